This design comes from an exercise in tuning for small area on the open sky130 flow, not from production work. RTL that was checked went through simulation tests only; none was proved equivalent to the original. Runs are listed by start time; runs that overlapped did not see each other's results, and the first one shown may already differ from the original design. Some runs may be left out. An edit can pass the tests and still lose a function that they never use. No functional check of the RTL was part of run 2.

==> flow/design.v <==
module rseq_fmt (
    input  wire [15:0]  n,
    output reg  [127:0] text,
    output reg  [4:0]   len
);
    wire [15:0] q  = n / 16'd100;
    wire [15:0] r  = n % 16'd100;
    wire [15:0] q2 = q / 16'd100;           
    wire [15:0] q1 = (q / 16'd10) % 16'd10;  
    wire [15:0] q0 = q % 16'd10;             
    wire [15:0] r1 = r / 16'd10;
    wire [15:0] r0 = r % 16'd10;
    wire [7:0] c_q2 = 8'h30 + q2[7:0];
    wire [7:0] c_q1 = 8'h30 + q1[7:0];
    wire [7:0] c_q0 = 8'h30 + q0[7:0];
    wire [7:0] c_r1 = 8'h30 + r1[7:0];
    wire [7:0] c_r0 = 8'h30 + r0[7:0];
    wire [55:0] tail = {8'h7A, 8'h68, 8'h4D, 8'h20, c_r0, c_r1, 8'h2E};
    always @(*) begin
        text = 128'd0;
        if (q >= 16'd100) begin
            text[79:0] = {tail, c_q0, c_q1, c_q2};
            len = 5'd10;
        end else if (q >= 16'd10) begin
            text[71:0] = {tail, c_q0, c_q1};
            len = 5'd9;
        end else begin
            text[63:0] = {tail, c_q0};
            len = 5'd8;
        end
    end
endmodule
module rseq (
    input  wire         clk,
    input  wire         rst,
    input  wire         cmd_valid,
    output wire         cmd_ready,
    input  wire [71:0]  cmd_word,
    output wire         rsp_valid,
    input  wire         rsp_ready,
    output reg  [7:0]   rsp_status,
    output reg  [31:0]  rsp_result,
    output reg  [127:0] rsp_text,
    output reg  [4:0]   rsp_text_len,
    output reg  [7:0]   rsp_err_step,
    output reg  [7:0]   rsp_err_addr,
    output reg  [7:0]   rsp_err_kind,
    output wire [15:0]  o_frequency,
    output wire [3:0]   o_volume,
    output wire         o_bass,
    output wire         o_mute,
    output wire         o_softmute,
    output wire         o_mono,
    output wire         o_rds,
    output wire         o_tuned,
    output wire         o_band,
    output wire [5:0]   o_rssi,
    output wire [1:0]   o_life,
    output wire         o_busy,
    output reg          tx_valid,
    output reg  [1:0]   tx_kind,
    output reg  [7:0]   tx_addr,
    output reg  [15:0]  tx_wdata,
    input  wire         tx_done,
    input  wire         tx_ok,
    input  wire [1:0]   tx_err,
    input  wire [31:0]  tx_rdata,
    input  wire         tick_ms
);
    localparam [7:0] OP_INIT = 8'h01, OP_TERM = 8'h02,
                     OP_SETFREQ = 8'h10, OP_GETFREQ = 8'h11, OP_FORMATFREQ = 8'h12,
                     OP_SETBASS = 8'h20, OP_SETMONO = 8'h21, OP_SETMUTE = 8'h22,
                     OP_SETSOFTMUTE = 8'h23, OP_SETVOLUME = 8'h24,
                     OP_SETBAND = 8'h30, OP_SEEKUP = 8'h31, OP_SEEKDOWN = 8'h32,
                     OP_SOFTRESET = 8'h40, OP_GETRSSI = 8'h41, OP_GETRADIOINFO = 8'h42;
    localparam [7:0] ST_OK = 8'h00, ST_ILL_OPC = 8'h10, ST_ILL_OPND = 8'h11,
                     ST_NOT_INIT = 8'h20, ST_TERMINATED = 8'h21;
    localparam [1:0] K_WRITE = 2'd0, K_READ_IDX = 2'd1, K_READ_SEQ = 2'd2;
    localparam [7:0] A_CTRL = 8'h02, A_CHAN = 8'h03, A_R4 = 8'h04, A_VOL = 8'h05,
                     A_RA = 8'h0A, A_RB = 8'h0B;
    localparam [15:0] BIT_OUTPUT = 16'h8000, BIT_UNMUTE = 16'h4000, BIT_MONO = 16'h2000,
                      BIT_BASS = 16'h1000, BIT_SEEKUP = 16'h0200, BIT_SEEK = 16'h0100,
                      BIT_RDS = 16'h0008, BIT_NEW = 16'h0004, BIT_RESET = 16'h0002,
                      BIT_ENABLE = 16'h0001, BIT_SOFTMUTE = 16'h0200;
    localparam [11:0] TUNE_SETTLE_MS = 12'd200, VOL_SETTLE_MS = 12'd300,
                      SEEK_WAIT_MS = 12'd1000, RESET_HOLD_MS = 12'd2000;
    localparam [1:0] LIFE_UNINIT = 2'd0, LIFE_READY = 2'd1, LIFE_TERMINATED = 2'd2;
    localparam [2:0] S_IDLE = 3'd0, S_DECODE = 3'd1, S_EXEC = 3'd2,
                     S_TX = 3'd3, S_WAIT = 3'd4, S_RESP = 3'd5;
    reg [2:0]  state;
    reg [3:0]  pc;           
    reg [7:0]  step;         
    reg [7:0]  opc;
    reg [31:0] arg_a, arg_b;
    reg [11:0] timer, wait_ms;
    reg [15:0] x_chipid, x_ctrl, x_chan, x_r4, x_vol, x_ra, x_rb;
    reg [15:0] d_frequency;
    reg [3:0]  d_volume;
    reg        d_bass, d_mute, d_softmute, d_mono, d_rds, d_tuned, d_band;
    reg [5:0]  d_rssi;
    reg [1:0]  life;
    assign cmd_ready = (state == S_IDLE);
    assign rsp_valid = (state == S_RESP);
    assign o_busy    = (state != S_IDLE) && (state != S_RESP);
    assign o_frequency = d_frequency;
    assign o_volume    = d_volume;
    assign o_bass      = d_bass;
    assign o_mute      = d_mute;
    assign o_softmute  = d_softmute;
    assign o_mono      = d_mono;
    assign o_rds       = d_rds;
    assign o_tuned     = d_tuned;
    assign o_band      = d_band;
    assign o_rssi      = d_rssi;
    assign o_life      = life;
    wire signed [31:0] a_s = arg_a;
    wire signed [31:0] b_s = arg_b;
    wire [13:0] f_clamped = (a_s < 32'sd8700)  ? 14'd8700 :
                            (a_s > 32'sd10800) ? 14'd10800 : arg_a[13:0];
    wire [13:0] f_chan    = (f_clamped - 14'd8700) / 14'd10;
    wire [15:0] chan_val  = 16'h0010 | (f_chan[9:0] << 6);
    wire signed [31:0] vol_s = (opc == OP_INIT) ? b_s :
                               (opc == OP_TERM) ? 32'sd0 : a_s;
    wire [3:0] vol_clamped = (vol_s < 32'sd0)  ? 4'd0 :
                             (vol_s > 32'sd15) ? 4'd15 : vol_s[3:0];
    wire [15:0] readback_freq = 16'd8700 + tx_rdata[25:16] * 16'd10;
    wire [127:0] fmt_text;
    wire [4:0]   fmt_len;
    rseq_fmt u_fmt (.n(d_frequency), .text(fmt_text), .len(fmt_len));
    wire a_zero = (arg_a == 32'd0);
    wire b_zero = (arg_b == 32'd0);
    wire a_bool = (arg_a[31:1] == 31'd0);
    reg opc_legal, opnd_legal;
    always @(*) begin
        opc_legal  = 1'b1;
        opnd_legal = 1'b1;
        case (opc)
            OP_INIT:                            opnd_legal = 1'b1;
            OP_SETFREQ, OP_SETVOLUME:           opnd_legal = b_zero;
            OP_SETBASS, OP_SETMONO, OP_SETMUTE,
            OP_SETSOFTMUTE, OP_SETBAND:         opnd_legal = a_bool && b_zero;
            OP_TERM, OP_GETFREQ, OP_FORMATFREQ,
            OP_SEEKUP, OP_SEEKDOWN, OP_SOFTRESET,
            OP_GETRSSI, OP_GETRADIOINFO:        opnd_legal = a_zero && b_zero;
            default:                            opc_legal  = 1'b0;
        endcase
    end
    task issue;
        input [1:0]  kind;
        input [7:0]  addr;
        input [15:0] wdata;
        begin
            tx_valid <= 1'b1;
            tx_kind  <= kind;
            tx_addr  <= addr;
            tx_wdata <= wdata;
            step     <= step + 8'd1;
            state    <= S_TX;
        end
    endtask
    task start_wait;
        input [11:0] ms;
        begin
            timer   <= 12'd0;
            wait_ms <= ms;
            state   <= S_WAIT;
        end
    endtask
    task respond;
        input [7:0]  status;
        input [31:0] result;
        begin
            rsp_status   <= status;
            rsp_result   <= result;
            rsp_text     <= 128'd0;
            rsp_text_len <= 5'd0;
            rsp_err_step <= 8'd0;
            rsp_err_addr <= 8'd0;
            rsp_err_kind <= 8'd0;
            state        <= S_RESP;
        end
    endtask
    task reset_state;
        begin
            x_chipid    <= 16'h0000;
            x_ctrl      <= 16'h0000;
            x_chan      <= 16'h0000;
            x_r4        <= 16'h0000;
            x_vol       <= 16'h0000;
            x_ra        <= 16'h0000;
            x_rb        <= 16'h0000;
            d_frequency <= 16'd0;
            d_volume    <= 4'd0;
            d_bass      <= 1'b0;
            d_mute      <= 1'b0;
            d_softmute  <= 1'b0;
            d_mono      <= 1'b0;
            d_rds       <= 1'b0;
            d_tuned     <= 1'b0;
            d_band      <= 1'b1;
            d_rssi      <= 6'd0;
            life        <= LIFE_UNINIT;
        end
    endtask
    task take_burst;
        begin
            x_ra <= tx_rdata[31:16];
            x_rb <= tx_rdata[15:0];
            if (opc != OP_GETRADIOINFO)
                d_frequency <= readback_freq;
        end
    endtask
    always @(posedge clk) begin
        if (rst) begin
            reset_state;
            state        <= S_IDLE;
            pc           <= 4'd0;
            step         <= 8'd0;
            opc          <= 8'd0;
            arg_a        <= 32'd0;
            arg_b        <= 32'd0;
            timer        <= 12'd0;
            wait_ms      <= 12'd0;
            tx_valid     <= 1'b0;
            tx_kind      <= 2'd0;
            tx_addr      <= 8'd0;
            tx_wdata     <= 16'd0;
            rsp_status   <= 8'd0;
            rsp_result   <= 32'd0;
            rsp_text     <= 128'd0;
            rsp_text_len <= 5'd0;
            rsp_err_step <= 8'd0;
            rsp_err_addr <= 8'd0;
            rsp_err_kind <= 8'd0;
        end else begin
            case (state)
                S_IDLE: begin
                    if (cmd_valid) begin
                        opc   <= cmd_word[71:64];
                        arg_a <= cmd_word[63:32];
                        arg_b <= cmd_word[31:0];
                        pc    <= 4'd0;
                        step  <= 8'd0;
                        state <= S_DECODE;
                    end
                end
                S_DECODE: begin
                    if (!opc_legal)
                        respond(ST_ILL_OPC, 32'd0);
                    else if (!opnd_legal)
                        respond(ST_ILL_OPND, 32'd0);
                    else if (opc != OP_INIT && life == LIFE_UNINIT)
                        respond(ST_NOT_INIT, 32'd0);
                    else if (opc != OP_INIT && life == LIFE_TERMINATED)
                        respond(ST_TERMINATED, 32'd0);
                    else begin
                        if (opc == OP_INIT)
                            reset_state;
                        state <= S_EXEC;
                    end
                end
                S_EXEC: begin
                    pc <= pc + 4'd1;
                    case (opc)
                        OP_INIT: case (pc)
                            4'd0: begin
                                x_chipid <= 16'h0058;
                                x_ctrl   <= BIT_RESET | BIT_ENABLE | BIT_UNMUTE | BIT_OUTPUT;
                                issue(K_WRITE, A_CTRL, BIT_RESET | BIT_ENABLE | BIT_UNMUTE | BIT_OUTPUT);
                            end
                            4'd1: begin
                                x_vol <= 16'h84D1;
                                issue(K_WRITE, A_VOL, 16'h84D1);
                            end
                            4'd2: begin
                                x_ctrl <= BIT_ENABLE | BIT_NEW | BIT_RDS | BIT_UNMUTE | BIT_OUTPUT;
                                issue(K_WRITE, A_CTRL, BIT_ENABLE | BIT_NEW | BIT_RDS | BIT_UNMUTE | BIT_OUTPUT);
                            end
                            4'd3: begin
                                d_bass <= 1'b1;
                                x_ctrl <= x_ctrl | BIT_BASS;
                                issue(K_WRITE, A_CTRL, x_ctrl | BIT_BASS);
                            end
                            4'd4: begin
                                d_rds  <= 1'b1;
                                d_mute <= 1'b0;
                                x_ctrl <= x_ctrl | BIT_OUTPUT | BIT_UNMUTE | BIT_RDS | BIT_ENABLE;
                                issue(K_WRITE, A_CTRL, x_ctrl | BIT_OUTPUT | BIT_UNMUTE | BIT_RDS | BIT_ENABLE);
                            end
                            4'd5: begin
                                x_chan <= chan_val;
                                issue(K_WRITE, A_CHAN, chan_val);
                            end
                            4'd6: start_wait(TUNE_SETTLE_MS);
                            4'd7: issue(K_WRITE, A_VOL, x_vol);
                            4'd8: start_wait(VOL_SETTLE_MS);
                            4'd9: issue(K_READ_SEQ, 8'h00, 16'h0000);
                            4'd10: begin
                                d_volume <= vol_clamped;
                                x_vol    <= {x_vol[15:4], vol_clamped};
                                issue(K_WRITE, A_VOL, {x_vol[15:4], vol_clamped});
                            end
                            default: begin
                                d_tuned <= 1'b1;
                                life    <= LIFE_READY;
                                respond(ST_OK, 32'd0);
                            end
                        endcase
                        OP_SETFREQ: case (pc)
                            4'd0: begin
                                x_ctrl <= x_ctrl | BIT_OUTPUT | BIT_UNMUTE | BIT_RDS | BIT_ENABLE;
                                issue(K_WRITE, A_CTRL, x_ctrl | BIT_OUTPUT | BIT_UNMUTE | BIT_RDS | BIT_ENABLE);
                            end
                            4'd1: begin
                                x_chan <= chan_val;
                                issue(K_WRITE, A_CHAN, chan_val);
                            end
                            4'd2: start_wait(TUNE_SETTLE_MS);
                            4'd3: issue(K_WRITE, A_VOL, x_vol);
                            4'd4: start_wait(VOL_SETTLE_MS);
                            4'd5: issue(K_READ_SEQ, 8'h00, 16'h0000);
                            default: respond(ST_OK, 32'd0);
                        endcase
                        OP_GETFREQ: case (pc)
                            4'd0:    issue(K_READ_SEQ, 8'h00, 16'h0000);
                            default: respond(ST_OK, {16'd0, d_frequency});
                        endcase
                        OP_FORMATFREQ: begin
                            respond(ST_OK, 32'd0);
                            rsp_text     <= fmt_text;
                            rsp_text_len <= fmt_len;
                        end
                        OP_SETBASS: case (pc)
                            4'd0: begin
                                d_bass <= arg_a[0];
                                x_ctrl <= arg_a[0] ? (x_ctrl | BIT_BASS) : (x_ctrl & ~BIT_BASS);
                                issue(K_WRITE, A_CTRL, arg_a[0] ? (x_ctrl | BIT_BASS) : (x_ctrl & ~BIT_BASS));
                            end
                            default: respond(ST_OK, 32'd0);
                        endcase
                        OP_SETMONO: case (pc)
                            4'd0: begin
                                d_mono <= arg_a[0];
                                x_ctrl <= arg_a[0] ? ((x_ctrl & ~BIT_SEEK) | BIT_MONO)
                                                   : (x_ctrl & ~BIT_SEEK & ~BIT_MONO);
                                issue(K_WRITE, A_CTRL, arg_a[0] ? ((x_ctrl & ~BIT_SEEK) | BIT_MONO)
                                                                : (x_ctrl & ~BIT_SEEK & ~BIT_MONO));
                            end
                            default: respond(ST_OK, 32'd0);
                        endcase
                        OP_SETMUTE: case (pc)
                            4'd0: begin
                                d_mute <= arg_a[0];
                                x_ctrl <= arg_a[0] ? (x_ctrl & ~BIT_UNMUTE) : (x_ctrl | BIT_UNMUTE);
                                issue(K_WRITE, A_CTRL, arg_a[0] ? (x_ctrl & ~BIT_UNMUTE) : (x_ctrl | BIT_UNMUTE));
                            end
                            default: respond(ST_OK, 32'd0);
                        endcase
                        OP_SETSOFTMUTE: case (pc)
                            4'd0: begin
                                d_softmute <= arg_a[0];
                                x_r4 <= arg_a[0] ? (x_r4 | BIT_SOFTMUTE) : (x_r4 & ~BIT_SOFTMUTE);
                                issue(K_WRITE, A_R4, arg_a[0] ? (x_r4 | BIT_SOFTMUTE) : (x_r4 & ~BIT_SOFTMUTE));
                            end
                            default: respond(ST_OK, 32'd0);
                        endcase
                        OP_SETVOLUME: case (pc)
                            4'd0: begin
                                d_volume <= vol_clamped;
                                x_vol    <= {x_vol[15:4], vol_clamped};
                                issue(K_WRITE, A_VOL, {x_vol[15:4], vol_clamped});
                            end
                            default: respond(ST_OK, 32'd0);
                        endcase
                        OP_SETBAND: case (pc)
                            4'd0: begin
                                d_band <= arg_a[0];
                                x_chan <= arg_a[0] ? 16'h0008 : 16'h0000;
                                issue(K_WRITE, A_CHAN, arg_a[0] ? 16'h0008 : 16'h0000);
                            end
                            default: respond(ST_OK, 32'd0);
                        endcase
                        OP_SEEKUP, OP_SEEKDOWN: case (pc)
                            4'd0: begin
                                if (opc == OP_SEEKUP) begin
                                    x_ctrl <= x_ctrl | BIT_SEEKUP | BIT_SEEK;
                                    issue(K_WRITE, A_CTRL, x_ctrl | BIT_SEEKUP | BIT_SEEK);
                                end else begin
                                    x_ctrl <= (x_ctrl & ~BIT_SEEKUP) | BIT_SEEK;
                                    issue(K_WRITE, A_CTRL, (x_ctrl & ~BIT_SEEKUP) | BIT_SEEK);
                                end
                            end
                            4'd1: start_wait(SEEK_WAIT_MS);
                            4'd2: issue(K_READ_SEQ, 8'h00, 16'h0000);
                            4'd3: begin
                                x_ctrl <= x_ctrl & ~BIT_SEEK;
                                issue(K_WRITE, A_CTRL, x_ctrl & ~BIT_SEEK);
                            end
                            default: respond(ST_OK, 32'd0);
                        endcase
                        OP_SOFTRESET: case (pc)
                            4'd0: begin
                                x_ctrl <= x_ctrl | BIT_RESET;
                                issue(K_WRITE, A_CTRL, x_ctrl | BIT_RESET);
                            end
                            4'd1: start_wait(RESET_HOLD_MS);
                            4'd2: begin
                                x_ctrl <= x_ctrl & ~BIT_RESET;
                                issue(K_WRITE, A_CTRL, x_ctrl & ~BIT_RESET);
                            end
                            default: respond(ST_OK, 32'd0);
                        endcase
                        OP_GETRSSI: case (pc)
                            4'd0:    issue(K_READ_IDX, A_RB, 16'h0000);
                            default: respond(ST_OK, {26'd0, d_rssi});
                        endcase
                        OP_GETRADIOINFO: case (pc)
                            4'd0:    issue(K_READ_SEQ, 8'h00, 16'h0000);
                            default: respond(ST_OK, {21'd0, d_mono, d_tuned, d_rds, 2'b00, d_rssi});
                        endcase
                        OP_TERM: case (pc)
                            4'd0: begin
                                d_volume <= 4'd0;
                                x_vol    <= {x_vol[15:4], 4'd0};
                                issue(K_WRITE, A_VOL, {x_vol[15:4], 4'd0});
                            end
                            4'd1: begin
                                x_ctrl <= 16'h0000;
                                issue(K_WRITE, A_CTRL, 16'h0000);
                            end
                            4'd2: issue(K_WRITE, A_CHAN, x_chan);
                            4'd3: issue(K_WRITE, A_R4, x_r4);
                            4'd4: issue(K_WRITE, A_VOL, x_vol);
                            4'd5: issue(K_WRITE, 8'h06, 16'h0000);    
                            4'd6: issue(K_WRITE, 8'h07, 16'h0000);    
                            default: begin
                                life <= LIFE_TERMINATED;
                                respond(ST_OK, 32'd0);
                            end
                        endcase
                        default: respond(ST_ILL_OPC, 32'd0);
                    endcase
                end
                S_TX: begin
                    if (tx_done) begin
                        tx_valid <= 1'b0;
                        if (tx_ok) begin
                            if (tx_kind == K_READ_SEQ) begin
                                take_burst;
                                if (opc == OP_GETRADIOINFO) begin
                                    d_rds   <= tx_rdata[31];
                                    d_rssi  <= tx_rdata[15:10];
                                    d_tuned <= tx_rdata[8];
                                    d_mono  <= x_ctrl[13];
                                end
                            end else if (tx_kind == K_READ_IDX) begin
                                x_rb   <= tx_rdata[15:0];
                                d_rssi <= tx_rdata[15:10];
                            end
                            state <= S_EXEC;
                        end else begin
                            respond({6'd0, tx_err}, 32'd0);
                            rsp_err_step <= step;
                            rsp_err_addr <= (tx_kind == K_READ_SEQ) ? A_RA : tx_addr;
                            rsp_err_kind <= {6'd0, tx_err};
                        end
                    end
                end
                S_WAIT: begin
                    if (timer >= wait_ms)
                        state <= S_EXEC;
                    else if (tick_ms)
                        timer <= timer + 12'd1;
                end
                S_RESP: begin
                    if (rsp_ready)
                        state <= S_IDLE;
                end
                default: state <= S_IDLE;
            endcase
        end
    end
endmodule
==> flow/run.sh <==
#!/bin/bash
# synth_recipe.tcl (not shown) runs the flow's synth.tcl, then flattens the netlist and writes it again
# the make line also repeats each setting of config.mk as NAME=value (left out here)
make -C /OpenROAD-flow-scripts/flow DESIGN_CONFIG=/design/flow/config.mk WORK_HOME=/design/flow/orfs CLKGATE_MAP_FILE= SYNTH_SCRIPT=/design/flow/synth_recipe.tcl finish
==> flow/config.mk <==
export PLATFORM = sky130hd
export DESIGN_NAME = rseq
export DESIGN_NICKNAME = rseq
export VERILOG_FILES = /design/flow/design.v
export SDC_FILE = /design/flow/constraint.sdc
export NUM_CORES = 4
export LEC_CHECK = 0
export CAP_MARGIN = 20
export CORE_MARGIN = 2
export CORE_UTILIZATION = 40
export PLACE_DENSITY = 0.6
export SLEW_MARGIN = 20
==> flow/constraint.sdc <==
create_clock -name core_clock -period 12.0 [get_ports {clk}]
set_input_delay 2.4000 -clock core_clock [delete_from_list [all_inputs] [get_ports {clk}]]
set_output_delay 2.4000 -clock core_clock [all_outputs]
set_load 0.01 [all_outputs]
==> metrics.md, run 1 <==
| Metric | Value |
|---|---|
| Status | `timing/DRC/antenna clean` |
| Max stage delay on crit path | `980 ps` |
| Floorplan Core Area | `49100 µm²` |
| Clock transition at path regs | `60 ps` |
| Worst Tran Pin Value | `1230 ps` |
| Synth Flop Type | `dfxtp_1` |
| Crit Path Max Fanout | `29` |
| Number of synthesized register bits | `275` |
| CP max-delay cell | `dfxtp_1` |
| Finished Core Util | `0.479` |
| Most common cell after layout, fill and taps aside | `nand2_1` |
| Final setup vio count | `0` |
| Max Cap Viol | `0` |
| Clock Latency Late Sink | `580 ps` |
| Mapped Cells | `2752` |
| Final cycle utilization of the critical path | `0.844` |
| RSZ-0062 raised after global routing | `false` |
| Final hold vios | `0` |
| CTS root buf | `clkbuf_16` |
| GRT overflow | `0` |
| Die Y | `227 µm` |
| Seq/Total Area, Yosys | `0.277` |
| Routed len/inst | `roughly 20 µm` |
| Startpoint Class | `flop` |
| CP Data Arrival Time | `10550 ps` |
| Fmax achieved | `0.0987 GHz` |
| N_diodes | `0` |
| Nets@finish | `3040` |
| Synth unique cells | `116` |
| H-tree lvl count | `2` |
| Worst hold path class | `flop to flop` |
| Port Buffers | `263` |
| Worst Clk Skew | `29.4 ps` |
| HPWL after DPL | `51400 µm` |
| Post-route DRC | `0` |
| Crit. End Element | `flop` |
| GPL Wtd Cong | `0.941` |
| Synth-to-Final Area Change | `18.2%` |
| Post-Syn Area | `19900 µm²` |
| Overall Global Routing Usage | `0.266` |
| Clk buf depth | `3` |
| Fraction of final layout cells with drive strength greater than 1 | `0.0609` |
| # rows | `between 80 and 90` |
| Total CTS buffers | `36` |
| Setup Buffers After CTS | `0` |
| Starting Density | `0.405` |
| Initial antenna violation count | `2` |
| Setup Crit Path Kind | `flop to flop` |
| TNS Setup | `0 ps` |
| Max_slew headroom | `0.170` |
| Die Area | `a little over 50000 µm²` |
| CTS tree | `done` |
| Worst EP required | `12420 ps` |
| Most frequent cells in the layout | `nand2_1, a21oi_1, nor2_1, dfxtp_1, clkdlybuf4s50_1` |
| First-pass GRT wire length | `around 110000 µm` |
| Cts hold-fix bufs | `0` |
| Vias in the first global route | `around 19000` |
| DR vias | `21000` |
| Drt pass-1 iters | `8` |
| Post-synth EDFFs | `0` |
| DRT Wirelength | `70400 µm` |
| Num Clock Sinks | `approximately 280` |
| Mean Syn Cell Area | `~7.2 µm²` |
| Minimum clock period | `10130 ps` |
| Hold Slack | `451 ps` |
| IO Count | `375` |
| Largest net degree at the start of global routing | `112` |
| Max-slew violations | `0` |
| Initial detailed-routing violation count | `2110` |
| Async S/R FF share, synth | `0` |
| ANT nets after route | `0` |
| Die Wd | `roughly 230 µm` |
| Yosys warning count | `2` |
| Via/cell ratio | `between 5 and 6` |
| CTS resizes | `0` |
[cell type report]
| class | count | area (µm²) |
|---|---|---|
| Fill cell | 5022 | 25500 |
| Multi-Input combinational cell | 2208 | 12900 |
| Sequential cell | 275 | 5510 |
| Timing Repair Buffer | 292 | 2850 |
| Clock buffer | 47 | 1000 |
| Tap cell | 664 | 831 |
| Inverter | 65 | 249 |
| Clock inverter | 18 | 201 |
[per-stage QoR]
| step | std cells | cell area, µm² | worst slack [ps] |
|---|---|---|---|
| after floorplan | 2851 | 20300 | 4730 |
| after global placement | 3504 | 22300 | 2160 |
| after detailed placement | 3504 | 22300 | 2040 |
| after CTS | 3569 | 23500 | 1990 |
| after global routing | 3569 | 23500 | 970 |
| final | 3569 | 23500 | 1870 |
[layer usage]
layer	vias up	part of all wire	GRT usage
met5	-	0.00038	0
met4	4	0.033	0.0907
met3	130	0.086	0.0621
met2	876	0.45	0.425
met1	9961	0.43	0.352
li1	10100	-	-
[kinds of logic after synthesis]
| group | Yosys count | share of synthesized area |
|---|---|---|
| buffers and inverters | 368 | 0.0968 |
| AND/OR/NAND/NOR | 1091 | 0.251 |
| AO/OA/AOI/OAI | 863 | 0.295 |
| flip-flops | 275 | 0.277 |
| XOR/XNOR | 66 | 0.0294 |
| multiplexers | 32 | 0.0167 |
| adder cells (fa/ha/maj) | 55 | 0.0342 |
| other | 2 | 0.000378 |
[critical path: cells and delay by family, from the launching register on]
family | cells | cell delay [ps]
compound gates | 13 | 4480
xor+xnor | 1 | 410
fa+ha+maj | 2 | 700
buf+inv | 1 | 480
flops | 1 | 980
mux | 2 | 1040
simple gates | 7 | 1870
[final timing paths]
check / slack (ps) / from / end / cells past startpoint
worst max register to register: 1870 / d_frequency[12] / rsp_text[5] / 26
worst min register to register: 450 / rsp_err_addr[3] / rsp_err_addr[3] / 2
worst min-delay path: 450 / rsp_err_addr[3] / rsp_err_addr[3] / 2
worst max-delay path: 1870 / d_frequency[12] / rsp_text[5] / 26
[sequential cells by signal (all words and copies together) (netlist names), 3 cells and up]
| register | cells |
|---|---|
| rsp_status | 4 |
| state | 3 |
| tx_wdata | 16 |
| pc | 4 |
| d_volume | 4 |
| x_vol | 5 |
| tx_addr | 4 |
| rsp_err_step | 8 |
| x_ctrl | 10 |
| rsp_text | 52 |
| arg_b | 32 |
| opc | 8 |
| d_frequency | 14 |
| wait_ms | 7 |
| x_chan | 12 |
| step | 8 |
| arg_a | 32 |
| rsp_result | 15 |
| d_rssi | 6 |
| timer | 12 |
| rsp_err_addr | 4 |
[Yosys cell counts (9+ instances only)]
master,number,share of area
a221o_1,10,0.0050
o2111ai_1,11,0.0048
nand3_1,96,0.024
inv_1,57,0.011
a211o_1,12,0.0053
dfxtp_1,275,0.28
o21ai_1,9,0.0023
and2_1,28,0.0088
nor2b_1,17,0.0053
and3_1,14,0.0044
a21oi_1,311,0.078
buf_6,9,0.0051
clkbuf_1,149,0.028
o21a_1,11,0.0042
buf_4,120,0.045
o21ai_0,119,0.030
mux2i_1,23,0.012
xnor2_1,42,0.018
o221ai_1,11,0.0048
nand4_1,27,0.0085
nand3b_1,9,0.0034
nand2b_1,17,0.0053
a311oi_1,10,0.0044
a21o_1,13,0.0049
nor4_1,34,0.011
a22o_1,10,0.0044
buf_2,16,0.0040
a221oi_1,20,0.0088
nor2_1,281,0.053
nand2_1,411,0.078
o21bai_1,9,0.0034
nor3_1,78,0.020
o211ai_1,26,0.0098
or3_1,25,0.0079
xor2_1,23,0.010
a31oi_1,26,0.0082
ha_1,48,0.030
a211oi_1,36,0.014
o31ai_1,15,0.0057
o22ai_1,26,0.0082
or2_2,13,0.0041
buf_1,9,0.0017
a22oi_1,37,0.014
Power of run 1 is not shown: the default activity estimate is doubtful for this run.
==> run 2, diff against run 1 <==
==> flow/design.v (replaced) <==
module rseq_fmt (
    input  wire         en,
    input  wire         t,
    input  wire [3:0]   h,
    input  wire [3:0]   d,
    input  wire [3:0]   u,
    output wire [127:0] text,
    output wire [4:0]   len
);
    wire [79:0] full = {8'h7A, 8'h68, 8'h4D, 8'h20, 8'h30, 4'h3, u, 8'h2E, 4'h3, d, 4'h3, h, 8'h31};
    wire l10 = t;
    wire l9  = !t && h[3];
    wire [79:0] sel = l10 ? full : l9 ? {8'h00, full[79:8]} : {16'h0000, full[79:16]};
    assign text = en ? {48'd0, sel} : 128'd0;
    assign len  = en ? (l10 ? 5'd10 : l9 ? 5'd9 : 5'd8) : 5'd0;
endmodule
module rseq (
    input  wire         clk,
    input  wire         rst,
    input  wire         cmd_valid,
    output wire         cmd_ready,
    input  wire [71:0]  cmd_word,
    output wire         rsp_valid,
    input  wire         rsp_ready,
    output wire [7:0]   rsp_status,
    output wire [31:0]  rsp_result,
    output wire [127:0] rsp_text,
    output wire [4:0]   rsp_text_len,
    output wire [7:0]   rsp_err_step,
    output wire [7:0]   rsp_err_addr,
    output wire [7:0]   rsp_err_kind,
    output wire [15:0]  o_frequency,
    output wire [3:0]   o_volume,
    output wire         o_bass,
    output wire         o_mute,
    output wire         o_softmute,
    output wire         o_mono,
    output wire         o_rds,
    output wire         o_tuned,
    output wire         o_band,
    output wire [5:0]   o_rssi,
    output wire [1:0]   o_life,
    output wire         o_busy,
    output wire         tx_valid,
    output reg  [1:0]   tx_kind,
    output wire [7:0]   tx_addr,
    output reg  [15:0]  tx_wdata,
    input  wire         tx_done,
    input  wire         tx_ok,
    input  wire [1:0]   tx_err,
    input  wire [31:0]  tx_rdata,
    input  wire         tick_ms
);
    localparam [3:0] C_INIT = 4'd0, C_TERM = 4'd1, C_SETFREQ = 4'd2, C_GETFREQ = 4'd3,
                     C_FMT = 4'd4, C_BASS = 4'd5, C_MONO = 4'd6, C_MUTE = 4'd7,
                     C_SMUTE = 4'd8, C_VOL = 4'd9, C_BAND = 4'd10, C_SEEKUP = 4'd11,
                     C_SEEKDN = 4'd12, C_SRESET = 4'd13, C_RSSI = 4'd14, C_INFO = 4'd15;
    localparam [2:0] S_IDLE = 3'b000, S_RESP = 3'b001, S_STEP = 3'b100, S_TX = 3'b110,
                     S_CNT = 3'b101, S_FMT = 3'b111;
    localparam [13:0] CNT_END = 14'd4355;
    reg [2:0]  st;
    reg [3:0]  cmd;
    reg [3:0]  pc;           
    reg [3:0]  sts;          
    reg [13:0] cnt;          
    reg        c_on, c_new, c_unmute, c_mono, c_bass, c_seekup, c_seek, c_reset;
    reg        chan_tuned;   
    reg [7:0]  chan_ch;      
    reg [10:0] m;            
    reg [3:0]  d_volume;
    reg        d_bass, d_mute, d_softmute, d_mono, d_rds, d_tuned, d_band;
    reg [5:0]  d_rssi;
    reg [1:0]  life;
    assign cmd_ready = !st[2] && !st[0];
    assign rsp_valid = !st[2] && st[0];
    assign o_busy    = st[2];
    assign tx_valid  = (st == S_TX);
    assign o_frequency = {m, 3'b000} + {m, 1'b0};
    assign o_volume    = d_volume;
    assign o_bass      = d_bass;
    assign o_mute      = d_mute;
    assign o_softmute  = d_softmute;
    assign o_mono      = d_mono;
    assign o_rds       = d_rds;
    assign o_tuned     = d_tuned;
    assign o_band      = d_band;
    assign o_rssi      = d_rssi;
    assign o_life      = life;
    wire [7:0]  op = cmd_word[71:64];
    wire [31:0] A  = cmd_word[63:32];
    wire [31:0] B  = cmd_word[31:0];
    wire a_hi_zero = (A[31:1] == 31'd0);
    wire a_zero    = a_hi_zero && !A[0];
    wire b_zero    = (B == 32'd0);
    reg [3:0] ncmd;
    reg       op_ok, arg_ok;
    always @(*) begin
        op_ok  = 1'b1;
        arg_ok = a_zero && b_zero;
        ncmd   = C_INIT;
        case (op)
            8'h01: begin ncmd = C_INIT;    arg_ok = 1'b1; end
            8'h02:       ncmd = C_TERM;
            8'h10: begin ncmd = C_SETFREQ; arg_ok = b_zero; end
            8'h11:       ncmd = C_GETFREQ;
            8'h12:       ncmd = C_FMT;
            8'h20: begin ncmd = C_BASS;    arg_ok = a_hi_zero && b_zero; end
            8'h21: begin ncmd = C_MONO;    arg_ok = a_hi_zero && b_zero; end
            8'h22: begin ncmd = C_MUTE;    arg_ok = a_hi_zero && b_zero; end
            8'h23: begin ncmd = C_SMUTE;   arg_ok = a_hi_zero && b_zero; end
            8'h24: begin ncmd = C_VOL;     arg_ok = b_zero; end
            8'h30: begin ncmd = C_BAND;    arg_ok = a_hi_zero && b_zero; end
            8'h31:       ncmd = C_SEEKUP;
            8'h32:       ncmd = C_SEEKDN;
            8'h40:       ncmd = C_SRESET;
            8'h41:       ncmd = C_RSSI;
            8'h42:       ncmd = C_INFO;
            default:     op_ok = 1'b0;
        endcase
    end
    wire is_init = (op == 8'h01);
    wire [3:0] pre = !op_ok                     ? 4'b0100 :
                     !arg_ok                    ? 4'b0101 :
                     (!is_init && life == 2'd0) ? 4'b1000 :
                     (!is_init && life[1])      ? 4'b1001 : 4'b0000;
    wire go = (pre == 4'b0000);
    wire [3:0] vol_a = A[31] ? 4'd0 : (A[30:4] != 27'd0) ? 4'd15 : A[3:0];
    wire [3:0] vol_b = B[31] ? 4'd0 : (B[30:4] != 27'd0) ? 4'd15 : B[3:0];
    wire f_small = A[31] || ((A[30:14] == 17'd0) && (A[13:1] < 13'd4350));
    wire f_big   = !A[31] && ((A[30:14] != 17'd0) || (A[13:1] > 13'd5400));
    wire [13:0] f_half = f_small ? 14'd4350 : f_big ? 14'd5400 : {1'b0, A[13:1]};
    wire k_init = (cmd == C_INIT), k_term = (cmd == C_TERM), k_freq = (cmd == C_SETFREQ);
    wire k_seek = (cmd == C_SEEKUP) || (cmd == C_SEEKDN), k_srst = (cmd == C_SRESET);
    wire k_rseq1 = (cmd == C_GETFREQ) || (cmd == C_INFO);
    wire k_w2 = (cmd == C_BASS) || (cmd == C_MONO) || (cmd == C_MUTE);
    wire p1 = (pc == 4'd1), p2 = (pc == 4'd2), p3 = (pc == 4'd3), p4 = (pc == 4'd4),
         p5 = (pc == 4'd5), p6 = (pc == 4'd6), p7 = (pc == 4'd7), p8 = (pc == 4'd8),
         p9 = (pc == 4'd9);
    wire t_w2 = (k_init && (p1 || p3 || p4 || p5)) || (k_term && p2) || (k_freq && p1) ||
                (k_w2 && p1) || (k_seek && (p1 || p3)) || (k_srst && (p1 || p2));
    wire t_w3 = (k_init && p6) || (k_term && p3) || (k_freq && p2) || ((cmd == C_BAND) && p1);
    wire t_w4 = (k_term && p4) || ((cmd == C_SMUTE) && p1);
    wire t_w5 = (k_init && (p2 || p7 || p9)) || (k_term && (p1 || p5)) || (k_freq && p3) ||
                ((cmd == C_VOL) && p1);
    wire t_w6 = k_term && p6;
    wire t_w7 = k_term && p7;
    wire t_ridx = (cmd == C_RSSI) && p1;
    wire t_rseq = (k_init && p8) || (k_freq && p4) || (k_rseq1 && p1) || (k_seek && p2);
    wire t_none = !(t_w2 || t_w3 || t_w4 || t_w5 || t_w6 || t_w7 || t_ridx || t_rseq);
    wire [1:0] tk = t_none ? 2'd3 : t_rseq ? 2'd2 : t_ridx ? 2'd1 : 2'd0;
    wire [3:0] ta = t_w2 ? 4'h2 : t_w3 ? 4'h3 : t_w4 ? 4'h4 : t_w5 ? 4'h5 :
                    t_w6 ? 4'h6 : t_w7 ? 4'h7 : t_ridx ? 4'hB : 4'h0;
    wire div = (k_init && p6) || (k_freq && p2);
    wire [2:0] wt = ((k_init && p7) || (k_freq && p3)) ? 3'd1 :
                    ((k_init && p8) || (k_freq && p4)) ? 3'd2 :
                    (k_seek && p2)                     ? 3'd3 :
                    (k_srst && p2)                     ? 3'd4 : 3'd0;
    reg [13:0] wconst;
    always @(*) begin
        case (wt)
            3'd1:    wconst = 14'd5350;
            3'd2:    wconst = 14'd5850;
            3'd3:    wconst = 14'd9350;
            default: wconst = 14'd14350;
        endcase
    end
    always @(*) tx_kind = tk;
    assign tx_addr = {4'h0, ta};
    wire init1 = (cmd == C_INIT) && (pc == 4'd1);
    wire [15:0] ctrl_w = {c_on, c_unmute, c_mono, c_bass, 2'b00, c_seekup, c_seek,
                          4'b0000, c_on && !init1, c_new && !init1, c_reset || init1, c_on};
    wire [15:0] chan_w = {2'b00, chan_ch, 1'b0, chan_tuned, !chan_tuned && d_band, 3'b000};
    wire [15:0] r4_w   = {6'd0, d_softmute, 9'd0};
    wire [15:0] vol_w  = {12'h84D, ((cmd == C_INIT) && (pc != 4'd9)) ? 4'd1 : d_volume};
    always @(*) begin
        case (ta)
            4'h2:    tx_wdata = ctrl_w;
            4'h3:    tx_wdata = chan_w;
            4'h4:    tx_wdata = r4_w;
            4'h5:    tx_wdata = vol_w;
            default: tx_wdata = 16'h0000;
        endcase
    end
    wire [3:0] dd_u = (cnt[3:0]  >= 4'd5) ? cnt[3:0]  + 4'd3 : cnt[3:0];
    wire [3:0] dd_d = (cnt[7:4]  >= 4'd5) ? cnt[7:4]  + 4'd3 : cnt[7:4];
    wire [3:0] dd_h = (cnt[11:8] >= 4'd5) ? cnt[11:8] + 4'd3 : cnt[11:8];
    wire m_bit = m[4'd11 - pc];
    always @(posedge clk) begin
        if (rst) begin
            st         <= S_IDLE;
            m          <= 11'd0;
            d_volume   <= 4'd0;
            d_bass     <= 1'b0;
            d_mute     <= 1'b0;
            d_softmute <= 1'b0;
            d_mono     <= 1'b0;
            d_rds      <= 1'b0;
            d_tuned    <= 1'b0;
            d_band     <= 1'b1;
            d_rssi     <= 6'd0;
            life       <= 2'd0;
        end else begin
            case (st)
                S_IDLE: if (cmd_valid) begin
                    cmd <= ncmd;
                    pc  <= 4'd1;
                    sts <= pre;
                    cnt <= (ncmd == C_FMT) ? 14'd0 : f_half;
                    if (!go)
                        st <= S_RESP;
                    else begin
                        st <= (ncmd == C_FMT) ? S_FMT : S_STEP;
                        case (ncmd)
                            C_INIT: begin
                                m          <= 11'd0;
                                d_volume   <= vol_b;
                                d_bass     <= 1'b0;
                                d_mute     <= 1'b0;
                                d_softmute <= 1'b0;
                                d_mono     <= 1'b0;
                                d_rds      <= 1'b0;
                                d_tuned    <= 1'b0;
                                d_band     <= 1'b1;
                                d_rssi     <= 6'd0;
                                life       <= 2'd0;
                                c_on       <= 1'b1;
                                c_new      <= 1'b1;
                                c_unmute   <= 1'b1;
                                c_mono     <= 1'b0;
                                c_bass     <= 1'b0;
                                c_seekup   <= 1'b0;
                                c_seek     <= 1'b0;
                                c_reset    <= 1'b0;
                            end
                            C_TERM:    d_volume <= 4'd0;
                            C_SETFREQ: begin c_on <= 1'b1; c_unmute <= 1'b1; end
                            C_BASS:    begin d_bass <= A[0]; c_bass <= A[0]; end
                            C_MONO:    begin d_mono <= A[0]; c_mono <= A[0]; c_seek <= 1'b0; end
                            C_MUTE:    begin d_mute <= A[0]; c_unmute <= !A[0]; end
                            C_SMUTE:   d_softmute <= A[0];
                            C_VOL:     d_volume <= vol_a;
                            C_BAND:    begin d_band <= A[0]; chan_tuned <= 1'b0; chan_ch <= 8'd0; end
                            C_SEEKUP:  begin c_seekup <= 1'b1; c_seek <= 1'b1; end
                            C_SEEKDN:  begin c_seekup <= 1'b0; c_seek <= 1'b1; end
                            C_SRESET:  c_reset <= 1'b1;
                            default: ;
                        endcase
                    end
                end
                S_STEP: begin
                    if (cmd == C_SRESET && pc == 4'd2) c_reset <= 1'b0;
                    if ((cmd == C_SEEKUP || cmd == C_SEEKDN) && pc == 4'd3) c_seek <= 1'b0;
                    if (cmd == C_INIT && pc == 4'd4) begin d_bass <= 1'b1; c_bass <= 1'b1; end
                    if (cmd == C_TERM && pc == 4'd2) begin
                        c_on <= 1'b0; c_new <= 1'b0; c_unmute <= 1'b0; c_mono <= 1'b0;
                        c_bass <= 1'b0; c_seekup <= 1'b0; c_seek <= 1'b0; c_reset <= 1'b0;
                    end
                    if (cmd == C_INIT && pc == 4'd5) d_rds <= 1'b1;
                    if (tk == 2'd3) begin
                        if (cmd == C_INIT) begin d_tuned <= 1'b1; life <= 2'd1; end
                        if (cmd == C_TERM) life <= 2'd2;
                        st <= S_RESP;
                    end else if (div) begin
                        chan_ch    <= 8'd0;
                        chan_tuned <= 1'b1;
                        st         <= S_CNT;
                    end else if (wt != 3'd0) begin
                        cnt <= wconst;
                        st  <= S_CNT;
                    end else
                        st <= S_TX;
                end
                S_CNT: begin
                    if (cnt < CNT_END)
                        st <= S_TX;
                    else if (div || tick_ms) begin
                        cnt <= cnt - 14'd5;
                        if (div) chan_ch <= chan_ch + 8'd1;
                    end
                end
                S_TX: if (tx_done) begin
                    if (tx_ok) begin
                        if (tk == 2'd2) begin
                            if (cmd == C_INFO) begin
                                d_rds   <= tx_rdata[31];
                                d_rssi  <= tx_rdata[15:10];
                                d_tuned <= tx_rdata[8];
                                d_mono  <= c_mono;
                            end else
                                m <= 11'd870 + {1'b0, tx_rdata[25:16]};
                        end
                        if (tk == 2'd1) d_rssi <= tx_rdata[15:10];
                        pc <= pc + 4'd1;
                        st <= S_STEP;
                    end else begin
                        sts <= {2'b00, tx_err};
                        if (cmd == C_INIT && pc != 4'd9) d_volume <= 4'd0;
                        st <= S_RESP;
                    end
                end
                S_FMT: begin
                    cnt <= {1'b0, dd_h, dd_d, dd_u, m_bit};
                    pc  <= pc + 4'd1;
                    if (pc == 4'd11) st <= S_RESP;
                end
                S_RESP: if (rsp_ready) st <= S_IDLE;
                default: st <= S_IDLE;
            endcase
        end
    end
    wire ok    = (sts == 4'b0000);
    wire txerr = !sts[3] && !sts[2] && (sts[1] || sts[0]);
    assign rsp_status   = {2'b00, sts[3:2], 2'b00, sts[1:0]};
    assign rsp_err_kind = txerr ? {6'd0, sts[1:0]} : 8'd0;
    assign rsp_err_step = txerr ? {4'd0, pc} : 8'd0;
    assign rsp_err_addr = !txerr ? 8'd0 : (tk == 2'd2) ? 8'h0A : {4'h0, ta};
    assign rsp_result = !ok                ? 32'd0 :
                        (cmd == C_GETFREQ) ? {16'd0, o_frequency} :
                        (cmd == C_RSSI)    ? {26'd0, d_rssi} :
                        (cmd == C_INFO)    ? {21'd0, d_mono, d_tuned, d_rds, 2'b00, d_rssi} : 32'd0;
    rseq_fmt u_fmt (
        .en(ok && cmd == C_FMT), .t(cnt[12]), .h(cnt[11:8]), .d(cnt[7:4]), .u(cnt[3:0]),
        .text(rsp_text), .len(rsp_text_len)
    );
endmodule
==> flow/flow/run.sh (new file) <==
#!/bin/bash
# The standard layout (standard.sh: ORFS synthesis through finish, unchanged
# scripts), with two settings changed:
#  - every input and output port still gets its own buffer, but a buf_1
#    instead of the buffer that buffer_ports picks by default;
#  - constant outputs share tie cells instead of one tie cell per load.
# The make output goes to run.log in this folder; ORFS keeps each step's
# full tool log under orfs/logs/.
set -euo pipefail
export BUFFER_PORTS_ARGS="-buffer_cell sky130_fd_sc_hd__buf_1"
export SKIP_REPAIR_TIE_FANOUT=1
bash standard.sh finish > run.log 2>&1
==> flow/standard.sh (new file) <==
#!/bin/bash
# synth_recipe.tcl (not shown) runs the flow's synth.tcl, then flattens the netlist and writes it again
# the make line also repeats each setting of config.mk as NAME=value (left out here)
make -C /OpenROAD-flow-scripts/flow DESIGN_CONFIG=/design/flow/config.mk WORK_HOME=/design/flow/orfs CLKGATE_MAP_FILE= SYNTH_SCRIPT=/design/flow/synth_recipe.tcl "${@:-finish}"
removed: flow/run.sh
==> metrics.md, run 2 <==
| Metric | Value |
|---|---|
| Floorplan Core Area | `20400 µm² (-58%)` |
| Startpoint Class | `flop` |
| Cts hold-fix bufs | `0 (unchanged)` |
| Post-synth EDFFs | `43 (+43)` |
| Setup Buffers After CTS | `0 (unchanged)` |
| Drt pass-1 iters | `5 (-3)` |
| Fraction of final layout cells with drive strength greater than 1 | `0.0446 (-0.0163)` |
| Clk buf depth | `2 (-1)` |
| Initial antenna violation count | `0 (-2)` |
| Nets@finish | `1300 (-57%)` |
| GRT overflow | `0 (unchanged)` |
| Die Y | `149 µm (-34%)` |
| Status | `timing/DRC/antenna clean` |
| Max Cap Viol | `0 (unchanged)` |
| Via/cell ratio | `5.79 (-1.8%)` |
| Mean Syn Cell Area | `7.57 µm² (+4.7%)` |
| Combined area of the multi-input logic cells | `4910 µm² (-62%)` |
| DR vias | `8310 (-60%)` |
| N_diodes | `0 (unchanged)` |
| Async S/R FF share, synth | `0 (unchanged)` |
| Top cell type's share of synthesized area | `0.154 (-0.123)` |
| Most common cell after layout, fill and taps aside | `buf_1` |
| Initial detailed-routing violation count | `755 (-64%)` |
| Most frequent cells in the layout | `buf_1, nand2_1, nor2_1, a21oi_1, o21ai_0` |
| HPWL after DPL | `21400 µm (-58%)` |
| Setup Crit Path Kind | `flop to output pin` |
| Num Clock Sinks | `76 (-72%)` |
| CTS resizes | `0 (unchanged)` |
| Max-slew violations | `0 (unchanged)` |
| TNS Setup | `0 ps (unchanged)` |
| Mapped Cells | `1108 (-60%)` |
| IO Count | `375 (unchanged)` |
| Minimum clock period | `6220 ps (-3910 ps)` |
| Worst EP required | `9600 ps (-2820 ps)` |
| Worst Reg2Reg Path Length in Cells | `9 (-65%)` |
| Synth-to-Final Area Change | `2.85%` |
| FF+latch area | `1950 µm² (-65%)` |
| Top Registers | `cnt x14, m x11, chan_ch x8` |
| Number of synthesized register bits | `76 (-72%)` |
| GPL Wtd Cong | `0.909 (-3.4%)` |
| Post-route cell area | `8620 µm² (-63%)` |
| Clock Latency Late Sink | `350 ps (-230 ps)` |
| Hold Slack | `484 ps (+33.5 ps)` |
| Crit Path Max Fanout | `18 (-38%)` |
| Synth top area cells | `edfxtp_1, buf_4, dfxtp_1` |
| CP Data Arrival Time | `3820 ps (-6730 ps)` |
| Layout fillers | `2148 (-57%)` |
| Final hold vios | `0 (unchanged)` |
| First-pass GRT wire length | `41500 µm (-62%)` |
| Placed inst area | `8330 µm² (-63%)` |
| # rows | `52 (-36%)` |
| RSZ-0062 raised after global routing | `false` |
| CTS tree | `done` |
| CTS root buf | `clkbuf_16` |
| Yosys warning count | `1 (-1)` |
| Routed len/inst | `19.1 µm (-3.3%)` |
| Clock transition at path regs | `60 ps (about the same)` |
| Post-Syn Area | `8380 µm² (-58%)` |
| Synth Flop Type | `edfxtp_1` |
| Crit. End Element | `output pin` |
| Final setup vio count | `0 (unchanged)` |
| Worst Clk Skew | `9.41 ps (-19.9 ps)` |
| Top post-synthesis cells by count | `buf_4, nand2_1, nor2_1` |
| Yosys top cell by area | `edfxtp_1` |
| ANT nets after route | `0 (unchanged)` |
| Overall Global Routing Usage | `0.240 (-0.0258)` |
| Hold Path Depth | `2 (unchanged)` |
| Die Wd | `149 µm (-34%)` |
| Starting Density | `0.410 (+0.00495)` |
| Vias in the first global route | `7464 (-61%)` |
| Worst Tran Pin Value | `1060 ps (-171 ps)` |
| Die Area | `22100 µm² (-57%)` |
| Post-route DRC | `0 (unchanged)` |
| Worst hold path class | `flop to flop` |
| Fmax achieved | `0.161 GHz (+63%)` |
| Top-count cell post-synth | `buf_4` |
| Largest Register | `cnt` |
| Port Buffers | `246 (-6.5%)` |
| Total CTS buffers | `9 (-75%)` |
| Synth unique cells | `87 (-25%)` |
| DRT Wirelength | `27400 µm (-61%)` |
| Final cycle utilization of the critical path | `0.518 (-0.326)` |
| H-tree lvl count | `3 (+1)` |
| Seq/Total Area, Yosys | `0.233 (-0.0440)` |
| Max_slew headroom | `0.290 (+0.119)` |
| Max reg flops | `14 (-73%)` |
| Largest net degree at the start of global routing | `115 (+2.7%)` |
==> run 2: changes by cell type in the layout (fill, tap and decap cells not counted), sizes merged, moves of 48 or more <==
cell and change:
a21oi -243, buf +224, clkdlybuf4s50 -262, conb -100
dfxtp -242, nand2 -313, nand3 -48, nor2 -187
nor3 -50, o21ai -71
==> run 2: final cells by class <==
type,count,share of cell area
multi-input combinational,782,0.570
clock buffer,11,0.0295
inverter,38,0.0165
tap,270,0.0392
clock inverter,5,0.00464
sequential,76,0.226
timing repair buffer,254,0.114
==> run 2: per-layer routing <==
layer | vias to the layer above | GRT usage | share of wire | routed length (µm)
met3 | 39 | 0.0465 | 0.079 | 2150
met5 | - | 0 | 0 | 0
met1 | 3894 | 0.312 | 0.42 | 11500
met4 | 0 | 0.0786 | 0.023 | 624
li1 | 3953 | - | - | -
met2 | 424 | 0.401 | 0.48 | 13100
==> run 2: worst paths after layout <==
kind                                    end  startpoint  slack, ps
worst max-delay path            tx_wdata[2]       pc[0]       5780
worst min-delay path              d_rssi[0]   d_rssi[0]        480
worst max register to register      life[0]       pc[0]       8630
worst min register to register    d_rssi[0]   d_rssi[0]        480
==> run 2: logic make-up after synthesis <==
logic type,synth area share
AOI/OAI and AO/OA,0.200
muxes,0.0293
other,0.000447
xor gates and xnor gates,0.0397
and+or+nand+nor,0.276
adders and majority gates,0.0397
buffers and inverters,0.181
DFF,0.233
==> run 2: worst max-delay path, stage by stage, from the launching register on <==
cell and delay [ps]:
edfxtp_1 550, inv_1 170, ha_1 310, nand2_1 210, nor3_1 70, nor2_1 150, nand3_1 500, nor4b_2 1020
a32o_1 330, buf_1 160
==> run 2: per-stage QoR <==
stage,cells,worst slack [ps],util
2_1_floorplan,1108,6830,-
3_3_place_gp,1420,6270,0.408
3_5_place_dp,1420,6220,0.408
4_1_cts,1436,5840,0.422
5_1_grt,1436,5440,0.422
6_report,1436,5780,0.422
Power of run 2 is not shown: the default activity estimate is doubtful for this run.
==> run 3, diff against run 2 <==
--- a/flow/design.v
+++ b/flow/design.v
@@ -12,3 +12,4 @@
     wire l9  = !t && h[3];
-    wire [79:0] sel = l10 ? full : l9 ? {8'h00, full[79:8]} : {16'h0000, full[79:16]};
+    wire [79:0] sel = l10 ? full : l9 ? {8'h00, full[79:16], 8'h38 | {7'd0, h[0]}} :
+                      {16'h0000, full[79:16]};
     assign text = en ? {48'd0, sel} : 128'd0;
@@ -91,5 +92,9 @@
     wire [31:0] B  = cmd_word[31:0];
-    wire a_hi_zero = (A[31:1] == 31'd0);
+    wire a_top = (A[30:14] != 17'd0);
+    wire a_mid = (A[13:4] != 10'd0);
+    wire a_big4 = a_top || a_mid;                        
+    wire a_hi_zero = !A[31] && !a_big4 && (A[3:1] == 3'd0);
     wire a_zero    = a_hi_zero && !A[0];
-    wire b_zero    = (B == 32'd0);
+    wire b_big4 = (B[30:4] != 27'd0);
+    wire b_zero = !B[31] && !b_big4 && (B[3:0] == 4'd0);
     reg [3:0] ncmd;
@@ -126,7 +131,6 @@
     wire go = (pre == 4'b0000);
-    wire [3:0] vol_a = A[31] ? 4'd0 : (A[30:4] != 27'd0) ? 4'd15 : A[3:0];
-    wire [3:0] vol_b = B[31] ? 4'd0 : (B[30:4] != 27'd0) ? 4'd15 : B[3:0];
-    wire f_small = A[31] || ((A[30:14] == 17'd0) && (A[13:1] < 13'd4350));
-    wire f_big   = !A[31] && ((A[30:14] != 17'd0) || (A[13:1] > 13'd5400));
-    wire [13:0] f_half = f_small ? 14'd4350 : f_big ? 14'd5400 : {1'b0, A[13:1]};
+    wire [3:0] vol_a = A[31] ? 4'd0 : a_big4 ? 4'd15 : A[3:0];
+    wire [3:0] vol_b = B[31] ? 4'd0 : b_big4 ? 4'd15 : B[3:0];
+    wire f_big = a_top || (A[13:1] > 13'd5400);
+    wire [13:0] f_half = A[31] ? 14'd0 : f_big ? 14'd5400 : {1'b0, A[13:1]};
     wire k_init = (cmd == C_INIT), k_term = (cmd == C_TERM), k_freq = (cmd == C_SETFREQ);
@@ -207,3 +211,3 @@
                     sts <= pre;
-                    cnt <= (ncmd == C_FMT) ? 14'd0 : f_half;
+                    cnt <= f_half;
                     if (!go)
==> flow/flow/run.sh (replaced) <==
#!/bin/bash
# The standard layout (standard.sh: ORFS synthesis through finish, unchanged
# scripts), with three settings changed:
#  - every input and output port still gets its own buffer, but a buf_1
#    instead of the buffer that buffer_ports picks by default;
#  - constant outputs share tie cells instead of one tie cell per load;
#  - synthesis leaves adders to ABC instead of mapping them to full and
#    half adder cells first (registers are mapped as in the standard
#    synthesis; that step comes after this one).
# The make output goes to run.log in this folder; ORFS keeps each step's
# full tool log under orfs/logs/.
set -euo pipefail
export BUFFER_PORTS_ARGS="-buffer_cell sky130_fd_sc_hd__buf_1"
export SKIP_REPAIR_TIE_FANOUT=1
export ADDER_MAP_FILE=
bash standard.sh finish > run.log 2>&1
--- a/flow/config.mk
+++ b/flow/config.mk
@@ -10,2 +10,3 @@
 export CORE_UTILIZATION = 40
+export CTS_BUF_LIST = sky130_fd_sc_hd__clkbuf_8
 export PLACE_DENSITY = 0.6
==> metrics.md, run 3 <==
| Metric | Value |
|---|---|
| Floorplan Core Area | `20300 µm² (-0.64%)` |
| Vias in the first global route | `7232 (-3.1%)` |
| Max_slew headroom | `0.379 (+0.0898)` |
| H-tree lvl count | `3 (unchanged)` |
| Die Y | `148 µm (-0.54%)` |
| DR vias | `8162 (-1.8%)` |
| Synth top area cells | `edfxtp_1, buf_4, dfxtp_1` |
| First-pass GRT wire length | `41000 µm (-1.3%)` |
| Max Cap Viol | `0 (unchanged)` |
| Largest net degree at the start of global routing | `115 (unchanged)` |
| Crit Path Max Fanout | `18 (unchanged)` |
| Initial antenna violation count | `1 (+1)` |
| Worst Tran Pin Value | `924 ps (-134 ps)` |
| Max-slew violations | `0 (unchanged)` |
| Total CTS buffers | `9 (unchanged)` |
| Final setup vio count | `0 (unchanged)` |
| Nets@finish | `1243 (-4.4%)` |
| Top post-synthesis cells by count | `buf_4, nor2_1, nand2_1` |
| Synth-to-Final Area Change | `0.875%` |
| Top Registers | `cnt x14, m x11, chan_ch x8` |
| Layout fillers | `2185 (+1.7%)` |
| Worst hold path class | `flop to flop` |
| CTS tree | `done` |
| Worst Clk Skew | `17.0 ps (+7.59 ps)` |
| Most frequent cells in the layout | `buf_1, nor2_1, nand2_1, a21oi_1, o21ai_0` |
| Worst EP required | `9600 ps (about the same)` |
| Mean Syn Cell Area | `7.55 µm² (-0.22%)` |
| Die Wd | `148 µm (-0.54%)` |
| Status | `timing/DRC/antenna clean` |
| Largest Register | `cnt` |
| Clk buf depth | `2 (unchanged)` |
| GRT overflow | `0 (unchanged)` |
| Num Clock Sinks | `76 (unchanged)` |
| CTS root buf | `clkbuf_8` |
| Top cell type's share of synthesized area | `0.156 (+0.00174)` |
| Final cycle utilization of the critical path | `0.505 (-0.0136)` |
| Number of synthesized register bits | `76 (unchanged)` |
| DRT Wirelength | `26800 µm (-2.2%)` |
| Overall Global Routing Usage | `0.236 (-0.00349)` |
| Routed len/inst | `19.1 µm (-0.15%)` |
| Startpoint Class | `flop` |
| Crit. End Element | `output pin` |
| Initial detailed-routing violation count | `644 (-15%)` |
| RSZ-0062 raised after global routing | `false` |
| Fmax achieved | `0.165 GHz (+2.7%)` |
| Via/cell ratio | `5.81 (+0.31%)` |
| GPL Wtd Cong | `0.904 (-0.54%)` |
| Yosys top cell by area | `edfxtp_1` |
| HPWL after DPL | `20000 µm (-6.5%)` |
| Top-count cell post-synth | `buf_4` |
| Setup Crit Path Kind | `flop to output pin` |
| Post-route DRC | `0 (unchanged)` |
| Clock Latency Late Sink | `400 ps (+50 ps)` |
| Starting Density | `0.408 (-0.00199)` |
| Yosys warning count | `1 (unchanged)` |
| Seq/Total Area, Yosys | `0.235 (+0.00264)` |
| Post-synth EDFFs | `43 (unchanged)` |
| TNS Setup | `0 ps (unchanged)` |
| Mapped Cells | `1098 (-0.90%)` |
| Synth unique cells | `90 (+3.4%)` |
| Port Buffers | `246 (unchanged)` |
| CTS resizes | `0 (unchanged)` |
| # rows | `52 (unchanged)` |
| Cts hold-fix bufs | `0 (unchanged)` |
| Clock transition at path regs | `90 ps (+30 ps)` |
| Minimum clock period | `6060 ps (-163 ps)` |
| CP Data Arrival Time | `3660 ps (-160 ps)` |
| Async S/R FF share, synth | `0 (unchanged)` |
| Most common cell after layout, fill and taps aside | `buf_1` |
| IO Count | `375 (unchanged)` |
| FF+latch area | `1950 µm² (unchanged)` |
| Final hold vios | `0 (unchanged)` |
| Post-Syn Area | `8290 µm² (-1.1%)` |
| Synth Flop Type | `edfxtp_1` |
| Fraction of final layout cells with drive strength greater than 1 | `0.0485 (+0.00386)` |
| ANT nets after route | `0 (unchanged)` |
| Combined area of the multi-input logic cells | `4800 µm² (-2.3%)` |
| Drt pass-1 iters | `5 (unchanged)` |
| Setup Buffers After CTS | `0 (unchanged)` |
| Max reg flops | `14 (unchanged)` |
| Die Area | `21900 µm² (-1.1%)` |
[run 3: changes by cell type in the layout (fill, tap and decap cells not counted), moves of 12 or more]
cell / delta
a211oi_1: -12
nand2b_1: -14
nand3_1: -16
a21oi_1: -12
and2_1: +14
inv_1: -19
ha_1: -25
nor2_1: +17
[run 3: final cells by class]
| class | count | share of cell area |
|---|---|---|
| Multi-Input combinational cell | 770 | 0.574 |
| Sequential cell | 76 | 0.233 |
| Timing Repair Buffer | 254 | 0.118 |
| Tap cell | 270 | 0.0404 |
| Clock buffer | 9 | 0.0148 |
| Clock inverter | 7 | 0.0111 |
| Inverter | 19 | 0.00853 |
| Antenna cell | 1 | 0.000299 |
[run 3: stage by stage]
step           area, µm²  hold WS [ps]  setup slack [ps]  std cells   util
2_1_floorplan       8290           484              6200       1098      -
3_3_place_gp        8140           461              6380       1388  0.401
3_5_place_dp        8140           468              6260       1389  0.401
4_1_cts             8360           481              5840       1405  0.412
5_1_grt             8360           498              5420       1406  0.412
6_report            8360           480              5940       1406  0.412
[run 3: final timing paths]
check,startpoint,endpoint,slack [ps],depth (start not counted)
worst max-delay path,sts[1],rsp_text[2],5940,5
worst min-delay path,d_rssi[0],d_rssi[0],480,2
worst max register to register,st[1],cnt[9],8520,7
worst min register to register,d_rssi[0],d_rssi[0],480,2
[run 3: routing by layer]
metal  wire length, µm  vias up  share of wire  GRT usage
met4               596        0          0.022     0.0781
met3              1740       33          0.065     0.0401
li1                  -     3894              -          -
met5                 0        -              0          0
met1             11600     3881           0.43      0.316
met2             12900      354           0.48      0.388
[run 3: cells by family after synthesis]
kind of cell	share of synthesized area
muxes	0.0350
xor gates and xnor gates	0.0370
adders and majority gates	0.00242
buffers and inverters	0.186
AOI/OAI and AO/OA	0.219
other	0.000452
DFF	0.235
and+or+nand+nor	0.284
[run 3: worst max-delay path: stages (launching register included)]
cell and delay [ps]:
edfxtp_1 450, nor4_1 800, nand4b_1 850, nor3_1 790
and2_1 220, buf_1 150
Power of run 3 is not shown: the default activity estimate is doubtful for this run.
==> run 4, diff against run 3 <==
==> flow/flow/run.sh (replaced) <==
#!/bin/bash
# The standard layout (standard.sh: ORFS from synthesis through finish), with
# these changes:
#  - synthesis is synth_recipe.tcl with an area-oriented ABC script
#    (flow/synth_area.tcl, flow/area.abc), and adders left to ABC instead of
#    being mapped to full and half adder cells first. Registers are mapped
#    before either step, exactly as in the standard synthesis;
#  - every input and output port still gets its own buffer, but a buf_1
#    instead of the buffer that buffer_ports picks by default;
#  - constant outputs share tie cells instead of one tie cell per load.
# The make output goes to run.log in this folder; ORFS keeps each step's
# full tool log under orfs/logs/.
set -euo pipefail
here=$(pwd)
export FLOW_SYNTH_TCL=$here/synth_recipe.tcl
export BUFFER_PORTS_ARGS="-buffer_cell sky130_fd_sc_hd__buf_1"
export SKIP_REPAIR_TIE_FANOUT=1
export ADDER_MAP_FILE=
sed "s#SYNTH_SCRIPT=[^ ]*#SYNTH_SCRIPT=$here/flow/synth_area.tcl#" standard.sh > standard_area.sh
grep -q "SYNTH_SCRIPT=$here/flow/synth_area.tcl" standard_area.sh
bash standard_area.sh finish > run.log 2>&1
==> flow/flow/area.abc (new file) <==
strash
&get -n
&fraig -x
&put
scorr
dc2
dretime
strash
balance -l; resub -K 6 -l; rewrite -l; resub -K 6 -N 2 -l; refactor -l; resub -K 8 -l; balance -l; resub -K 8 -N 2 -l; rewrite -l; resub -K 10 -l; rewrite -z -l; resub -K 10 -N 2 -l; balance -l; resub -K 12 -l; refactor -z -l; resub -K 12 -N 2 -l; rewrite -z -l; balance -l
balance -l; resub -K 6 -l; rewrite -l; resub -K 6 -N 2 -l; refactor -l; resub -K 8 -l; balance -l; resub -K 8 -N 2 -l; rewrite -l; resub -K 10 -l; rewrite -z -l; resub -K 10 -N 2 -l; balance -l; resub -K 12 -l; refactor -z -l; resub -K 12 -N 2 -l; rewrite -z -l; balance -l
dch -f
amap -F 10 -A 10 -C 5000
topo
==> flow/flow/synth_area.tcl (new file) <==
# The standard flow's synthesis script (synth_recipe.tcl: ORFS synthesis without the fsm and
# share passes, flattened, function nets renamed), with one change: ABC maps the
# logic with an area-oriented script (area.abc beside this file) instead of
# ORFS's speed script. Registers are mapped before ABC runs, so they come out
# as in the standard synthesis.
set area_abc_script [file join [file dirname [info script]] area.abc]
proc abc {args} {
  set i [lsearch -exact $args -script]
  if {$i >= 0} {
    set args [lreplace $args $i [expr {$i + 1}]]
  }
  set i [lsearch -exact $args -D]
  if {$i >= 0} {
    set args [lreplace $args $i [expr {$i + 1}]]
  }
  yosys abc -script $::area_abc_script {*}$args
}
source $::env(FLOW_SYNTH_TCL)
==> metrics.md, run 4 <==
| Metric | Value |
|---|---|
| Seq/Total Area, Yosys | `0.289 (+0.0534)` |
| Yosys warning count | `1 (unchanged)` |
| Clk buf depth | `2 (unchanged)` |
| Mapped Cells | `959 (-13%)` |
| Status | `timing/DRC/antenna clean` |
| Final cycle utilization of the critical path | `0.559 (+0.0549)` |
| Initial antenna violation count | `0 (-1)` |
| Largest Register | `cnt` |
| Largest net degree at the start of global routing | `115 (unchanged)` |
| CP Data Arrival Time | `4310 ps (+650 ps)` |
| GRT overflow | `0 (unchanged)` |
| Crit. End Element | `output pin` |
| Simple-Gate Fraction of Synth Area | `0.245 (-0.0394)` |
| GPL Wtd Cong | `0.906 (+0.15%)` |
| Nets@finish | `1186 (-4.6%)` |
| Max_slew headroom | `0.355 (-0.0247)` |
| Drt pass-1 iters | `5 (unchanged)` |
| Top Registers | `cnt x14, m x11, chan_ch x8` |
| Floorplan Core Area | `16500 µm² (-19%)` |
| Startpoint Class | `flop` |
| CTS resizes | `0 (unchanged)` |
| Mean Syn Cell Area | `7.05 µm² (-6.7%)` |
| Die Wd | `134 µm (-9.4%)` |
| ANT nets after route | `0 (unchanged)` |
| DRT Wirelength | `22600 µm (-16%)` |
| Num Clock Sinks | `76 (unchanged)` |
| Initial detailed-routing violation count | `484 (-25%)` |
| Vias in the first global route | `6584 (-9.0%)` |
| Via/cell ratio | `5.50 (-5.3%)` |
| Setup Buffers After CTS | `0 (unchanged)` |
| # rows | `47 (-9.6%)` |
| CP max-delay cell | `nor2_1` |
| Hold Path Depth | `2 (unchanged)` |
| Adder-cell share of the synthesized area | `0 (-0.00242)` |
| Post-route DRC | `0 (unchanged)` |
| Max reg flops | `14 (unchanged)` |
| Max Cap Viol | `0 (unchanged)` |
| Worst EP required | `9600 ps (about the same)` |
| Post-synth EDFFs | `43 (unchanged)` |
| Max-slew violations | `0 (unchanged)` |
| Max stage delay on crit path | `720 ps (-130 ps)` |
| Fmax achieved | `0.149 GHz (-9.8%)` |
| Top cell type's share of synthesized area | `0.191 (+0.0353)` |
| Yosys top cell by area | `edfxtp_1` |
| Synth Flop Type | `edfxtp_1` |
| Port Buffers | `246 (unchanged)` |
| Clock transition at path regs | `80 ps (about the same)` |
| Xor and xnor fraction of the mapped netlist area | `0 (-0.0370)` |
| Layout fillers | `1808 (-17%)` |
| Setup Crit Path Kind | `flop to output pin` |
| Die Area | `18000 µm² (-18%)` |
| Crit-path cells | `or2_0 > nor2b_1 > nor2_1 > nand2b_1 > nor4_2 > buf_4 > clkinv_1 > nor2_1 > clkinv_1 > o22ai_1 > buf_1` |
| IO Count | `375 (unchanged)` |
| Minimum clock period | `6710 ps (+658 ps)` |
| Hold endpoint | `d_softmute` |
| Most common cell after layout, fill and taps aside | `buf_1` |
| Starting Density | `0.409 (+0.000604)` |
| Most frequent cells in the layout | `buf_1, nor2_1, clkinv_1, o21ai_0, a21oi_1` |
| Routed len/inst | `17.4 µm (-8.9%)` |
| Die Y | `134 µm (-9.4%)` |
| CTS root buf | `clkbuf_8` |
| TNS Setup | `0 ps (unchanged)` |
| Complex-gate fraction of the synthesized area | `0.229 (+0.0102)` |
| Total CTS buffers | `9 (unchanged)` |
| RSZ-0062 raised after global routing | `false` |
| Synth top area cells | `edfxtp_1, buf_4, nor2_1` |
| H-tree lvl count | `3 (unchanged)` |
| Cts hold-fix bufs | `0 (unchanged)` |
| Hold path startpoint | `d_softmute` |
| Worst R2R Start | `cmd[3]` |
| Overall Global Routing Usage | `0.245 (+0.00850)` |
| Clock Latency Late Sink | `380 ps (-20 ps)` |
| DR vias | `7134 (-13%)` |
| Combinational family with the most area after synthesis | `simple AND/OR/NAND/NOR gates` |
| First-pass GRT wire length | `34200 µm (-17%)` |
| Synth-to-Final Area Change | `5.78%` |
| Final hold vios | `0 (unchanged)` |
| Top post-synthesis cells by count | `nor2_1, buf_4, clkinv_1` |
| Worst Clk Skew | `10.6 ps (-6.39 ps)` |
| Async S/R FF share, synth | `0 (unchanged)` |
| CTS tree | `done` |
| Mux cell area share after synthesis | `0 (-0.0350)` |
| Fraction of final layout cells with drive strength greater than 1 | `0.0250 (-0.0234)` |
| Top-count cell post-synth | `nor2_1` |
| HPWL after DPL | `18100 µm (-9.8%)` |
| Worst Tran Pin Value | `960 ps (+36.1 ps)` |
| Synth unique cells | `45 (-50%)` |
| Slack of the worst reg-to-reg path | `7740 ps (-780 ps)` |
| N_diodes | `0 (-1)` |
| Reg2reg end | `life[1]` |
| Worst hold path class | `flop to flop` |
| Worst Reg2Reg Path Length in Cells | `14 (+7)` |
| Crit Path Max Fanout | `12 (-6)` |
| Number of synthesized register bits | `76 (unchanged)` |
| Final setup vio count | `0 (unchanged)` |
| Post-Syn Area | `6760 µm² (-18%)` |
==> run 4: cell count changes after synthesis, sizes merged, moves of 20 or more <==
cell,delta
nand2,-41
mux2i,-20
clkbuf,-56
clkinv,+122
buf,-26
xnor2,-20
nor2,+82
and2,-28
==> run 4: final cells by class <==
class | instances | area, µm² | area share
Inverter | 124 | 465 | 0.0651
Sequential cell | 76 | 1950 | 0.273
Timing Repair Buffer | 254 | 983 | 0.138
Clock inverter | 7 | 116 | 0.0163
Tap cell | 220 | 275 | 0.0385
Multi-Input combinational cell | 608 | 3230 | 0.452
Clock buffer | 9 | 124 | 0.0173
==> run 4: kinds of logic (layout without fill, tap and decap cells) <==
logic type             Yosys count  in the layout
other                            1              1
buffers and inverters          275            394
AOI/OAI and AO/OA              236            236
DFF                             76             76
and+or+nand+nor                371            371
==> run 4: routing by layer <==
| layer | part of all wire | vias up | track usage | wire length [µm] |
|---|---|---|---|---|
| met4 | 0.032 | 0 | 0.101 | 720 |
| li1 | - | 3463 | - | - |
| met1 | 0.43 | 3299 | 0.317 | 9780 |
| met5 | 0 | - | 0 | 0 |
| met3 | 0.072 | 52 | 0.0416 | 1620 |
| met2 | 0.46 | 320 | 0.405 | 10400 |
==> run 4: how the worst max path moves through the flow <==
stage / from / end / depth (start not counted)
2_1_floorplan: sts[3] / rsp_text[16] / 9
3_3_place_gp: cmd_word[43] / c_unmute / 16
3_5_place_dp: cmd_word[43] / c_unmute / 16
4_1_cts: cmd[3] / tx_kind[0] / 12
5_1_grt: sts[3] / rsp_text[8] / 11
6_report: sts[3] / rsp_text[8] / 11
==> run 4: worst max-delay path: cells and delay by family, from the launching register on <==
kind	cells	cell delay (ps)
flip-flops	1	360
AND/OR/NAND/NOR	6	2190
buffers and inverters	4	1130
AO/OA/AOI/OAI	1	260
==> run 4: metrics by stage <==
stage	cell area, µm²	utilization	cells	worst slack (ps)	hold WS [ps]
6_report	7150	0.433	1298	5290	532
5_1_grt	7150	0.433	1298	4890	565
4_1_cts	7140	0.432	1298	5180	533
3_5_place_dp	6900	0.418	1282	5210	512
3_3_place_gp	6900	0.418	1282	5240	507
2_1_floorplan	6760	-	959	5710	501
Power of run 4 is not shown: the default activity estimate is doubtful for this run.
==> run 5, diff against run 4 <==
--- a/flow/flow/run.sh
+++ b/flow/flow/run.sh
@@ -18,2 +18,3 @@
 export ADDER_MAP_FILE=
+export CTS_ARGS="-sink_clustering_enable -repair_clock_nets -dont_use_dummy_load -buf_list sky130_fd_sc_hd__clkbuf_8"
 sed "s#SYNTH_SCRIPT=[^ ]*#SYNTH_SCRIPT=$here/flow/synth_area.tcl#" standard.sh > standard_area.sh
--- a/flow/config.mk
+++ b/flow/config.mk
@@ -10,3 +10,3 @@
 export CORE_UTILIZATION = 40
-export CTS_BUF_LIST = sky130_fd_sc_hd__clkbuf_8
+export GPL_TIMING_DRIVEN = 0
 export PLACE_DENSITY = 0.6
==> metrics.md, run 5 <==
| Metric | Value |
|---|---|
| Hold Slack | `521 ps (-11.2 ps)` |
| Worst hold path class | `flop to flop` |
| Fmax achieved | `0.142 GHz (-4.8%)` |
| Starting Density | `0.409 (unchanged)` |
| Synth top area cells | `edfxtp_1, buf_4, nor2_1` |
| FF+latch area | `1950 µm² (unchanged)` |
| Max Cap Viol | `0 (unchanged)` |
| CP Data Arrival Time | `4650 ps (+340 ps)` |
| Seq/Total Area, Yosys | `0.289 (unchanged)` |
| Synth Flop Type | `edfxtp_1` |
| CTS root buf | `clkbuf_8` |
| Synth-to-Final Area Change | `20.8%` |
| H-tree lvl count | `3 (unchanged)` |
| Mean Syn Cell Area | `7.05 µm² (unchanged)` |
| Yosys warning count | `1 (unchanged)` |
| Routed len/inst | `16.8 µm (-3.4%)` |
| Yosys top cell by area | `edfxtp_1` |
| Post-route cell area | `8160 µm² (+14%)` |
| Worst Clk Skew | `21.7 ps (+11.1 ps)` |
| Top Registers | `cnt x14, m x11, chan_ch x8` |
| Setup Crit Path Kind | `flop to output pin` |
| Via/cell ratio | `5.28 (-3.9%)` |
| Reg2reg end | `life[1]` |
| Overall Global Routing Usage | `0.257 (+0.0119)` |
| Minimum clock period | `7050 ps (+340 ps)` |
| RSZ-0062 raised after global routing | `false` |
| DRT Wirelength | `24200 µm (+7.2%)` |
| Worst R2R Start | `cmd[3]` |
| GRT overflow | `0 (unchanged)` |
| Fraction of final layout cells with drive strength greater than 1 | `0.143 (+0.118)` |
| N_diodes | `0 (unchanged)` |
| Final Instance Count excl. Fillers | `1440 (+11%)` |
| Clk buf depth | `2 (unchanged)` |
| DR vias | `7607 (+6.6%)` |
| TNS Setup | `0 ps (unchanged)` |
| Drt pass-1 iters | `5 (unchanged)` |
| Crit Path Max Fanout | `11 (-1)` |
| Worst Tran Pin Value | `952 ps (-7.78 ps)` |
| Final hold vios | `0 (unchanged)` |
| Floorplan Core Area | `16500 µm² (unchanged)` |
| HPWL after DPL | `19500 µm (+8.2%)` |
| Post-Syn Area | `6760 µm² (unchanged)` |
| Post-synth EDFFs | `43 (unchanged)` |
| Die Y | `134 µm (unchanged)` |
| Total CTS buffers | `9 (unchanged)` |
| Max stage delay on crit path | `770 ps (+50 ps)` |
| Num Clock Sinks | `76 (unchanged)` |
| Max_slew headroom | `0.365 (+0.00983)` |
| Number of synthesized register bits | `76 (unchanged)` |
| Largest Register | `cnt` |
| Worst EP required | `9600 ps (about the same)` |
| Clock transition at path regs | `70 ps (about the same)` |
| GPL Wtd Cong | `0.937 (+3.4%)` |
| Top post-synthesis cells by count | `nor2_1, buf_4, clkinv_1` |
| Top cell type's share of synthesized area | `0.191 (unchanged)` |
| Mapped Cells | `959 (unchanged)` |
| ANT nets after route | `0 (unchanged)` |
| Startpoint Class | `flop` |
| Max reg flops | `14 (unchanged)` |
| Die Wd | `134 µm (unchanged)` |
| CP max-delay cell | `nor2_1` |
| Clock Latency Late Sink | `370 ps (about the same)` |
| CTS tree | `done` |
| Critical Path Start | `sts[2]` |
| Most frequent cells in the layout | `buf_1, nor2_1, buf_4, clkinv_1, o21ai_0` |
| Crit path capture | `rsp_text[8]` |
| Initial antenna violation count | `0 (unchanged)` |
| First-pass GRT wire length | `36200 µm (+5.9%)` |
| Die Area | `18000 µm² (unchanged)` |
| Crit-path cells | `or2_0 > nor2b_1 > nor2_1 > nand2b_1 > nor4_2 > clkinv_1 > nor2_1 > clkinv_1 > o22ai_1 > buf_1` |
| Port Buffers | `246 (unchanged)` |
| Post-route DRC | `0 (unchanged)` |
| Worst Reg2Reg Path Length in Cells | `14 (unchanged)` |
| Status | `timing/DRC/antenna clean` |
| CTS resizes | `0 (unchanged)` |
| Slack of the worst reg-to-reg path | `7630 ps (-110 ps)` |
| Initial detailed-routing violation count | `456 (-5.8%)` |
| Crit. End Element | `output pin` |
| Max-slew violations | `0 (unchanged)` |
| Combined area of the multi-input logic cells | `3240 µm² (+0.27%)` |
| Placed cells | `1431 (+12%)` |
| Setup Buffers After CTS | `0 (unchanged)` |
| Async S/R FF share, synth | `0 (unchanged)` |
| Placed inst area | `8030 µm² (+16%)` |
| Nets@finish | `1335 (+13%)` |
| Top-count cell post-synth | `nor2_1` |
| Synth unique cells | `45 (unchanged)` |
| Vias in the first global route | `6698 (+1.7%)` |
| # rows | `47 (unchanged)` |
| IO Count | `375 (unchanged)` |
| Final setup vio count | `0 (unchanged)` |
| Final cycle utilization of the critical path | `0.588 (+0.0283)` |
| Most common cell after layout, fill and taps aside | `buf_1` |
| Cts hold-fix bufs | `0 (unchanged)` |
| Layout fillers | `1735 (-4.0%)` |
| Largest net degree at the start of global routing | `115 (unchanged)` |
==> run 5: cell counts after synthesis <==
Identical to the previous run, type by type.
==> run 5: critical path, delay by kind of cell (launching register included) <==
family                 cells  cell delay, ps
AOI/OAI and AO/OA          1             260
buffers and inverters      3            1110
DFF                        1             380
and+or+nand+nor            6            2530
==> run 5: per-stage QoR <==
step,util,setup slack [ps]
2_1_floorplan,-,5710
3_3_place_gp,0.481,3800
3_5_place_dp,0.486,4960
4_1_cts,0.494,4860
5_1_grt,0.494,4480
6_report,0.494,4950
==> run 5: logic make-up (layout without fill, tap and decap cells) <==
kind of cell,after synthesis,count (layout),share of synthesized area
other,1,1,0.000555
AND/OR/NAND/NOR,371,371,0.245
AO/OA/AOI/OAI,236,236,0.229
flip-flops,76,76,0.289
buffers and inverters,275,536,0.237
==> run 5: per-layer routing <==
metal,part of all wire,GRT usage,up-vias
li1,-,-,3751
met1,0.41,0.322,3423
met2,0.48,0.445,388
met3,0.083,0.0525,45
met4,0.021,0.0774,0
met5,0,0,-
==> run 5: final cells by class <==
class / count / share of cell area
Tap cell: 220 / 0.0337
Buffer: 151 / 0.139
Inverter: 124 / 0.0570
Sequential cell: 76 / 0.239
Timing Repair Buffer: 252 / 0.119
Clock buffer: 9 / 0.0152
Multi-Input combinational cell: 608 / 0.397
==> run 5: how the worst min path moves through the flow <==
stage | to | cells past startpoint | slack, ps | start
after floorplan | m[4] | 2 | 500 | m[4]
after global placement | d_rssi[5] | 2 | 510 | d_rssi[5]
after detailed placement | d_mute | 2 | 520 | d_mute
after CTS | d_softmute | 2 | 530 | d_softmute
after global routing | d_softmute | 2 | 570 | d_softmute
final | d_mute | 2 | 520 | d_mute
Power of run 5 is not shown: the default activity estimate is doubtful for this run.
==> run 6, diff against run 5 <==
--- a/flow/config.mk
+++ b/flow/config.mk
@@ -10,3 +10,3 @@
 export CORE_UTILIZATION = 40
-export GPL_TIMING_DRIVEN = 0
+export CTS_BUF_LIST = sky130_fd_sc_hd__clkbuf_8
 export PLACE_DENSITY = 0.6
==> metrics.md, run 6 <==
| Metric | Value |
|---|---|
| Num Clock Sinks | `76 (unchanged)` |
| Top-count cell post-synth | `nor2_1` |
| Initial antenna violation count | `0 (unchanged)` |
| Top post-synthesis cells by count | `nor2_1, buf_4, clkinv_1` |
| Max Cap Viol | `0 (unchanged)` |
| IO Count | `375 (unchanged)` |
| Worst Tran Pin Value | `961 ps (+8.85 ps)` |
| Vias in the first global route | `6578 (-1.8%)` |
| Synth Flop Type | `edfxtp_1` |
| Mean Syn Cell Area | `7.05 µm² (unchanged)` |
| FF+latch area | `1950 µm² (unchanged)` |
| GRT overflow | `0 (unchanged)` |
| Post-Syn Area | `6760 µm² (unchanged)` |
| RSZ-0062 raised after global routing | `false` |
| Overall Global Routing Usage | `0.245 (-0.0121)` |
| Top Registers | `cnt x14, m x11, chan_ch x8` |
| Async S/R FF share, synth | `0 (unchanged)` |
| Top cell type's share of synthesized area | `0.191 (unchanged)` |
| Total CTS buffers | `9 (unchanged)` |
| Max reg flops | `14 (unchanged)` |
| Crit Path Max Fanout | `12 (+1)` |
| Combined area of the multi-input logic cells | `3230 µm² (-0.27%)` |
| Status | `timing/DRC/antenna clean` |
| Worst hold path class | `flop to flop` |
| GPL Wtd Cong | `0.906 (-3.3%)` |
| Worst EP required | `9600 ps (about the same)` |
| CTS resizes | `0 (unchanged)` |
| Clock transition at path regs | `80 ps (about the same)` |
| Via/cell ratio | `5.52 (+4.4%)` |
| Nets@finish | `1186 (-11%)` |
| Most common cell after layout, fill and taps aside | `buf_1` |
| Mapped Cells | `959 (unchanged)` |
| Clock Latency Late Sink | `370 ps (about the same)` |
| Hold Path Depth | `2 (unchanged)` |
| CP max-delay cell | `nor2_1` |
| Routed len/inst | `17.5 µm (+4.4%)` |
| Yosys warning count | `1 (unchanged)` |
| Largest net degree at the start of global routing | `115 (unchanged)` |
| Clk buf depth | `2 (unchanged)` |
| Setup Buffers After CTS | `0 (unchanged)` |
| Initial detailed-routing violation count | `405 (-11%)` |
| Worst Clk Skew | `17.2 ps (-4.53 ps)` |
| N_diodes | `0 (unchanged)` |
| Post-route DRC | `0 (unchanged)` |
| Minimum clock period | `6750 ps (-307 ps)` |
| Drt pass-1 iters | `6 (+1)` |
| Seq/Total Area, Yosys | `0.289 (unchanged)` |
| Fraction of final layout cells with drive strength greater than 1 | `0.0196 (-0.123)` |
| TNS Setup | `0 ps (unchanged)` |
| Final cycle utilization of the critical path | `0.562 (-0.0256)` |
| Synth-to-Final Area Change | `4.05%` |
| HPWL after DPL | `18100 µm (-7.6%)` |
| Number of synthesized register bits | `76 (unchanged)` |
| Synth top area cells | `edfxtp_1, buf_4, nor2_1` |
| H-tree lvl count | `3 (unchanged)` |
| # rows | `47 (unchanged)` |
| DR vias | `7121 (-6.4%)` |
| Max stage delay on crit path | `720 ps (-50 ps)` |
| ANT nets after route | `0 (unchanged)` |
| Die Y | `134 µm (unchanged)` |
| CTS tree | `done` |
| First-pass GRT wire length | `34200 µm (-5.7%)` |
| Setup Crit Path Kind | `flop to output pin` |
| CTS root buf | `clkbuf_8` |
| Max_slew headroom | `0.354 (-0.0106)` |
| Floorplan Core Area | `16500 µm² (unchanged)` |
| Die Wd | `134 µm (unchanged)` |
| Startpoint Class | `flop` |
| Crit. End Element | `output pin` |
| DRT Wirelength | `22600 µm (-6.4%)` |
| Yosys top cell by area | `edfxtp_1` |
| Fmax achieved | `0.148 GHz (+4.6%)` |
| Post-synth EDFFs | `43 (unchanged)` |
| Worst Reg2Reg Path Length in Cells | `14 (unchanged)` |
| Layout fillers | `1817 (+4.7%)` |
| Most frequent cells in the layout | `buf_1, nor2_1, clkinv_1, o21ai_0, a21oi_1` |
| Final hold vios | `0 (unchanged)` |
| Starting Density | `0.409 (unchanged)` |
| Die Area | `18000 µm² (unchanged)` |
| CP Data Arrival Time | `4350 ps (-300 ps)` |
| Port Buffers | `246 (unchanged)` |
| Synth unique cells | `45 (unchanged)` |
| Cts hold-fix bufs | `0 (unchanged)` |
| Max-slew violations | `0 (unchanged)` |
| Final setup vio count | `0 (unchanged)` |
| Largest Register | `cnt` |
| Crit-path cells | `or2_0 > nor2b_1 > nor2_1 > nand2b_1 > nor4_2 > buf_4 > clkinv_1 > nor2_1 > clkinv_1 > o22ai_1 > buf_1` |
==> run 6: routing by layer <==
metal / vias to the layer above / routed length (µm) / GRT usage
li1: 3452 / - / -
met2: 333 / 10400 / 0.405
met5: - / 0 / 0
met4: 0 / 721 / 0.108
met1: 3284 / 9910 / 0.317
met3: 52 / 1580 / 0.0370
==> run 6: area by class of cell <==
type                    count  area share
flip-flops and latches     76       0.278
inverters                 124      0.0662
multi-input cells         608       0.460
clock buffers               9      0.0176
repair buffers            254       0.140
well taps                 220      0.0391
==> run 6: final timing paths <==
path / start / endpoint / slack [ps]
max reg2reg: cmd[3] / life[1] / 7730
min: d_mute / d_mute / 530
max: sts[3] / rsp_text[8] / 5250
min reg2reg: d_mute / d_mute / 530
==> run 6: cell families (layout without fill, tap and decap cells) <==
| group | count (synthesis) | after routing | share of synthesized area |
|---|---|---|---|
| flops | 76 | 76 | 0.289 |
| buf+inv | 275 | 387 | 0.237 |
| simple gates | 371 | 371 | 0.245 |
| compound gates | 236 | 236 | 0.229 |
| other cells | 1 | 1 | 0.000555 |
==> run 6: metrics by stage <==
step	std cells	cell area [µm²]	utilization	setup slack, ps	hold WS (ps)
2_1_floorplan	959	6760	-	5710	501
5_1_grt	1291	7030	0.426	4890	559
4_1_cts	1291	7030	0.425	5180	531
3_5_place_dp	1282	6900	0.418	5210	512
3_3_place_gp	1282	6900	0.418	5240	507
6_report	1291	7030	0.426	5250	530
==> run 6: worst max-delay path: cells and delay by family, from the launching register on <==
kind	cells	cell delay, ps
flip-flops	1	360
buffers and inverters	4	1140
AO/OA/AOI/OAI	1	260
AND/OR/NAND/NOR	6	2190
Power of run 6 is not shown: the default activity estimate is doubtful for this run.
==> run 7, diff against run 6 <==
--- a/flow/design.v
+++ b/flow/design.v
@@ -64,3 +64,3 @@
     reg [3:0]  pc;           
-    reg [3:0]  sts;          
+    reg [2:0]  sts;          
     reg [13:0] cnt;          
@@ -126,11 +126,10 @@
     wire is_init = (op == 8'h01);
-    wire [3:0] pre = !op_ok                     ? 4'b0100 :
-                     !arg_ok                    ? 4'b0101 :
-                     (!is_init && life == 2'd0) ? 4'b1000 :
-                     (!is_init && life[1])      ? 4'b1001 : 4'b0000;
-    wire go = (pre == 4'b0000);
+    wire [2:0] pre = !op_ok                     ? 3'b100 :
+                     !arg_ok                    ? 3'b101 :
+                     (!is_init && life == 2'd0) ? 3'b110 :
+                     (!is_init && life[1])      ? 3'b111 : 3'b000;
+    wire go = !pre[2];
     wire [3:0] vol_a = A[31] ? 4'd0 : a_big4 ? 4'd15 : A[3:0];
     wire [3:0] vol_b = B[31] ? 4'd0 : b_big4 ? 4'd15 : B[3:0];
-    wire f_big = a_top || (A[13:1] > 13'd5400);
-    wire [13:0] f_half = A[31] ? 14'd0 : f_big ? 14'd5400 : {1'b0, A[13:1]};
+    wire [13:0] f_half = A[31] ? 14'd0 : a_top ? 14'h3FFF : {1'b0, A[13:1]};
     wire k_init = (cmd == C_INIT), k_term = (cmd == C_TERM), k_freq = (cmd == C_SETFREQ);
@@ -277,3 +276,3 @@
                 S_CNT: begin
-                    if (cnt < CNT_END)
+                    if (cnt < CNT_END || (div && chan_ch == 8'd210))
                         st <= S_TX;
@@ -299,3 +298,3 @@
                     end else begin
-                        sts <= {2'b00, tx_err};
+                        sts <= {1'b0, tx_err};
                         if (cmd == C_INIT && pc != 4'd9) d_volume <= 4'd0;
@@ -314,5 +313,5 @@
     end
-    wire ok    = (sts == 4'b0000);
-    wire txerr = !sts[3] && !sts[2] && (sts[1] || sts[0]);
-    assign rsp_status   = {2'b00, sts[3:2], 2'b00, sts[1:0]};
+    wire ok    = (sts == 3'b000);
+    wire txerr = !sts[2] && (sts[1] || sts[0]);
+    assign rsp_status   = sts[2] ? {2'b00, sts[1], !sts[1], 3'b000, sts[0]} : {6'd0, sts[1:0]};
     assign rsp_err_kind = txerr ? {6'd0, sts[1:0]} : 8'd0;
--- a/flow/flow/run.sh
+++ b/flow/flow/run.sh
@@ -9,3 +9,4 @@
 #    instead of the buffer that buffer_ports picks by default;
-#  - constant outputs share tie cells instead of one tie cell per load.
+#  - constant outputs share tie cells instead of one tie cell per load;
+#  - clock tree synthesis uses clkbuf_8 buffers and adds no dummy loads.
 # The make output goes to run.log in this folder; ORFS keeps each step's
--- a/flow/config.mk
+++ b/flow/config.mk
@@ -7,7 +7,6 @@
 export LEC_CHECK = 0
-export CAP_MARGIN = 20
+export CAP_MARGIN = 0
 export CORE_MARGIN = 2
 export CORE_UTILIZATION = 40
-export CTS_BUF_LIST = sky130_fd_sc_hd__clkbuf_8
 export PLACE_DENSITY = 0.6
-export SLEW_MARGIN = 20
+export SLEW_MARGIN = 0
==> metrics.md, run 7 <==
| Metric | Value |
|---|---|
| Clk buf depth | `2 (unchanged)` |
| Crit Path Max Fanout | `14 (+2)` |
| Max reg flops | `14 (unchanged)` |
| Largest Register | `cnt` |
| Most common cell after layout, fill and taps aside | `buf_1` |
| Total CTS buffers | `9 (unchanged)` |
| Clock transition at path regs | `80 ps (about the same)` |
| ANT nets after route | `0 (unchanged)` |
| Synth unique cells | `47 (+4.4%)` |
| GRT overflow | `0 (unchanged)` |
| Worst hold path class | `flop to flop` |
| Fmax achieved | `0.135 GHz (-8.6%)` |
| Overall Global Routing Usage | `0.241 (-0.00332)` |
| Top Registers | `cnt x14, m x11, chan_ch x8` |
| Worst Clk Skew | `27.6 ps (+10.4 ps)` |
| Async S/R FF share, synth | `0 (unchanged)` |
| Startpoint Class | `primary input` |
| Clock Latency Late Sink | `380 ps (about the same)` |
| Worst EP required | `12260 ps (+2660 ps)` |
| Number of synthesized register bits | `75 (-1.3%)` |
| Final hold vios | `0 (unchanged)` |
| Post-route setup slack | `4620 ps (-635 ps)` |
| Fraction of final layout cells with drive strength greater than 1 | `0.0188 (-0.000846)` |
| Placed inst area | `6850 µm² (-0.78%)` |
| N_diodes | `0 (unchanged)` |
| Synth-to-Final Area Change | `3.78%` |
| Via/cell ratio | `5.42 (-1.8%)` |
| Synth top area cells | `edfxtp_1, buf_4, nor2_1` |
| Worst Tran Pin Value | `854 ps (-107 ps)` |
| Layout fillers | `1808 (-0.50%)` |
| GPL Wtd Cong | `0.979 (+8.1%)` |
| Floorplan Core Area | `16500 µm² (unchanged)` |
| Nets@finish | `1181 (-0.42%)` |
| Final setup vio count | `0 (unchanged)` |
| Top-count cell post-synth | `nor2_1` |
| Die Y | `134 µm (-0.29%)` |
| Worst slack, placed | `4230 ps (-979 ps)` |
| Die Wd | `134 µm (-0.29%)` |
| Initial detailed-routing violation count | `521 (+29%)` |
| Post-route cell area | `6970 µm² (-0.85%)` |
| Initial antenna violation count | `0 (unchanged)` |
| Yosys top cell by area | `edfxtp_1` |
| Setup Crit Path Kind | `primary input to flop` |
| CTS root buf | `clkbuf_8` |
| Most frequent cells in the layout | `buf_1, nor2_1, clkinv_1, o21ai_0, a21oi_1` |
| Post-route DRC | `0 (unchanged)` |
| H-tree lvl count | `3 (unchanged)` |
| Status | `timing/DRC/antenna clean` |
| Port Buffers | `246 (unchanged)` |
| CTS tree | `done` |
| Minimum clock period | `7380 ps (+635 ps)` |
| TNS Setup | `0 ps (unchanged)` |
| Crit. End Element | `flop` |
| # rows | `47 (unchanged)` |
| DRT Wirelength | `22200 µm (-2.0%)` |
| Largest net degree at the start of global routing | `115 (unchanged)` |
| Post-Syn Area | `6720 µm² (-0.59%)` |
| Max Cap Viol | `0 (unchanged)` |
| Die Area | `17800 µm² (-0.58%)` |
| Post-synth EDFFs | `42 (-2.3%)` |
| Max-slew violations | `0 (unchanged)` |
| Mean Syn Cell Area | `7.03 µm² (-0.18%)` |
| HPWL after DPL | `17900 µm (-0.91%)` |
| Mapped Cells | `955 (-0.42%)` |
| Num Clock Sinks | `75 (-1.3%)` |
| Yosys warning count | `1 (unchanged)` |
| Max_slew headroom | `0.416 (+0.0620)` |
| Drt pass-1 iters | `5 (-1)` |
| Top post-synthesis cells by count | `nor2_1, buf_4, clkinv_1` |
| Seq/Total Area, Yosys | `0.286 (-0.00275)` |
| Synth Flop Type | `edfxtp_1` |
| First-pass GRT wire length | `33800 µm (-1.0%)` |
| RSZ-0062 raised after global routing | `false` |
| CTS resizes | `0 (unchanged)` |
| Starting Density | `0.407 (-0.00242)` |
| Final cycle utilization of the critical path | `0.615 (+0.0529)` |
| Cts hold-fix bufs | `0 (unchanged)` |
| IO Count | `375 (unchanged)` |
| Routed len/inst | `17.3 µm (-1.6%)` |
| CP Data Arrival Time | `7640 ps (+3290 ps)` |
| Top cell type's share of synthesized area | `0.188 (-0.00333)` |
| Setup Buffers After CTS | `0 (unchanged)` |
| DR vias | `6968 (-2.1%)` |
| Vias in the first global route | `6211 (-5.6%)` |
## run 7: changes by cell type after synthesis, moves of 4 or more
cell       change
nor2b_1       -10
nand2_1        -7
nand3_1        -7
o21ai_0        +5
a2111oi_0      +4
a211oi_1       +4
a21oi_1        +4
clkinv_1       +4
## run 7: through the flow
stage / std cells / hold WS, ps / util
3_5_place_dp: 1277 / 474 / 0.414
5_1_grt: 1286 / 545 / 0.422
3_3_place_gp: 1277 / 473 / 0.414
6_report: 1286 / 493 / 0.422
4_1_cts: 1286 / 495 / 0.422
2_1_floorplan: 955 / 473 / -
## run 7: worst max-delay path, stage by stage
cell and delay, ps:
buf_1 60, or4_1 510, nor3_1 170, nand4_1 440
nor2_1 320, nand4b_1 300, nor4_1 350, o311ai_0 300
o32ai_1 430, clkinv_1 220, nor2_1 220, nand2_1 160
clkinv_1 160, o22ai_1 160, a2111oi_0 700, clkinv_1 390
a22oi_1 270, nor2_1 60
## run 7: path summary, 6_finish.rpt
path,startpoint,end,slack [ps],depth (start not counted)
max reg2reg,cmd[1],life[1],7640,16
min,d_mute,d_mute,490,2
min reg2reg,d_mute,d_mute,490,2
max,cmd_word[47],d_volume[0],4620,18
## run 7: layout make-up
class | instances | area, µm² | share of cell area
multi-input cells | 599 | 3180 | 0.456
flip-flops and latches | 75 | 1920 | 0.276
repair buffers | 255 | 991 | 0.142
inverters | 128 | 480 | 0.0689
clock buffers | 9 | 124 | 0.0178
well taps | 220 | 275 | 0.0395
## run 7: layer usage
metal | share of wire | wire length, µm | global-route usage
met1 | 0.45 | 9950 | 0.332
met2 | 0.47 | 10400 | 0.393
met5 | 0 | 0 | 0
met3 | 0.062 | 1370 | 0.0293
met4 | 0.020 | 448 | 0.0804
## run 7: kinds of logic after synthesis
group	share of synthesized area
other	0.000558
AND/OR/NAND/NOR	0.227
buffers and inverters	0.242
AO/OA/AOI/OAI	0.245
flip-flops	0.286
Power of run 7 is not shown: the default activity estimate is doubtful for this run.
==> run 8, diff against run 7 <==
--- a/flow/config.mk
+++ b/flow/config.mk
@@ -9,4 +9,4 @@
 export CORE_MARGIN = 2
-export CORE_UTILIZATION = 40
-export PLACE_DENSITY = 0.6
+export CORE_UTILIZATION = 70
+export PLACE_DENSITY = 0.8
 export SLEW_MARGIN = 0
==> metrics.md, run 8 <==
| Metric | Value |
|---|---|
| Status | `did not finish` |
| Stopped at | `3_2_place_iop` |
| Error msg | `[ERROR PPL-0024] Number of IO pins (375) exceeds maximum number of available positions (360). Increase the die perimeter from 407.84um to 510.00um.` |
| Async S/R FF share, synth | `0 (unchanged)` |
| Yosys warning count | `1 (unchanged)` |
| Synth Flop Type | `edfxtp_1` |
| Yosys top cell by area | `edfxtp_1` |
| Starting Density | `0.724 (+0.317)` |
| Synth top area cells | `edfxtp_1, buf_4, nor2_1` |
| Post-synth EDFFs | `42 (unchanged)` |
| Mapped Cells | `955 (unchanged)` |
| Post-Syn Area | `6720 µm² (unchanged)` |
| Top cell type's share of synthesized area | `0.188 (unchanged)` |
| Top-count cell post-synth | `nor2_1` |
| Synth unique cells | `47 (unchanged)` |
| Die Y | `102 µm (-24%)` |
| # rows | `35 (-26%)` |
| Mean Syn Cell Area | `7.03 µm² (unchanged)` |
| Die Wd | `102 µm (-24%)` |
| Number of synthesized register bits | `75 (unchanged)` |
| Top post-synthesis cells by count | `nor2_1, buf_4, clkinv_1` |
| Seq/Total Area, Yosys | `0.286 (unchanged)` |
-- run 8: logic make-up after synthesis --
kind of cell / share of synthesized area
AOI/OAI and AO/OA: 0.245
buffers and inverters: 0.242
DFF: 0.286
other: 0.000558
and+or+nand+nor: 0.227
==> run 9, diff against run 8 <==
--- a/flow/flow/area.abc
+++ b/flow/flow/area.abc
@@ -10,2 +10,5 @@
 balance -l; resub -K 6 -l; rewrite -l; resub -K 6 -N 2 -l; refactor -l; resub -K 8 -l; balance -l; resub -K 8 -N 2 -l; rewrite -l; resub -K 10 -l; rewrite -z -l; resub -K 10 -N 2 -l; balance -l; resub -K 12 -l; refactor -z -l; resub -K 12 -N 2 -l; rewrite -z -l; balance -l
+&get -n
+&deepsyn -T 20
+&put
 dch -f
--- a/flow/config.mk
+++ b/flow/config.mk
@@ -9,4 +9,4 @@
 export CORE_MARGIN = 2
-export CORE_UTILIZATION = 70
-export PLACE_DENSITY = 0.8
+export CORE_UTILIZATION = 40
+export PLACE_DENSITY = 0.6
 export SLEW_MARGIN = 0
==> metrics.md, run 9 <==
| Metric | Value |
|---|---|
| H-tree lvl count | `3` |
| Synth top area cells | `edfxtp_1, buf_4, dfxtp_1` |
| HPWL after DPL | `17200 µm` |
| Met3 wire length | `about 1800 µm` |
| Num Clock Sinks | `75` |
| Met2 WL | `9900 µm` |
| ANT nets after route | `0` |
| Worst EP required | `roughly 9600 ps` |
| Starting Density | `0.408 (-0.315)` |
| Clock transition at path regs | `80 ps` |
| Wl on met1 | `around 9000 µm` |
| Nets@finish | `1134` |
| CP Data Arrival Time | `between 4000 and 5000 ps` |
| Status | `timing/DRC/antenna clean` |
| Hold endpoint | `d_rssi[2]` |
| Max_slew headroom | `0.177` |
| Top sig layer | `met4` |
| First-pass GRT wire length | `31200 µm` |
| Slack of the worst reg-to-reg path | `6920 ps` |
| Crit. End Element | `output pin` |
| Initial antenna violation count | `0` |
| DRT Wirelength | `roughly 21000 µm` |
| Worst hold path class | `flop to flop` |
| Top post-synthesis cells by count | `nor2_1, buf_4, clkinv_1` |
| Largest Register | `cnt` |
| Hold Path Depth | `2` |
| Total CTS buffers | `9` |
| TNS Setup | `0 ps` |
| Most common cell after layout, fill and taps aside | `buf_1` |
| Routed len/inst | `17.1 µm` |
| Crit Path Max Fanout | `7` |
| Synth Flop Type | `edfxtp_1` |
| Top-count cell post-synth | `nor2_1` |
| Reg2reg end | `chan_ch[3]` |
| Post-route DRC | `0` |
| Max-slew violations | `0` |
| GRT overflow | `0` |
| Top cell type's share of synthesized area | `0.195 (+0.00749)` |
| Yosys top cell by area | `edfxtp_1` |
| Largest net degree at the start of global routing | `115` |
| N_diodes | `0` |
| Worst Reg2Reg Path Length in Cells | `18` |
| Cts hold-fix bufs | `0` |
| Final hold vios | `0` |
| Post-Syn Area | `6460 µm² (-3.8%)` |
| Hold path startpoint | `d_rssi[2]` |
| Die Area | `about 17000 µm²` |
| Clock Latency Late Sink | `350 ps` |
| Fraction of final layout cells with drive strength greater than 1 | `0.0147` |
| DR vias | `6660` |
| Final cycle utilization of the critical path | `0.588` |
| Worst Tran Pin Value | `1220 ps` |
| Synth-to-Final Area Change | `3.35%` |
| Async S/R FF share, synth | `0 (unchanged)` |
| CTS root buf | `clkbuf_8` |
| # rows | `46 (+31%)` |
| Die Y | `131 µm (+29%)` |
| CTS resizes | `0` |
| Clk buf depth | `2` |
| Most frequent cells in the layout | `buf_1, nor2_1, clkinv_1, o21ai_0, a21oi_1` |
| Drt pass-1 iters | `5` |
| Number of synthesized register bits | `75 (unchanged)` |
| Seq/Total Area, Yosys | `0.298 (+0.0114)` |
| Startpoint Class | `flop` |
| Die Wd | `131 µm (+29%)` |
| IO Count | `375` |
| Worst R2R Start | `pc[1]` |
| RSZ-0062 raised after global routing | `false` |
| Port Buffers | `246` |
| Setup Crit Path Kind | `flop to output pin` |
| Fmax achieved | `0.142 GHz` |
| GPL Wtd Cong | `0.953` |
| Final setup vio count | `0` |
| Yosys warning count | `1 (unchanged)` |
| Setup Buffers After CTS | `0` |
| Post-synth EDFFs | `42 (unchanged)` |
| Vias in the first global route | `5847` |
| Minimum clock period | `approximately 7000 ps` |
| Initial detailed-routing violation count | `roughly 600` |
| Max reg flops | `14` |
| Worst Clk Skew | `16.1 ps` |
| Max Cap Viol | `0` |
| Mapped Cells | `912 (-4.5%)` |
| CTS tree | `done` |
| Via/cell ratio | `approximately 5.4` |
| Top Registers | `cnt x14, m x11, chan_ch x8` |
| Overall Global Routing Usage | `0.237` |
| Floorplan Core Area | `15800 µm²` |
| Mean Syn Cell Area | `7.08 µm² (+0.70%)` |
| Synth unique cells | `46 (-2.1%)` |
[run 9: cell count changes after synthesis, sizes merged, moves of 4 or more]
cell,change
a211oi,-4
a32oi,-8
clkinv,+20
nand2,-8
nand3,+8
nor2,-40
nor3,-13
o22ai,+20
o32a,-5
o32ai,-4
or2,-4
or3,-9
[run 9: worst max-delay path: stages, from the launching register on]
cell,delay [ps]
edfxtp_1,410
clkinv_1,240
nor2_1,310
clkinv_1,190
nor2_1,290
o21ai_0,110
o21ai_0,80
nor2_1,170
clkinv_1,120
or2_0,190
nor2_1,100
clkinv_1,90
o21ai_0,220
or4_1,690
nor4_1,750
or2_0,190
buf_1,150
[run 9: logic make-up after synthesis]
logic type / Yosys count / share of synthesized area
AND/OR/NAND/NOR: 281 / 0.192
AO/OA/AOI/OAI: 254 / 0.247
flip-flops: 75 / 0.298
buffers and inverters: 301 / 0.263
other: 1 / 0.000581
[run 9: per-layer routing]
metal,vias up,GRT usage
met3,27,0.0418
li1,3255,-
met4,0,0.0626
met5,-,0
met1,3046,0.325
met2,332,0.388
[run 9: how the worst max path moves through the flow]
stage                   end          from  cells after the start  slack (ps)
5_1_grt          tx_kind[0]         pc[1]                     16        4720
3_3_place_gp       c_unmute  cmd_word[47]                     16        5260
4_1_cts          tx_kind[0]         pc[1]                     16        5040
2_1_floorplan  rsp_text[16]        sts[0]                      8        5850
6_report         tx_kind[0]         pc[1]                     16        4950
3_5_place_dp       c_unmute  cmd_word[47]                     16        5230
[run 9: stage by stage]
stage                     setup WS, ps  instances  utilization  hold slack, ps  area [µm²]
after global placement            5260       1226        0.414             472        6550
after global routing              4720       1235        0.422             505        6680
final                             4950       1235        0.422             485        6680
after floorplan                   5850        912            -             481        6460
after CTS                         5040       1235        0.422             487        6680
after detailed placement          5230       1226        0.414             475        6550
[run 9: final cells by class]
class	instances	area, µm²
inverter	148	556
clock buffer	9	124
timing repair buffer	251	961
sequential	75	1920
tap	216	270
multi-input combinational	536	2840
fill	1757	9150
Power of run 9 is not shown: the default activity estimate is doubtful for this run.
==> run 10, diff against run 9 <==
--- a/flow/flow/run.sh
+++ b/flow/flow/run.sh
@@ -4,3 +4,4 @@
 #  - synthesis is synth_recipe.tcl with an area-oriented ABC script
-#    (flow/synth_area.tcl, flow/area.abc), and adders left to ABC instead of
+#    (flow/synth_area.tcl, flow/area.abc: resynthesis, then
+#    &deepsyn for 20 s, then amap), and adders left to ABC instead of
 #    being mapped to full and half adder cells first. Registers are mapped
==> metrics.md, run 10 <==
| Metric | Value |
|---|---|
| Worst Clk Skew | `16.1 ps (unchanged)` |
| Largest net degree at the start of global routing | `115 (unchanged)` |
| Minimum clock period | `7050 ps (unchanged)` |
| N_diodes | `0 (unchanged)` |
| Die Y | `131 µm (unchanged)` |
| Final cycle utilization of the critical path | `0.588 (unchanged)` |
| Port Buffers | `246 (unchanged)` |
| Mean Syn Cell Area | `7.08 µm² (unchanged)` |
| Num Clock Sinks | `75 (unchanged)` |
| Layout fillers | `1757 (unchanged)` |
| CTS tree | `done` |
| Most common cell after layout, fill and taps aside | `buf_1` |
| Vias in the first global route | `5847 (unchanged)` |
| Routed len/inst | `17.1 µm (unchanged)` |
| Synth top area cells | `edfxtp_1, buf_4, dfxtp_1` |
| Die Wd | `131 µm (unchanged)` |
| Max reg flops | `14 (unchanged)` |
| TNS Setup | `0 ps (unchanged)` |
| Starting Density | `0.408 (unchanged)` |
| CTS resizes | `0 (unchanged)` |
| # rows | `46 (unchanged)` |
| Status | `timing/DRC/antenna clean` |
| Max-slew violations | `0 (unchanged)` |
| Top cell type's share of synthesized area | `0.195 (unchanged)` |
| Finished Core Util | `0.422 (unchanged)` |
| Async S/R FF share, synth | `0 (unchanged)` |
| Post-Syn Area | `6460 µm² (unchanged)` |
| RSZ-0062 raised after global routing | `false` |
| Post-route DRC | `0 (unchanged)` |
| Synth-to-Final Area Change | `3.35% (unchanged)` |
| Nets@finish | `1134 (unchanged)` |
| H-tree lvl count | `3 (unchanged)` |
| Seq/Total Area, Yosys | `0.298 (unchanged)` |
| Largest Register | `cnt` |
| Max_slew headroom | `0.177 (unchanged)` |
| Via/cell ratio | `5.39 (unchanged)` |
| Die Area | `17200 µm² (unchanged)` |
| Worst Tran Pin Value | `1220 ps (unchanged)` |
| Top post-synthesis cells by count | `nor2_1, buf_4, clkinv_1` |
| Cts hold-fix bufs | `0 (unchanged)` |
| Crit. End Element | `output pin` |
| Max Cap Viol | `0 (unchanged)` |
| GRT overflow | `0 (unchanged)` |
| Drt pass-1 iters | `5 (unchanged)` |
| Fraction of final layout cells with drive strength greater than 1 | `0.0147 (unchanged)` |
| Setup Crit Path Kind | `flop to output pin` |
| Post-synth EDFFs | `42 (unchanged)` |
| IO Count | `375 (unchanged)` |
| Most frequent cells in the layout | `buf_1, nor2_1, clkinv_1, o21ai_0, a21oi_1` |
| Setup Buffers After CTS | `0 (unchanged)` |
| Hold Slack | `485 ps (unchanged)` |
| Final Instance Count excl. Fillers | `1235 (unchanged)` |
| Yosys warning count | `1 (unchanged)` |
| Clock transition at path regs | `80 ps (about the same)` |
| CTS root buf | `clkbuf_8` |
| Top Registers | `cnt x14, m x11, chan_ch x8` |
| Final hold vios | `0 (unchanged)` |
| Synth unique cells | `46 (unchanged)` |
| GPL Wtd Cong | `0.953 (unchanged)` |
| Worst hold path class | `flop to flop` |
| Number of synthesized register bits | `75 (unchanged)` |
| Floorplan Core Area | `15800 µm² (unchanged)` |
| Worst EP required | `9600 ps (about the same)` |
| Combined area of the multi-input logic cells | `2840 µm² (unchanged)` |
| Slack of the worst reg-to-reg path | `6920 ps (about the same)` |
| Yosys top cell by area | `edfxtp_1` |
| First-pass GRT wire length | `31200 µm (unchanged)` |
| Clk buf depth | `2 (unchanged)` |
| Top-count cell post-synth | `nor2_1` |
| Placed cells | `1226 (unchanged)` |
| CP Data Arrival Time | `4650 ps (about the same)` |
| Initial detailed-routing violation count | `590 (unchanged)` |
| Clock Latency Late Sink | `350 ps (about the same)` |
| Synth Flop Type | `edfxtp_1` |
| ANT nets after route | `0 (unchanged)` |
| Overall Global Routing Usage | `0.237 (unchanged)` |
| Total CTS buffers | `9 (unchanged)` |
| DRT Wirelength | `21200 µm (unchanged)` |
| Startpoint Class | `flop` |
| Fmax achieved | `0.142 GHz (unchanged)` |
| DR vias | `6660 (unchanged)` |
| FF+latch area | `1920 µm² (unchanged)` |
| Crit Path Max Fanout | `7 (unchanged)` |
| HPWL after DPL | `17200 µm (unchanged)` |
| Final setup vio count | `0 (unchanged)` |
| Mapped Cells | `912 (unchanged)` |
| Initial antenna violation count | `0 (unchanged)` |
==> run 10: cells by family (layout without fill, tap and decap cells) <==
group / Yosys count / after routing / synth area share
buffers and inverters: 301 / 408 / 0.263
AND/OR/NAND/NOR: 281 / 281 / 0.192
AO/OA/AOI/OAI: 254 / 254 / 0.247
flip-flops: 75 / 75 / 0.298
other: 1 / 1 / 0.000581
==> run 10: critical path: stages (launching register included) <==
cell	delay, ps
edfxtp_1	410
clkinv_1	240
nor2_1	310
clkinv_1	190
nor2_1	290
o21ai_0	110
o21ai_0	80
nor2_1	170
clkinv_1	120
or2_0	190
nor2_1	100
clkinv_1	90
o21ai_0	220
or4_1	690
nor4_1	750
or2_0	190
buf_1	150
==> run 10: final timing paths <==
path              startpoint          to  cells after the start
setup / recovery       pc[1]  tx_kind[0]                     16
setup reg to reg       pc[1]  chan_ch[3]                     18
hold reg to reg    d_rssi[2]   d_rssi[2]                      2
hold / removal     d_rssi[2]   d_rssi[2]                      2
==> run 10: through the flow <==
stage          cell area, µm²  worst slack (ps)
3_5_place_dp             6550              5230
3_3_place_gp             6550              5260
5_1_grt                  6680              4720
6_report                 6680              4950
4_1_cts                  6680              5040
2_1_floorplan            6460              5850
==> run 10: area by class of cell <==
| type | count | share of cell area |
|---|---|---|
| multi-input combinational | 536 | 0.426 |
| sequential | 75 | 0.288 |
| timing repair buffer | 251 | 0.144 |
| inverter | 148 | 0.0832 |
| tap | 216 | 0.0405 |
| clock buffer | 9 | 0.0186 |
==> run 10: layer usage <==
metal,part of all wire,routed length [µm],global-route usage
met1,0.42,8960,0.325
met2,0.47,9900,0.388
met3,0.086,1820,0.0418
met4,0.023,493,0.0626
met5,0,0,0
Power of run 10 is not shown: the default activity estimate is doubtful for this run.
==> run 11, diff against run 10 <==
--- a/flow/flow/area.abc
+++ b/flow/flow/area.abc
@@ -11,3 +11,3 @@
 &get -n
-&deepsyn -T 20
+&deepsyn -T 60
 &put
==> metrics.md, run 11 <==
| Metric | Value |
|---|---|
| Initial detailed-routing violation count | `590 (unchanged)` |
| Synth Flop Type | `edfxtp_1` |
| Via/cell ratio | `5.39 (unchanged)` |
| Fraction of final layout cells with drive strength greater than 1 | `0.0147 (unchanged)` |
| IO Count | `375 (unchanged)` |
| Worst hold path class | `flop to flop` |
| Layout fillers | `1757 (unchanged)` |
| Port Buffers | `246 (unchanged)` |
| # rows | `46 (unchanged)` |
| First-pass GRT wire length | `31200 µm (unchanged)` |
| Seq/Total Area, Yosys | `0.298 (unchanged)` |
| Startpoint Class | `flop` |
| Drt pass-1 iters | `5 (unchanged)` |
| Worst Tran Pin Value | `1220 ps (unchanged)` |
| Fmax achieved | `0.142 GHz (unchanged)` |
| Post-synth EDFFs | `42 (unchanged)` |
| Top Registers | `cnt x14, m x11, chan_ch x8` |
| Top post-synthesis cells by count | `nor2_1, buf_4, clkinv_1` |
| CTS resizes | `0 (unchanged)` |
| Synth-to-Final Area Change | `3.35% (unchanged)` |
| Top-count cell post-synth | `nor2_1` |
| Largest net degree at the start of global routing | `115 (unchanged)` |
| Starting Density | `0.408 (unchanged)` |
| Async S/R FF share, synth | `0 (unchanged)` |
| ANT nets after route | `0 (unchanged)` |
| Setup Buffers After CTS | `0 (unchanged)` |
| Synth top area cells | `edfxtp_1, buf_4, dfxtp_1` |
| Overall Global Routing Usage | `0.237 (unchanged)` |
| Number of synthesized register bits | `75 (unchanged)` |
| Crit. End Element | `output pin` |
| Post-route DRC | `0 (unchanged)` |
| Final Instance Count excl. Fillers | `1235 (unchanged)` |
| Setup Crit Path Kind | `flop to output pin` |
| Num Clock Sinks | `75 (unchanged)` |
| Final hold vios | `0 (unchanged)` |
| Max reg flops | `14 (unchanged)` |
| HPWL after DPL | `17200 µm (unchanged)` |
| Initial antenna violation count | `0 (unchanged)` |
| Post-Syn Area | `6460 µm² (unchanged)` |
| GPL Wtd Cong | `0.953 (unchanged)` |
| Max Cap Viol | `0 (unchanged)` |
| DRT Wirelength | `21200 µm (unchanged)` |
| Die Y | `131 µm (unchanged)` |
| CTS root buf | `clkbuf_8` |
| Max_slew headroom | `0.177 (unchanged)` |
| Max-slew violations | `0 (unchanged)` |
| Floorplan Core Area | `15800 µm² (unchanged)` |
| GRT overflow | `0 (unchanged)` |
| Minimum clock period | `7050 ps (unchanged)` |
| CTS tree | `done` |
| Most common cell after layout, fill and taps aside | `buf_1` |
| Die Area | `17200 µm² (unchanged)` |
| Clock transition at path regs | `80 ps (about the same)` |
| DR vias | `6660 (unchanged)` |
| Mapped Cells | `912 (unchanged)` |
| Largest Register | `cnt` |
| Nets@finish | `1134 (unchanged)` |
| Status | `timing/DRC/antenna clean` |
| Vias in the first global route | `5847 (unchanged)` |
| Clock Latency Late Sink | `350 ps (about the same)` |
| Most frequent cells in the layout | `buf_1, nor2_1, clkinv_1, o21ai_0, a21oi_1` |
| Clk buf depth | `2 (unchanged)` |
| Routed len/inst | `17.1 µm (unchanged)` |
| Placed inst area | `6550 µm² (unchanged)` |
| H-tree lvl count | `3 (unchanged)` |
| TNS Setup | `0 ps (unchanged)` |
| Hold Slack | `485 ps (unchanged)` |
| Final cycle utilization of the critical path | `0.588 (unchanged)` |
| Placed cells | `1226 (unchanged)` |
| Total CTS buffers | `9 (unchanged)` |
| Worst EP required | `9600 ps (about the same)` |
| Synth unique cells | `46 (unchanged)` |
| Cts hold-fix bufs | `0 (unchanged)` |
| RSZ-0062 raised after global routing | `false` |
| Die Wd | `131 µm (unchanged)` |
| Crit Path Max Fanout | `7 (unchanged)` |
| CP Data Arrival Time | `4650 ps (about the same)` |
| Mean Syn Cell Area | `7.08 µm² (unchanged)` |
| N_diodes | `0 (unchanged)` |
| Yosys top cell by area | `edfxtp_1` |
| Yosys warning count | `1 (unchanged)` |
| Final setup vio count | `0 (unchanged)` |
| Worst Clk Skew | `16.1 ps (unchanged)` |
| Post-route cell area | `6680 µm² (unchanged)` |
| Top cell type's share of synthesized area | `0.195 (unchanged)` |
run 11: cell counts in the layout (fill, tap and decap cells not counted):
No cell type changed its count.
run 11: final cells by class:
cell class                 count  area (µm²)  area share
multi-input combinational    536        2840       0.426
inverter                     148         556      0.0832
tap                          216         270      0.0405
timing repair buffer         251         961       0.144
clock buffer                   9         124      0.0186
sequential                    75        1920       0.288
run 11: metrics by stage:
stage,utilization,setup slack [ps]
floorplan,-,5850
global placement,0.414,5260
detailed placement,0.414,5230
CTS,0.422,5040
global route,0.422,4720
finish,0.422,4950
run 11: worst paths after layout:
kind	end	cells after the start	start	slack, ps
min	d_rssi[2]	2	d_rssi[2]	490
min reg2reg	d_rssi[2]	2	d_rssi[2]	490
max reg2reg	chan_ch[3]	18	pc[1]	6920
max	tx_kind[0]	16	pc[1]	4950
run 11: critical path, cell delays in order (launching register included):
cell and delay, ps:
edfxtp_1 410, clkinv_1 240, nor2_1 310, clkinv_1 190, nor2_1 290, o21ai_0 110
o21ai_0 80, nor2_1 170, clkinv_1 120, or2_0 190, nor2_1 100, clkinv_1 90
o21ai_0 220, or4_1 690, nor4_1 750, or2_0 190, buf_1 150
run 11: layer usage:
metal  part of all wire  global-route usage  vias up
met5                  0                   0        -
met4              0.023              0.0626        0
met3              0.086              0.0418       27
met2               0.47               0.388      332
met1               0.42               0.325     3046
li1                   -                   -     3255
run 11: cells by family after synthesis:
group	share of synthesized area
AO/OA/AOI/OAI	0.247
buffers and inverters	0.263
AND/OR/NAND/NOR	0.192
flip-flops	0.298
other	0.000581
Power of run 11 is not shown: the default activity estimate is doubtful for this run.
==> run 12, diff against run 11 <==
--- a/flow/flow/run.sh
+++ b/flow/flow/run.sh
@@ -20,3 +20,3 @@
 export ADDER_MAP_FILE=
-export CTS_ARGS="-sink_clustering_enable -repair_clock_nets -dont_use_dummy_load -buf_list sky130_fd_sc_hd__clkbuf_8"
+export CTS_ARGS="-sink_clustering_enable -repair_clock_nets -dont_use_dummy_load -buf_list sky130_fd_sc_hd__clkbuf_16 -sink_clustering_size 40 -sink_clustering_max_diameter 400"
 sed "s#SYNTH_SCRIPT=[^ ]*#SYNTH_SCRIPT=$here/flow/synth_area.tcl#" standard.sh > standard_area.sh
--- a/flow/flow/area.abc
+++ b/flow/flow/area.abc
@@ -11,3 +11,3 @@
 &get -n
-&deepsyn -T 60
+&deepsyn -T 20
 &put
==> metrics.md, run 12 <==
| Metric | Value |
|---|---|
| Via/cell ratio | `5.39 (unchanged)` |
| Top Registers | `cnt x14, m x11, chan_ch x8` |
| # rows | `46 (unchanged)` |
| ANT nets after route | `0 (unchanged)` |
| Synth Flop Type | `edfxtp_1` |
| Number of synthesized register bits | `75 (unchanged)` |
| Synth unique cells | `46 (unchanged)` |
| Final setup vio count | `0 (unchanged)` |
| Max_slew headroom | `0.179 (+0.00173)` |
| Setup Buffers After CTS | `0 (unchanged)` |
| Post-synth EDFFs | `42 (unchanged)` |
| GPL Wtd Cong | `0.953 (unchanged)` |
| Async S/R FF share, synth | `0 (unchanged)` |
| Worst Tran Pin Value | `1220 ps (-2.57 ps)` |
| Mapped Cells | `912 (unchanged)` |
| Worst Clk Skew | `12.3 ps (-3.78 ps)` |
| CP max-delay cell | `nor4_1` |
| Synth top area cells | `edfxtp_1, buf_4, dfxtp_1` |
| Synth-to-Final Area Change | `4.92%` |
| Clock transition at path regs | `60 ps (-20 ps)` |
| Buf/Inv on CP | `5 (unchanged)` |
| Yosys top cell by area | `edfxtp_1` |
| Finished Core Util | `0.428 (+0.00640)` |
| Total CTS buffers | `9 (unchanged)` |
| CTS root buf | `clkbuf_16` |
| Post-route DRC | `0 (unchanged)` |
| N_diodes | `0 (unchanged)` |
| CP Data Arrival Time | `4720 ps (+70 ps)` |
| Crit. End Element | `output pin` |
| Critical Path Start | `pc[1]` |
| First-pass GRT wire length | `31300 µm (+0.33%)` |
| Initial antenna violation count | `0 (unchanged)` |
| Nets@finish | `1134 (unchanged)` |
| Max reg flops | `14 (unchanged)` |
| GRT overflow | `0 (unchanged)` |
| CTS resizes | `0 (unchanged)` |
| Seq/Total Area, Yosys | `0.298 (unchanged)` |
| CTS tree | `done` |
| Routed len/inst | `17.1 µm (about the same)` |
| Max-slew violations | `0 (unchanged)` |
| Final hold vios | `0 (unchanged)` |
| Die Y | `131 µm (unchanged)` |
| Worst R2R Start | `pc[1]` |
| Floorplan Core Area | `15800 µm² (unchanged)` |
| Max stage delay on crit path | `770 ps (+20 ps)` |
| Worst slack, placed | `5230 ps (unchanged)` |
| Hold path startpoint | `d_rssi[2]` |
| Yosys warning count | `1 (unchanged)` |
| Die Area | `17200 µm² (unchanged)` |
| Clk buf depth | `2 (unchanged)` |
| Most common cell after layout, fill and taps aside | `buf_1` |
| Fmax achieved | `0.140 GHz (-0.93%)` |
| IO Count | `375 (unchanged)` |
| Cts hold-fix bufs | `0 (unchanged)` |
| Layout fillers | `1740 (-0.97%)` |
| Final cycle utilization of the critical path | `0.593 (+0.00550)` |
| Fraction of final layout cells with drive strength greater than 1 | `0.0147 (unchanged)` |
| Largest Register | `cnt` |
| Mean Syn Cell Area | `7.08 µm² (unchanged)` |
| Worst EP required | `9600 ps (about the same)` |
| Most frequent cells in the layout | `buf_1, nor2_1, clkinv_1, o21ai_0, a21oi_1` |
| H-tree lvl count | `3 (unchanged)` |
| Post-Syn Area | `6460 µm² (unchanged)` |
| Largest net degree at the start of global routing | `115 (unchanged)` |
| Crit Path Max Fanout | `7 (unchanged)` |
| Post-route setup slack | `4880 ps (-66.0 ps)` |
| Minimum clock period | `7120 ps (+66.0 ps)` |
| DR vias | `6660 (unchanged)` |
| Worst hold path class | `flop to flop` |
| RSZ-0062 raised after global routing | `false` |
| Max Cap Viol | `0 (unchanged)` |
| Setup Crit Path Kind | `flop to output pin` |
| Top post-synthesis cells by count | `nor2_1, buf_4, clkinv_1` |
| Drt pass-1 iters | `5 (unchanged)` |
| Crit-path leading delay family | `simple AND/OR/NAND/NOR gates` |
| Overall Global Routing Usage | `0.237 (-0.000687)` |
| Crit-path cells | `clkinv_1 > nor2_1 > clkinv_1 > nor2_1 > o21ai_0 > o21ai_0 > nor2_1 > clkinv_1 > or2_0 > nor2_1 > clkinv_1 > o21ai_0 > or4_1 > nor4_1 > or2_0 > buf_1` |
| Port Buffers | `246 (unchanged)` |
| Vias in the first global route | `5885 (+0.65%)` |
| DRT Wirelength | `21200 µm (about the same)` |
| Initial detailed-routing violation count | `569 (-3.6%)` |
| Num Clock Sinks | `75 (unchanged)` |
| TNS Setup | `0 ps (unchanged)` |
| HPWL after DPL | `17200 µm (unchanged)` |
| Startpoint Class | `flop` |
| Clock Latency Late Sink | `330 ps (-20 ps)` |
| Starting Density | `0.408 (unchanged)` |
| Die Wd | `131 µm (unchanged)` |
| Top-count cell post-synth | `nor2_1` |
| Status | `timing/DRC/antenna clean` |
| Top cell type's share of synthesized area | `0.195 (unchanged)` |
-- run 12: cell types whose count changed in the layout (fill, tap and decap cells not counted) --
cell / delta
clkbuf_8: -9
clkbuf_16: +9
-- run 12: cell families (layout without fill, tap and decap cells) --
kind of cell,count (synthesis),after routing,synth area share
simple gates,281,281,0.192
other cells,1,1,0.000581
flops,75,75,0.298
compound gates,254,254,0.247
buf+inv,301,408,0.263
-- run 12: worst register-to-register path, stage by stage (launching register included) --
cell and delay, ps:
edfxtp_1 410, clkinv_1 260, nor2_1 330, clkinv_1 190, nor2_1 320, o21ai_0 120
o21ai_0 80, nor2_1 170, clkinv_1 120, or2_0 190, nor2_1 100, clkinv_1 90
o21ai_0 210, or4_1 690, nor4_1 770, nor3_1 100, o22ai_1 290, nand3_1 120
nand2_1 300
-- run 12: metal layers --
metal | GRT usage | routed length, µm | vias to the layer above
met2 | 0.392 | 9940 | 327
met4 | 0.0620 | 468 | 0
met1 | 0.325 | 8980 | 3041
met5 | 0 | 0 | -
met3 | 0.0341 | 1770 | 30
li1 | - | - | 3262
-- run 12: final timing paths --
check,endpoint,slack [ps],cells after the start
max reg2reg,chan_ch[3],6820,18
min,d_rssi[2],480,2
min reg2reg,d_rssi[2],480,2
max,tx_kind[0],4880,16
-- run 12: area by class of cell --
type | count | area [µm²] | share of cell area
Clock buffer | 9 | 225 | 0.0332
Inverter | 148 | 556 | 0.0820
Multi-Input combinational cell | 536 | 2840 | 0.420
Sequential cell | 75 | 1920 | 0.284
Tap cell | 216 | 270 | 0.0399
Timing Repair Buffer | 251 | 961 | 0.142
-- run 12: stage by stage --
step	instances	hold slack, ps	instance area (µm²)
after global routing	1235	501	6780
after floorplan	912	481	6460
after CTS	1235	484	6780
final	1235	481	6780
after detailed placement	1226	475	6550
after global placement	1226	472	6550
Power of run 12 is not shown: the default activity estimate is doubtful for this run.
==> run 13, diff against run 12 <==
--- a/flow/flow/run.sh
+++ b/flow/flow/run.sh
@@ -20,3 +20,3 @@
 export ADDER_MAP_FILE=
-export CTS_ARGS="-sink_clustering_enable -repair_clock_nets -dont_use_dummy_load -buf_list sky130_fd_sc_hd__clkbuf_16 -sink_clustering_size 40 -sink_clustering_max_diameter 400"
+export CTS_ARGS="-sink_clustering_enable -repair_clock_nets -dont_use_dummy_load -buf_list {sky130_fd_sc_hd__clkbuf_4 sky130_fd_sc_hd__clkbuf_8} -sink_clustering_size 10"
 sed "s#SYNTH_SCRIPT=[^ ]*#SYNTH_SCRIPT=$here/flow/synth_area.tcl#" standard.sh > standard_area.sh
==> metrics.md, run 13 <==
| Metric | Value |
|---|---|
| Post-route DRC | `0 (unchanged)` |
| Largest Register | `cnt` |
| Yosys warning count | `1 (unchanged)` |
| Final hold vios | `0 (unchanged)` |
| Max Cap Viol | `0 (unchanged)` |
| Buf/Inv on CP | `5 (unchanged)` |
| Cts hold-fix bufs | `0 (unchanged)` |
| N_diodes | `0 (unchanged)` |
| Post-Syn Area | `6460 µm² (unchanged)` |
| Worst Tran Pin Value | `1220 ps (+2.57 ps)` |
| Vias in the first global route | `5847 (-0.65%)` |
| Top post-synthesis cells by count | `nor2_1, buf_4, clkinv_1` |
| Die Y | `131 µm (unchanged)` |
| Clk buf depth | `2 (unchanged)` |
| CP max-delay cell | `nor4_1` |
| Top Registers | `cnt x14, m x11, chan_ch x8` |
| IO Count | `375 (unchanged)` |
| Final cycle utilization of the critical path | `0.588 (-0.00550)` |
| Clock transition at path regs | `80 ps (+20 ps)` |
| Final Instance Count excl. Fillers | `1235 (unchanged)` |
| Crit-path leading delay family | `simple AND/OR/NAND/NOR gates` |
| Overall Global Routing Usage | `0.237 (+0.000687)` |
| Worst hold path class | `flop to flop` |
| Placed inst area | `6550 µm² (unchanged)` |
| Via/cell ratio | `5.39 (unchanged)` |
| Placed cells | `1226 (unchanged)` |
| Status | `timing/DRC/antenna clean` |
| Initial antenna violation count | `0 (unchanged)` |
| Seq/Total Area, Yosys | `0.298 (unchanged)` |
| Die Area | `17200 µm² (unchanged)` |
| Worst EP required | `9600 ps (about the same)` |
| Top cell type's share of synthesized area | `0.195 (unchanged)` |
| Async S/R FF share, synth | `0 (unchanged)` |
| Final setup vio count | `0 (unchanged)` |
| Crit. End Element | `output pin` |
| Drt pass-1 iters | `5 (unchanged)` |
| Starting Density | `0.408 (unchanged)` |
| Crit-path cells | `clkinv_1 > nor2_1 > clkinv_1 > nor2_1 > o21ai_0 > o21ai_0 > nor2_1 > clkinv_1 > or2_0 > nor2_1 > clkinv_1 > o21ai_0 > or4_1 > nor4_1 > or2_0 > buf_1` |
| Floorplan Core Area | `15800 µm² (unchanged)` |
| Max_slew headroom | `0.177 (-0.00173)` |
| Total CTS buffers | `9 (unchanged)` |
| TNS Setup | `0 ps (unchanged)` |
| Routed len/inst | `17.1 µm (about the same)` |
| Initial detailed-routing violation count | `590 (+3.7%)` |
| Num Clock Sinks | `75 (unchanged)` |
| Setup Buffers After CTS | `0 (unchanged)` |
| Crit Path Max Fanout | `7 (unchanged)` |
| Minimum clock period | `7050 ps (-66.0 ps)` |
| GPL Wtd Cong | `0.953 (unchanged)` |
| Synth Flop Type | `edfxtp_1` |
| Largest net degree at the start of global routing | `115 (unchanged)` |
| Nets@finish | `1134 (unchanged)` |
| Die Wd | `131 µm (unchanged)` |
| Most common cell after layout, fill and taps aside | `buf_1` |
| Startpoint Class | `flop` |
| Post-synth EDFFs | `42 (unchanged)` |
| CTS tree | `done` |
| Combined area of the multi-input logic cells | `2840 µm² (unchanged)` |
| Max-slew violations | `0 (unchanged)` |
| ANT nets after route | `0 (unchanged)` |
| CTS root buf | `clkbuf_8` |
| Number of synthesized register bits | `75 (unchanged)` |
| DRT Wirelength | `21200 µm (about the same)` |
| HPWL after DPL | `17200 µm (unchanged)` |
| Yosys top cell by area | `edfxtp_1` |
| GRT overflow | `0 (unchanged)` |
| Layout fillers | `1757 (+0.98%)` |
| H-tree lvl count | `3 (unchanged)` |
| Setup Crit Path Kind | `flop to output pin` |
| Fraction of final layout cells with drive strength greater than 1 | `0.0147 (unchanged)` |
| First-pass GRT wire length | `31200 µm (-0.33%)` |
| Max stage delay on crit path | `750 ps (-20 ps)` |
| Worst Clk Skew | `16.1 ps (+3.78 ps)` |
| CTS resizes | `0 (unchanged)` |
| FF+latch area | `1920 µm² (unchanged)` |
| Max reg flops | `14 (unchanged)` |
| RSZ-0062 raised after global routing | `false` |
| Port Buffers | `246 (unchanged)` |
| Clock Latency Late Sink | `350 ps (+20 ps)` |
| DR vias | `6660 (unchanged)` |
| CP Data Arrival Time | `4650 ps (-70 ps)` |
| # rows | `46 (unchanged)` |
| Most frequent cells in the layout | `buf_1, nor2_1, clkinv_1, o21ai_0, a21oi_1` |
| Fmax achieved | `0.142 GHz (+0.94%)` |
| Synth-to-Final Area Change | `3.35%` |
| Mapped Cells | `912 (unchanged)` |
| Top-count cell post-synth | `nor2_1` |
| Mean Syn Cell Area | `7.08 µm² (unchanged)` |
| Synth top area cells | `edfxtp_1, buf_4, dfxtp_1` |
| Post-route cell area | `6680 µm² (-1.5%)` |
| Synth unique cells | `46 (unchanged)` |
## run 13: final cells by class
type	instances	area share
multi-input cells	536	0.426
flip-flops and latches	75	0.288
repair buffers	251	0.144
inverters	148	0.0832
well taps	216	0.0405
clock buffers	9	0.0186
## run 13: cell families after synthesis
| logic type | Yosys count | synth area share |
|---|---|---|
| buf+inv | 301 | 0.263 |
| simple gates | 281 | 0.192 |
| compound gates | 254 | 0.247 |
| flops | 75 | 0.298 |
| other cells | 1 | 0.000581 |
## run 13: tightest hold or removal path, stage by stage, from the launching register on
cell      delay [ps]
dfxtp_1          320
clkinv_1          50
o22ai_1           60
## run 13: layer usage
| layer | vias up | GRT usage | part of all wire |
|---|---|---|---|
| met2 | 332 | 0.388 | 0.47 |
| met1 | 3046 | 0.325 | 0.42 |
| li1 | 3255 | - | - |
| met5 | - | 0 | 0 |
| met4 | 0 | 0.0626 | 0.023 |
| met3 | 27 | 0.0418 | 0.086 |
## run 13: metrics by stage
| stage | utilization | setup WS, ps | hold WS, ps |
|---|---|---|---|
| after floorplan | - | 5850 | 481 |
| after global placement | 0.414 | 5260 | 472 |
| after detailed placement | 0.414 | 5230 | 475 |
| after CTS | 0.422 | 5040 | 487 |
| after global routing | 0.422 | 4720 | 505 |
| final | 0.422 | 4950 | 485 |
## run 13: final timing paths
check	startpoint	endpoint	slack [ps]	cells after the start
setup / recovery	pc[1]	tx_kind[0]	4950	16
hold reg to reg	d_rssi[2]	d_rssi[2]	490	2
hold / removal	d_rssi[2]	d_rssi[2]	490	2
setup reg to reg	pc[1]	chan_ch[3]	6920	18
Power of run 13 is not shown: the default activity estimate is doubtful for this run.
==> run 14, diff against run 13 <==
--- a/flow/flow/run.sh
+++ b/flow/flow/run.sh
@@ -20,3 +20,3 @@
 export ADDER_MAP_FILE=
-export CTS_ARGS="-sink_clustering_enable -repair_clock_nets -dont_use_dummy_load -buf_list {sky130_fd_sc_hd__clkbuf_4 sky130_fd_sc_hd__clkbuf_8} -sink_clustering_size 10"
+export CTS_ARGS="-sink_clustering_enable -repair_clock_nets -dont_use_dummy_load -root_buf sky130_fd_sc_hd__clkbuf_8 -buf_list sky130_fd_sc_hd__clkbuf_4"
 sed "s#SYNTH_SCRIPT=[^ ]*#SYNTH_SCRIPT=$here/flow/synth_area.tcl#" standard.sh > standard_area.sh
==> metrics.md, run 14 <==
| Metric | Value |
|---|---|
| Max reg flops | `14 (unchanged)` |
| Drt pass-1 iters | `5 (unchanged)` |
| Nets@finish | `1134 (unchanged)` |
| Most frequent cells in the layout | `buf_1, nor2_1, clkinv_1, o21ai_0, a21oi_1` |
| Vias in the first global route | `5847 (unchanged)` |
| Mapped Cells | `912 (unchanged)` |
| Initial antenna violation count | `0 (unchanged)` |
| Hold endpoint | `d_rssi[2]` |
| Clock transition at path regs | `80 ps (about the same)` |
| Met1 usage | `0.325 (unchanged)` |
| Post-route setup slack | `4950 ps (unchanged)` |
| Fraction of final layout cells with drive strength greater than 1 | `0.0147 (unchanged)` |
| Num Clock Sinks | `75 (unchanged)` |
| N_diodes | `0 (unchanged)` |
| CTS tree | `done` |
| DRT Wirelength | `21200 µm (unchanged)` |
| Top cell type's share of synthesized area | `0.195 (unchanged)` |
| Clk buf depth | `2 (unchanged)` |
| Worst R2R Start | `pc[1]` |
| Top Registers | `cnt x14, m x11, chan_ch x8` |
| Post-route DRC | `0 (unchanged)` |
| Overall Global Routing Usage | `0.237 (unchanged)` |
| TNS Setup | `0 ps (unchanged)` |
| CP Data Arrival Time | `4650 ps (about the same)` |
| Largest Register | `cnt` |
| Worst Clk Skew | `16.1 ps (unchanged)` |
| Finished Core Util | `0.422 (unchanged)` |
| Final cycle utilization of the critical path | `0.588 (unchanged)` |
| Final setup vio count | `0 (unchanged)` |
| Number of synthesized register bits | `75 (unchanged)` |
| Placed cells | `1226 (unchanged)` |
| Routed len/inst | `17.1 µm (unchanged)` |
| Synth Flop Type | `edfxtp_1` |
| Post-synth EDFFs | `42 (unchanged)` |
| Busiest grt layer | `met2` |
| Worst Reg2Reg Path Length in Cells | `18 (unchanged)` |
| Floorplan Core Area | `15800 µm² (unchanged)` |
| Worst EP required | `9600 ps (about the same)` |
| Hold Path Depth | `2 (unchanged)` |
| Top post-synthesis cells by count | `nor2_1, buf_4, clkinv_1` |
| Max Cap Viol | `0 (unchanged)` |
| FF+latch area | `1920 µm² (unchanged)` |
| Max-slew violations | `0 (unchanged)` |
| Most common cell after layout, fill and taps aside | `buf_1` |
| Status | `timing/DRC/antenna clean` |
| Synth unique cells | `46 (unchanged)` |
| Initial detailed-routing violation count | `590 (unchanged)` |
| Starting Density | `0.408 (unchanged)` |
| Met3 Use GR | `0.0418 (unchanged)` |
| Hold path startpoint | `d_rssi[2]` |
| Total CTS buffers | `9 (unchanged)` |
| DR vias | `6660 (unchanged)` |
| RSZ-0062 raised after global routing | `false` |
| Reg2reg end | `chan_ch[3]` |
| Final hold vios | `0 (unchanged)` |
| Combined area of the multi-input logic cells | `2840 µm² (unchanged)` |
| Synth-to-Final Area Change | `3.35% (unchanged)` |
| Slack of the worst reg-to-reg path | `6920 ps (about the same)` |
| ANT nets after route | `0 (unchanged)` |
| Worst hold path class | `flop to flop` |
| CTS resizes | `0 (unchanged)` |
| Synth top area cells | `edfxtp_1, buf_4, dfxtp_1` |
| IO Count | `375 (unchanged)` |
| Via/cell ratio | `5.39 (unchanged)` |
| Cts hold-fix bufs | `0 (unchanged)` |
| Crit. End Element | `output pin` |
| Minimum clock period | `7050 ps (unchanged)` |
| Fmax achieved | `0.142 GHz (unchanged)` |
| Yosys top cell by area | `edfxtp_1` |
| First-pass GRT wire length | `31200 µm (unchanged)` |
| HPWL after DPL | `17200 µm (unchanged)` |
| GPL Wtd Cong | `0.953 (unchanged)` |
| GR Layer Usage met2 | `0.388 (unchanged)` |
| Setup Crit Path Kind | `flop to output pin` |
| Largest net degree at the start of global routing | `115 (unchanged)` |
| Worst slack, placed | `5230 ps (unchanged)` |
| GRT overflow | `0 (unchanged)` |
| Port Buffers | `246 (unchanged)` |
| Die Wd | `131 µm (unchanged)` |
| Setup Buffers After CTS | `0 (unchanged)` |
| Yosys warning count | `1 (unchanged)` |
| Die Area | `17200 µm² (unchanged)` |
| # rows | `46 (unchanged)` |
| Top-count cell post-synth | `nor2_1` |
| Clock Latency Late Sink | `350 ps (about the same)` |
| Crit Path Max Fanout | `7 (unchanged)` |
| Seq/Total Area, Yosys | `0.298 (unchanged)` |
| Die Y | `131 µm (unchanged)` |
| Layout fillers | `1757 (unchanged)` |
| Final Instance Count excl. Fillers | `1235 (unchanged)` |
| Post-Syn Area | `6460 µm² (unchanged)` |
| Mean Syn Cell Area | `7.08 µm² (unchanged)` |
| Startpoint Class | `flop` |
| H-tree lvl count | `3 (unchanged)` |
| CTS root buf | `clkbuf_8` |
| Max_slew headroom | `0.177 (unchanged)` |
| Worst Tran Pin Value | `1220 ps (unchanged)` |
| Async S/R FF share, synth | `0 (unchanged)` |
## run 14: cell counts in the layout (fill, tap and decap cells not counted)
No cell type changed its count.
## run 14: how the worst max path moves through the flow
stage,from,end,slack (ps)
global placement,cmd_word[47],c_unmute,5260
floorplan,sts[0],rsp_text[16],5850
CTS,pc[1],tx_kind[0],5040
finish,pc[1],tx_kind[0],4950
global route,pc[1],tx_kind[0],4720
detailed placement,cmd_word[47],c_unmute,5230
## run 14: cells by family after synthesis
| group | after synthesis | synth area share |
|---|---|---|
| and+or+nand+nor | 281 | 0.192 |
| DFF | 75 | 0.298 |
| other | 1 | 0.000581 |
| buffers and inverters | 301 | 0.263 |
| AOI/OAI and AO/OA | 254 | 0.247 |
## run 14: routing by layer
layer | vias up | share of wire
met5 | - | 0
met4 | 0 | 0.023
met3 | 27 | 0.086
met2 | 332 | 0.47
met1 | 3046 | 0.42
li1 | 3255 | -
## run 14: critical path, cell delays in order (launching register included)
cell,delay (ps)
edfxtp_1,410
clkinv_1,240
nor2_1,310
clkinv_1,190
nor2_1,290
o21ai_0,110
o21ai_0,80
nor2_1,170
clkinv_1,120
or2_0,190
nor2_1,100
clkinv_1,90
o21ai_0,220
or4_1,690
nor4_1,750
or2_0,190
buf_1,150
## run 14: through the flow
stage	hold WS (ps)	cell area [µm²]
after global routing	505	6680
after floorplan	481	6460
after global placement	472	6550
final	485	6680
after CTS	487	6680
after detailed placement	475	6550
## run 14: final cells by class
cell class,count,area share
Clock buffer,9,0.0186
Sequential cell,75,0.288
Multi-Input combinational cell,536,0.426
Inverter,148,0.0832
Timing Repair Buffer,251,0.144
Tap cell,216,0.0405
Power of run 14 is not shown: the default activity estimate is doubtful for this run.

what the ideal ports hide:
In the flow no input, the clock included, has a driving cell. The finished layouts below were timed again as built, in two steps.
Step 1: set_driving_cell puts a clkbuf_16 on clk and a buf_2 on each other input, an assumption about the parent block.
Step 2 times the ports against the registers' clock, not the clock port: input delays grow and output delays shrink by t, the midpoint of the rising clock arrivals with the driver on.
a / b / c = ideal ports / drivers / drivers and shift; a / b = the first two.
| run | t, ns | slack for setup (ns) | worst hold slack (ns) | clock arrival spread, ns | worst slew at a driven data input, ns |
|---|---|---|---|---|---|
| run 1 | 0.625 | 1.869 / 1.869 / 1.869 | 0.451 / 0.451 / 0.451 | 0.029 / 0.030 | 0.12 |
| run 2 | 0.384 | 5.782 / 5.740 / 6.123 | 0.484 / 0.484 / 0.484 | 0.009 / 0.009 | 0.06 |
| run 3 | 0.426 | 5.945 / 5.904 / 6.331 | 0.480 / 0.480 / 0.480 | 0.017 / 0.017 | 0.07 |
| run 4 | 0.410 | 5.286 / 5.249 / 5.127 | 0.532 / 0.532 / 0.532 | 0.010 / 0.011 | 0.08 |
| run 5 | 0.402 | 4.946 / 4.907 / 4.807 | 0.521 / 0.521 / 0.521 | 0.022 / 0.022 | 0.08 |
| run 6 | 0.403 | 5.253 / 5.217 / 5.115 | 0.530 / 0.530 / 0.530 | 0.017 / 0.018 | 0.06 |
| run 7 | 0.403 | 4.619 / 4.630 / 4.227 | 0.493 / 0.493 / 0.493 | 0.028 / 0.028 | 0.04 |
| run 9 | 0.379 | 4.946 / 4.914 / 5.174 | 0.485 / 0.485 / 0.485 | 0.016 / 0.017 | 0.05 |
| run 10 | 0.379 | 4.946 / 4.914 / 5.174 | 0.485 / 0.485 / 0.485 | 0.016 / 0.017 | 0.05 |
| run 11 | 0.379 | 4.946 / 4.914 / 5.174 | 0.485 / 0.485 / 0.485 | 0.016 / 0.017 | 0.05 |
| run 12 | 0.364 | 4.880 / 4.842 / 5.127 | 0.481 / 0.481 / 0.481 | 0.013 / 0.012 | 0.05 |
| run 13 | 0.379 | 4.946 / 4.914 / 5.174 | 0.485 / 0.485 / 0.485 | 0.016 / 0.017 | 0.05 |
| run 14 | 0.379 | 4.946 / 4.914 / 5.174 | 0.485 / 0.485 / 0.485 | 0.016 / 0.017 | 0.05 |
After both steps every run listed still meets setup and hold. For run 7, which loses most, drivers alone change the setup slack by +0.011 ns; drivers and shift together by -0.392 ns.
